Background: an optimization exercise with open tools, aiming at small area, a short achievable clock period and few clock cycles per item. Do not read the settings as production practice.
Where RTL was checked, it was by simulation tests only, not by an equivalence proof against the original.
The runs stand in the order in which they began. Some may have run side by side, so a run need not build on the results above it, and the first need not be the original design.
Not every run is shown, and edits may drop behaviour that the tests do not exercise.
For runs 5 to 7, only the layout was checked, not whether the RTL still works.
Power figures rest on the tool's default switching activity, not on a simulated workload.

===== design/flow/run.sh =====
#!/bin/bash
# synth_recipe.tcl (not shown) runs the flow's synth.tcl, then flattens the netlist and writes it again
# the make line also repeats each setting of config.mk as NAME=value (left out here)
make -C /OpenROAD-flow-scripts/flow DESIGN_CONFIG=/design/flow/config.mk WORK_HOME=/design/flow/orfs CLKGATE_MAP_FILE= SYNTH_SCRIPT=/design/flow/synth_recipe.tcl finish

===== design/flow/config.mk =====
export PLATFORM = sky130hd
export DESIGN_NAME = cpu16
export DESIGN_NICKNAME = cpu16
export VERILOG_FILES = /design/flow/design.v
export SDC_FILE = /design/flow/constraint.sdc
export NUM_CORES = 4
export LEC_CHECK = 0
export CAP_MARGIN = 20
export CORE_MARGIN = 2
export CORE_UTILIZATION = 25
export PLACE_DENSITY = 0.45
export SLEW_MARGIN = 20

===== design/flow/constraint.sdc =====
create_clock -name core_clock -period 8.0 [get_ports {clk}]
set_input_delay 1.6000 -clock core_clock [delete_from_list [all_inputs] [get_ports {clk}]]
set_output_delay 1.6000 -clock core_clock [all_outputs]
set_load 0.01 [all_outputs]

===== design/flow/design.v =====
module cpu16 (
    input  wire         clk,
    input  wire         rst,           
    input  wire [15:0]  reset_pc,
    input  wire [15:0]  reset_sp,
    input  wire         step_valid,
    input  wire         step_irq,      
    input  wire [7:0]   step_vector,
    output wire         step_ready,
    output wire         step_done,
    output wire [127:0] regs,          
    output wire [15:0]  sr_out,
    output wire         halted,
    output wire [1:0]   fault_kind,
    output wire [15:0]  fault_pc,
    output wire [16:0]  fault_info,
    output reg          mem_req,
    output reg          mem_we,
    output reg  [15:0]  mem_addr,
    output reg  [15:0]  mem_wdata,
    output reg  [1:0]   mem_be,
    input  wire [15:0]  mem_rdata,
    input  wire         mem_ready
);
    localparam OP_MOVE = 5'd0,  OP_PUSH = 5'd1,  OP_POP  = 5'd2,  OP_ADD = 5'd3;
    localparam OP_CMP  = 5'd4,  OP_SUB  = 5'd5,  OP_LSL  = 5'd6,  OP_LSR = 5'd7;
    localparam OP_AND  = 5'd8,  OP_OR   = 5'd9,  OP_XOR  = 5'd10, OP_NOT = 5'd11;
    localparam OP_BRA  = 5'd24, OP_JMP  = 5'd25, OP_BSR  = 5'd26, OP_JSR = 5'd27;
    localparam OP_RTS  = 5'd28, OP_TRAP = 5'd29, OP_RTE  = 5'd30;
    localparam F_ILLEGAL = 2'd1, F_RANGE = 2'd2, F_IMMUTABLE = 2'd3;
    localparam S_IDLE    = 5'd0,  S_FETCH1  = 5'd1,  S_DECODE  = 5'd2,  S_FETCH2  = 5'd3;
    localparam S_DECODE2 = 5'd4,  S_PUSH_SP = 5'd5,  S_RDA     = 5'd6,  S_RDA_MEM = 5'd7;
    localparam S_EXEC    = 5'd8,  S_PUSH_WR = 5'd9,  S_SUB_WR  = 5'd10, S_POP_RD  = 5'd11;
    localparam S_WRD     = 5'd12, S_WRD_MEM = 5'd13, S_POSTW   = 5'd14, S_NOT_LOC = 5'd15;
    localparam S_NOT_RD  = 5'd16, S_NOT_WR  = 5'd17, S_RTS_RD  = 5'd18, S_RTE_RD1 = 5'd19;
    localparam S_RTE_RD2 = 5'd20, S_INT_CHK = 5'd21, S_INT_W1  = 5'd22, S_INT_W2  = 5'd23;
    localparam S_INT_VEC = 5'd24, S_COMMIT  = 5'd25;
    reg [15:0] x [0:7];
    reg [15:0] sr;
    reg        halted_r;
    reg [1:0]  fault_kind_r;
    reg [15:0] fault_pc_r;
    reg [16:0] fault_info_r;
    reg        done_r;
    reg [15:0] t_x [0:7];
    reg [15:0] t_sr;
    reg [4:0]  st;
    reg [15:0] ir;         
    reg [15:0] ext;        
    reg [15:0] step_pc;    
    reg [15:0] opv;        
    reg [15:0] ea;         
    reg [15:0] push_a;     
    reg [15:0] tgt;        
    reg [7:0]  vec;        
    integer i;
    wire [4:0] op = ir[15:11];
    wire is_f0   = (op == OP_RTS) || (op == OP_RTE);
    wire is_f2   = (op >= OP_ADD) && (op <= OP_XOR);
    wire is_move = (op == OP_MOVE);
    wire is_f1   = !is_f0 && !is_f2 && !is_move && (op != 5'd31);
    wire is_rel  = ((op >= 5'd12) && (op <= 5'd17)) || (op == OP_BRA) || (op == OP_BSR);
    wire       mv_h  = ir[10];
    wire       mv_l  = ir[9];
    wire [2:0] mv_sm = ir[8:6];
    wire [2:0] mv_dm = ir[5:3];
    wire [2:0] mv_r  = ir[2:0];
    wire       mv_s_rf = (mv_sm < 3'd4);
    wire       mv_d_rf = (mv_dm < 3'd4);
    reg illegal1;
    always @(*) begin
        illegal1 = 1'b0;
        if (op == 5'd31)
            illegal1 = 1'b1;
        else if (is_f0)
            illegal1 = (ir[10:0] != 11'd0);
        else if (is_f2)
            illegal1 = (ir[7:5] > 3'd5) || ((ir[7:5] < 3'd4) && (ir[4:3] != 2'd0));
        else if (is_move)
            illegal1 = (!mv_h && !mv_l) || (mv_sm > 3'd5) || (mv_dm > 3'd5) ||
                       (mv_dm == 3'd4) || (!mv_s_rf && !mv_d_rf);
        else begin
            illegal1 = (ir[10:8] > 3'd5) || ((ir[10:8] < 3'd4) && (ir[7:3] != 5'd0));
            if (op == OP_TRAP && ir[10:8] != 3'd4)
                illegal1 = 1'b1;
        end
    end
    reg [2:0]  a_mode, d_mode;
    reg [2:0]  a_reg,  d_reg;
    reg [15:0] a_val,  d_val;
    always @(*) begin
        a_mode = 3'd0; a_reg = 3'd0; a_val = 16'd0;
        d_mode = 3'd0; d_reg = 3'd0; d_val = 16'd0;
        if (is_move) begin
            if (mv_d_rf) begin
                d_mode = mv_dm; d_reg = mv_r;
                a_mode = mv_sm; a_reg = ext[2:0]; a_val = ext;
            end else begin
                d_mode = mv_dm; d_val = ext;
                a_mode = mv_sm; a_reg = mv_r;
            end
        end else if (is_f2) begin
            a_mode = ir[7:5]; a_reg = ir[2:0]; a_val = {11'd0, ir[4:0]};
        end else begin
            a_mode = ir[10:8]; a_reg = ir[2:0];
            if (ir[10:8] == 3'd4 && is_rel)
                a_val = {{8{ir[7]}}, ir[7:0]};
            else
                a_val = {8'd0, ir[7:0]};
            d_mode = a_mode; d_reg = a_reg; d_val = a_val;
        end
    end
    wire [15:0] alu_d = t_x[ir[10:8]];
    wire [15:0] alu_s = opv;
    reg  [15:0] alu_r;
    reg         alu_c;
    always @(*) begin
        alu_r = 16'd0;
        alu_c = 1'b0;
        case (op)
            OP_ADD: {alu_c, alu_r} = {1'b0, alu_d} + {1'b0, alu_s};
            OP_CMP, OP_SUB: begin
                alu_r = alu_d - alu_s;
                alu_c = (alu_s > alu_d);
            end
            OP_LSL: begin
                if (alu_s >= 16'd16) alu_r = 16'd0;
                else                 alu_r = alu_d << alu_s[3:0];
                if (alu_s == 16'd0 || alu_s > 16'd16) alu_c = 1'b0;
                else                                  alu_c = alu_d[4'd0 - alu_s[3:0]];    
            end
            OP_LSR: begin
                if (alu_s >= 16'd16) alu_r = 16'd0;
                else                 alu_r = alu_d >> alu_s[3:0];
                if (alu_s == 16'd0 || alu_s > 16'd16) alu_c = 1'b0;
                else                                  alu_c = alu_d[alu_s[3:0] - 4'd1];    
            end
            OP_AND: alu_r = alu_d & alu_s;
            OP_OR:  alu_r = alu_d | alu_s;
            OP_XOR: alu_r = alu_d ^ alu_s;
            default: ;
        endcase
    end
    wire fc = t_sr[0];
    wire fz = t_sr[1];
    wire fn = t_sr[2];
    wire lt = fn ^ fc;
    reg  cond;
    always @(*) begin
        case (op)
            5'd12, 5'd18: cond = fz;
            5'd13, 5'd19: cond = !fz;
            5'd14, 5'd20: cond = lt;
            5'd15, 5'd21: cond = !lt;
            5'd16, 5'd22: cond = fz || lt;
            5'd17, 5'd23: cond = !fz && !lt;
            default:      cond = 1'b1;
        endcase
    end
    wire [15:0] rel_tgt = t_x[7] + opv - 16'd2;
    wire [15:0] xfer_tgt = is_rel ? rel_tgt : opv;
    wire        mv_word = is_move ? (mv_h && mv_l) : 1'b1;
    wire [7:0]  mv_byte = mv_h ? opv[15:8] : opv[7:0];
    wire [2:0]  mv_flags = mv_word ? {opv[15], opv == 16'd0, 1'b0}
                                   : {mv_byte[7], mv_byte == 8'd0, 1'b0};
    wire [15:0] d_cur = t_x[d_reg];
    wire [15:0] d_merged = mv_word ? opv :
                           mv_h    ? {opv[15:8], d_cur[7:0]} :
                                     {d_cur[15:8], opv[7:0]};
    wire [15:0] not_r = ~opv;
    wire [15:0] not_reg_r = ~d_cur;
    wire [15:0] sp_m2 = t_x[6] - 16'd2;
    wire [15:0] sp_m4 = t_x[6] - 16'd4;
    wire [15:0] sp_p2 = t_x[6] + 16'd2;
    reg acc_bad;    
    always @(*) begin
        mem_req   = 1'b0;
        mem_we    = 1'b0;
        mem_addr  = 16'd0;
        mem_wdata = 16'd0;
        mem_be    = 2'b11;
        case (st)
            S_FETCH1:  begin mem_addr = t_x[7]; end
            S_FETCH2:  begin mem_addr = t_x[7]; end
            S_RDA_MEM: begin mem_addr = ea; end
            S_PUSH_WR: begin mem_addr = push_a; mem_we = 1'b1; mem_wdata = opv; end
            S_SUB_WR:  begin mem_addr = t_x[6]; mem_we = 1'b1; mem_wdata = t_x[7]; end
            S_POP_RD:  begin mem_addr = t_x[6]; end
            S_WRD_MEM: begin
                mem_addr = ea; mem_we = 1'b1; mem_wdata = opv;
                mem_be = mv_word ? 2'b11 : (mv_h ? 2'b10 : 2'b01);
            end
            S_NOT_RD:  begin mem_addr = ea; end
            S_NOT_WR:  begin mem_addr = ea; mem_we = 1'b1; mem_wdata = not_r; end
            S_RTS_RD:  begin mem_addr = t_x[6]; end
            S_RTE_RD1: begin mem_addr = t_x[6]; end
            S_RTE_RD2: begin mem_addr = t_x[6]; end
            S_INT_W1:  begin mem_addr = sp_m2; mem_we = 1'b1; mem_wdata = t_x[7]; end
            S_INT_W2:  begin mem_addr = sp_m2; mem_we = 1'b1; mem_wdata = t_sr; end
            S_INT_VEC: begin mem_addr = {8'd0, vec}; end
            default: ;
        endcase
        acc_bad = (mem_addr == 16'hFFFF) && mem_be[0];
        case (st)
            S_FETCH1, S_FETCH2, S_RDA_MEM, S_PUSH_WR, S_SUB_WR, S_POP_RD, S_WRD_MEM,
            S_NOT_RD, S_NOT_WR, S_RTS_RD, S_RTE_RD1, S_RTE_RD2, S_INT_W1, S_INT_W2,
            S_INT_VEC:
                mem_req = !acc_bad;
            default: ;
        endcase
    end
    wire acc_done = mem_req && mem_ready;
    task do_fault(input [1:0] kind, input [16:0] info);
        begin
            halted_r     <= 1'b1;
            fault_kind_r <= kind;
            fault_pc_r   <= step_pc;
            fault_info_r <= info;
            done_r       <= 1'b1;
            st           <= S_IDLE;
        end
    endtask
    always @(posedge clk) begin
        if (rst) begin
            for (i = 0; i < 8; i = i + 1) begin
                x[i]   <= 16'd0;
                t_x[i] <= 16'd0;
            end
            x[7]         <= reset_pc;
            x[6]         <= reset_sp;
            sr           <= 16'd0;
            t_sr         <= 16'd0;
            halted_r     <= 1'b0;
            fault_kind_r <= 2'd0;
            fault_pc_r   <= 16'd0;
            fault_info_r <= 17'd0;
            done_r       <= 1'b0;
            st           <= S_IDLE;
            ir           <= 16'd0;
            ext          <= 16'd0;
            step_pc      <= 16'd0;
            opv          <= 16'd0;
            ea           <= 16'd0;
            push_a       <= 16'd0;
            tgt          <= 16'd0;
            vec          <= 8'd0;
        end else begin
            done_r <= 1'b0;
            case (st)
                S_IDLE: begin
                    for (i = 0; i < 8; i = i + 1)
                        t_x[i] <= x[i];
                    t_sr <= sr;
                    if (step_valid) begin
                        step_pc <= x[7];
                        if (halted_r) begin
                            done_r <= 1'b1;        
                        end else if (step_irq) begin
                            vec <= step_vector;
                            st  <= S_INT_CHK;
                        end else begin
                            st  <= S_FETCH1;
                        end
                    end
                end
                S_FETCH1: begin
                    if (acc_bad) do_fault(F_RANGE, 17'h10000);
                    else if (acc_done) begin
                        ir     <= mem_rdata;
                        t_x[7] <= t_x[7] + 16'd2;
                        st     <= S_DECODE;
                    end
                end
                S_DECODE: begin
                    if (illegal1) do_fault(F_ILLEGAL, {1'b0, ir});
                    else begin
                        case (op)
                            OP_MOVE: st <= S_FETCH2;
                            OP_PUSH: st <= S_PUSH_SP;
                            OP_POP:  st <= S_POP_RD;
                            OP_NOT:  st <= S_NOT_LOC;
                            OP_RTS:  st <= S_RTS_RD;
                            OP_RTE:  st <= S_RTE_RD1;
                            OP_TRAP: begin
                                vec <= ir[7:0];
                                st  <= S_INT_CHK;
                            end
                            default: st <= S_RDA;    
                        endcase
                    end
                end
                S_FETCH2: begin
                    if (acc_bad) do_fault(F_RANGE, 17'h10000);
                    else if (acc_done) begin
                        ext    <= mem_rdata;
                        t_x[7] <= t_x[7] + 16'd2;
                        st     <= S_DECODE2;
                    end
                end
                S_DECODE2: begin
                    if (mv_s_rf && mv_d_rf && ext[15:3] != 13'd0)
                        do_fault(F_ILLEGAL, {1'b0, ir});
                    else
                        st <= S_RDA;
                end
                S_PUSH_SP: begin
                    t_x[6] <= sp_m2;
                    push_a <= sp_m2;
                    st     <= S_RDA;
                end
                S_RDA: begin
                    case (a_mode)
                        3'd0: begin opv <= t_x[a_reg]; st <= S_EXEC; end
                        3'd1: begin
                            t_x[a_reg] <= t_x[a_reg] - 16'd2;
                            ea         <= t_x[a_reg] - 16'd2;
                            st         <= S_RDA_MEM;
                        end
                        3'd2: begin ea <= t_x[a_reg]; st <= S_RDA_MEM; end
                        3'd3: begin
                            ea         <= t_x[a_reg];
                            t_x[a_reg] <= t_x[a_reg] + 16'd2;
                            st         <= S_RDA_MEM;
                        end
                        3'd4: begin opv <= a_val; st <= S_EXEC; end
                        default: begin ea <= a_val; st <= S_RDA_MEM; end
                    endcase
                end
                S_RDA_MEM: begin
                    if (acc_bad) do_fault(F_RANGE, 17'h10000);
                    else if (acc_done) begin
                        opv <= mem_rdata;
                        st  <= S_EXEC;
                    end
                end
                S_EXEC: begin
                    if (is_move) begin
                        st <= S_WRD;
                    end else if (op == OP_PUSH) begin
                        st <= S_PUSH_WR;
                    end else if (is_f2) begin
                        if (op != OP_CMP)
                            t_x[ir[10:8]] <= alu_r;
                        t_sr[2:0] <= {alu_r[15], alu_r == 16'd0, alu_c};
                        st <= S_COMMIT;
                    end else if (op == OP_BSR || op == OP_JSR) begin
                        tgt    <= xfer_tgt;
                        t_x[6] <= sp_m2;
                        st     <= S_SUB_WR;
                    end else begin
                        if (cond)
                            t_x[7] <= xfer_tgt;
                        st <= S_COMMIT;
                    end
                end
                S_PUSH_WR: begin
                    if (acc_bad) do_fault(F_RANGE, 17'h10000);
                    else if (acc_done) begin
                        t_sr[2:0] <= {opv[15], opv == 16'd0, 1'b0};
                        st        <= S_COMMIT;
                    end
                end
                S_SUB_WR: begin
                    if (acc_bad) do_fault(F_RANGE, 17'h10000);
                    else if (acc_done) begin
                        t_x[7] <= tgt;
                        st     <= S_COMMIT;
                    end
                end
                S_POP_RD: begin
                    if (acc_bad) do_fault(F_RANGE, 17'h10000);
                    else if (acc_done) begin
                        opv <= mem_rdata;
                        st  <= S_WRD;
                    end
                end
                S_WRD: begin
                    case (d_mode)
                        3'd0: begin t_x[d_reg] <= d_merged; st <= S_POSTW; end
                        3'd1: begin
                            t_x[d_reg] <= t_x[d_reg] - 16'd2;
                            ea         <= t_x[d_reg] - 16'd2;
                            st         <= S_WRD_MEM;
                        end
                        3'd2, 3'd3: begin ea <= t_x[d_reg]; st <= S_WRD_MEM; end
                        3'd4: do_fault(F_IMMUTABLE, {1'b0, ir});
                        default: begin ea <= d_val; st <= S_WRD_MEM; end
                    endcase
                end
                S_WRD_MEM: begin
                    if (acc_bad) do_fault(F_RANGE, 17'h10000);
                    else if (acc_done) begin
                        if (d_mode == 3'd3)
                            t_x[d_reg] <= t_x[d_reg] + 16'd2;
                        st <= S_POSTW;
                    end
                end
                S_POSTW: begin
                    if (op == OP_POP) begin
                        t_x[6]    <= sp_p2;
                        t_sr[2:0] <= {opv[15], opv == 16'd0, 1'b0};
                    end else begin
                        t_sr[2:0] <= mv_flags;
                    end
                    st <= S_COMMIT;
                end
                S_NOT_LOC: begin
                    case (d_mode)
                        3'd0: begin
                            t_x[d_reg] <= not_reg_r;
                            t_sr[2:0]  <= {not_reg_r[15], not_reg_r == 16'd0, 1'b0};
                            st         <= S_COMMIT;
                        end
                        3'd1: begin
                            t_x[d_reg] <= t_x[d_reg] - 16'd2;
                            ea         <= t_x[d_reg] - 16'd2;
                            st         <= S_NOT_RD;
                        end
                        3'd2, 3'd3: begin ea <= t_x[d_reg]; st <= S_NOT_RD; end
                        3'd4: do_fault(F_IMMUTABLE, {1'b0, ir});
                        default: begin ea <= d_val; st <= S_NOT_RD; end
                    endcase
                end
                S_NOT_RD: begin
                    if (acc_bad) do_fault(F_RANGE, 17'h10000);
                    else if (acc_done) begin
                        opv <= mem_rdata;
                        st  <= S_NOT_WR;
                    end
                end
                S_NOT_WR: begin
                    if (acc_bad) do_fault(F_RANGE, 17'h10000);
                    else if (acc_done) begin
                        if (d_mode == 3'd3)
                            t_x[d_reg] <= t_x[d_reg] + 16'd2;
                        t_sr[2:0] <= {not_r[15], not_r == 16'd0, 1'b0};
                        st        <= S_COMMIT;
                    end
                end
                S_RTS_RD: begin
                    if (acc_bad) do_fault(F_RANGE, 17'h10000);
                    else if (acc_done) begin
                        t_x[7] <= mem_rdata;
                        t_x[6] <= sp_p2;
                        st     <= S_COMMIT;
                    end
                end
                S_RTE_RD1: begin
                    if (acc_bad) do_fault(F_RANGE, 17'h10000);
                    else if (acc_done) begin
                        t_sr   <= mem_rdata;
                        t_x[6] <= sp_p2;
                        st     <= S_RTE_RD2;
                    end
                end
                S_RTE_RD2: begin
                    if (acc_bad) do_fault(F_RANGE, 17'h10000);
                    else if (acc_done) begin
                        t_x[7] <= mem_rdata;
                        t_x[6] <= sp_p2;
                        st     <= S_COMMIT;
                    end
                end
                S_INT_CHK: begin
                    if (sp_m2 == 16'hFFFF || sp_m4 == 16'hFFFF)
                        do_fault(F_RANGE, 17'h10000);
                    else
                        st <= S_INT_W1;
                end
                S_INT_W1: begin
                    if (acc_done) begin
                        t_x[6] <= sp_m2;
                        st     <= S_INT_W2;
                    end
                end
                S_INT_W2: begin
                    if (acc_done) begin
                        t_x[6] <= sp_m2;
                        st     <= S_INT_VEC;
                    end
                end
                S_INT_VEC: begin
                    if (acc_done) begin
                        t_x[7] <= {8'd0, mem_rdata[15:8]};
                        st     <= S_COMMIT;
                    end
                end
                S_COMMIT: begin
                    for (i = 0; i < 8; i = i + 1)
                        x[i] <= t_x[i];
                    sr     <= t_sr;
                    done_r <= 1'b1;
                    st     <= S_IDLE;
                end
                default: st <= S_IDLE;
            endcase
        end
    end
    genvar g;
    generate
        for (g = 0; g < 8; g = g + 1) begin : g_regs
            assign regs[16*g +: 16] = x[g];
        end
    endgenerate
    assign sr_out     = sr;
    assign halted     = halted_r;
    assign fault_kind = fault_kind_r;
    assign fault_pc   = fault_pc_r;
    assign fault_info = fault_info_r;
    assign step_ready = (st == S_IDLE);
    assign step_done  = done_r;
endmodule

==> results of run 1 <==
-- per-layer routing --
metal,global-route usage (%),wire [µm]
met3,5.609,19160
met4,17.43,14910
met1,39.80,91410
met5,0,30
met2,45.86,96400
-- power groups by stage --
| stage | registers, mW | clock network (mW) | logic [mW] |
|---|---|---|---|
| final | 4.03 | 2.71 | 9.11 |
| after global routing | 3.98 | 2.82 | 9.39 |
| after CTS | 3.95 | 2.74 | 8.80 |
| after detailed placement | 3.99 | 0 | 8.76 |
| after global placement | 4.01 | 0 | 8.81 |
| after floorplan | 3.29 | 0 | 4.84 |
-- worst min path at each step --
stage,start,to
4_1_cts,step_pc[14],fault_pc_r[14]
3_3_place_gp,fault_info_r[6],fault_info_r[6]
2_1_floorplan,ea[12],ea[12]
5_1_grt,step_pc[10],fault_pc_r[10]
3_5_place_dp,step_pc[3],fault_pc_r[3]
6_report,step_pc[14],fault_pc_r[14]
-- layout make-up --
cell class	count	area [µm²]	area share, %
Inverter	137	514.2	1.233
Tap cell	1794	2245	5.382
Multi-Input combinational cell	3450	22060	52.88
Sequential cell	453	10680	25.60
Clock buffer	82	1653	3.963
Clock inverter	19	246.5	0.5910
Antenna cell	11	27.53	0.06599
Timing Repair Buffer	476	4292	10.29
-- flip-flops by register name (all words and copies together), names as in the netlist, 16 cells and up, named ones only --
register,flops
fault_pc_r,16
fault_info_r,17
step_pc,16
x,128
opv,16
t_sr,16
t_x,128
ir,16
tgt,16
ext,16
push_a,16
sr,16
ea,16
-- synth_stat cells, drive strengths merged (87+ instances only) --
master  instances
edfxtp        160
nor2          384
dfxtp         293
buf            88
inv           134
a21oi         437
nand2         727
clkbuf        276
a211oi        120
o21ai         243
ha             87
mux2i         105
nor3           94
nand3         139
-- layout by cell type, fill, tap and decap left out, types with 99 or more instances in the layout --
cell type,netlist,layout
buf_4,7,195
mux2i_1,102,99
edfxtp_1,160,160
o21ai_0,207,207
nand3_1,139,138
dfxtp_1,293,288
nand2_1,723,722
a211oi_1,118,116
nor2_1,383,377
a21oi_1,436,434
clkdlybuf4s50_1,0,277
inv_1,132,132
-- cell families after synthesis --
logic type	synth area share, %
fa+ha+maj	3.328
mux	8.280
xor+xnor	2.664
buf+inv	5.829
flops	30.92
simple gates	21.98
compound gates	27.00
-- worst max-delay path, delay by kind of cell (launching register included) --
kind                     cells  cell delay (ns)
flip-flops                   1             0.98
XOR/XNOR                     1             0.55
AO/OA/AOI/OAI                2             0.53
AND/OR/NAND/NOR              4             0.71
adder cells (fa/ha/maj)      1             0.32
buffers and inverters        3             1.18
==> metrics.yaml, run 1 <==
floorplan:
  die_w_um: 375.6
  die_h_um: 375.6
  rows: 136
  io_pins: 279
  initial_core_util_pct: 25.13
  dieArea_um2: 141000
  core_region_area_um2: 137300
critical_path:
  reg2reg_to: "t_x[7][15]"
  startpoint_type: "flop"
  r2r_setup_slack_ns: 1.56
  cp_slowest_stage_delay_ns: 0.98
  worstSetupEndpoint: "mem_req"
  required_ns: 6.40
  slowest_stage: "edfxtp_1"
  worstPathArrival_ns: 4.94
  reg2reg_depth: 15
  worstSetupEndpointType: "output port"
  worstPathCellList: "inv_1 -> ha_1 -> nor3b_2 -> xnor2_1 -> o211ai_1 -> a211oi_1 -> nor4b_1 -> nand4_1 -> buf_4 -> and2_1 -> clkdlybuf4s50_1"
  critPathMaxFanout: 13
  cp-startpoint: "t_x[6][2]"
  crit_type: "reg2out"
final_layout:
  nFillCells: 14680
  drive_above_1_share_pct: 10.46
  fin_nets: 4723
  stdcell_count: 6422
  final_core_util_pct: 30.37
  area_growth_syn_to_layout_pct: 20.85
  fin_area_um2: 41710
clock_tree:
  post_cts_buffers: 0
  cts_root_buf: "clkbuf_16"
  cts_tree: "built"
  cts_resized: 0
  clk_path_buf_depth: 3
  cts_hold_buf: 0
  htree_levels: 2
  cts.sinks: 453
  cts.clk_slew.worst_paths_ns: 0.06
  cts_buffers: 54
  clk_latency_ns: 0.68
timing:
  final.setup.worst_slack_ns: 1.461
  rsz0062_at_grt: "false"
  slew_headroom_pct: 11.26
  fin_crit_sh_pct: 81.74
  timing.setup.tns_ns: 0
  final.min_clock_period_ns: 6.539
  final_max_slew_viol_count: 0
  skew_ns: 0.02911
  holdWs_ns: 0.4427
  worstMarginPinSlew_ns: 1.319
  max_freq_ghz: 0.1529
  finalHoldViolCount: 0
  setup-violations-final: 0
global_routing:
  grt_pass1_vias: 36200
  grt_use_total_pct: 30.14
  grt_pass1_wl_mm: 302.6
  grt_max_degree: 169
  antenna_found_initial: 14
  grt_overflow: 0
power_and_ir_drop:
  finalPower_mw: 15.84
  leakage_nw: 14.35
  seq_power_share_pct: 25.4
  p_int_mw: 7.279
  switching_power_mw: 8.561
  ir_drop_mv: 0.1758
  p_comb_share_pct: 57.5
  power_density_nw_per_um2: 379.8
  p_sw_share_pct: 54.04
  clockPowerShare_pct: 17.1
place:
  dpl_cell_area_um2: 39740
  place.gp.congestion: 1.022
  dp_hpwl_mm: 169.3
  dp_slack_ns: 1.739
  portBuffers: 278
  dp_cells: 6307
detailed_routing:
  wirelength_mm: 221.9
  post-route-drc-count: 0
  wire_per_inst_um: 34.56
  antenna_left: 0
  first_pass_iters: 6
  num_vias: 39020
  vias_per_cell: 6.076
  first_iter_violations: 5023
worst_hold_path:
  holdPathStages: 2
  hold_class: "reg2reg"
yosys:
  yosysTopAreaCell: "dfxtp_1"
  synth-warning-count: 2
  yosysTopAreaCellShare_pct: 16.99
  synth.avg_cell_area_um2: 7.837
  syn_area_um2: 34510
  synth_nets: 4555
  synth-edff-count: 160
  ys_top_cells_by_area: "dfxtp_1 (17%), edfxtp_1 (14%), nand2_1 (7.9%), a21oi_1 (6.3%), nor2_1 (4.2%)"
  seq_area_frac_synth_pct: 30.92
  ys.flop_type: "dfxtp_1"
  syn_inst: 4404
  synth-seq-cells: 453
  ys_types: 116
  async_reset_ff_share_pct: 0
run:
  cap_violations: 0
run_status:
  status: "finished clean"
Testbench counts, summed over its fixed seeds: cycles 361,708, steps 54,336.
==> run 2: changes to the inputs <==
==> design/flow/design.v (replaced) <==
module cpu16 (
    input  wire         clk,
    input  wire         rst,           
    input  wire [15:0]  reset_pc,
    input  wire [15:0]  reset_sp,
    input  wire         step_valid,
    input  wire         step_irq,      
    input  wire [7:0]   step_vector,
    output wire         step_ready,
    output wire         step_done,
    output wire [127:0] regs,          
    output wire [15:0]  sr_out,
    output wire         halted,
    output wire [1:0]   fault_kind,
    output wire [15:0]  fault_pc,
    output wire [16:0]  fault_info,
    output reg          mem_req,
    output reg          mem_we,
    output reg  [15:0]  mem_addr,
    output reg  [15:0]  mem_wdata,
    output reg  [1:0]   mem_be,
    input  wire [15:0]  mem_rdata,
    input  wire         mem_ready
);
    localparam [1:0] F_ILLEGAL = 2'd1, F_RANGE = 2'd2, F_IMMUTABLE = 2'd3;
    localparam [3:0] M_IDLE  = 4'd0,  M_EX    = 4'd1,  M_MV2   = 4'd2,  M_MV3   = 4'd3;
    localparam [3:0] M_MV3F  = 4'd4,  M_PUSHW = 4'd5,  M_POPW  = 4'd6,  M_POP6  = 4'd7;
    localparam [3:0] M_NOTW  = 4'd8,  M_JSRW  = 4'd9,  M_RTE2  = 4'd10, M_INTPC = 4'd11;
    localparam [3:0] M_INTSR = 4'd12, M_INTV  = 4'd13, M_WB    = 4'd14;
    localparam [3:0] M_BRX   = 4'd15;
    localparam [3:0] A_ADD = 4'd0, A_SUB = 4'd1, A_LSL = 4'd2, A_LSR = 4'd3;
    localparam [3:0] A_AND = 4'd4, A_OR  = 4'd5, A_XOR = 4'd6, A_NOT = 4'd7;
    localparam [3:0] A_MOV = 4'd8;
    reg [127:0] rf;
    reg [15:0]  sr;
    reg [15:0]  ir;         
    reg [15:0]  t;          
    reg [3:0]   ms;
    reg [1:0]   fkind;
    reg         done_r;
    reg         fbad;       
    reg [1:0]   mvhl;       
    wire        hlt = |fkind;
    wire [15:0] r6  = rf[111:96];
    wire [15:0] r7  = rf[127:112];
    reg  st_idle, st_ex, st_mv2;      
    wire [4:0] op = ir[15:11];
    function [15:0] incr(input [15:0] x, input a2, input a4);
        reg c;
        integer i, j;
        begin
            incr[0] = x[0];
            incr[1] = x[1] ^ a2;
            for (i = 2; i < 16; i = i + 1) begin
                c = 1'b1;
                for (j = 2; j < i; j = j + 1)
                    c = c & x[j];
                incr[i] = x[i] ^ (c & (a4 | (a2 & x[1])));
            end
        end
    endfunction
    localparam integer PD_W = 25;
    function [PD_W-1:0] predec(input [15:0] w);
        reg [4:0] o;
        reg mv, f2, f0, ill;
        reg [2:0] am, dmd;
        begin
            o  = w[15:11];
            mv = (o == 5'd0);
            f2 = (o >= 5'd3) && (o <= 5'd10);
            f0 = (o == 5'd28) || (o == 5'd30);
            if (o == 5'd31)
                ill = 1'b1;
            else if (f0)
                ill = (w[10:0] != 11'd0);
            else if (f2)
                ill = (w[7:5] > 3'd5) || (!w[7] && (w[4:3] != 2'd0));
            else if (mv)
                ill = (!w[10] && !w[9]) || (w[8:6] > 3'd5) || (w[5:3] > 3'd5) ||
                      (w[5:3] == 3'd4) || (w[8] && w[5]);
            else
                ill = (w[10:8] > 3'd5) || (!w[10] && (w[7:3] != 5'd0)) ||
                      ((o == 5'd29) && (w[10:8] != 3'd4));
            am  = mv ? w[8:6] : (f2 ? w[7:5] : w[10:8]);
            dmd = mv ? w[5:3] : w[10:8];
            predec = {
                mv,                                               
                (o == 5'd1),                                      
                (o == 5'd2),                                      
                f2,                                               
                (o == 5'd4),                                      
                (o == 5'd11),                                     
                (o >= 5'd12) && (o <= 5'd25),                     
                (o == 5'd26) || (o == 5'd27),                     
                (o == 5'd28),                                     
                (o == 5'd30),                                     
                ((o >= 5'd12) && (o <= 5'd17)) || (o == 5'd24) || (o == 5'd26),  
                ill,                                              
                am,                                               
                dmd,                                              
                f2 ? w[10:8] : w[2:0],                            
                (am == 3'd1) || (am == 3'd3),                     
                (am == 3'd0) || (am == 3'd4),                     
                2'b00};
        end
    endfunction
    reg  [PD_W-1:0] pd;
    reg  [2:0]      ra_r;    
    wire c_move = pd[24];
    wire c_push = pd[23];
    wire c_pop  = pd[22];
    wire c_f2   = pd[21];
    wire c_cmp  = pd[20];
    wire c_not  = pd[19];
    wire c_br   = pd[18];
    wire c_sub  = pd[17];
    wire c_rts  = pd[16];
    wire c_rte  = pd[15];
    wire c_rel  = pd[14];
    wire illegal1 = pd[13];
    wire [2:0] amode = pd[12:10];
    wire [2:0] dmode = pd[9:7];
    wire [2:0] rd    = pd[6:4];
    wire       sfx   = pd[3];
    wire       am_nb = pd[2];
    wire [2:0] ra    = ra_r;
    wire       mv_h = ir[10];
    wire       mv_l = ir[9];
    wire [2:0] sm   = ir[8:6];
    wire [2:0] dm   = ir[5:3];
    wire ext_illegal = !sm[2] && !dm[2] && (t[15:3] != 13'd0);
    wire [15:0] abs_s = c_f2 ? {11'd0, ir[4:0]} : {8'd0, ir[7:0]};
    wire [15:0] pce = incr(r7, st_ex, st_mv2);
    wire pce_ffff = st_ex  ? (r7 == 16'hFFFD) :
                    st_mv2 ? (r7 == 16'hFFFB) : (r7 == 16'hFFFF);
    reg  [15:0] A, D;
    always @(*) begin
        case (ra)
            3'd0: A = rf[15:0];
            3'd1: A = rf[31:16];
            3'd2: A = rf[47:32];
            3'd3: A = rf[63:48];
            3'd4: A = rf[79:64];
            3'd5: A = rf[95:80];
            3'd6: A = rf[111:96];
            default: A = pce;
        endcase
        case (rd)
            3'd0: D = rf[15:0];
            3'd1: D = rf[31:16];
            3'd2: D = rf[47:32];
            3'd3: D = rf[63:48];
            3'd4: D = rf[79:64];
            3'd5: D = rf[95:80];
            3'd6: D = rf[111:96];
            default: D = pce;
        endcase
    end
    wire        a_m4 = (amode == 3'd1) && c_push && (ra == 3'd6);
    wire [15:0] Aadj = addc(A, amode == 3'd1, a_m4);
    wire [15:0] Dadj = addc(D, dmode == 3'd1, 1'b0);
    wire [15:0] spm2 = addc(r6, 1'b1, 1'b0);
    wire [15:0] spp2 = addc(r6, 1'b0, 1'b0);
    function [15:0] addc(input [15:0] x, input dec, input m4);
        reg [15:0] p;
        reg c;
        integer i, j;
        begin
            p = x ^ {16{dec}};
            addc[0] = x[0];
            addc[1] = x[1] ^ !m4;
            for (i = 2; i < 16; i = i + 1) begin
                c = 1'b1;
                for (j = 2; j < i; j = j + 1)
                    c = c & p[j];
                addc[i] = x[i] ^ (c & (m4 | p[1]));
            end
        end
    endfunction
    reg [7:0] e0001, e0003, efffd, effff;
    integer q;
    always @(*) begin
        for (q = 0; q < 7; q = q + 1) begin
            e0001[q] = (rf[16*q +: 16] == 16'h0001);
            e0003[q] = (rf[16*q +: 16] == 16'h0003);
            efffd[q] = (rf[16*q +: 16] == 16'hFFFD);
            effff[q] = (rf[16*q +: 16] == 16'hFFFF);
        end
        e0001[7] = st_ex ? (r7 == 16'hFFFF) : st_mv2 ? (r7 == 16'hFFFD) : (r7 == 16'h0001);
        e0003[7] = st_ex ? (r7 == 16'h0001) : st_mv2 ? (r7 == 16'hFFFF) : (r7 == 16'h0003);
        efffd[7] = st_ex ? (r7 == 16'hFFFB) : st_mv2 ? (r7 == 16'hFFF9) : (r7 == 16'hFFFD);
        effff[7] = pce_ffff;
    end
    wire a_0001 = e0001[ra];
    wire a_ffff = effff[ra];
    wire a_0003 = e0003[ra];
    wire d_0001 = e0001[rd];
    wire d_0003 = e0003[rd];
    wire d_fffd = efffd[rd];
    wire d_ffff = effff[rd];
    wire sp_0001 = (r6 == 16'h0001);
    wire sp_0003 = (r6 == 16'h0003);
    wire sp_fffd = (r6 == 16'hFFFD);
    wire sp_ffff = (r6 == 16'hFFFF);
    wire t_ffff = (t == 16'hFFFF);
    localparam integer AS_PCE = 0, AS_AADJ = 1, AS_A = 2, AS_DADJ = 3, AS_D = 4;
    localparam integer AS_SPM2 = 5, AS_SP = 6, AS_ABS = 7, AS_T = 8, AS_IR = 9;
    localparam integer SS_A = 0, SS_IMM = 1, SS_T = 2, SS_RD = 3, SS_SPM2 = 4;
    localparam integer DS_D = 0, DS_R7 = 1, DS_M2 = 2;
    wire [9:0] src_as  = (amode == 3'd1) ? (10'd1 << AS_AADJ) :
                         (amode == 3'd5) ? (c_move ? (10'd1 << AS_T) : (10'd1 << AS_ABS)) :
                                           (10'd1 << AS_A);
    wire       src_bad = (amode == 3'd1) ? a_0001 : (amode == 3'd5) ? (c_move && t_ffff) : a_ffff;
    wire fc = sr[0], fz = sr[1], fn = sr[2];
    wire lt = fn ^ fc;
    reg  cond;
    always @(*) begin
        case (op)
            5'd12, 5'd18: cond = fz;
            5'd13, 5'd19: cond = !fz;
            5'd14, 5'd20: cond = lt;
            5'd15, 5'd21: cond = !lt;
            5'd16, 5'd22: cond = fz || lt;
            5'd17, 5'd23: cond = !fz && !lt;
            default:      cond = 1'b1;
        endcase
    end
    wire [2:0] tgt_ds = c_rel ? (3'd1 << DS_R7) : 3'd0;
    reg [3:0] f2_op;
    always @(*) begin
        case (op)
            5'd3:       f2_op = A_ADD;
            5'd4, 5'd5: f2_op = A_SUB;
            5'd6:       f2_op = A_LSL;
            5'd7:       f2_op = A_LSR;
            5'd8:       f2_op = A_AND;
            5'd9:       f2_op = A_OR;
            default:    f2_op = A_XOR;
        endcase
    end
    reg        b_rd, b_wr;        
    reg [9:0]  as;                
    reg [2:0]  ws;                
    reg        b_byte;            
    reg        bad;               
    reg        f_now;
    reg [1:0]  f_kind;
    reg        fin;               
    reg [3:0]  nms;
    reg        slot_ok;           
    reg        wg;  reg [2:0] wgi; reg [2:0] wgd;   
    reg        wsp; reg wspd;                       
    reg        wpcr;                                
    reg        wpcv;                                
    reg        wpcd;                                
    reg        wfl, wsr;
    reg        wt, wirt, wmv;
    reg [3:0]  alu_op;
    reg [4:0]  ss;
    reg [2:0]  ds;
    reg        merge_d;           
    reg        hl_src;            
    wire [1:0] hl    = hl_src ? mvhl : {mv_h, mv_l};
    wire       hl_w  = c_move || hl_src;      
    wire       be0   = !hl_w || hl[0];        
    wire       same  = (ra == rd);
    always @(*) begin
        b_rd = 1'b0; b_wr = 1'b0; as = 10'd1 << AS_PCE; ws = 3'b001; b_byte = 1'b0;
        bad = 1'b0; f_now = 1'b0; f_kind = F_RANGE; fin = 1'b0; nms = M_IDLE;
        slot_ok = 1'b0;
        wg = 1'b0; wgi = rd; wgd = 3'b001;
        wsp = 1'b0; wspd = 1'b0; wpcr = 1'b0; wpcv = 1'b0; wpcd = 1'b0;
        wfl = 1'b0; wsr = 1'b0; wt = 1'b0; wirt = 1'b0; wmv = 1'b0;
        alu_op = A_MOV; ss = 5'd1 << SS_RD; ds = 3'd1 << DS_D; merge_d = 1'b0; hl_src = 1'b0;
        case (ms)
            M_IDLE: slot_ok = 1'b1;
            M_EX: begin
                if (c_move) begin
                    b_rd = 1'b1; as = 10'd1 << AS_PCE; bad = pce_ffff;
                    wt = 1'b1;
                    nms = M_MV2;
                end else if (c_f2 || c_br) begin
                    wpcd = 1'b1;
                    fin = 1'b1;
                    if (am_nb) begin
                        ss = (amode == 3'd0) ? (5'd1 << SS_A) : (5'd1 << SS_IMM);
                    end else begin
                        b_rd = 1'b1; as = src_as; bad = src_bad;
                        wg = sfx; wgi = ra; wgd = 3'b010;
                    end
                    if (c_f2) begin
                        alu_op = f2_op;
                        if (am_nb) begin
                            wg = !c_cmp; wgi = rd; wgd = 3'b001;
                            wfl = 1'b1;
                            slot_ok = !(rd == 3'd7 && !c_cmp);
                        end else begin
                            alu_op = A_MOV;
                            wt = 1'b1;
                            fin = 1'b0; nms = M_WB;
                        end
                    end else begin
                        alu_op = c_rel ? A_ADD : A_MOV;
                        ds = tgt_ds;
                        wpcr = cond;
                        slot_ok = am_nb && !cond;
                        if (!am_nb && c_rel && ra == 3'd7 && sfx) begin
                            ds = 3'd1 << DS_M2;
                            wpcr = 1'b0;
                            wt = 1'b1;
                            fin = 1'b0; nms = M_BRX;
                        end
                    end
                end else if (c_sub) begin
                    alu_op = c_rel ? A_ADD : A_MOV;
                    ds = tgt_ds;
                    if (am_nb) begin
                        ss = (amode == 3'd0) ? (5'd1 << SS_A) : (5'd1 << SS_IMM);
                        b_wr = 1'b1; as = 10'd1 << AS_SPM2; ws = 3'b010; bad = sp_0001;
                        wsp = 1'b1; wspd = 1'b0;
                        wpcr = 1'b1;
                        fin = 1'b1;
                    end else begin
                        ds = 3'd1 << DS_M2;
                        b_rd = 1'b1; as = src_as;
                        bad = src_bad ||
                              ((ra == 3'd6 && amode == 3'd1) ? sp_0003 :
                               (ra == 3'd6 && amode == 3'd3) ? sp_ffff : sp_0001);
                        wt = 1'b1;
                        wg = sfx; wgi = ra; wgd = 3'b010;
                        wpcd = 1'b1;
                        nms = M_JSRW;
                    end
                end else if (c_push) begin
                    wpcd = 1'b1;
                    if (am_nb) begin
                        ss = (amode == 3'd4) ? (5'd1 << SS_IMM) :
                             (ra == 3'd6)    ? (5'd1 << SS_SPM2) : (5'd1 << SS_A);
                        b_wr = 1'b1; as = 10'd1 << AS_SPM2; bad = sp_0001;
                        wsp = 1'b1; wspd = 1'b0;
                        wfl = 1'b1;
                        fin = 1'b1;
                    end else begin
                        b_rd = 1'b1;
                        if (amode == 3'd1) begin
                            as = 10'd1 << AS_AADJ; bad = (ra == 3'd6) ? sp_0003 : a_0001;
                        end else if (amode == 3'd5) begin
                            as = 10'd1 << AS_ABS; bad = 1'b0;
                        end else begin
                            as = (ra == 3'd6) ? (10'd1 << AS_SPM2) : (10'd1 << AS_A);
                            bad = (ra == 3'd6) ? sp_0001 : a_ffff;
                        end
                        bad = bad || sp_0001;
                        wt = 1'b1;
                        wg = sfx && (ra != 3'd6); wgi = ra; wgd = 3'b010;
                        nms = M_PUSHW;
                    end
                end else if (c_pop) begin
                    wpcd = 1'b1;
                    if (amode == 3'd4) begin
                        f_now = 1'b1; f_kind = sp_ffff ? F_RANGE : F_IMMUTABLE;
                    end else if (amode == 3'd0) begin
                        b_rd = 1'b1; as = 10'd1 << AS_SP; bad = sp_ffff;
                        wt = 1'b1;
                        wsp = (rd != 3'd6); wspd = 1'b1;
                        nms = M_WB;
                    end else begin
                        b_rd = 1'b1; as = 10'd1 << AS_SP;
                        bad = sp_ffff || ((amode == 3'd1) ? d_0001 : (amode == 3'd5) ? 1'b0 : d_ffff);
                        wt = 1'b1;
                        nms = M_POPW;
                    end
                end else if (c_not) begin
                    wpcd = 1'b1;
                    alu_op = A_NOT;
                    if (amode == 3'd0) begin
                        ss = 5'd1 << SS_A;
                        wg = 1'b1; wgi = rd; wgd = 3'b001;
                        wfl = 1'b1;
                        fin = 1'b1;
                        slot_ok = (rd != 3'd7);
                    end else if (amode == 3'd4) begin
                        f_now = 1'b1; f_kind = F_IMMUTABLE;
                    end else begin
                        b_rd = 1'b1; as = src_as; bad = src_bad;
                        wt = 1'b1;
                        wg = (amode == 3'd1); wgi = ra; wgd = 3'b010;
                        nms = M_NOTW;
                    end
                end else if (c_rts) begin
                    b_rd = 1'b1; as = 10'd1 << AS_SP; bad = sp_ffff;
                    wpcr = 1'b1;
                    wsp = 1'b1; wspd = 1'b1;
                    fin = 1'b1;
                end else if (c_rte) begin
                    b_rd = 1'b1; as = 10'd1 << AS_SP; bad = sp_ffff || sp_fffd;
                    wsr = 1'b1;
                    wsp = 1'b1; wspd = 1'b1;
                    wpcd = 1'b1;
                    nms = M_RTE2;
                end else begin
                    if (sp_0001 || sp_0003) begin
                        f_now = 1'b1; f_kind = F_RANGE;
                    end else begin
                        b_wr = 1'b1; as = 10'd1 << AS_SPM2; ws = 3'b010;
                        wsp = 1'b1; wspd = 1'b0;
                        wpcd = 1'b1;
                        nms = M_INTSR;
                    end
                end
                if (fbad || illegal1) begin
                    f_now = 1'b1; f_kind = fbad ? F_RANGE : F_ILLEGAL;
                    slot_ok = 1'b0;
                end
            end
            M_MV2: begin
                if (!dm[2]) begin
                    wpcd = 1'b1;
                    if (sm == 3'd0 || sm == 3'd4) begin
                        ss = (sm == 3'd0) ? (5'd1 << SS_A) : (5'd1 << SS_T);
                        wfl = 1'b1;
                        fin = 1'b1;
                        if (dm == 3'd0) begin
                            merge_d = 1'b1;
                            wg = 1'b1; wgi = rd; wgd = 3'b001;
                            slot_ok = (rd != 3'd7);
                        end else begin
                            b_wr = 1'b1; b_byte = 1'b1;
                            as = (dm == 3'd1) ? (10'd1 << AS_DADJ) : (10'd1 << AS_D);
                            bad = ((dm == 3'd1) ? d_0001 : d_ffff) && be0;
                            wg = (dm != 3'd2); wgi = rd; wgd = 3'b100;
                        end
                    end else begin
                        b_rd = 1'b1; as = src_as;
                        wg = sfx; wgi = ra; wgd = 3'b010;
                        if (dm == 3'd0) begin
                            bad = src_bad;
                            wt = 1'b1;
                            nms = M_WB;
                        end else begin
                            bad = src_bad || (be0 &&
                                  ((same && sm == 3'd1) ? ((dm == 3'd1) ? d_0003 : d_0001) :
                                   (same && sm == 3'd3) ? ((dm == 3'd1) ? d_ffff : d_fffd) :
                                                          ((dm == 3'd1) ? d_0001 : d_ffff)));
                            wt = 1'b1;
                            wmv = 1'b1;
                            nms = M_MV3;
                        end
                    end
                end else begin
                    wpcd = 1'b1;
                    if (sm == 3'd0) begin
                        ss = 5'd1 << SS_A;
                        b_wr = 1'b1; b_byte = 1'b1; as = 10'd1 << AS_T;
                        bad = t_ffff && be0;
                        wfl = 1'b1;
                        fin = 1'b1;
                    end else begin
                        b_rd = 1'b1; as = src_as; bad = src_bad || (t_ffff && be0);
                        wg = sfx; wgi = ra; wgd = 3'b010;
                        wt = 1'b1;
                        wirt = 1'b1; wmv = 1'b1;
                        nms = M_MV3F;
                    end
                end
                if (ext_illegal) begin
                    f_now = 1'b1; f_kind = F_ILLEGAL;
                    slot_ok = 1'b0;
                end
            end
            M_MV3: begin
                hl_src = 1'b1;
                ss = 5'd1 << SS_T;
                b_wr = 1'b1; b_byte = 1'b1;
                as = (dm == 3'd1) ? (10'd1 << AS_DADJ) : (10'd1 << AS_D);
                wg = (dm != 3'd2); wgi = rd; wgd = 3'b100;
                wfl = 1'b1;
                fin = 1'b1;
            end
            M_MV3F: begin
                hl_src = 1'b1;
                ss = 5'd1 << SS_T;
                b_wr = 1'b1; b_byte = 1'b1; as = 10'd1 << AS_IR;
                wfl = 1'b1;
                fin = 1'b1;
            end
            M_PUSHW: begin
                ss = 5'd1 << SS_T;
                b_wr = 1'b1; as = 10'd1 << AS_SPM2;
                wfl = 1'b1;
                if (ra == 3'd6 && amode == 3'd1) begin
                    wg = 1'b1; wgi = 3'd6; wgd = 3'b010;
                end else if (!(ra == 3'd6 && amode == 3'd3)) begin
                    wsp = 1'b1; wspd = 1'b0;
                end
                fin = 1'b1;
            end
            M_POPW: begin
                ss = 5'd1 << SS_T;
                b_wr = 1'b1;
                as = (amode == 3'd1) ? (10'd1 << AS_DADJ) :
                     (amode == 3'd5) ? (10'd1 << AS_ABS) : (10'd1 << AS_D);
                wfl = 1'b1;
                fin = 1'b1;
                if (rd == 3'd6 && amode != 3'd5) begin
                    if (amode == 3'd2) begin
                        wsp = 1'b1; wspd = 1'b1;
                    end else if (amode == 3'd3) begin
                        wg = 1'b1; wgi = 3'd6; wgd = 3'b100;
                        fin = 1'b0; nms = M_POP6;
                    end
                end else begin
                    wg = sfx && (amode != 3'd5); wgi = rd; wgd = 3'b100;
                    wsp = 1'b1; wspd = 1'b1;
                end
            end
            M_WB: begin
                ss = 5'd1 << SS_T;
                alu_op = c_f2 ? f2_op : A_MOV;
                merge_d = c_move;
                wg = !c_cmp; wgi = rd; wgd = 3'b001;
                wfl = 1'b1;
                if (c_pop && rd == 3'd6) begin
                    nms = M_POP6;
                end else begin
                    fin = 1'b1;
                    slot_ok = !(rd == 3'd7 && !c_cmp);
                end
            end
            M_POP6: begin
                wsp = 1'b1; wspd = 1'b1;
                fin = 1'b1;
            end
            M_NOTW: begin
                ss = 5'd1 << SS_T;
                b_wr = 1'b1;
                as = (amode == 3'd5) ? (10'd1 << AS_ABS) : (10'd1 << AS_A);
                wfl = 1'b1;
                wg = (amode == 3'd3); wgi = ra; wgd = 3'b010;
                fin = 1'b1;
            end
            M_BRX: begin
                ss = 5'd1 << SS_T;
                alu_op = A_ADD; ds = 3'd1 << DS_R7;
                wpcr = cond;
                fin = 1'b1;
                slot_ok = !cond;
            end
            M_JSRW: begin
                ss = 5'd1 << SS_T;
                alu_op = c_rel ? A_ADD : A_MOV; ds = 3'd1 << DS_R7;
                b_wr = 1'b1; as = 10'd1 << AS_SPM2; ws = 3'b010;
                wsp = 1'b1; wspd = 1'b0;
                wpcr = 1'b1;
                fin = 1'b1;
            end
            M_RTE2: begin
                b_rd = 1'b1; as = 10'd1 << AS_SP;
                wpcr = 1'b1;
                wsp = 1'b1; wspd = 1'b1;
                fin = 1'b1;
            end
            M_INTPC: begin
                if (sp_0001 || sp_0003) begin
                    f_now = 1'b1; f_kind = F_RANGE;
                end else begin
                    b_wr = 1'b1; as = 10'd1 << AS_SPM2; ws = 3'b010;
                    wsp = 1'b1; wspd = 1'b0;
                    nms = M_INTSR;
                end
            end
            M_INTSR: begin
                b_wr = 1'b1; as = 10'd1 << AS_SPM2; ws = 3'b100;
                wsp = 1'b1; wspd = 1'b0;
                nms = M_INTV;
            end
            M_INTV: begin
                b_rd = 1'b1; as = 10'd1 << AS_ABS;
                wpcv = 1'b1;
                fin = 1'b1;
            end
            default: ;
        endcase
        if (bad && !f_now) begin
            f_now = 1'b1; f_kind = F_RANGE;
        end
    end
    wire [15:0] imm8 = c_f2 ? {11'd0, ir[4:0]} : c_rel ? {{8{ir[7]}}, ir[7:0]} : {8'd0, ir[7:0]};
    wire [15:0] s = ({16{ss[SS_A]}}    & A) |
                    ({16{ss[SS_IMM]}}  & imm8) |
                    ({16{ss[SS_T]}}    & t) |
                    ({16{ss[SS_RD]}}   & mem_rdata) |
                    ({16{ss[SS_SPM2]}} & spm2);
    wire [15:0] d = ({16{ds[DS_D]}}    & D) |
                    ({16{ds[DS_R7]}}   & r7) |
                    ({16{ds[DS_M2]}}   & 16'hFFFE);
    wire        is_sub = (alu_op == A_SUB);
    wire [16:0] sum    = {1'b0, d} + {1'b0, s ^ {16{is_sub}}} + {16'd0, is_sub};
    wire        lsl = (alu_op == A_LSL);
    wire        sh_big = (s[15:5] != 11'd0) || (s[4] && (s[3:0] != 4'd0));
    reg  [15:0] d_rev;
    integer k;
    always @(*) for (k = 0; k < 16; k = k + 1) d_rev[k] = d[15 - k];
    wire [15:0] sh_in  = lsl ? d_rev : d;
    wire [16:0] sh_out = {sh_in, 1'b0} >> s[4:0];
    reg  [15:0] sh_rev;
    always @(*) for (k = 0; k < 16; k = k + 1) sh_rev[k] = sh_out[16 - k];
    wire [15:0] sh_r = sh_big ? 16'd0 : (lsl ? sh_rev : sh_out[16:1]);
    wire        sh_c = !sh_big && sh_out[0];
    wire mv_hi = !hl_w || hl[1] || !merge_d;    
    wire mv_lo = !hl_w || hl[0] || !merge_d;
    reg [3:0] tt_hi, tt_lo;
    always @(*) begin
        case (alu_op)
            A_AND:   begin tt_hi = 4'b1000; tt_lo = 4'b1000; end
            A_OR:    begin tt_hi = 4'b1110; tt_lo = 4'b1110; end
            A_XOR:   begin tt_hi = 4'b0110; tt_lo = 4'b0110; end
            A_NOT:   begin tt_hi = 4'b0101; tt_lo = 4'b0101; end
            default: begin
                tt_hi = mv_hi ? 4'b1010 : 4'b1100;
                tt_lo = mv_lo ? 4'b1010 : 4'b1100;
            end
        endcase
    end
    reg [15:0] lg;
    always @(*)
        for (k = 0; k < 16; k = k + 1)
            lg[k] = (k >= 8) ? tt_hi[{d[k], s[k]}] : tt_lo[{d[k], s[k]}];
    wire sel_sum = (alu_op == A_ADD) || is_sub;
    wire sel_sh  = (alu_op == A_LSL) || (alu_op == A_LSR);
    wire [15:0] res = sel_sum ? sum[15:0] : sel_sh ? sh_r : lg;
    wire        res_c = sel_sum ? (sum[16] ^ is_sub) : sel_sh ? sh_c : 1'b0;
    wire mv_byte_h = hl_w && hl[1] && !hl[0];
    wire mv_byte_l = hl_w && !hl[1] && hl[0];
    wire z_hi = (res[15:8] == 8'd0);
    wire z_lo = (res[7:0] == 8'd0);
    wire [2:0] flags = {mv_byte_l ? res[7] : res[15],
                        (mv_byte_l || z_hi) && (mv_byte_h || z_lo),
                        res_c};
    wire active = !st_idle;
    wire slot   = !hlt && slot_ok;    
    wire f_req  = !step_irq && !pce_ffff;          
    assign step_ready = hlt || (slot && (mem_ready || !f_req));
    wire accept = step_valid && step_ready && !hlt;
    wire [15:0] new_ir = step_irq ? {5'd29, 3'd4, step_vector} : mem_rdata;
    wire rd_bad = (as[AS_PCE]  && pce_ffff) || (as[AS_AADJ] && (a_m4 ? a_0003 : a_0001)) ||
                  (as[AS_A]    && a_ffff)   || (as[AS_DADJ] && d_0001) ||
                  (as[AS_D]    && d_ffff)   || (as[AS_SPM2] && sp_0001) ||
                  (as[AS_SP]   && sp_ffff)  || (as[AS_T]    && t_ffff) ||
                  (as[AS_IR]   && (ir == 16'hFFFF));
    wire [15:0] addr_bus = ({16{as[AS_PCE]}}  & pce) |
                           ({16{as[AS_AADJ]}} & Aadj) |
                           ({16{as[AS_A]}}    & A) |
                           ({16{as[AS_DADJ]}} & Dadj) |
                           ({16{as[AS_D]}}    & D) |
                           ({16{as[AS_SPM2]}} & spm2) |
                           ({16{as[AS_SP]}}   & r6) |
                           ({16{as[AS_ABS]}}  & abs_s) |
                           ({16{as[AS_T]}}    & t) |
                           ({16{as[AS_IR]}}   & ir);
    always @(*) begin
        mem_req   = slot ? (step_valid && f_req) :
                    (active && ((b_rd && !rd_bad) || (b_wr && !f_now)));
        mem_we    = b_wr;
        mem_addr  = addr_bus;
        mem_wdata = ({16{ws[0]}} & s) | ({16{ws[1]}} & pce) | ({16{ws[2]}} & sr);
        mem_be    = (b_byte && hl_w) ? hl : 2'b11;
    end
    wire acc_ok = !(b_rd || b_wr) || mem_ready;
    wire go     = active && !f_now && acc_ok;
    wire [15:0] wbus = ({16{wgd[0]}} & res) | ({16{wgd[1]}} & Aadj) | ({16{wgd[2]}} & Dadj);
    wire [15:0] spv = wspd ? spp2 : spm2;
    wire [15:0] r7_n = rst ? reset_pc :
                       !go ? r7 :
                       wpcr ? res :
                       (wg && wgi == 3'd7) ? wbus :
                       wpcv ? {8'd0, mem_rdata[15:8]} :
                       wpcd ? pce : r7;
    always @(posedge clk)
        rf[127:112] <= r7_n;
    genvar g;
    generate
        for (g = 0; g < 7; g = g + 1) begin : g_rf
            always @(posedge clk) begin
                if (rst) begin
                    if (g == 6) rf[16*g +: 16] <= reset_sp;
                    else             rf[16*g +: 16] <= 16'd0;
                end else if (go) begin
                    if (wg && wgi == g)
                        rf[16*g +: 16] <= wbus;
                    else if (g == 6 && wsp)
                        rf[16*g +: 16] <= spv;
                end
            end
        end
    endgenerate
    wire [3:0] ms_n = rst ? M_IDLE :
                      accept ? (step_irq ? M_INTPC : M_EX) :
                      (active && f_now) ? M_IDLE :
                      go ? (fin ? M_IDLE : nms) : ms;
    always @(posedge clk) begin
        ms      <= ms_n;
        st_idle <= (ms_n == M_IDLE);
        st_ex   <= (ms_n == M_EX);
        st_mv2  <= (ms_n == M_MV2);
    end
    always @(posedge clk) begin
        if (rst) begin
            sr     <= 16'd0;
            fkind  <= 2'd0;
            done_r <= 1'b0;
            fbad   <= 1'b0;
        end else begin
            done_r <= 1'b0;
            if (active && f_now) begin
                fkind  <= f_kind;
                done_r <= 1'b1;
            end else if (go) begin
                if (wsr) sr <= mem_rdata;
                else if (wfl) sr[2:0] <= flags;
                if (fin)
                    done_r <= 1'b1;
            end
            if (hlt && step_valid)
                done_r <= 1'b1;
            if (accept)
                fbad <= !step_irq && pce_ffff;
        end
    end
    always @(posedge clk) begin
        if (accept) begin
            ir   <= new_ir;
            pd   <= predec(new_ir);
            ra_r <= new_ir[2:0];
        end else if (go) begin
            if (wt)   t <= res;
            if (wirt) ir <= t;
            if (st_ex && c_move && !dm[2]) ra_r <= mem_rdata[2:0];
            if (wmv)  mvhl <= {mv_h, mv_l};
        end
    end
    assign regs       = rf;
    assign sr_out     = sr;
    assign halted     = hlt;
    assign fault_kind = fkind;
    assign fault_pc   = hlt ? r7 : 16'd0;
    assign fault_info = {fkind == F_RANGE, fkind[0] ? ir : 16'd0};
    assign step_done  = done_r;
endmodule
==> metrics.yaml, run 2 <==
global_routing:
  gr-usage-met3_pct: 7.469  # was 5.609%
  grtUsageMet2_pct: 46.83  # was 45.86%
  antenna_found_initial: 15  # was 14
  grt_use_total_pct: 31.65  # was 30.14%
  grt_pass1_vias: 26540  # was 36200
  use_met1_pct: 43.45  # was 39.80%
  grt_pass1_wl_mm: 215.3  # was 302.6 mm
  grt_max_degree: 88  # was 169
  grt_overflow: 0  # unchanged
  grt-busiest-layer: "met2"  # unchanged
timing:
  max_freq_ghz: 0.1350  # was 0.1529 GHz
  fin_crit_sh_pct: 92.60  # was 81.74%
  timing.setup.tns_ns: 0  # unchanged
  final_max_slew_viol_count: 0  # unchanged
  finalHoldViolCount: 0  # unchanged
  skew_ns: 0.04864  # was 0.02911 ns
  setup-violations-final: 0  # unchanged
  slew_headroom_pct: 17.48  # was 11.26%
  rsz0062_at_grt: "false"  # unchanged
  final.min_clock_period_ns: 7.408  # was 6.539 ns
  worstMarginPinSlew_ns: 1.226  # was 1.319 ns
yosys:
  yosys.cell_count.top_type: "nor2_1"  # was nand2_1
  seq_area_frac_synth_pct: 22.58  # was 30.92%
  ys_types: 124  # was 116
  ys.flop_type: "dfxtp_1"  # unchanged
  async_reset_ff_share_pct: 0  # unchanged
  synth_nets: 3128  # was 4555
  synth-edff-count: 92  # was 160
  syn_area_um2: 23140  # was 34510 µm²
  yosysTopAreaCell: "edfxtp_1"  # was dfxtp_1
  synthTopCellsByCount: "nor2_1 (367), nand2_1 (256), a21oi_1 (202)"  # was nand2_1 (723), a21oi_1 (436), nor2_1 (383)
  ys_top_cells_by_area: "edfxtp_1 (12%), dfxtp_1 (11%), mux2i_1 (7.7%), nor2_1 (6.0%), a21oi_1 (4.4%)"  # was dfxtp_1 (17%), edfxtp_1 (14%), nand2_1 (7.9%), a21oi_1 (6.3%), nor2_1 (4.2%)
  yosysTopAreaCellShare_pct: 11.94  # was 16.99%
  synth-warning-count: 1  # was 2
  synth.avg_cell_area_um2: 7.595  # was 7.837 µm²
  syn_inst: 3047  # was 4404
  synth-seq-cells: 215  # was 453
clock_tree:
  cts_tree: "built"  # unchanged
  cts.clk_slew.worst_paths_ns: 0.07  # was 0.06 ns
  cts_root_buf: "clkbuf_16"  # unchanged
  post_cts_buffers: 0  # unchanged
  clk_latency_ns: 0.62  # was 0.68 ns
  clk_path_buf_depth: 3  # unchanged
  cts.sinks: 215  # was 453
  cts_hold_buf: 0  # unchanged
  htree_levels: 1  # was 2
  cts_resized: 0  # unchanged
  cts_buffers: 28  # was 54
worst_hold_path:
  holdPathStages: 2  # unchanged
  hold_class: "reg2reg"  # unchanged
final_layout:
  drive_above_1_share_pct: 10.44  # was 10.46%
  area_growth_syn_to_layout_pct: 22.95  # was 20.85%
  top_regs: "rf (128), pd (23)"  # was t_x (128), x (128), fault_info_r (17)
  fin_area_um2: 28450  # was 41710 µm²
  largest-register: "rf"
  final_core_util_pct: 31.04  # was 30.37%
  largest_reg_flops: 128
  final_cell_mix: "nor2_1 (366), clkdlybuf4s50_1 (277), nand2_1 (256)"  # was nand2_1 (722), a21oi_1 (434), nor2_1 (377)
  fin_nets: 3344  # was 4723
  n_antenna_cell: 0  # was 11
  final_common_cell: "nor2_1"  # was nand2_1
  nFillCells: 9982  # was 14680
place:
  place.gp.congestion: 1.046  # was 1.022
  dpl_cell_area_um2: 27490  # was 39740 µm²
  dp_hpwl_mm: 122.5  # was 169.3 mm
  portBuffers: 278  # unchanged
power_and_ir_drop:
  leakage_nw: 9.816  # was 14.35 nW
  ir_drop_mv: 0.2057  # was 0.1758 mV
  switching_power_mw: 7.742  # was 8.561 mW
  power_density_nw_per_um2: 459.3  # was 379.8 nW/µm²
  p_comb_share_pct: 74.0  # was 57.5%
  seq_power_share_pct: 15.7  # was 25.4%
  clockPowerShare_pct: 10.3  # was 17.1%
  p_int_mw: 5.326  # was 7.279 mW
  p_sw_share_pct: 59.25  # was 54.04%
floorplan:
  die_h_um: 308.2  # was 375.6 µm
  die_w_um: 308.2  # was 375.6 µm
  dieArea_um2: 95010  # was 141000 µm²
  rows: 111  # was 136
  io_pins: 279  # unchanged
  initial_core_util_pct: 25.25  # was 25.13%
  core_region_area_um2: 91660  # was 137300 µm²
critical_path:
  crit_type: "reg2out"  # unchanged
  reg2reg_depth: 20  # was 15
  critPathMaxFanout: 12  # was 13
  worstSetupEndpointType: "output port"  # unchanged
  startpoint_type: "flop"  # unchanged
  required_ns: 6.40  # about the same
  worstPathArrival_ns: 5.81  # was 4.94 ns
detailed_routing:
  wirelength_mm: 155.6  # was 221.9 mm
  vias_per_cell: 6.354  # was 6.076
  post-route-drc-count: 0  # unchanged
  antenna_left: 0  # unchanged
  first_iter_violations: 4091  # was 5023
  wire_per_inst_um: 34.81  # was 34.56 µm
  first_pass_iters: 9  # was 6
  num_vias: 28410  # was 39020
run:
  cap_violations: 0  # unchanged
run_status:
  status: "finished clean"  # unchanged
==> run 2: cell types whose count changed after synthesis, moves of 57 or more <==
cell      delta
nand2_1    -467
a21oi_1    -234
dfxtp_1    -170
clkbuf_1   -134
mux2i_1     +76
edfxtp_1    -68
ha_1        -68
a211oi_1    -66
nand3_1     -57
==> run 2: critical path, cell delays in order (launching register included) <==
cell	delay (ns)
edfxtp_1	0.57
ha_1	0.34
or2_2	0.29
ha_1	0.43
mux2_2	0.33
a221o_1	0.36
a21o_1	0.28
nor4_1	0.39
o221ai_1	0.33
a21oi_1	0.31
nand2_1	0.14
nor2_1	0.15
xnor2_1	0.12
nand2_1	0.07
o21ai_0	0.09
a2111o_1	0.47
clkdlybuf4s50_1	0.50
==> run 2: final cells by class <==
class | instances | area, µm² | area share [%]
multi-input cells | 2500 | 16490 | 57.96
flip-flops and latches | 215 | 5225 | 18.36
repair buffers | 431 | 3970 | 13.95
well taps | 1186 | 1484 | 5.216
clock buffers | 38 | 789.5 | 2.775
inverters | 87 | 326.6 | 1.148
clock inverters | 14 | 165.2 | 0.5805
==> run 2: per-stage QoR <==
step | setup WS, ns | std cells | hold WS, ns | power (mW)
CTS | 0.6761 | 4471 | 0.5095 | 12.66
global placement | 1.122 | 4419 | 0.4921 | 11.39
global route | 0.3045 | 4471 | 0.5630 | 13.43
finish | 0.5923 | 4471 | 0.5151 | 13.07
detailed placement | 1.159 | 4419 | 0.4996 | 11.26
floorplan | 2.334 | 3047 | 0.4976 | 6.958
==> run 2: final timing paths <==
| check | startpoint | to | slack [ns] |
|---|---|---|---|
| min | fkind[1] | fkind[1] | 0.52 |
| max reg2reg | ms[1] | rf[110] | 0.93 |
| max | rf[113] | mem_addr[14] | 0.59 |
| min reg2reg | fkind[1] | fkind[1] | 0.52 |
==> run 2: metal layers <==
| layer | share of wire, % | vias to the layer above |
|---|---|---|
| li1 | - | 12070 |
| met1 | 42 | 13870 |
| met2 | 42 | 2033 |
| met3 | 11 | 430 |
| met4 | 5.4 | 14 |
| met5 | 0.10 | - |
==> run 2: cells by family (layout without fill, tap and decap cells) <==
group / count (synthesis) / count (layout) / synth area share [%]
adders and majority gates: 20 / 20 / 1.114
xor gates and xnor gates: 108 / 108 / 4.147
AOI/OAI and AO/OA: 954 / 954 / 29.37
and+or+nand+nor: 1195 / 1195 / 25.88
muxes: 223 / 223 / 10.42
buffers and inverters: 332 / 570 / 6.488
DFF: 215 / 215 / 22.58
==> run 2: power by group through the flow <==
stage | registers [mW] | clock network [mW] | logic (mW)
4_1_cts | 2.02 | 1.36 | 9.27
5_1_grt | 2.05 | 1.40 | 9.98
3_3_place_gp | 2.05 | 0 | 9.35
6_report | 2.05 | 1.35 | 9.66
2_1_floorplan | 1.62 | 0 | 5.33
3_5_place_dp | 2.04 | 0 | 9.22
Testbench counts for the RTL of run 2, summed over its fixed seeds: cycles 110,991, steps 54,336.
==> run 3: changes to the inputs <==
--- a/design/flow/config.mk
+++ b/design/flow/config.mk
@@ -9,4 +9,4 @@
 export CORE_MARGIN = 2
-export CORE_UTILIZATION = 25
-export PLACE_DENSITY = 0.45
+export CORE_UTILIZATION = 40
+export PLACE_DENSITY = 0.6
 export SLEW_MARGIN = 20
==> metrics.yaml, run 3 <==
run_status:
  status: "finished clean"  # unchanged
power_and_ir_drop:
  clockPowerShare_pct: 9.8  # was 10.3%
  p_int_mw: 5.335  # was 5.326 mW
  power_density_nw_per_um2: 473.2  # was 459.3 nW/µm²
  ir_drop_mv: 0.2075  # was 0.2057 mV
  p_sw_share_pct: 59.65  # was 59.25%
  switching_power_mw: 7.888  # was 7.742 mW
  leakage_nw: 9.846  # was 9.816 nW
  seq_power_share_pct: 14.6  # was 15.7%
  p_comb_share_pct: 75.6  # was 74.0%
timing:
  worstMarginPinSlew_ns: 1.369  # was 1.226 ns
  final_max_slew_viol_count: 0  # unchanged
  timing.setup.tns_ns: 0  # unchanged
  final.min_clock_period_ns: 7.668  # was 7.408 ns
  fin_crit_sh_pct: 95.85  # was 92.60%
  slew_headroom_pct: 7.771  # was 17.48%
  finalHoldViolCount: 0  # unchanged
  setup-violations-final: 0  # unchanged
  max_freq_ghz: 0.1304  # was 0.1350 GHz
  skew_ns: 0.02702  # was 0.04864 ns
  rsz0062_at_grt: "false"  # unchanged
clock_tree:
  cts_root_buf: "clkbuf_16"  # unchanged
  htree_levels: 1  # unchanged
  cts.sinks: 215  # unchanged
  clk_path_buf_depth: 3  # unchanged
  clk_latency_ns: 0.61  # was 0.62 ns
  cts_hold_buf: 0  # unchanged
  cts_tree: "built"  # unchanged
  cts.clk_slew.worst_paths_ns: 0.06  # was 0.07 ns
  cts_buffers: 28  # unchanged
final_layout:
  nFillCells: 5795  # was 9982
  largest_reg_flops: 128  # unchanged
  area_growth_syn_to_layout_pct: 20.76  # was 22.95%
  drive_above_1_share_pct: 10.65  # was 10.44%
  final_cell_mix: "nor2_1 (366), clkdlybuf4s50_1 (277), nand2_1 (256)"  # unchanged
  final_common_cell: "nor2_1"  # unchanged
  fin_area_um2: 27950  # was 28450 µm²
  seqCellArea_um2: 5225  # unchanged
  fin_nets: 3355  # was 3344
  largest-register: "rf"  # unchanged
  multi_input_area_um2: 16530  # was 16490 µm²
  top_regs: "rf (128), pd (23)"  # unchanged
place:
  dpl_cell_area_um2: 27030  # was 27490 µm²
  portBuffers: 278  # unchanged
  place.gp.congestion: 1.121  # was 1.046
  dp_hpwl_mm: 116.2  # was 122.5 mm
critical_path:
  worstSetupEndpointType: "output port"  # unchanged
  critPathMaxFanout: 12  # unchanged
  startpoint_type: "flop"  # unchanged
  cp_slowest_stage_delay_ns: 0.92  # was 0.57 ns
  slowest_stage: "nor4_1"  # was edfxtp_1
  r2r_setup_slack_ns: 1.10  # was 0.93 ns
  worstPathCellList: "buf_4 -> nor4_1 -> nand4_1 -> nor3_2 -> nand2_1 -> o21ai_0 -> nand4_1 -> a31o_2 -> inv_1 -> nand2_1 -> o2111ai_1 -> a21oi_1 -> a21oi_1 -> o32ai_1 -> clkdlybuf4s50_1"  # was ha_1 -> or2_2 -> ha_1 -> mux2_2 -> a221o_1 -> a21o_1 -> nor4_1 -> o221ai_1 -> a21oi_1 -> nand2_1 -> nor2_1 -> xnor2_1 -> nand2_1 -> o21ai_0 -> a2111o_1 -> clkdlybuf4s50_1
  crit_type: "reg2out"  # unchanged
  cp_top_family: "simple AND/OR/NAND/NOR gates"  # was compound AO/OA/AOI/OAI gates
  worstPathArrival_ns: 6.07  # was 5.81 ns
  worst-path-buf-inv: 3  # was 1
  required_ns: 6.40  # about the same
floorplan:
  die_w_um: 244.5  # was 308.2 µm
  io_pins: 279  # unchanged
  die_h_um: 244.5  # was 308.2 µm
  core_region_area_um2: 57480  # was 91660 µm²
  initial_core_util_pct: 40.26  # was 25.25%
  rows: 88  # was 111
  dieArea_um2: 59790  # was 95010 µm²
detailed_routing:
  num_vias: 29640  # was 28410
  post-route-drc-count: 0  # unchanged
  first_iter_violations: 5462  # was 4091
  vias_per_cell: 7.297  # was 6.354
  first_pass_iters: 15  # was 9
  wire_per_inst_um: 36.37  # was 34.81 µm
  antenna_left: 0  # unchanged
  wirelength_mm: 147.7  # was 155.6 mm
yosys:
  ys.flop_type: "dfxtp_1"  # unchanged
  synth-edff-count: 92  # unchanged
  syn_inst: 3047  # unchanged
  ys_top_cells_by_area: "edfxtp_1 (12%), dfxtp_1 (11%), mux2i_1 (7.7%), nor2_1 (6.0%), a21oi_1 (4.4%)"  # unchanged
  yosysTopAreaCellShare_pct: 11.94  # unchanged
  synth_nets: 3128  # unchanged
  synth-seq-cells: 215  # unchanged
  seq_area_frac_synth_pct: 22.58  # unchanged
  yosys.cell_count.top_type: "nor2_1"  # unchanged
  async_reset_ff_share_pct: 0  # unchanged
  synth.avg_cell_area_um2: 7.595  # unchanged
  synth-warning-count: 1  # unchanged
  yosysTopAreaCell: "edfxtp_1"  # unchanged
  syn_area_um2: 23140  # unchanged
  ys_types: 124  # unchanged
  synthTopCellsByCount: "nor2_1 (367), nand2_1 (256), a21oi_1 (202)"  # unchanged
global_routing:
  grt_use_total_pct: 47.00  # was 31.65%
  grt_max_degree: 103  # was 88
  antenna_found_initial: 7  # was 15
  grt_overflow: 0  # unchanged
  grt_pass1_wl_mm: 203.3  # was 215.3 mm
  grt_pass1_vias: 26800  # was 26540
run:
  cap_violations: 0  # unchanged
worst_hold_path:
  hold_class: "reg2reg"  # unchanged
-- run 3: cell counts after synthesis --
No cell type changed its count.
-- run 3: path summary, 6_finish.rpt --
kind                            startpoint  endpoint  depth (start not counted)
worst max-delay path               rf[103]   mem_req                         15
worst min-delay path              fkind[1]  fkind[1]                          2
worst max register to register     ra_r[0]   rf[125]                         17
worst min register to register    fkind[1]  fkind[1]                          2
-- run 3: cell type report --
cell class	count	share of cell area, %
Clock buffer	37	2.700
Clock inverter	14	0.5015
Inverter	87	1.169
Multi-Input combinational cell	2500	59.14
Timing Repair Buffer	442	14.35
Tap cell	765	3.425
Antenna cell	2	0.01791
Sequential cell	215	18.70
-- run 3: what timing repair did --
item | 4_1_cts | 5_1_grt
gates resized for setup | 0 | 1
setup buffers | 0 | 0
endpoints found under the setup margin | 0 | 1
-- run 3: tightest hold or removal path, cell delays in order (launching register included) --
cell,delay [ns]
dfxtp_1,0.34
o21ai_0,0.08
a21oi_1,0.06
-- run 3: kinds of logic after synthesis --
kind of cell / after synthesis / synth area share, %
flip-flops: 215 / 22.58
AND/OR/NAND/NOR: 1195 / 25.88
adder cells (fa/ha/maj): 20 / 1.114
buffers and inverters: 332 / 6.488
XOR/XNOR: 108 / 4.147
multiplexers: 223 / 10.42
AO/OA/AOI/OAI: 954 / 29.37
-- run 3: power groups by stage --
stage / logic [mW] / registers (mW) / clock network (mW)
after global placement: 9.41 / 1.89 / 0
after floorplan: 5.33 / 1.62 / 0
after CTS: 9.40 / 1.88 / 1.28
after detailed placement: 9.36 / 1.90 / 0
after global routing: 10.1 / 1.92 / 1.32
final: 10.0 / 1.93 / 1.29
-- run 3: routing by layer --
metal	GRT usage [%]	vias to the layer above	wire [µm]
met2	66.90	2778	58980
met1	62.62	14230	56350
met4	24.52	8	9977
li1	-	12080	-
met5	0	-	66
met3	15.64	537	22350
-- run 3: per-stage QoR --
stage	instances	hold slack [ns]	util (%)	power (mW)	worst slack, ns
after floorplan	3047	0.4976	-	6.958	2.334
after global placement	4008	0.5151	47.03	11.30	0.9683
after detailed placement	4009	0.5412	47.04	11.26	0.9124
after CTS	4060	0.5485	48.59	12.56	0.2686
after global routing	4060	0.5732	48.61	13.34	0.2319
final	4062	0.5341	48.62	13.22	0.3316
==> run 4: changes to the inputs <==
--- a/design/flow/design.v
+++ b/design/flow/design.v
@@ -47,3 +47,3 @@
     wire [4:0] op = ir[15:11];
-    function [15:0] incr(input [15:0] x, input a2, input a4);
+    function [15:0] decr(input [15:0] x, input a2, input a4);
         reg c;
@@ -51,4 +51,4 @@
         begin
-            incr[0] = x[0];
-            incr[1] = x[1] ^ a2;
+            decr[0] = x[0];
+            decr[1] = x[1] ^ a2;
             for (i = 2; i < 16; i = i + 1) begin
@@ -56,4 +56,4 @@
                 for (j = 2; j < i; j = j + 1)
-                    c = c & x[j];
-                incr[i] = x[i] ^ (c & (a4 | (a2 & x[1])));
+                    c = c & !x[j];
+                decr[i] = x[i] ^ (c & (a4 | (a2 & !x[1])));
             end
@@ -108,2 +108,4 @@
     reg  [2:0]      ra_r;    
+    reg  [15:0]     tgt_r;   
+    reg  [7:0]      ra_oh, rd_oh;
     wire c_move = pd[24];
@@ -132,27 +134,14 @@
     wire [15:0] abs_s = c_f2 ? {11'd0, ir[4:0]} : {8'd0, ir[7:0]};
-    wire [15:0] pce = incr(r7, st_ex, st_mv2);
-    wire pce_ffff = st_ex  ? (r7 == 16'hFFFD) :
-                    st_mv2 ? (r7 == 16'hFFFB) : (r7 == 16'hFFFF);
+    wire [15:0] pce = r7;
+    wire [15:0] r7_arch = decr(r7, st_ex, st_mv2);
+    wire pce_ffff = (r7 == 16'hFFFF);
     reg  [15:0] A, D;
+    integer m;
     always @(*) begin
-        case (ra)
-            3'd0: A = rf[15:0];
-            3'd1: A = rf[31:16];
-            3'd2: A = rf[47:32];
-            3'd3: A = rf[63:48];
-            3'd4: A = rf[79:64];
-            3'd5: A = rf[95:80];
-            3'd6: A = rf[111:96];
-            default: A = pce;
-        endcase
-        case (rd)
-            3'd0: D = rf[15:0];
-            3'd1: D = rf[31:16];
-            3'd2: D = rf[47:32];
-            3'd3: D = rf[63:48];
-            3'd4: D = rf[79:64];
-            3'd5: D = rf[95:80];
-            3'd6: D = rf[111:96];
-            default: D = pce;
-        endcase
+        A = {16{ra_oh[7]}} & pce;
+        D = {16{rd_oh[7]}} & pce;
+        for (m = 0; m < 7; m = m + 1) begin
+            A = A | ({16{ra_oh[m]}} & rf[16*m +: 16]);
+            D = D | ({16{rd_oh[m]}} & rf[16*m +: 16]);
+        end
     end
@@ -188,5 +177,5 @@
         end
-        e0001[7] = st_ex ? (r7 == 16'hFFFF) : st_mv2 ? (r7 == 16'hFFFD) : (r7 == 16'h0001);
-        e0003[7] = st_ex ? (r7 == 16'h0001) : st_mv2 ? (r7 == 16'hFFFF) : (r7 == 16'h0003);
-        efffd[7] = st_ex ? (r7 == 16'hFFFB) : st_mv2 ? (r7 == 16'hFFF9) : (r7 == 16'hFFFD);
+        e0001[7] = (r7 == 16'h0001);
+        e0003[7] = (r7 == 16'h0003);
+        efffd[7] = (r7 == 16'hFFFD);
         effff[7] = pce_ffff;
@@ -206,8 +195,8 @@
     localparam integer AS_PCE = 0, AS_AADJ = 1, AS_A = 2, AS_DADJ = 3, AS_D = 4;
-    localparam integer AS_SPM2 = 5, AS_SP = 6, AS_ABS = 7, AS_T = 8, AS_IR = 9;
+    localparam integer AS_SPM2 = 5, AS_SP = 6, AS_ABS = 7, AS_T = 8, AS_IR = 9, AS_TGT = 10;
     localparam integer SS_A = 0, SS_IMM = 1, SS_T = 2, SS_RD = 3, SS_SPM2 = 4;
     localparam integer DS_D = 0, DS_R7 = 1, DS_M2 = 2;
-    wire [9:0] src_as  = (amode == 3'd1) ? (10'd1 << AS_AADJ) :
-                         (amode == 3'd5) ? (c_move ? (10'd1 << AS_T) : (10'd1 << AS_ABS)) :
-                                           (10'd1 << AS_A);
+    wire [10:0] src_as = (amode == 3'd1) ? (11'd1 << AS_AADJ) :
+                         (amode == 3'd5) ? (c_move ? (11'd1 << AS_T) : (11'd1 << AS_ABS)) :
+                                           (11'd1 << AS_A);
     wire       src_bad = (amode == 3'd1) ? a_0001 : (amode == 3'd5) ? (c_move && t_ffff) : a_ffff;
@@ -241,3 +230,3 @@
     reg        b_rd, b_wr;        
-    reg [9:0]  as;                
+    reg [10:0] as;                
     reg [2:0]  ws;                
@@ -254,3 +243,4 @@
     reg        wpcv;                                
-    reg        wpcd;                                
+    reg        wpcm;                                
+    reg [1:0]  wts;                                 
     reg        wfl, wsr;
@@ -267,3 +257,3 @@
     always @(*) begin
-        b_rd = 1'b0; b_wr = 1'b0; as = 10'd1 << AS_PCE; ws = 3'b001; b_byte = 1'b0;
+        b_rd = 1'b0; b_wr = 1'b0; as = 11'd1 << AS_PCE; ws = 3'b001; b_byte = 1'b0;
         bad = 1'b0; f_now = 1'b0; f_kind = F_RANGE; fin = 1'b0; nms = M_IDLE;
@@ -271,3 +261,3 @@
         wg = 1'b0; wgi = rd; wgd = 3'b001;
-        wsp = 1'b0; wspd = 1'b0; wpcr = 1'b0; wpcv = 1'b0; wpcd = 1'b0;
+        wsp = 1'b0; wspd = 1'b0; wpcr = 1'b0; wpcv = 1'b0; wpcm = 1'b0; wts = 2'd1;
         wfl = 1'b0; wsr = 1'b0; wt = 1'b0; wirt = 1'b0; wmv = 1'b0;
@@ -278,3 +268,3 @@
                 if (c_move) begin
-                    b_rd = 1'b1; as = 10'd1 << AS_PCE; bad = pce_ffff;
+                    b_rd = 1'b1; as = 11'd1 << AS_PCE; bad = pce_ffff;
                     wt = 1'b1;
@@ -282,3 +272,2 @@
                 end else if (c_f2 || c_br) begin
-                    wpcd = 1'b1;
                     fin = 1'b1;
@@ -304,9 +293,13 @@
                         ds = tgt_ds;
-                        wpcr = cond;
-                        slot_ok = am_nb && !cond;
-                        if (!am_nb && c_rel && ra == 3'd7 && sfx) begin
-                            ds = 3'd1 << DS_M2;
-                            wpcr = 1'b0;
-                            wt = 1'b1;
+                        if (am_nb) begin
+                            wpcr = cond;
+                            slot_ok = !(cond && c_rel && amode == 3'd0);
+                            if (cond)
+                                as = c_rel ? (11'd1 << AS_TGT) :
+                                     (amode == 3'd4) ? (11'd1 << AS_ABS) : (11'd1 << AS_A);
+                        end else if (c_rel) begin
+                            wt = 1'b1; wts = 2'd3;
                             fin = 1'b0; nms = M_BRX;
+                        end else begin
+                            wpcm = cond;
                         end
@@ -318,3 +311,3 @@
                         ss = (amode == 3'd0) ? (5'd1 << SS_A) : (5'd1 << SS_IMM);
-                        b_wr = 1'b1; as = 10'd1 << AS_SPM2; ws = 3'b010; bad = sp_0001;
+                        b_wr = 1'b1; as = 11'd1 << AS_SPM2; ws = 3'b010; bad = sp_0001;
                         wsp = 1'b1; wspd = 1'b0;
@@ -323,3 +316,2 @@
                     end else begin
-                        ds = 3'd1 << DS_M2;
                         b_rd = 1'b1; as = src_as;
@@ -328,9 +320,7 @@
                                (ra == 3'd6 && amode == 3'd3) ? sp_ffff : sp_0001);
-                        wt = 1'b1;
+                        wt = 1'b1; wts = c_rel ? 2'd3 : 2'd1;
                         wg = sfx; wgi = ra; wgd = 3'b010;
-                        wpcd = 1'b1;
-                        nms = M_JSRW;
+                            nms = M_JSRW;
                     end
                 end else if (c_push) begin
-                    wpcd = 1'b1;
                     if (am_nb) begin
@@ -338,3 +328,3 @@
                              (ra == 3'd6)    ? (5'd1 << SS_SPM2) : (5'd1 << SS_A);
-                        b_wr = 1'b1; as = 10'd1 << AS_SPM2; bad = sp_0001;
+                        b_wr = 1'b1; as = 11'd1 << AS_SPM2; bad = sp_0001;
                         wsp = 1'b1; wspd = 1'b0;
@@ -345,7 +335,7 @@
                         if (amode == 3'd1) begin
-                            as = 10'd1 << AS_AADJ; bad = (ra == 3'd6) ? sp_0003 : a_0001;
+                            as = 11'd1 << AS_AADJ; bad = (ra == 3'd6) ? sp_0003 : a_0001;
                         end else if (amode == 3'd5) begin
-                            as = 10'd1 << AS_ABS; bad = 1'b0;
+                            as = 11'd1 << AS_ABS; bad = 1'b0;
                         end else begin
-                            as = (ra == 3'd6) ? (10'd1 << AS_SPM2) : (10'd1 << AS_A);
+                            as = (ra == 3'd6) ? (11'd1 << AS_SPM2) : (11'd1 << AS_A);
                             bad = (ra == 3'd6) ? sp_0001 : a_ffff;
@@ -358,3 +348,2 @@
                 end else if (c_pop) begin
-                    wpcd = 1'b1;
                     if (amode == 3'd4) begin
@@ -362,3 +351,3 @@
                     end else if (amode == 3'd0) begin
-                        b_rd = 1'b1; as = 10'd1 << AS_SP; bad = sp_ffff;
+                        b_rd = 1'b1; as = 11'd1 << AS_SP; bad = sp_ffff;
                         wt = 1'b1;
@@ -367,3 +356,3 @@
                     end else begin
-                        b_rd = 1'b1; as = 10'd1 << AS_SP;
+                        b_rd = 1'b1; as = 11'd1 << AS_SP;
                         bad = sp_ffff || ((amode == 3'd1) ? d_0001 : (amode == 3'd5) ? 1'b0 : d_ffff);
@@ -373,3 +362,2 @@
                 end else if (c_not) begin
-                    wpcd = 1'b1;
                     alu_op = A_NOT;
@@ -385,3 +373,3 @@
                         b_rd = 1'b1; as = src_as; bad = src_bad;
-                        wt = 1'b1;
+                        wt = 1'b1; wts = 2'd2;
                         wg = (amode == 3'd1); wgi = ra; wgd = 3'b010;
@@ -390,4 +378,4 @@
                 end else if (c_rts) begin
-                    b_rd = 1'b1; as = 10'd1 << AS_SP; bad = sp_ffff;
-                    wpcr = 1'b1;
+                    b_rd = 1'b1; as = 11'd1 << AS_SP; bad = sp_ffff;
+                    wpcm = 1'b1;
                     wsp = 1'b1; wspd = 1'b1;
@@ -395,6 +383,5 @@
                 end else if (c_rte) begin
-                    b_rd = 1'b1; as = 10'd1 << AS_SP; bad = sp_ffff || sp_fffd;
+                    b_rd = 1'b1; as = 11'd1 << AS_SP; bad = sp_ffff || sp_fffd;
                     wsr = 1'b1;
                     wsp = 1'b1; wspd = 1'b1;
-                    wpcd = 1'b1;
                     nms = M_RTE2;
@@ -404,6 +391,5 @@
                     end else begin
-                        b_wr = 1'b1; as = 10'd1 << AS_SPM2; ws = 3'b010;
+                        b_wr = 1'b1; as = 11'd1 << AS_SPM2; ws = 3'b010;
                         wsp = 1'b1; wspd = 1'b0;
-                        wpcd = 1'b1;
-                        nms = M_INTSR;
+                            nms = M_INTSR;
                     end
@@ -417,3 +403,2 @@
                 if (!dm[2]) begin
-                    wpcd = 1'b1;
                     if (sm == 3'd0 || sm == 3'd4) begin
@@ -428,3 +413,3 @@
                             b_wr = 1'b1; b_byte = 1'b1;
-                            as = (dm == 3'd1) ? (10'd1 << AS_DADJ) : (10'd1 << AS_D);
+                            as = (dm == 3'd1) ? (11'd1 << AS_DADJ) : (11'd1 << AS_D);
                             bad = ((dm == 3'd1) ? d_0001 : d_ffff) && be0;
@@ -450,6 +435,5 @@
                 end else begin
-                    wpcd = 1'b1;
                     if (sm == 3'd0) begin
                         ss = 5'd1 << SS_A;
-                        b_wr = 1'b1; b_byte = 1'b1; as = 10'd1 << AS_T;
+                        b_wr = 1'b1; b_byte = 1'b1; as = 11'd1 << AS_T;
                         bad = t_ffff && be0;
@@ -474,3 +458,3 @@
                 b_wr = 1'b1; b_byte = 1'b1;
-                as = (dm == 3'd1) ? (10'd1 << AS_DADJ) : (10'd1 << AS_D);
+                as = (dm == 3'd1) ? (11'd1 << AS_DADJ) : (11'd1 << AS_D);
                 wg = (dm != 3'd2); wgi = rd; wgd = 3'b100;
@@ -482,3 +466,3 @@
                 ss = 5'd1 << SS_T;
-                b_wr = 1'b1; b_byte = 1'b1; as = 10'd1 << AS_IR;
+                b_wr = 1'b1; b_byte = 1'b1; as = 11'd1 << AS_IR;
                 wfl = 1'b1;
@@ -488,3 +472,3 @@
                 ss = 5'd1 << SS_T;
-                b_wr = 1'b1; as = 10'd1 << AS_SPM2;
+                b_wr = 1'b1; as = 11'd1 << AS_SPM2;
                 wfl = 1'b1;
@@ -500,4 +484,4 @@
                 b_wr = 1'b1;
-                as = (amode == 3'd1) ? (10'd1 << AS_DADJ) :
-                     (amode == 3'd5) ? (10'd1 << AS_ABS) : (10'd1 << AS_D);
+                as = (amode == 3'd1) ? (11'd1 << AS_DADJ) :
+                     (amode == 3'd5) ? (11'd1 << AS_ABS) : (11'd1 << AS_D);
                 wfl = 1'b1;
@@ -536,3 +520,3 @@
                 b_wr = 1'b1;
-                as = (amode == 3'd5) ? (10'd1 << AS_ABS) : (10'd1 << AS_A);
+                as = (amode == 3'd5) ? (11'd1 << AS_ABS) : (11'd1 << AS_A);
                 wfl = 1'b1;
@@ -551,3 +535,3 @@
                 alu_op = c_rel ? A_ADD : A_MOV; ds = 3'd1 << DS_R7;
-                b_wr = 1'b1; as = 10'd1 << AS_SPM2; ws = 3'b010;
+                b_wr = 1'b1; as = 11'd1 << AS_SPM2; ws = 3'b010;
                 wsp = 1'b1; wspd = 1'b0;
@@ -557,4 +541,4 @@
             M_RTE2: begin
-                b_rd = 1'b1; as = 10'd1 << AS_SP;
-                wpcr = 1'b1;
+                b_rd = 1'b1; as = 11'd1 << AS_SP;
+                wpcm = 1'b1;
                 wsp = 1'b1; wspd = 1'b1;
@@ -566,3 +550,3 @@
                 end else begin
-                    b_wr = 1'b1; as = 10'd1 << AS_SPM2; ws = 3'b010;
+                    b_wr = 1'b1; as = 11'd1 << AS_SPM2; ws = 3'b010;
                     wsp = 1'b1; wspd = 1'b0;
@@ -572,3 +556,3 @@
             M_INTSR: begin
-                b_wr = 1'b1; as = 10'd1 << AS_SPM2; ws = 3'b100;
+                b_wr = 1'b1; as = 11'd1 << AS_SPM2; ws = 3'b100;
                 wsp = 1'b1; wspd = 1'b0;
@@ -577,3 +561,3 @@
             M_INTV: begin
-                b_rd = 1'b1; as = 10'd1 << AS_ABS;
+                b_rd = 1'b1; as = 11'd1 << AS_ABS;
                 wpcv = 1'b1;
@@ -591,6 +575,5 @@
                     ({16{ss[SS_T]}}    & t) |
-                    ({16{ss[SS_RD]}}   & mem_rdata) |
                     ({16{ss[SS_SPM2]}} & spm2);
     wire [15:0] d = ({16{ds[DS_D]}}    & D) |
-                    ({16{ds[DS_R7]}}   & r7) |
+                    ({16{ds[DS_R7]}}   & r7_arch) |
                     ({16{ds[DS_M2]}}   & 16'hFFFE);
@@ -641,3 +624,3 @@
     wire slot   = !hlt && slot_ok;    
-    wire f_req  = !step_irq && !pce_ffff;          
+    wire f_req  = !step_irq && !rd_bad;            
     assign step_ready = hlt || (slot && (mem_ready || !f_req));
@@ -645,2 +628,3 @@
     wire [15:0] new_ir = step_irq ? {5'd29, 3'd4, step_vector} : mem_rdata;
+    wire [PD_W-1:0] pd_new = predec(new_ir);
     wire rd_bad = (as[AS_PCE]  && pce_ffff) || (as[AS_AADJ] && (a_m4 ? a_0003 : a_0001)) ||
@@ -649,3 +633,3 @@
                   (as[AS_SP]   && sp_ffff)  || (as[AS_T]    && t_ffff) ||
-                  (as[AS_IR]   && (ir == 16'hFFFF));
+                  (as[AS_IR]   && (ir == 16'hFFFF)) || (as[AS_TGT]  && (tgt_r == 16'hFFFF));
     wire [15:0] addr_bus = ({16{as[AS_PCE]}}  & pce) |
@@ -659,3 +643,4 @@
                            ({16{as[AS_T]}}    & t) |
-                           ({16{as[AS_IR]}}   & ir);
+                           ({16{as[AS_IR]}}   & ir) |
+                           ({16{as[AS_TGT]}}  & tgt_r);
     always @(*) begin
@@ -670,10 +655,15 @@
     wire go     = active && !f_now && acc_ok;
+    wire [15:0] rd_m2 = mem_rdata - 16'd2;
     wire [15:0] wbus = ({16{wgd[0]}} & res) | ({16{wgd[1]}} & Aadj) | ({16{wgd[2]}} & Dadj);
     wire [15:0] spv = wspd ? spp2 : spm2;
+    wire [15:0] r7_p2 = addr_bus + 16'd2;    
     wire [15:0] r7_n = rst ? reset_pc :
+                       (active && f_now) ? r7_arch :
+                       (accept && !step_irq) ? r7_p2 :             
                        !go ? r7 :
+                       (st_ex && c_move) ? r7_p2 :                 
                        wpcr ? res :
+                       wpcm ? mem_rdata :
                        (wg && wgi == 3'd7) ? wbus :
-                       wpcv ? {8'd0, mem_rdata[15:8]} :
-                       wpcd ? pce : r7;
+                       wpcv ? {8'd0, mem_rdata[15:8]} : r7;
     always @(posedge clk)
@@ -726,3 +716,3 @@
             if (accept)
-                fbad <= !step_irq && pce_ffff;
+                fbad <= !step_irq && rd_bad;
         end
@@ -732,8 +722,15 @@
             ir   <= new_ir;
-            pd   <= predec(new_ir);
+            pd   <= pd_new;
             ra_r <= new_ir[2:0];
+            tgt_r <= addr_bus + {{8{mem_rdata[7]}}, mem_rdata[7:0]};
+            ra_oh <= 8'd1 << new_ir[2:0];
+            rd_oh <= 8'd1 << (pd_new[21] ? new_ir[10:8] : new_ir[2:0]);
         end else if (go) begin
-            if (wt)   t <= res;
+            if (wt)   t <= (wts == 2'd0) ? res : (wts == 2'd1) ? mem_rdata :
+                             (wts == 2'd2) ? ~mem_rdata : rd_m2;
             if (wirt) ir <= t;
-            if (st_ex && c_move && !dm[2]) ra_r <= mem_rdata[2:0];
+            if (st_ex && c_move && !dm[2]) begin
+                ra_r  <= mem_rdata[2:0];
+                ra_oh <= 8'd1 << mem_rdata[2:0];
+            end
             if (wmv)  mvhl <= {mv_h, mv_l};
@@ -741,3 +738,3 @@
     end
-    assign regs       = rf;
+    assign regs       = {r7_arch, rf[111:0]};
     assign sr_out     = sr;
--- a/design/flow/config.mk
+++ b/design/flow/config.mk
@@ -9,4 +9,4 @@
 export CORE_MARGIN = 2
-export CORE_UTILIZATION = 40
-export PLACE_DENSITY = 0.6
+export CORE_UTILIZATION = 25
+export PLACE_DENSITY = 0.45
 export SLEW_MARGIN = 20
==> metrics.yaml, run 4 <==
run_status:
  status: "finished clean"  # unchanged
yosys:
  synthTopCellsByCount: "nor2_1 (360), nand2_1 (272), clkbuf_1 (225)"  # was nor2_1 (367), nand2_1 (256), a21oi_1 (202)
  async_reset_ff_share_pct: 0  # unchanged
  ys.flop_type: "edfxtp_1"  # was dfxtp_1
  seq_area_frac_synth_pct: 25.40  # was 22.58%
  synth_nets: 3321  # was 3128
  yosys.cell_count.top_type: "nor2_1"  # unchanged
  synth-edff-count: 124  # was 92
  yosysTopAreaCellShare_pct: 15.29  # was 11.94%
  syn_area_um2: 24360  # was 23140 µm²
  yosysTopAreaCell: "edfxtp_1"  # unchanged
  synth.avg_cell_area_um2: 7.560  # was 7.595 µm²
  synth-seq-cells: 247  # was 215
  synth-warning-count: 1  # unchanged
  ys_top_cells_by_area: "edfxtp_1 (15%), dfxtp_1 (10%), nor2_1 (5.5%), a22oi_1 (5.4%), nand2_1 (4.2%)"  # was edfxtp_1 (12%), dfxtp_1 (11%), mux2i_1 (7.7%), nor2_1 (6.0%), a21oi_1 (4.4%)
  syn_inst: 3222  # was 3047
  ys_types: 106  # was 124
critical_path:
  worstPathArrival_ns: 5.84  # was 6.07 ns
  worstSetupEndpointType: "output port"  # unchanged
  worstPathCellList: "nor2b_1 -> buf_4 -> nand2b_1 -> or3_1 -> a222oi_1 -> nand2_1 -> a21oi_1 -> o21ai_0 -> xnor2_1 -> o211ai_1 -> clkdlybuf4s50_1"  # was buf_4 -> nor4_1 -> nand4_1 -> nor3_2 -> nand2_1 -> o21ai_0 -> nand4_1 -> a31o_2 -> inv_1 -> nand2_1 -> o2111ai_1 -> a21oi_1 -> a21oi_1 -> o32ai_1 -> clkdlybuf4s50_1
  cp_top_family: "compound AO/OA/AOI/OAI gates"  # was simple AND/OR/NAND/NOR gates
  r2r_setup_slack_ns: 0.90  # was 1.10 ns
  worst-path-buf-inv: 2  # was 3
  reg2reg_depth: 21  # was 17
  startpoint_type: "flop"  # unchanged
  critPathMaxFanout: 18  # was 12
  crit_type: "reg2out"  # unchanged
  reg2reg_to: "rf[111]"  # was rf[125]
  slowest_stage: "a222oi_1"  # was nor4_1
  cp_slowest_stage_delay_ns: 0.81  # was 0.92 ns
  timing.rr.start: "ms[2]"  # was ra_r[0]
  required_ns: 6.40  # about the same
clock_tree:
  cts_hold_buf: 0  # unchanged
  cts_tree: "built"  # unchanged
  clk_path_buf_depth: 3  # unchanged
  clk_latency_ns: 0.59  # was 0.61 ns
  htree_levels: 2  # was 1
  post_cts_buffers: 0  # unchanged
  cts.clk_slew.worst_paths_ns: 0.06  # about the same
  cts.sinks: 247  # was 215
  cts_buffers: 34  # was 28
  cts_resized: 0  # unchanged
  cts_root_buf: "clkbuf_16"  # unchanged
floorplan:
  core_region_area_um2: 96570  # was 57480 µm²
  die_h_um: 316.1  # was 244.5 µm
  io_pins: 279  # unchanged
  initial_core_util_pct: 25.22  # was 40.26%
  dieArea_um2: 99950  # was 59790 µm²
  rows: 114  # was 88
  die_w_um: 316.1  # was 244.5 µm
global_routing:
  grt_pass1_vias: 28420  # was 26800
  grt_overflow: 0  # unchanged
  grt_pass1_wl_mm: 232.5  # was 203.3 mm
  antenna_found_initial: 3  # was 7
  grt_max_degree: 62  # was 103
  grt_use_total_pct: 32.64  # was 47.00%
timing:
  rsz0062_at_grt: "false"  # unchanged
  timing.setup.tns_ns: 0  # unchanged
  finalHoldViolCount: 0  # unchanged
  final_max_slew_viol_count: 0  # unchanged
  fin_crit_sh_pct: 92.99  # was 95.85%
  holdWs_ns: 0.5305  # was 0.5341 ns
  setup-violations-final: 0  # unchanged
  worstMarginPinSlew_ns: 1.262  # was 1.369 ns
  final.min_clock_period_ns: 7.439  # was 7.668 ns
  slew_headroom_pct: 15.09  # was 7.771%
  max_freq_ghz: 0.1344  # was 0.1304 GHz
  final.setup.worst_slack_ns: 0.5606  # was 0.3316 ns
  skew_ns: 0.03689  # was 0.02702 ns
detailed_routing:
  post-route-drc-count: 0  # unchanged
  antenna_left: 0  # unchanged
  wire_per_inst_um: 35.70  # was 36.37 µm
  wirelength_mm: 168.8  # was 147.7 mm
  first_iter_violations: 4821  # was 5462
  num_vias: 30440  # was 29640
  first_pass_iters: 10  # was 15
  vias_per_cell: 6.440  # was 7.297
final_layout:
  fin_nets: 3521  # was 3355
  largest-register: "rf"  # unchanged
  stdcell_count: 4727  # was 4062
  drive_above_1_share_pct: 9.252  # was 10.65%
  final_cell_mix: "nor2_1 (356), clkdlybuf4s50_1 (277), nand2_1 (272)"  # was nor2_1 (366), clkdlybuf4s50_1 (277), nand2_1 (256)
  final_common_cell: "nor2_1"  # unchanged
  largest_reg_flops: 128  # unchanged
  area_growth_syn_to_layout_pct: 23.65  # was 20.76%
  top_regs: "rf (128), pd (23)"  # unchanged
  final_core_util_pct: 31.19  # was 48.62%
  fin_area_um2: 30120  # was 27950 µm²
place:
  place.gp.congestion: 1.054  # was 1.121
  dp_hpwl_mm: 131.3  # was 116.2 mm
  dp_cells: 4660  # was 4009
  dp_slack_ns: 1.079  # was 0.9124 ns
  portBuffers: 278  # unchanged
  dpl_cell_area_um2: 28950  # was 27030 µm²
power_and_ir_drop:
  power_density_nw_per_um2: 447.5  # was 473.2 nW/µm²
  leakage_nw: 10.16  # was 9.846 nW
  ir_drop_mv: 0.3863  # was 0.2075 mV
  finalPower_mw: 13.48  # was 13.22 mW
run:
  cap_violations: 0  # unchanged
worst_hold_path:
  hp-start: "fkind[1]"  # unchanged
  holdPathStages: 2  # unchanged
  hold_class: "reg2reg"  # unchanged
  worstHoldEndpoint: "fkind[1]"  # unchanged
run 4: cell types whose count changed after synthesis, moves of 15 or more:
| cell | change |
|---|---|
| a221o_1 | -16 |
| edfxtp_1 | +32 |
| clkbuf_1 | +83 |
| buf_2 | -31 |
| nand4_1 | +25 |
| mux2i_1 | -105 |
| buf_4 | -21 |
| a22oi_1 | +153 |
| nand2_1 | +16 |
| ha_1 | +17 |
| or4_1 | -15 |
| a211oi_1 | +57 |
| xnor2_1 | +28 |
run 4: final cells by class:
type | instances | area [µm²]
fill | 10460 | 66450
tap | 1276 | 1597
inverter | 74 | 277.8
sequential | 247 | 6186
clock buffer | 46 | 968.4
antenna | 3 | 7.507
clock inverter | 16 | 168.9
multi-input combinational | 2632 | 16980
timing repair buffer | 433 | 3939
run 4: metal layers:
metal	GRT usage (%)	vias up	wire (µm)	part of all wire (%)
li1	-	12750	-	-
met1	43.68	14870	67960	40
met2	47.73	2318	70310	42
met3	8.044	509	19200	11
met4	18.41	2	11260	6.7
met5	0	-	14	0.0083
run 4: cells by family after synthesis:
logic type / after synthesis / synth area share, %
flops: 247 / 25.40
buf+inv: 343 / 5.604
mux: 101 / 4.479
fa+ha+maj: 38 / 2.014
simple gates: 1260 / 26.25
xor+xnor: 149 / 5.358
compound gates: 1084 / 30.90
run 4: power breakdown:
part           internal, mW  total, mW  switching [mW]  leakage, nW
registers              1.77       2.66           0.892         2.17
logic                  3.03       9.22            6.19         7.43
clock network         0.902       1.60           0.694        0.554
total                  5.71       13.5            7.77         10.2
run 4: worst reg2reg max path: stages (launching register included):
cell and delay (ns):
dfxtp_1 0.60, buf_4 0.39, or4b_2 0.75, nor2_1 0.20
a211o_1 0.54, buf_4 0.32, nand2_1 0.15, and2_1 0.20
buf_4 0.18, xnor2_1 0.14, ha_1 0.33, a21oi_1 0.21
nor2_1 0.07, o21ai_0 0.40, o31ai_1 0.23, o21ai_0 0.45
o21ai_0 0.21, mux2i_1 0.25, o21a_1 0.35, nor2_1 0.08
nor2_1 0.67, o31ai_1 0.14
run 4: worst max path at each step:
stage                 start  slack (ns)           end  depth (start not counted)
finish               pd[10]        0.56  mem_addr[14]                         11
detailed placement    ms[2]        1.08       rf[111]                         20
global route         pd[11]        0.28  mem_addr[14]                         11
floorplan             ms[2]        1.73       rf[123]                         22
CTS                 rf[110]        0.65  mem_addr[10]                         11
global placement      ms[2]         1.0       rf[111]                         20
Testbench counts for the RTL of run 4, summed over its fixed seeds: cycles 92,534, steps 54,336.
==> run 5: changes to the inputs <==
--- a/design/flow/design.v
+++ b/design/flow/design.v
@@ -229,2 +229,76 @@
     end
+    function [13:0] dpc(input [3:0] st, input [PD_W-1:0] p, input [15:0] w, input [2:0] rs);
+        reg [4:0] ss_;
+        reg [2:0] ds_, am;
+        reg [3:0] ao, f2o;
+        reg md, hs, nb, rl;
+        begin
+            am = p[12:10]; nb = p[2]; rl = p[14];
+            case (w[15:11])
+                5'd3:       f2o = A_ADD;
+                5'd4, 5'd5: f2o = A_SUB;
+                5'd6:       f2o = A_LSL;
+                5'd7:       f2o = A_LSR;
+                5'd8:       f2o = A_AND;
+                5'd9:       f2o = A_OR;
+                default:    f2o = A_XOR;
+            endcase
+            ss_ = 5'd1 << SS_RD; ds_ = 3'd1 << DS_D; ao = A_MOV; md = 1'b0; hs = 1'b0;
+            case (st)
+                M_EX: begin
+                    if (p[24]) begin
+                    end else if (p[21] || p[18]) begin
+                        if (nb) ss_ = (am == 3'd0) ? (5'd1 << SS_A) : (5'd1 << SS_IMM);
+                        if (p[21]) begin
+                            ao = nb ? f2o : A_MOV;
+                        end else begin
+                            ao  = rl ? A_ADD : A_MOV;
+                            ds_ = rl ? (3'd1 << DS_R7) : 3'd0;
+                        end
+                    end else if (p[17]) begin
+                        ao  = rl ? A_ADD : A_MOV;
+                        ds_ = rl ? (3'd1 << DS_R7) : 3'd0;
+                        if (nb) ss_ = (am == 3'd0) ? (5'd1 << SS_A) : (5'd1 << SS_IMM);
+                    end else if (p[23]) begin
+                        if (nb) ss_ = (am == 3'd4) ? (5'd1 << SS_IMM) :
+                                      (rs == 3'd6)  ? (5'd1 << SS_SPM2) : (5'd1 << SS_A);
+                    end else if (p[19]) begin
+                        ao = A_NOT;
+                        if (am == 3'd0) ss_ = 5'd1 << SS_A;
+                    end
+                end
+                M_MV2: begin
+                    if (!w[5]) begin
+                        if (w[8:6] == 3'd0 || w[8:6] == 3'd4) begin
+                            ss_ = (w[8:6] == 3'd0) ? (5'd1 << SS_A) : (5'd1 << SS_T);
+                            md  = (w[5:3] == 3'd0);
+                        end
+                    end else if (w[8:6] == 3'd0) begin
+                        ss_ = 5'd1 << SS_A;
+                    end
+                end
+                M_MV3, M_MV3F: begin hs = 1'b1; ss_ = 5'd1 << SS_T; end
+                M_PUSHW, M_POPW, M_NOTW: ss_ = 5'd1 << SS_T;
+                M_WB: begin
+                    ss_ = 5'd1 << SS_T;
+                    ao  = p[21] ? f2o : A_MOV;
+                    md  = p[24];
+                end
+                M_BRX: begin ss_ = 5'd1 << SS_T; ao = A_ADD; ds_ = 3'd1 << DS_R7; end
+                M_JSRW: begin
+                    ss_ = 5'd1 << SS_T;
+                    ao  = rl ? A_ADD : A_MOV;
+                    ds_ = 3'd1 << DS_R7;
+                end
+                default: ;
+            endcase
+            dpc = {ss_, ds_, ao, md, hs};
+        end
+    endfunction
+    reg  [13:0] dp_r;
+    wire [4:0]  ssr      = dp_r[13:9];
+    wire [2:0]  dsr      = dp_r[8:6];
+    wire [3:0]  alu_opr  = dp_r[5:2];
+    wire        merge_dr = dp_r[1];
+    wire        hl_srcr  = dp_r[0];
     reg        b_rd, b_wr;        
@@ -252,4 +326,4 @@
     reg        hl_src;            
-    wire [1:0] hl    = hl_src ? mvhl : {mv_h, mv_l};
-    wire       hl_w  = c_move || hl_src;      
+    wire [1:0] hl    = hl_srcr ? mvhl : {mv_h, mv_l};
+    wire       hl_w  = c_move || hl_srcr;     
     wire       be0   = !hl_w || hl[0];        
@@ -572,12 +646,12 @@
     wire [15:0] imm8 = c_f2 ? {11'd0, ir[4:0]} : c_rel ? {{8{ir[7]}}, ir[7:0]} : {8'd0, ir[7:0]};
-    wire [15:0] s = ({16{ss[SS_A]}}    & A) |
-                    ({16{ss[SS_IMM]}}  & imm8) |
-                    ({16{ss[SS_T]}}    & t) |
-                    ({16{ss[SS_SPM2]}} & spm2);
-    wire [15:0] d = ({16{ds[DS_D]}}    & D) |
-                    ({16{ds[DS_R7]}}   & r7_arch) |
-                    ({16{ds[DS_M2]}}   & 16'hFFFE);
-    wire        is_sub = (alu_op == A_SUB);
+    wire [15:0] s = ({16{ssr[SS_A]}}    & A) |
+                    ({16{ssr[SS_IMM]}}  & imm8) |
+                    ({16{ssr[SS_T]}}    & t) |
+                    ({16{ssr[SS_SPM2]}} & spm2);
+    wire [15:0] d = ({16{dsr[DS_D]}}    & D) |
+                    ({16{dsr[DS_R7]}}   & r7_arch) |
+                    16'd0;
+    wire        is_sub = (alu_opr == A_SUB);
     wire [16:0] sum    = {1'b0, d} + {1'b0, s ^ {16{is_sub}}} + {16'd0, is_sub};
-    wire        lsl = (alu_op == A_LSL);
+    wire        lsl = (alu_opr == A_LSL);
     wire        sh_big = (s[15:5] != 11'd0) || (s[4] && (s[3:0] != 4'd0));
@@ -592,7 +666,7 @@
     wire        sh_c = !sh_big && sh_out[0];
-    wire mv_hi = !hl_w || hl[1] || !merge_d;    
-    wire mv_lo = !hl_w || hl[0] || !merge_d;
+    wire mv_hi = !hl_w || hl[1] || !merge_dr;    
+    wire mv_lo = !hl_w || hl[0] || !merge_dr;
     reg [3:0] tt_hi, tt_lo;
     always @(*) begin
-        case (alu_op)
+        case (alu_opr)
             A_AND:   begin tt_hi = 4'b1000; tt_lo = 4'b1000; end
@@ -611,4 +685,4 @@
             lg[k] = (k >= 8) ? tt_hi[{d[k], s[k]}] : tt_lo[{d[k], s[k]}];
-    wire sel_sum = (alu_op == A_ADD) || is_sub;
-    wire sel_sh  = (alu_op == A_LSL) || (alu_op == A_LSR);
+    wire sel_sum = (alu_opr == A_ADD) || is_sub;
+    wire sel_sh  = (alu_opr == A_LSL) || (alu_opr == A_LSR);
     wire [15:0] res = sel_sum ? sum[15:0] : sel_sh ? sh_r : lg;
@@ -686,2 +760,8 @@
     endgenerate
+    always @(posedge clk) begin
+        if (accept)
+            dp_r <= dpc(step_irq ? M_INTPC : M_EX, pd_new, new_ir, new_ir[2:0]);
+        else if (go && !fin)
+            dp_r <= dpc(nms, pd, ir, ra_r);
+    end
     wire [3:0] ms_n = rst ? M_IDLE :
==> design/flow/flow/run.sh (new file) <==
#!/bin/bash
export BUFFER_PORTS_ARGS="-buffer_cell sky130_fd_sc_hd__buf_2"
bash standard.sh > standard.log 2>&1
==> design/flow/standard.sh (new file) <==
#!/bin/bash
# synth_recipe.tcl (not shown) runs the flow's synth.tcl, then flattens the netlist and writes it again
# the make line also repeats each setting of config.mk as NAME=value (left out here)
make -C /OpenROAD-flow-scripts/flow DESIGN_CONFIG=/design/flow/config.mk WORK_HOME=/design/flow/orfs CLKGATE_MAP_FILE= SYNTH_SCRIPT=/design/flow/synth_recipe.tcl "${@:-finish}"
removed: design/flow/run.sh
==> metrics.yaml, run 5 <==
run_status:
  status: "finished clean"  # unchanged
yosys:
  synth_xor_area_share_pct: 4.996  # was 5.358%
  synth_mux_area_share_pct: 6.360  # was 4.479%
  synth-edff-count: 136  # was 124
  synth_nets: 3390  # was 3321
  yosys.area_share.simple_pct: 25.34  # was 26.25%
  async_reset_ff_share_pct: 0  # unchanged
  synth-seq-cells: 259  # was 247
  synthTopCellsByCount: "nor2_1 (347), nand2_1 (241), clkbuf_1 (208)"  # was nor2_1 (360), nand2_1 (272), clkbuf_1 (225)
  yosysTopAreaCellShare_pct: 16.07  # was 15.29%
  synth-warning-count: 1  # unchanged
  synth_comb_area_leader: "compound AO/OA/AOI/OAI gates"  # unchanged
  ys_top_cells_by_area: "edfxtp_1 (16%), dfxtp_1 (9.7%), mux2i_1 (5.6%), a22oi_1 (5.3%), nor2_1 (5.1%)"  # was edfxtp_1 (15%), dfxtp_1 (10%), nor2_1 (5.5%), a22oi_1 (5.4%), nand2_1 (4.2%)
  synth.avg_cell_area_um2: 7.724  # was 7.560 µm²
  synth_fa_ha_area_share_pct: 1.930  # was 2.014%
  syn_area_um2: 25420  # was 24360 µm²
  synth_compound_area_share_pct: 29.52  # was 30.90%
  ys.flop_type: "edfxtp_1"  # unchanged
  syn_inst: 3291  # was 3222
  yosysTopAreaCell: "edfxtp_1"  # unchanged
  yosys.cell_count.top_type: "nor2_1"  # unchanged
  ys_types: 115  # was 106
  seq_area_frac_synth_pct: 25.75  # was 25.40%
detailed_routing:
  post-route-drc-count: 0  # unchanged
  wire_per_inst_um: 34.32  # was 35.70 µm
  antenna_left: 0  # unchanged
  num_vias: 30800  # was 30440
  wirelength_mm: 166.3  # was 168.8 mm
  first_iter_violations: 5047  # was 4821
  first_pass_iters: 8  # was 10
  vias_per_cell: 6.356  # was 6.440
clock_tree:
  cts_buffers: 35  # was 34
  cts_resized: 0  # unchanged
  cts_hold_buf: 0  # unchanged
  cts.sinks: 259  # was 247
  cts_tree: "built"  # unchanged
  clk_path_buf_depth: 3  # unchanged
  htree_levels: 2  # unchanged
  clk_latency_ns: 0.60  # was 0.59 ns
  cts_root_buf: "clkbuf_16"  # unchanged
  cts.clk_slew.worst_paths_ns: 0.08  # was 0.06 ns
  post_cts_buffers: 0  # unchanged
power_and_ir_drop:
  p_comb_share_pct: 70.8  # was 68.4%
  p_sw_share_pct: 59.55  # was 57.66%
  leakage_nw: 11.58  # was 10.16 nW
  clockPowerShare_pct: 11.2  # was 11.8%
  p_int_mw: 6.206  # was 5.707 mW
  switching_power_mw: 9.136  # was 7.772 mW
  power_density_nw_per_um2: 518.2  # was 447.5 nW/µm²
  seq_power_share_pct: 18.0  # was 19.7%
  ir_drop_mv: 0.2256  # was 0.3863 mV
critical_path:
  worstPathArrival_ns: 5.35  # was 5.84 ns
  worstSetupEndpointType: "output port"  # unchanged
  crit_type: "reg2out"  # unchanged
  required_ns: 6.40  # about the same
  startpoint_type: "flop"  # unchanged
  critPathMaxFanout: 16  # was 18
global_routing:
  antenna_found_initial: 8  # was 3
  grt_use_total_pct: 30.74  # was 32.64%
  grt_overflow: 0  # unchanged
  grt_pass1_wl_mm: 229.1  # was 232.5 mm
  grtUsageMet2_pct: 46.13  # was 47.73%
  gr-usage-met3_pct: 6.255  # was 8.044%
  grt_max_degree: 85  # was 62
  grt-busiest-layer: "met2"  # unchanged
  use_met1_pct: 41.00  # was 43.68%
  grt_pass1_vias: 28210  # was 28420
timing:
  max_freq_ghz: 0.1439  # was 0.1344 GHz
  finalHoldViolCount: 0  # unchanged
  skew_ns: 0.05431  # was 0.03689 ns
  fin_crit_sh_pct: 86.87  # was 92.99%
  rsz0062_at_grt: "false"  # unchanged
  final.min_clock_period_ns: 6.949  # was 7.439 ns
  setup-violations-final: 0  # unchanged
  worstMarginPinSlew_ns: 1.201  # was 1.262 ns
  final_max_slew_viol_count: 0  # unchanged
  timing.setup.tns_ns: 0  # unchanged
  slew_headroom_pct: 19.17  # was 15.09%
worst_hold_path:
  hold_class: "reg2reg"  # unchanged
final_layout:
  stdcell_count: 4846  # was 4727
  top_regs: "rf (128), pd (23)"  # unchanged
  nFillCells: 11110  # was 10460
  final_cell_mix: "nor2_1 (347), buf_2 (277), nand2_1 (241)"  # was nor2_1 (356), clkdlybuf4s50_1 (277), nand2_1 (272)
  area_growth_syn_to_layout_pct: 16.47  # was 23.65%
  fin_nets: 3561  # was 3521
  drive_above_1_share_pct: 16.63  # was 9.252%
  final_common_cell: "nor2_1"  # unchanged
  largest-register: "rf"  # unchanged
  largest_reg_flops: 128  # unchanged
floorplan:
  core_region_area_um2: 100400  # was 96570 µm²
  rows: 116  # was 114
  dieArea_um2: 104200  # was 99950 µm²
  io_pins: 279  # unchanged
  die_w_um: 322.9  # was 316.1 µm
  die_h_um: 322.9  # was 316.1 µm
  initial_core_util_pct: 25.31  # was 25.22%
place:
  dp_hpwl_mm: 129.6  # was 131.3 mm
  portBuffers: 278  # unchanged
  place.gp.congestion: 1.042  # was 1.054
  dp_cells: 4782  # was 4660
run:
  cap_violations: 0  # unchanged
## run 5: cell families (layout without fill, tap and decap cells)
| family | after synthesis | after routing |
|---|---|---|
| and+or+nand+nor | 1247 | 1247 |
| AOI/OAI and AO/OA | 1072 | 1072 |
| buffers and inverters | 372 | 569 |
| DFF | 259 | 259 |
| muxes | 158 | 158 |
| xor gates and xnor gates | 145 | 145 |
| adders and majority gates | 38 | 38 |
| other | 0 | 1 |
## run 5: cell type report
cell class / instances / area, µm² / share of cell area [%]
clock buffers: 51 / 1085 / 3.664
clock inverters: 12 / 117.6 / 0.3973
inverters: 96 / 360.3 / 1.217
diodes: 1 / 2.502 / 0.008453
repair buffers: 410 / 2389 / 8.068
flip-flops and latches: 259 / 6546 / 22.11
multi-input cells: 2660 / 17410 / 58.80
well taps: 1357 / 1698 / 5.735
## run 5: metrics by stage
| step | power (mW) | hold slack (ns) | utilization [%] | cell area, µm² | setup WS, ns |
|---|---|---|---|---|---|
| 6_report | 15.34 | 0.5452 | 29.48 | 29600 | 1.051 |
| 5_1_grt | 15.78 | 0.5811 | 29.47 | 29600 | 0.8169 |
| 4_1_cts | 14.92 | 0.5444 | 29.47 | 29600 | 1.263 |
| 3_5_place_dp | 13.17 | 0.5314 | 28.27 | 28390 | 1.631 |
| 3_3_place_gp | 13.31 | 0.5258 | 28.26 | 28380 | 1.611 |
| 2_1_floorplan | 8.504 | 0.4925 | - | 25420 | 2.611 |
## run 5: worst max-delay path: stages (launching register included)
cell,delay [ns]
edfxtp_1,0.69
a22oi_1,0.31
nand4_1,0.60
or3_1,0.60
o21a_1,0.20
nor4_1,0.95
nand2_1,0.16
xnor2_1,0.20
a221oi_1,0.55
inv_1,0.30
buf_2,0.22
## run 5: final timing paths
check / from / endpoint / slack, ns / cells past startpoint
worst max-delay path: ra_oh[0] / mem_addr[13] / 1.05 / 10
worst min-delay path: sr[9] / sr[9] / 0.55 / 2
worst max register to register: rf[109] / tgt_r[14] / 1.38 / 24
worst min register to register: sr[9] / sr[9] / 0.55 / 2
## run 5: power by group through the flow
| stage | registers [mW] | clock network (mW) | logic, mW |
|---|---|---|---|
| after floorplan | 2.10 | 0 | 6.41 |
| after global placement | 2.72 | 0 | 10.6 |
| after detailed placement | 2.72 | 0 | 10.4 |
| after CTS | 2.70 | 1.74 | 10.5 |
| after global routing | 2.75 | 1.78 | 11.2 |
| final | 2.77 | 1.71 | 10.9 |
## run 5: layer usage
layer / up-vias / share of wire, %
met4: 8 / 6.6
met3: 512 / 11
met1: 15100 / 40
met5: - / 0.035
li1: 12910 / -
met2: 2268 / 43
==> run 6: changes to the inputs <==
--- a/design/flow/design.v
+++ b/design/flow/design.v
@@ -462,9 +462,6 @@
                 end else begin
-                    if (sp_0001 || sp_0003) begin
-                        f_now = 1'b1; f_kind = F_RANGE;
-                    end else begin
-                        b_wr = 1'b1; as = 11'd1 << AS_SPM2; ws = 3'b010;
-                        wsp = 1'b1; wspd = 1'b0;
-                            nms = M_INTSR;
-                    end
+                    b_wr = 1'b1; as = 11'd1 << AS_SPM2; ws = 3'b010;
+                    wsp = 1'b1; wspd = 1'b0;
+                    nms = M_INTSR;
+                    bad = sp_0001 || sp_0003;
                 end
@@ -621,9 +618,6 @@
             M_INTPC: begin
-                if (sp_0001 || sp_0003) begin
-                    f_now = 1'b1; f_kind = F_RANGE;
-                end else begin
-                    b_wr = 1'b1; as = 11'd1 << AS_SPM2; ws = 3'b010;
-                    wsp = 1'b1; wspd = 1'b0;
-                    nms = M_INTSR;
-                end
+                b_wr = 1'b1; as = 11'd1 << AS_SPM2; ws = 3'b010;
+                wsp = 1'b1; wspd = 1'b0;
+                nms = M_INTSR;
+                bad = sp_0001 || sp_0003;
             end
--- a/design/flow/config.mk
+++ b/design/flow/config.mk
@@ -11,2 +11,3 @@
 export PLACE_DENSITY = 0.45
+export SETUP_SLACK_MARGIN = 2.0
 export SLEW_MARGIN = 20
==> metrics.yaml, run 6 <==
yosys:
  yosysTopAreaCell: "edfxtp_1"  # unchanged
  synth_xor_area_share_pct: 5.220  # was 4.996%
  synth_fa_ha_area_share_pct: 1.962  # was 1.930%
  ys_top_cells_by_area: "edfxtp_1 (16%), dfxtp_1 (9.9%), mux2i_1 (6.2%), a22oi_1 (5.3%), nor2_1 (5.3%)"  # was edfxtp_1 (16%), dfxtp_1 (9.7%), mux2i_1 (5.6%), a22oi_1 (5.3%), nor2_1 (5.1%)
  syn_inst: 3204  # was 3291
  synth-seq-cells: 259  # unchanged
  yosysTopAreaCellShare_pct: 16.34  # was 16.07%
  synth_compound_area_share_pct: 28.04  # was 29.52%
  synthTopCellsByCount: "nor2_1 (354), nand2_1 (245), clkbuf_1 (219)"  # was nor2_1 (347), nand2_1 (241), clkbuf_1 (208)
  synth_comb_area_leader: "compound AO/OA/AOI/OAI gates"  # unchanged
  synth-warning-count: 1  # unchanged
  seq_area_frac_synth_pct: 26.19  # was 25.75%
  syn_area_um2: 25000  # was 25420 µm²
  yosys.area_share.simple_pct: 24.62  # was 25.34%
  synth_nets: 3303  # was 3390
  async_reset_ff_share_pct: 0  # unchanged
  synth_mux_area_share_pct: 8.639  # was 6.360%
  ys_types: 101  # was 115
  synth-edff-count: 136  # unchanged
  ys.flop_type: "edfxtp_1"  # unchanged
  yosys.cell_count.top_type: "nor2_1"  # unchanged
  synth.avg_cell_area_um2: 7.802  # was 7.724 µm²
floorplan:
  io_pins: 279  # unchanged
  core_region_area_um2: 98710  # was 100400 µm²
  rows: 115  # was 116
  dieArea_um2: 102500  # was 104200 µm²
  die_h_um: 320.2  # was 322.9 µm
  die_w_um: 320.2  # was 322.9 µm
  initial_core_util_pct: 25.33  # was 25.31%
critical_path:
  timing.rr.start: "ra_oh[5]"  # was rf[109]
  critPathMaxFanout: 10  # was 16
  worstPathArrival_ns: 6.51  # was 5.35 ns
  r2r_setup_slack_ns: 1.94  # was 1.38 ns
  startpoint_type: "flop"  # unchanged
  crit_type: "reg2reg"  # was reg2out
  reg2reg_to: "rf[114]"  # was tgt_r[14]
  worstSetupEndpointType: "flop"  # was output port
  reg2reg_depth: 13  # was 24
  required_ns: 8.45  # was 6.40 ns
worst_hold_path:
  holdPathStages: 2  # unchanged
  worstHoldEndpoint: "fbad"  # was sr[9]
  hold_class: "reg2reg"  # unchanged
  hp-start: "fbad"  # was sr[9]
detailed_routing:
  post-route-drc-count: 0  # unchanged
  top_layer_used: "met5"  # unchanged
  wire_per_inst_um: 34.28  # was 34.32 µm
  vias_per_cell: 6.407  # was 6.356
  met1_length_mm: 65.96  # was 66.88 mm
  first_pass_iters: 13  # was 8
  antenna_left: 0  # unchanged
  wl_met3_mm: 20.09  # was 17.63 mm
  first_iter_violations: 5012  # was 5047
  routed-wl-met2_mm: 69.41  # was 70.76 mm
  num_vias: 31200  # was 30800
  wirelength_mm: 166.9  # was 166.3 mm
final_layout:
  final_core_util_pct: 31.57  # was 29.48%
  top_regs: "rf (128), pd (23)"  # unchanged
  final_cell_mix: "nor2_1 (352), buf_4 (284), buf_2 (277)"  # was nor2_1 (347), buf_2 (277), nand2_1 (241)
  final_common_cell: "nor2_1"  # unchanged
  largest_reg_flops: 128  # unchanged
  area_growth_syn_to_layout_pct: 24.67  # was 16.47%
  fin_nets: 3651  # was 3561
  largest-register: "rf"  # unchanged
  drive_above_1_share_pct: 22.57  # was 16.63%
  stdcell_count: 4870  # was 4846
global_routing:
  grt_max_degree: 70  # was 85
  antenna_found_initial: 7  # was 8
  grt_use_total_pct: 30.89  # was 30.74%
  grt_pass1_wl_mm: 226.5  # was 229.1 mm
  grt_overflow: 0  # unchanged
  grt_pass1_vias: 27970  # was 28210
clock_tree:
  cts.clk_slew.worst_paths_ns: 0.06  # was 0.08 ns
  cts_root_buf: "clkbuf_16"  # unchanged
  cts_buffers: 36  # was 35
  htree_levels: 2  # unchanged
  cts_tree: "built"  # unchanged
  clk_latency_ns: 0.60  # about the same
  cts.sinks: 259  # unchanged
  cts_hold_buf: 0  # unchanged
  clk_path_buf_depth: 3  # unchanged
place:
  portBuffers: 278  # unchanged
  dp_slack_ns: 1.010  # was 1.631 ns
  place.gp.congestion: 1.061  # was 1.042
  dp_cells: 4626  # was 4782
  dp_hpwl_mm: 128.7  # was 129.6 mm
power_and_ir_drop:
  power_density_nw_per_um2: 540.7  # was 518.2 nW/µm²
  leakage_nw: 12.63  # was 11.58 nW
  ir_drop_mv: 0.1901  # was 0.2256 mV
timing:
  final_max_slew_viol_count: 0  # unchanged
  rsz0062_at_grt: "true"  # was false
  timing.setup.tns_ns: 0  # unchanged
  skew_ns: 0.05828  # was 0.05431 ns
  final.min_clock_period_ns: 6.057  # was 6.949 ns
  slew_headroom_pct: 17.31  # was 19.17%
  holdWs_ns: 0.5040  # was 0.5452 ns
  worstMarginPinSlew_ns: 1.230  # was 1.201 ns
  fin_crit_sh_pct: 75.72  # was 86.87%
  final.setup.worst_slack_ns: 1.943  # was 1.051 ns
  setup-violations-final: 0  # unchanged
  finalHoldViolCount: 0  # unchanged
  max_freq_ghz: 0.1651  # was 0.1439 GHz
run:
  cap_violations: 0  # unchanged
run_status:
  status: "finished clean"  # unchanged
## run 6: cell count changes after synthesis, moves of 14 or more
cell | before | now
nor3_1 | 106 | 82
a221o_1 | 35 | 21
nand4_1 | 91 | 105
mux2_2 | 14 | 36
inv_1 | 92 | 71
o21ai_0 | 187 | 162
a21oi_1 | 206 | 167
## run 6: area by class of cell
cell class / instances / area (µm²)
multi-input cells: 2604 / 17700
flip-flops and latches: 259 / 6555
fillers: 10650 / 67540
inverters: 73 / 277.8
diodes: 3 / 7.507
well taps: 1287 / 1610
clock buffers: 51 / 1041
clock inverters: 15 / 153.9
repair buffers: 578 / 3819
## run 6: logic make-up (layout without fill, tap and decap cells)
group                    Yosys count  in the layout
buffers and inverters            341            717
multiplexers                     200            200
other                              0              3
AO/OA/AOI/OAI                    997            997
flip-flops                       259            259
adder cells (fa/ha/maj)           38             38
AND/OR/NAND/NOR                 1220           1220
XOR/XNOR                         149            149
## run 6: worst max-delay path by stage
stage              from        end  slack (ns)  cells after the start
6_report       ra_oh[5]    rf[114]        1.94                     13
5_1_grt           ms[3]  tgt_r[14]        1.89                     25
4_1_cts           ir[6]  tgt_r[14]        2.01                     21
3_5_place_dp    rf[113]    rf[111]        1.01                     20
3_3_place_gp    rf[113]    rf[111]        1.07                     20
2_1_floorplan     ms[0]       t[0]        2.28                     13
## run 6: timing repair
action	in CTS	in global routing
setup buffers	62	112
endpoints found under the setup margin	162	55
resized for setup	41	58
hold endpoints to repair	0	0
pin swaps	10	17
## run 6: worst max-delay path: stages, from the launching register on
cell and delay, ns:
edfxtp_1 0.55, buf_4 0.25, a22oi_1 0.19, nand4_1 0.56, a221o_1 0.49, a21oi_1 0.49, nor4bb_1 0.39, nand4_1 0.46
o41ai_1 0.50, a21oi_1 0.21, o21ai_2 0.57, nor2_1 0.14, a2111oi_0 0.87, a221o_1 0.26
## run 6: report_power, final
group	total, mW	internal [mW]	switching, mW	leakage (nW)
clock	1.68	0.982	0.697	0.590
sequential	2.68	1.95	0.729	2.29
combinational	12.5	4.07	8.42	9.75
total	16.9	7.00	9.85	12.6
## run 6: metrics by stage
stage          instance area, µm²  power, mW
6_report                    31160      16.85
5_1_grt                     31160      17.28
4_1_cts                     29850      15.79
3_5_place_dp                27980      13.78
3_3_place_gp                27980      13.94
2_1_floorplan               25000      8.818
## run 6: per-layer routing
metal  global-route usage [%]  vias to the layer above
met5                        0                        -
met4                    17.30                        6
met3                    7.975                      562
met2                    45.46                     2464
met1                    40.88                    15160
li1                         -                    13010
==> run 7: changes to the inputs <==
--- a/design/flow/config.mk
+++ b/design/flow/config.mk
@@ -11,3 +11,3 @@
 export PLACE_DENSITY = 0.45
-export SETUP_SLACK_MARGIN = 2.0
+export SETUP_SLACK_MARGIN = 3.0
 export SLEW_MARGIN = 20
==> metrics.yaml, run 7 <==
final_layout:
  drive_above_1_share_pct: 35.83  # was 22.57%
  largest_reg_flops: 128  # unchanged
  final_core_util_pct: 36.46  # was 31.57%
  nFillCells: 10350  # was 10650
  seqCellArea_um2: 6609  # was 6555 µm²
  top_regs: "rf (128), pd (23)"  # unchanged
  fin_nets: 3925  # was 3651
  fin_area_um2: 35990  # was 31160 µm²
  final_common_cell: "buf_4"  # was nor2_1
  area_growth_syn_to_layout_pct: 43.96  # was 24.67%
  stdcell_count: 5139  # was 4870
  multi_input_area_um2: 19780  # was 17700 µm²
  final_cell_mix: "buf_4 (470), nor2_1 (338), buf_2 (263)"  # was nor2_1 (352), buf_4 (284), buf_2 (277)
  largest-register: "rf"  # unchanged
place:
  dp_cells: 4644  # was 4626
  dp_slack_ns: 1.309  # was 1.010 ns
  portBuffers: 278  # unchanged
  dp_hpwl_mm: 132.7  # was 128.7 mm
  dpl_cell_area_um2: 28160  # was 27980 µm²
  place.gp.congestion: 1.028  # was 1.061
critical_path:
  required_ns: 6.40  # was 8.45 ns
  crit_type: "reg2out"  # was reg2reg
  startpoint_type: "flop"  # unchanged
  worstPathCellList: "nor4_1 -> nand4_1 -> o32ai_1 -> mux4_2 -> o2111ai_1 -> o311ai_2 -> o21ai_1 -> a32oi_2 -> a32oi_2 -> a21oi_2 -> o22ai_2 -> buf_2"  # was buf_4 -> a22oi_1 -> nand4_1 -> a221o_1 -> a21oi_1 -> nor4bb_1 -> nand4_1 -> o41ai_1 -> a21oi_1 -> o21ai_2 -> nor2_1 -> a2111oi_0 -> a221o_1
  worstSetupEndpointType: "output port"  # was flop
  cp_slowest_stage_delay_ns: 0.46  # was 0.87 ns
  critPathMaxFanout: 6  # was 10
  crit_path_frequent_cell: "a32oi_2"
  worstPathArrival_ns: 4.05  # was 6.51 ns
  slowest_stage: "nor4_1"  # was a2111oi_0
yosys:
  ys.flop_type: "edfxtp_1"  # unchanged
  synth-warning-count: 1  # unchanged
  ys_types: 101  # unchanged
  synth.avg_cell_area_um2: 7.802  # unchanged
  ys_top_cells_by_area: "edfxtp_1 (16%), dfxtp_1 (9.9%), mux2i_1 (6.2%), a22oi_1 (5.3%), nor2_1 (5.3%)"  # unchanged
  yosysTopAreaCellShare_pct: 16.34  # unchanged
  syn_inst: 3204  # unchanged
  synth_nets: 3303  # unchanged
  syn_area_um2: 25000  # unchanged
  yosysTopAreaCell: "edfxtp_1"  # unchanged
  synth-edff-count: 136  # unchanged
  async_reset_ff_share_pct: 0  # unchanged
  seq_area_frac_synth_pct: 26.19  # unchanged
  yosys.cell_count.top_type: "nor2_1"  # unchanged
  synth-seq-cells: 259  # unchanged
  synthTopCellsByCount: "nor2_1 (354), nand2_1 (245), clkbuf_1 (219)"  # unchanged
detailed_routing:
  vias_per_cell: 6.411  # was 6.407
  post-route-drc-count: 0  # unchanged
  wirelength_mm: 183.3  # was 166.9 mm
  antenna_left: 0  # unchanged
  first_iter_violations: 5264  # was 5012
  first_pass_iters: 10  # was 13
  wire_per_inst_um: 35.66  # was 34.28 µm
  num_vias: 32950  # was 31200
clock_tree:
  clk_latency_ns: 0.61  # was 0.60 ns
  cts_root_buf: "clkbuf_16"  # unchanged
  cts_buffers: 34  # was 36
  cts.sinks: 259  # unchanged
  cts_hold_buf: 0  # unchanged
  clk_path_buf_depth: 3  # unchanged
  cts_tree: "built"  # unchanged
  htree_levels: 2  # unchanged
  cts.clk_slew.worst_paths_ns: 0.06  # about the same
timing:
  timing.setup.tns_ns: 0  # unchanged
  final.min_clock_period_ns: 5.648  # was 6.057 ns
  skew_ns: 0.03787  # was 0.05828 ns
  worstMarginPinSlew_ns: 1.190  # was 1.230 ns
  rsz0062_at_grt: "true"  # unchanged
  final.setup.worst_slack_ns: 2.352  # was 1.943 ns
  holdWs_ns: 0.5044  # was 0.5040 ns
  setup-violations-final: 0  # unchanged
  fin_crit_sh_pct: 70.60  # was 75.72%
  finalHoldViolCount: 0  # unchanged
  max_freq_ghz: 0.1770  # was 0.1651 GHz
  slew_headroom_pct: 20.68  # was 17.31%
  final_max_slew_viol_count: 0  # unchanged
power_and_ir_drop:
  power_density_nw_per_um2: 584.7  # was 540.7 nW/µm²
  finalPower_mw: 21.04  # was 16.85 mW
  ir_drop_mv: 0.2960  # was 0.1901 mV
  leakage_nw: 14.71  # was 12.63 nW
floorplan:
  core_region_area_um2: 98710  # unchanged
  die_h_um: 320.2  # unchanged
  rows: 115  # unchanged
  die_w_um: 320.2  # unchanged
  io_pins: 279  # unchanged
  dieArea_um2: 102500  # unchanged
  initial_core_util_pct: 25.33  # unchanged
global_routing:
  grt_pass1_wl_mm: 246.8  # was 226.5 mm
  grt_use_total_pct: 33.86  # was 30.89%
  grt_pass1_vias: 30000  # was 27970
  grt_max_degree: 81  # was 70
  grt_overflow: 0  # unchanged
  antenna_found_initial: 11  # was 7
run:
  cap_violations: 0  # unchanged
run_status:
  status: "finished clean"  # unchanged
worst_hold_path:
  hold_class: "reg2reg"  # unchanged
run 7: cell counts after synthesis:
Identical to the previous run, type by type.
run 7: layer usage:
metal	track usage, %	part of all wire [%]	vias to the layer above
li1	-	-	13560
met1	44.84	39	16240
met2	50.44	42	2525
met3	8.019	12	611
met4	18.77	7.1	10
met5	0	0.038	-
run 7: timing repair:
action,in CTS,in global routing
gates cloned,1,2
setup buffers,316,114
resized for setup,429,230
pin swaps,151,159
endpoints found under the setup margin,368,134
run 7: where the power goes:
| part | switching (mW) | total (mW) | internal (mW) | leakage (nW) |
|---|---|---|---|---|
| Combinational | 10.3 | 16.8 | 6.51 | 11.8 |
| Sequential | 0.585 | 2.54 | 1.95 | 2.30 |
| Clock | 0.714 | 1.67 | 0.955 | 0.573 |
| Total | 11.6 | 21.0 | 9.41 | 14.7 |
run 7: path summary, 6_finish.rpt:
| check | cells after the start | startpoint | endpoint | slack, ns |
|---|---|---|---|---|
| setup / recovery | 12 | rf[52] | mem_req | 2.35 |
| hold / removal | 2 | fbad | fbad | 0.50 |
| setup reg to reg | 21 | rf[97] | rf[110] | 2.64 |
| hold reg to reg | 2 | fbad | fbad | 0.50 |
run 7: critical path: cells and delay by family, from the launching register on:
family	cells	cell delay, ns
muxes	1	0.36
buffers and inverters	1	0.21
and+or+nand+nor	2	0.83
AOI/OAI and AO/OA	8	1.61
DFF	1	0.44
run 7: final cells by class:
class / count / share of cell area, %
diodes: 1 / 0.006954
clock buffers: 42 / 2.531
clock inverters: 19 / 0.6919
inverters: 73 / 0.8032
multi-input cells: 2605 / 54.96
flip-flops and latches: 259 / 18.37
well taps: 1287 / 4.475
repair buffers: 853 / 18.17
run 7: cell families after synthesis:
group | after synthesis | synth area share (%)
adders and majority gates | 38 | 1.962
and+or+nand+nor | 1220 | 24.62
buffers and inverters | 341 | 5.331
DFF | 259 | 26.19
AOI/OAI and AO/OA | 997 | 28.04
xor gates and xnor gates | 149 | 5.220
muxes | 200 | 8.639
==> run 8: changes to the inputs <==
--- a/design/flow/design.v
+++ b/design/flow/design.v
@@ -727,2 +727,7 @@
     wire [15:0] r7_p2 = addr_bus + 16'd2;    
+    wire [8:0]  tg_lo = {1'b0, addr_bus[7:0]} + {1'b0, mem_rdata[7:0]};
+    wire [7:0]  tg_hi = (tg_lo[8] == mem_rdata[7]) ? addr_bus[15:8] :
+                        mem_rdata[7] ? addr_bus[15:8] - 8'd1 : addr_bus[15:8] + 8'd1;
+    always @(posedge clk)
+        tgt_r <= {tg_hi, tg_lo[7:0]};
     wire [15:0] r7_n = rst ? reset_pc :
@@ -798,3 +803,2 @@
             ra_r <= new_ir[2:0];
-            tgt_r <= addr_bus + {{8{mem_rdata[7]}}, mem_rdata[7:0]};
             ra_oh <= 8'd1 << new_ir[2:0];
--- a/design/flow/config.mk
+++ b/design/flow/config.mk
@@ -11,3 +11,3 @@
 export PLACE_DENSITY = 0.45
-export SETUP_SLACK_MARGIN = 3.0
+export SETUP_SLACK_MARGIN = 2.0
 export SLEW_MARGIN = 20
==> metrics.yaml, run 8 <==
floorplan:
  dieArea_um2: 105100  # was 102500 µm²
  die_h_um: 324.1  # was 320.2 µm
  io_pins: 279  # unchanged
  initial_core_util_pct: 25.18  # was 25.33%
  core_region_area_um2: 101700  # was 98710 µm²
  die_w_um: 324.1  # was 320.2 µm
  rows: 117  # was 115
clock_tree:
  cts.sinks: 259  # unchanged
  clk_latency_ns: 0.61  # about the same
  cts.clk_slew.worst_paths_ns: 0.06  # about the same
  htree_levels: 2  # unchanged
  cts_root_buf: "clkbuf_16"  # unchanged
  clk_path_buf_depth: 3  # unchanged
  cts_tree: "built"  # unchanged
  cts_buffers: 35  # was 34
final_layout:
  final_common_cell: "nor2_1"  # was buf_4
  final_cell_mix: "nor2_1 (341), nand2_1 (280), buf_2 (279)"  # was buf_4 (470), nor2_1 (338), buf_2 (263)
  largest_reg_flops: 128  # unchanged
  nFillCells: 11030  # was 10350
  area_growth_syn_to_layout_pct: 21.71  # was 43.96%
  stdcell_count: 4965  # was 5139
  fin_nets: 3669  # was 3925
  top_regs: "rf (128), pd (23)"  # unchanged
  largest-register: "rf"  # unchanged
  drive_above_1_share_pct: 22.66  # was 35.83%
global_routing:
  antenna_found_initial: 10  # was 11
  grt_use_total_pct: 31.40  # was 33.86%
  grt_overflow: 0  # unchanged
  grt_pass1_wl_mm: 234.9  # was 246.8 mm
  grt_pass1_vias: 28900  # was 30000
  grt_max_degree: 72  # was 81
yosys:
  synth_nets: 3367  # was 3303
  synthTopCellsByCount: "nor2_1 (348), nand2_1 (282), a21oi_1 (175), a22oi_1 (175), clkbuf_1 (156)"  # was nor2_1 (354), nand2_1 (245), clkbuf_1 (219)
  yosys.cell_count.top_type: "nor2_1"  # unchanged
  syn_area_um2: 25620  # was 25000 µm²
  synth-seq-cells: 259  # unchanged
  yosysTopAreaCellShare_pct: 14.06  # was 16.34%
  yosysTopAreaCell: "edfxtp_1"  # unchanged
  synth-edff-count: 120  # was 136
  syn_inst: 3268  # was 3204
  async_reset_ff_share_pct: 0  # unchanged
  ys_types: 138  # was 101
  synth.avg_cell_area_um2: 7.841  # was 7.802 µm²
  ys_top_cells_by_area: "edfxtp_1 (14%), dfxtp_1 (11%), a22oi_1 (5.1%), nor2_1 (5.1%), mux2i_1 (4.6%)"  # was edfxtp_1 (16%), dfxtp_1 (9.9%), mux2i_1 (6.2%), a22oi_1 (5.3%), nor2_1 (5.3%)
  synth-warning-count: 1  # unchanged
  seq_area_frac_synth_pct: 24.92  # was 26.19%
  ys.flop_type: "dfxtp_1"  # was edfxtp_1
critical_path:
  cp-startpoint: "pd[22]"  # was rf[52]
  worstSetupEndpointType: "output port"  # unchanged
  reg2reg_to: "sr[1]"  # was rf[110]
  worstPathArrival_ns: 4.44  # was 4.05 ns
  r2r_setup_slack_ns: 2.02  # was 2.64 ns
  crit_type: "reg2out"  # unchanged
  reg2reg_depth: 18  # was 21
  timing.rr.start: "rf[99]"  # was rf[97]
  critPathMaxFanout: 15  # was 6
  startpoint_type: "flop"  # unchanged
  required_ns: 6.40  # about the same
detailed_routing:
  post-route-drc-count: 0  # unchanged
  first_pass_iters: 10  # unchanged
  wire_per_inst_um: 34.47  # was 35.66 µm
  wirelength_mm: 171.2  # was 183.3 mm
  num_vias: 31620  # was 32950
  first_iter_violations: 5154  # was 5264
  vias_per_cell: 6.369  # was 6.411
  antenna_left: 0  # unchanged
place:
  portBuffers: 278  # unchanged
  place.gp.congestion: 1.076  # was 1.028
  dp_slack_ns: 1.402  # was 1.309 ns
  dp_hpwl_mm: 133.2  # was 132.7 mm
  dp_cells: 4750  # was 4644
worst_hold_path:
  worstHoldEndpoint: "sr[7]"  # was fbad
  holdPathStages: 2  # unchanged
  hold_class: "reg2reg"  # unchanged
  hp-start: "sr[7]"  # was fbad
timing:
  setup-violations-final: 0  # unchanged
  timing.setup.tns_ns: 0  # unchanged
  finalHoldViolCount: 0  # unchanged
  final.min_clock_period_ns: 6.038  # was 5.648 ns
  final_max_slew_viol_count: 0  # unchanged
  slew_headroom_pct: 14.66  # was 20.68%
  max_freq_ghz: 0.1656  # was 0.1770 GHz
  skew_ns: 0.04783  # was 0.03787 ns
  final.setup.worst_slack_ns: 1.962  # was 2.352 ns
  fin_crit_sh_pct: 75.47  # was 70.60%
  rsz0062_at_grt: "true"  # unchanged
  worstMarginPinSlew_ns: 1.263  # was 1.190 ns
power_and_ir_drop:
  finalPower_mw: 13.99  # was 21.04 mW
  power_density_nw_per_um2: 448.5  # was 584.7 nW/µm²
  leakage_nw: 11.68  # was 14.71 nW
  ir_drop_mv: 0.1791  # was 0.2960 mV
run:
  cap_violations: 0  # unchanged
run_status:
  status: "finished clean"  # unchanged
==> run 8: metal layers <==
metal	GRT usage (%)	part of all wire [%]	vias to the layer above
met5	0	0.096	-
met4	18.77	7.7	16
met3	8.316	12	666
met2	47.77	43	2472
met1	39.67	38	15320
li1	-	-	13150
==> run 8: how the worst max path moves through the flow <==
stage	slack, ns	end	cells past startpoint
global placement	1.35	rf[126]	18
floorplan	2.71	t[0]	13
global route	1.83	sr[1]	18
CTS	2.00	mem_addr[14]	11
finish	1.96	mem_wdata[8]	9
detailed placement	1.40	rf[126]	18
==> run 8: logic make-up (layout without fill, tap and decap cells) <==
group,after synthesis,after routing,synth area share [%]
other,0,1,0
flip-flops,259,259,24.92
adder cells (fa/ha/maj),39,39,1.983
buffers and inverters,369,697,6.245
multiplexers,143,143,5.991
AO/OA/AOI/OAI,1074,1074,30.54
XOR/XNOR,137,137,4.712
AND/OR/NAND/NOR,1247,1247,25.61
==> run 8: layout make-up <==
type | instances | area [µm²] | share of cell area, %
Tap cell | 1368 | 1712 | 5.488
Multi-Input combinational cell | 2640 | 18120 | 58.10
Timing Repair Buffer | 536 | 3487 | 11.18
Clock inverter | 26 | 206.4 | 0.6620
Sequential cell | 259 | 6392 | 20.50
Inverter | 98 | 372.9 | 1.196
Antenna cell | 1 | 2.502 | 0.008024
Clock buffer | 37 | 893.4 | 2.864
==> run 8: worst max-delay path, cell delays in order (launching register included) <==
cell,delay (ns)
edfxtp_1,0.69
nor4_2,0.58
nand2_1,0.18
a211oi_2,0.38
nand2_1,0.12
and2_1,0.45
a222oi_1,0.86
clkbuf_4,0.39
inv_1,0.05
buf_2,0.13
==> run 8: power by group <==
part | total [mW] | leakage, nW | switching (mW) | internal [mW]
Clock | 1.58 | 0.539 | 0.727 | 0.857
Combinational | 10.1 | 8.86 | 6.85 | 3.25
Sequential | 2.30 | 2.27 | 0.560 | 1.74
==> run 8: what timing repair did <==
action                     CTS  global route
setup endpoints to repair   63            35
hold buffers                 0             0
setup buffers               40           109
pin swaps                   15            11
resized for setup           34            45
==> run 8: metrics by stage <==
stage                     area (µm²)  hold WS (ns)  util [%]
final                          31190        0.5330     30.65
after detailed placement       28390        0.5173     27.90
after CTS                      29990        0.5356     29.47
after global routing           31180        0.5585     30.65
after global placement         28360        0.5101     27.88
after floorplan                25620        0.4811         -
Testbench counts for the RTL of run 8, summed over its fixed seeds: cycles 92,534, steps 54,336.
==> run 9: changes to the inputs <==
--- a/design/flow/design.v
+++ b/design/flow/design.v
@@ -46,2 +46,3 @@
     reg  st_idle, st_ex, st_mv2;      
+    reg  st_wb, st_brx;
     wire [4:0] op = ir[15:11];
@@ -61,3 +62,3 @@
     endfunction
-    localparam integer PD_W = 25;
+    localparam integer PD_W = 27;
     function [PD_W-1:0] predec(input [15:0] w);
@@ -86,2 +87,5 @@
             predec = {
+                !(f2 && w[10:8] == 3'd7 && o != 5'd4) && !(o == 5'd2 && w[2:0] == 3'd6) &&
+                !(o == 5'd2 && w[2:0] == 3'd7) && !(mv && w[2:0] == 3'd7),
+                mv && (w[8:6] == 3'd0 || w[8:6] == 3'd4) && (w[5:3] == 3'd0) && (w[2:0] != 3'd7),
                 mv,                                               
@@ -103,3 +107,6 @@
                 (am == 3'd0) || (am == 3'd4),                     
-                2'b00};
+                (f2 && (am == 3'd0 || am == 3'd4) && !(w[10:8] == 3'd7 && o != 5'd4)) ||
+                ((o >= 5'd12) && (o <= 5'd25) && (am == 3'd0 || am == 3'd4)) ||
+                ((o == 5'd11) && am == 3'd0 && w[2:0] != 3'd7),
+                (((o >= 5'd12) && (o <= 5'd17)) || (o == 5'd24)) && am == 3'd0};
         end
@@ -691,3 +698,8 @@
     wire active = !st_idle;
-    wire slot   = !hlt && slot_ok;    
+    wire slot_f = st_idle ||
+                  (st_ex && !fbad && !illegal1 && pd[1] && !(cond && pd[0])) ||
+                  (st_mv2 && pd[25] && !ext_illegal) ||
+                  (st_wb && pd[26]) ||
+                  (st_brx && !cond);
+    wire slot   = !hlt && slot_f;
     wire f_req  = !step_irq && !rd_bad;            
@@ -774,2 +786,4 @@
         st_mv2  <= (ms_n == M_MV2);
+        st_wb   <= (ms_n == M_WB);
+        st_brx  <= (ms_n == M_BRX);
     end
==> metrics.yaml, run 9 <==
timing:
  timing.setup.tns_ns: 0  # unchanged
  final.setup.worst_slack_ns: 1.978  # was 1.962 ns
  worstMarginPinSlew_ns: 1.332  # was 1.263 ns
  skew_ns: 0.04021  # was 0.04783 ns
  slew_headroom_pct: 10.25  # was 14.66%
  final_max_slew_viol_count: 0  # unchanged
  rsz0062_at_grt: "true"  # unchanged
  setup-violations-final: 0  # unchanged
  fin_crit_sh_pct: 75.28  # was 75.47%
  finalHoldViolCount: 0  # unchanged
  max_freq_ghz: 0.1660  # was 0.1656 GHz
  final.min_clock_period_ns: 6.022  # was 6.038 ns
final_layout:
  drive_above_1_share_pct: 21.72  # was 22.66%
  fin_area_um2: 31300  # was 31190 µm²
  largest-register: "rf"  # unchanged
  nFillCells: 10930  # was 11030
  largest_reg_flops: 128  # unchanged
  final_cell_mix: "nor2_1 (368), buf_4 (287), buf_2 (277)"  # was nor2_1 (341), nand2_1 (280), buf_2 (279)
  fin_nets: 3732  # was 3669
  final_common_cell: "nor2_1"  # unchanged
  area_growth_syn_to_layout_pct: 23.58  # was 21.71%
  top_regs: "rf (128), pd (27)"  # was rf (128), pd (23)
  final_core_util_pct: 31.20  # was 30.65%
power_and_ir_drop:
  switching_power_mw: 8.190  # was 8.141 mW
  ir_drop_mv: 0.2259  # was 0.1791 mV
  clockPowerShare_pct: 11.3  # about the same
  leakage_nw: 11.71  # was 11.68 nW
  p_comb_share_pct: 72.1  # was 72.2%
  p_sw_share_pct: 58.67  # was 58.20%
  power_density_nw_per_um2: 446.0  # was 448.5 nW/µm²
  seq_power_share_pct: 16.6  # was 16.4%
  p_int_mw: 5.769  # was 5.847 mW
floorplan:
  die_w_um: 322.3  # was 324.1 µm
  dieArea_um2: 103900  # was 105100 µm²
  rows: 116  # was 117
  core_region_area_um2: 100300  # was 101700 µm²
  initial_core_util_pct: 25.25  # was 25.18%
  io_pins: 279  # unchanged
  die_h_um: 322.3  # was 324.1 µm
critical_path:
  worstSetupEndpointType: "output port"  # unchanged
  startpoint_type: "flop"  # unchanged
  critPathMaxFanout: 9  # was 15
  required_ns: 6.40  # about the same
  worstPathArrival_ns: 4.42  # was 4.44 ns
  crit_type: "reg2out"  # unchanged
yosys:
  yosys.cell_count.top_type: "nor2_1"  # unchanged
  syn_area_um2: 25320  # was 25620 µm²
  synth-seq-cells: 265  # was 259
  ys_types: 105  # was 138
  ys.flop_type: "dfxtp_1"  # unchanged
  ys_top_cells_by_area: "edfxtp_1 (15%), dfxtp_1 (11%), nor2_1 (5.5%), a22oi_1 (4.9%), mux2i_1 (4.0%)"  # was edfxtp_1 (14%), dfxtp_1 (11%), a22oi_1 (5.1%), nor2_1 (5.1%), mux2i_1 (4.6%)
  synthTopCellsByCount: "nor2_1 (372), nand2_1 (258), clkbuf_1 (238)"  # was nor2_1 (348), nand2_1 (282), a21oi_1 (175), a22oi_1 (175), clkbuf_1 (156)
  syn_inst: 3304  # was 3268
  seq_area_frac_synth_pct: 25.85  # was 24.92%
  synth_nets: 3403  # was 3367
  yosysTopAreaCellShare_pct: 14.70  # was 14.06%
  synth-warning-count: 1  # unchanged
  synth-edff-count: 124  # was 120
  yosysTopAreaCell: "edfxtp_1"  # unchanged
  synth.avg_cell_area_um2: 7.665  # was 7.841 µm²
  async_reset_ff_share_pct: 0  # unchanged
clock_tree:
  clk_latency_ns: 0.60  # was 0.61 ns
  clk_path_buf_depth: 3  # unchanged
  cts_root_buf: "clkbuf_16"  # unchanged
  cts_hold_buf: 0  # unchanged
  cts.sinks: 265  # was 259
  cts.clk_slew.worst_paths_ns: 0.06  # about the same
  cts_tree: "built"  # unchanged
  cts_buffers: 36  # was 35
  htree_levels: 2  # unchanged
detailed_routing:
  vias_per_cell: 6.417  # was 6.369
  first_pass_iters: 12  # was 10
  first_iter_violations: 5347  # was 5154
  antenna_left: 0  # unchanged
  met1_length_mm: 71.42  # was 64.64 mm
  top_layer_used: "met5"  # unchanged
  wire_per_inst_um: 35.88  # was 34.47 µm
  post-route-drc-count: 0  # unchanged
  wirelength_mm: 180.0  # was 171.2 mm
  wl_met3_mm: 21.48  # was 20.07 mm
  routed-wl-met2_mm: 73.92  # was 73.15 mm
  num_vias: 32200  # was 31620
place:
  portBuffers: 278  # unchanged
  place.gp.congestion: 1.064  # was 1.076
  dp_slack_ns: 1.448  # was 1.402 ns
  dp_hpwl_mm: 136.2  # was 133.2 mm
  dpl_cell_area_um2: 28410  # was 28390 µm²
global_routing:
  antenna_found_initial: 10  # unchanged
  grt_overflow: 0  # unchanged
  grt_pass1_vias: 29470  # was 28900
  grt_use_total_pct: 33.27  # was 31.40%
  grt_pass1_wl_mm: 244.7  # was 234.9 mm
  grt_max_degree: 60  # was 72
run:
  cap_violations: 0  # unchanged
run_status:
  status: "finished clean"  # unchanged
worst_hold_path:
  hold_class: "reg2reg"  # unchanged
-- run 9: worst paths after layout --
path | end | cells past startpoint | from | slack (ns)
min | fbad | 2 | fbad | 0.52
min reg2reg | fbad | 2 | fbad | 0.52
max reg2reg | rf[110] | 21 | rf[113] | 2.03
max | mem_addr[14] | 12 | rf[118] | 1.98
-- run 9: worst max-delay path, cell delays in order, from the launching register on --
cell and delay, ns:
edfxtp_1 0.54, buf_6 0.26, a22oi_1 0.27, and4_1 0.46
nand4_1 0.15, mux2i_2 0.40, and3_1 0.34, o21ai_0 0.17
xor2_1 0.40, nor2_1 0.13, nor3_2 0.32, inv_1 0.21
buf_2 0.19
-- run 9: repair_timing --
action                     4_1_cts  5_1_grt
gates cloned                     0        0
setup endpoints to repair       71       62
setup buffers                   99       77
gates resized for setup         25       47
pin swaps                       16       13
-- run 9: power groups by stage --
stage	registers (mW)	logic [mW]	clock network, mW
after floorplan	1.95	5.14	0
after global placement	2.55	8.80	0
after detailed placement	2.55	8.71	0
after CTS	2.37	9.23	1.61
after global routing	2.31	10.3	1.65
final	2.32	10.1	1.58
-- run 9: per-layer routing --
| metal | track usage [%] | up-vias |
|---|---|---|
| li1 | - | 13390 |
| met1 | 43.77 | 15700 |
| met2 | 48.41 | 2509 |
| met3 | 9.073 | 591 |
| met4 | 19.71 | 4 |
| met5 | 0 | - |
-- run 9: cell type report --
cell class / count / area [µm²] / area share [%]
multi-input combinational: 2670 / 17880 / 57.12
sequential: 265 / 6548 / 20.92
clock buffer: 47 / 983.4 / 3.142
tap: 1357 / 1698 / 5.425
inverter: 84 / 316.6 / 1.012
clock inverter: 14 / 115.1 / 0.3678
timing repair buffer: 576 / 3746 / 11.97
antenna: 5 / 12.51 / 0.03998
-- run 9: kinds of logic (layout without fill, tap and decap cells) --
group           Yosys count  after routing  share of synthesized area (%)
compound gates         1074           1074                          29.84
xor+xnor                149            149                          5.212
fa+ha+maj                38             38                          1.966
buf+inv                 369            721                          5.736
flops                   265            265                          25.85
mux                     129            129                          5.509
other cells               0              5                              0
simple gates           1280           1280                          25.89
-- run 9: per-stage QoR --
step / hold slack [ns] / std cells / total power [mW]
2_1_floorplan: 0.4550 / 3304 / 7.089
3_3_place_gp: 0.5102 / 4775 / 11.35
3_5_place_dp: 0.5026 / 4776 / 11.26
4_1_cts: 0.5111 / 4936 / 13.21
5_1_grt: 0.5330 / 5013 / 14.27
6_report: 0.5186 / 5018 / 13.96
Testbench counts for the RTL of run 9, summed over its fixed seeds: cycles 92,534, steps 54,336.
==> run 10: changes to the inputs <==
--- a/design/flow/design.v
+++ b/design/flow/design.v
@@ -310,6 +310,87 @@
     wire        hl_srcr  = dp_r[0];
-    reg        b_rd, b_wr;        
-    reg [10:0] as;                
-    reg [2:0]  ws;                
-    reg        b_byte;            
+    function [16:0] bsc(input [3:0] st, input [PD_W-1:0] p, input [15:0] w, input [2:0] rs);
+        reg [10:0] a_, sa;
+        reg [2:0] ws_, am;
+        reg rd_, wr_, by_;
+        begin
+            am = p[12:10];
+            sa = (am == 3'd1) ? (11'd1 << AS_AADJ) :
+                 (am == 3'd5) ? (p[24] ? (11'd1 << AS_T) : (11'd1 << AS_ABS)) : (11'd1 << AS_A);
+            a_ = 11'd1 << AS_PCE; ws_ = 3'b001; rd_ = 1'b0; wr_ = 1'b0; by_ = 1'b0;
+            case (st)
+                M_EX: begin
+                    if (p[24]) begin
+                        rd_ = 1'b1;
+                    end else if (p[21] || p[18]) begin
+                        if (!p[2]) begin rd_ = 1'b1; a_ = sa; end
+                    end else if (p[17]) begin
+                        if (p[2]) begin wr_ = 1'b1; a_ = 11'd1 << AS_SPM2; ws_ = 3'b010; end
+                        else begin rd_ = 1'b1; a_ = sa; end
+                    end else if (p[23]) begin
+                        if (p[2]) begin
+                            wr_ = 1'b1; a_ = 11'd1 << AS_SPM2;
+                        end else begin
+                            rd_ = 1'b1;
+                            a_ = (am == 3'd1) ? (11'd1 << AS_AADJ) :
+                                 (am == 3'd5) ? (11'd1 << AS_ABS) :
+                                 (rs == 3'd6) ? (11'd1 << AS_SPM2) : (11'd1 << AS_A);
+                        end
+                    end else if (p[22]) begin
+                        if (am != 3'd4) begin rd_ = 1'b1; a_ = 11'd1 << AS_SP; end
+                    end else if (p[19]) begin
+                        if (am != 3'd0 && am != 3'd4) begin rd_ = 1'b1; a_ = sa; end
+                    end else if (p[16] || p[15]) begin
+                        rd_ = 1'b1; a_ = 11'd1 << AS_SP;
+                    end else begin
+                        wr_ = 1'b1; a_ = 11'd1 << AS_SPM2; ws_ = 3'b010;
+                    end
+                end
+                M_MV2: begin
+                    if (!w[5]) begin
+                        if (w[8:6] == 3'd0 || w[8:6] == 3'd4) begin
+                            if (w[5:3] != 3'd0) begin
+                                wr_ = 1'b1; by_ = 1'b1;
+                                a_ = (w[5:3] == 3'd1) ? (11'd1 << AS_DADJ) : (11'd1 << AS_D);
+                            end
+                        end else begin
+                            rd_ = 1'b1; a_ = sa;
+                        end
+                    end else if (w[8:6] == 3'd0) begin
+                        wr_ = 1'b1; by_ = 1'b1; a_ = 11'd1 << AS_T;
+                    end else begin
+                        rd_ = 1'b1; a_ = sa;
+                    end
+                end
+                M_MV3: begin
+                    wr_ = 1'b1; by_ = 1'b1;
+                    a_ = (w[5:3] == 3'd1) ? (11'd1 << AS_DADJ) : (11'd1 << AS_D);
+                end
+                M_MV3F:  begin wr_ = 1'b1; by_ = 1'b1; a_ = 11'd1 << AS_IR; end
+                M_PUSHW: begin wr_ = 1'b1; a_ = 11'd1 << AS_SPM2; end
+                M_POPW: begin
+                    wr_ = 1'b1;
+                    a_ = (am == 3'd1) ? (11'd1 << AS_DADJ) :
+                         (am == 3'd5) ? (11'd1 << AS_ABS) : (11'd1 << AS_D);
+                end
+                M_NOTW: begin
+                    wr_ = 1'b1;
+                    a_ = (am == 3'd5) ? (11'd1 << AS_ABS) : (11'd1 << AS_A);
+                end
+                M_JSRW, M_INTPC: begin wr_ = 1'b1; a_ = 11'd1 << AS_SPM2; ws_ = 3'b010; end
+                M_INTSR: begin wr_ = 1'b1; a_ = 11'd1 << AS_SPM2; ws_ = 3'b100; end
+                M_RTE2:  begin rd_ = 1'b1; a_ = 11'd1 << AS_SP; end
+                M_INTV:  begin rd_ = 1'b1; a_ = 11'd1 << AS_ABS; end
+                default: ;
+            endcase
+            bsc = {a_, ws_, rd_, wr_, by_};
+        end
+    endfunction
+    reg  [16:0] bs_r;
+    wire        brtk  = st_ex && c_br && am_nb && cond;    
+    wire [10:0] as_f  = brtk ? (c_rel ? (11'd1 << AS_TGT) :
+                                (amode == 3'd4) ? (11'd1 << AS_ABS) : (11'd1 << AS_A)) : bs_r[16:6];
+    wire [2:0]  ws_f  = bs_r[5:3];
+    wire        brd_f = bs_r[2];
+    wire        bwr_f = bs_r[1];
+    wire        bby_f = bs_r[0];
     reg        bad;               
@@ -319,3 +400,2 @@
     reg [3:0]  nms;
-    reg        slot_ok;           
     reg        wg;  reg [2:0] wgi; reg [2:0] wgd;   
@@ -328,7 +408,2 @@
     reg        wt, wirt, wmv;
-    reg [3:0]  alu_op;
-    reg [4:0]  ss;
-    reg [2:0]  ds;
-    reg        merge_d;           
-    reg        hl_src;            
     wire [1:0] hl    = hl_srcr ? mvhl : {mv_h, mv_l};
@@ -338,5 +413,3 @@
     always @(*) begin
-        b_rd = 1'b0; b_wr = 1'b0; as = 11'd1 << AS_PCE; ws = 3'b001; b_byte = 1'b0;
         bad = 1'b0; f_now = 1'b0; f_kind = F_RANGE; fin = 1'b0; nms = M_IDLE;
-        slot_ok = 1'b0;
         wg = 1'b0; wgi = rd; wgd = 3'b001;
@@ -344,8 +417,7 @@
         wfl = 1'b0; wsr = 1'b0; wt = 1'b0; wirt = 1'b0; wmv = 1'b0;
-        alu_op = A_MOV; ss = 5'd1 << SS_RD; ds = 3'd1 << DS_D; merge_d = 1'b0; hl_src = 1'b0;
         case (ms)
-            M_IDLE: slot_ok = 1'b1;
+            M_IDLE: ;
             M_EX: begin
                 if (c_move) begin
-                    b_rd = 1'b1; as = 11'd1 << AS_PCE; bad = pce_ffff;
+                    bad = pce_ffff;
                     wt = 1'b1;
@@ -354,6 +426,4 @@
                     fin = 1'b1;
-                    if (am_nb) begin
-                        ss = (amode == 3'd0) ? (5'd1 << SS_A) : (5'd1 << SS_IMM);
-                    end else begin
-                        b_rd = 1'b1; as = src_as; bad = src_bad;
+                    if (!am_nb) begin
+                        bad = src_bad;
                         wg = sfx; wgi = ra; wgd = 3'b010;
@@ -361,3 +431,2 @@
                     if (c_f2) begin
-                        alu_op = f2_op;
                         if (am_nb) begin
@@ -365,5 +434,3 @@
                             wfl = 1'b1;
-                            slot_ok = !(rd == 3'd7 && !c_cmp);
                         end else begin
-                            alu_op = A_MOV;
                             wt = 1'b1;
@@ -372,10 +439,4 @@
                     end else begin
-                        alu_op = c_rel ? A_ADD : A_MOV;
-                        ds = tgt_ds;
                         if (am_nb) begin
                             wpcr = cond;
-                            slot_ok = !(cond && c_rel && amode == 3'd0);
-                            if (cond)
-                                as = c_rel ? (11'd1 << AS_TGT) :
-                                     (amode == 3'd4) ? (11'd1 << AS_ABS) : (11'd1 << AS_A);
                         end else if (c_rel) begin
@@ -388,7 +449,4 @@
                 end else if (c_sub) begin
-                    alu_op = c_rel ? A_ADD : A_MOV;
-                    ds = tgt_ds;
                     if (am_nb) begin
-                        ss = (amode == 3'd0) ? (5'd1 << SS_A) : (5'd1 << SS_IMM);
-                        b_wr = 1'b1; as = 11'd1 << AS_SPM2; ws = 3'b010; bad = sp_0001;
+                        bad = sp_0001;
                         wsp = 1'b1; wspd = 1'b0;
@@ -397,3 +455,2 @@
                     end else begin
-                        b_rd = 1'b1; as = src_as;
                         bad = src_bad ||
@@ -403,3 +460,3 @@
                         wg = sfx; wgi = ra; wgd = 3'b010;
-                            nms = M_JSRW;
+                        nms = M_JSRW;
                     end
@@ -407,5 +464,3 @@
                     if (am_nb) begin
-                        ss = (amode == 3'd4) ? (5'd1 << SS_IMM) :
-                             (ra == 3'd6)    ? (5'd1 << SS_SPM2) : (5'd1 << SS_A);
-                        b_wr = 1'b1; as = 11'd1 << AS_SPM2; bad = sp_0001;
+                        bad = sp_0001;
                         wsp = 1'b1; wspd = 1'b0;
@@ -414,9 +469,7 @@
                     end else begin
-                        b_rd = 1'b1;
                         if (amode == 3'd1) begin
-                            as = 11'd1 << AS_AADJ; bad = (ra == 3'd6) ? sp_0003 : a_0001;
+                            bad = (ra == 3'd6) ? sp_0003 : a_0001;
                         end else if (amode == 3'd5) begin
-                            as = 11'd1 << AS_ABS; bad = 1'b0;
+                            bad = 1'b0;
                         end else begin
-                            as = (ra == 3'd6) ? (11'd1 << AS_SPM2) : (11'd1 << AS_A);
                             bad = (ra == 3'd6) ? sp_0001 : a_ffff;
@@ -432,3 +485,3 @@
                     end else if (amode == 3'd0) begin
-                        b_rd = 1'b1; as = 11'd1 << AS_SP; bad = sp_ffff;
+                        bad = sp_ffff;
                         wt = 1'b1;
@@ -437,3 +490,2 @@
                     end else begin
-                        b_rd = 1'b1; as = 11'd1 << AS_SP;
                         bad = sp_ffff || ((amode == 3'd1) ? d_0001 : (amode == 3'd5) ? 1'b0 : d_ffff);
@@ -443,5 +495,3 @@
                 end else if (c_not) begin
-                    alu_op = A_NOT;
                     if (amode == 3'd0) begin
-                        ss = 5'd1 << SS_A;
                         wg = 1'b1; wgi = rd; wgd = 3'b001;
@@ -449,3 +499,2 @@
                         fin = 1'b1;
-                        slot_ok = (rd != 3'd7);
                     end else if (amode == 3'd4) begin
@@ -453,3 +502,3 @@
                     end else begin
-                        b_rd = 1'b1; as = src_as; bad = src_bad;
+                        bad = src_bad;
                         wt = 1'b1; wts = 2'd2;
@@ -459,3 +508,3 @@
                 end else if (c_rts) begin
-                    b_rd = 1'b1; as = 11'd1 << AS_SP; bad = sp_ffff;
+                    bad = sp_ffff;
                     wpcm = 1'b1;
@@ -464,3 +513,3 @@
                 end else if (c_rte) begin
-                    b_rd = 1'b1; as = 11'd1 << AS_SP; bad = sp_ffff || sp_fffd;
+                    bad = sp_ffff || sp_fffd;
                     wsr = 1'b1;
@@ -469,3 +518,2 @@
                 end else begin
-                    b_wr = 1'b1; as = 11'd1 << AS_SPM2; ws = 3'b010;
                     wsp = 1'b1; wspd = 1'b0;
@@ -476,3 +524,2 @@
                     f_now = 1'b1; f_kind = fbad ? F_RANGE : F_ILLEGAL;
-                    slot_ok = 1'b0;
                 end
@@ -482,3 +529,2 @@
                     if (sm == 3'd0 || sm == 3'd4) begin
-                        ss = (sm == 3'd0) ? (5'd1 << SS_A) : (5'd1 << SS_T);
                         wfl = 1'b1;
@@ -486,8 +532,4 @@
                         if (dm == 3'd0) begin
-                            merge_d = 1'b1;
                             wg = 1'b1; wgi = rd; wgd = 3'b001;
-                            slot_ok = (rd != 3'd7);
                         end else begin
-                            b_wr = 1'b1; b_byte = 1'b1;
-                            as = (dm == 3'd1) ? (11'd1 << AS_DADJ) : (11'd1 << AS_D);
                             bad = ((dm == 3'd1) ? d_0001 : d_ffff) && be0;
@@ -496,3 +538,2 @@
                     end else begin
-                        b_rd = 1'b1; as = src_as;
                         wg = sfx; wgi = ra; wgd = 3'b010;
@@ -514,4 +555,2 @@
                     if (sm == 3'd0) begin
-                        ss = 5'd1 << SS_A;
-                        b_wr = 1'b1; b_byte = 1'b1; as = 11'd1 << AS_T;
                         bad = t_ffff && be0;
@@ -520,3 +559,3 @@
                     end else begin
-                        b_rd = 1'b1; as = src_as; bad = src_bad || (t_ffff && be0);
+                        bad = src_bad || (t_ffff && be0);
                         wg = sfx; wgi = ra; wgd = 3'b010;
@@ -529,3 +568,2 @@
                     f_now = 1'b1; f_kind = F_ILLEGAL;
-                    slot_ok = 1'b0;
                 end
@@ -533,6 +571,2 @@
             M_MV3: begin
-                hl_src = 1'b1;
-                ss = 5'd1 << SS_T;
-                b_wr = 1'b1; b_byte = 1'b1;
-                as = (dm == 3'd1) ? (11'd1 << AS_DADJ) : (11'd1 << AS_D);
                 wg = (dm != 3'd2); wgi = rd; wgd = 3'b100;
@@ -542,5 +576,2 @@
             M_MV3F: begin
-                hl_src = 1'b1;
-                ss = 5'd1 << SS_T;
-                b_wr = 1'b1; b_byte = 1'b1; as = 11'd1 << AS_IR;
                 wfl = 1'b1;
@@ -549,4 +580,2 @@
             M_PUSHW: begin
-                ss = 5'd1 << SS_T;
-                b_wr = 1'b1; as = 11'd1 << AS_SPM2;
                 wfl = 1'b1;
@@ -560,6 +589,2 @@
             M_POPW: begin
-                ss = 5'd1 << SS_T;
-                b_wr = 1'b1;
-                as = (amode == 3'd1) ? (11'd1 << AS_DADJ) :
-                     (amode == 3'd5) ? (11'd1 << AS_ABS) : (11'd1 << AS_D);
                 wfl = 1'b1;
@@ -579,5 +604,2 @@
             M_WB: begin
-                ss = 5'd1 << SS_T;
-                alu_op = c_f2 ? f2_op : A_MOV;
-                merge_d = c_move;
                 wg = !c_cmp; wgi = rd; wgd = 3'b001;
@@ -588,3 +610,2 @@
                     fin = 1'b1;
-                    slot_ok = !(rd == 3'd7 && !c_cmp);
                 end
@@ -596,5 +617,2 @@
             M_NOTW: begin
-                ss = 5'd1 << SS_T;
-                b_wr = 1'b1;
-                as = (amode == 3'd5) ? (11'd1 << AS_ABS) : (11'd1 << AS_A);
                 wfl = 1'b1;
@@ -604,12 +622,6 @@
             M_BRX: begin
-                ss = 5'd1 << SS_T;
-                alu_op = A_ADD; ds = 3'd1 << DS_R7;
                 wpcr = cond;
                 fin = 1'b1;
-                slot_ok = !cond;
             end
             M_JSRW: begin
-                ss = 5'd1 << SS_T;
-                alu_op = c_rel ? A_ADD : A_MOV; ds = 3'd1 << DS_R7;
-                b_wr = 1'b1; as = 11'd1 << AS_SPM2; ws = 3'b010;
                 wsp = 1'b1; wspd = 1'b0;
@@ -619,3 +631,2 @@
             M_RTE2: begin
-                b_rd = 1'b1; as = 11'd1 << AS_SP;
                 wpcm = 1'b1;
@@ -625,3 +636,2 @@
             M_INTPC: begin
-                b_wr = 1'b1; as = 11'd1 << AS_SPM2; ws = 3'b010;
                 wsp = 1'b1; wspd = 1'b0;
@@ -631,3 +641,2 @@
             M_INTSR: begin
-                b_wr = 1'b1; as = 11'd1 << AS_SPM2; ws = 3'b100;
                 wsp = 1'b1; wspd = 1'b0;
@@ -636,3 +645,2 @@
             M_INTV: begin
-                b_rd = 1'b1; as = 11'd1 << AS_ABS;
                 wpcv = 1'b1;
@@ -709,27 +717,27 @@
     wire [PD_W-1:0] pd_new = predec(new_ir);
-    wire rd_bad = (as[AS_PCE]  && pce_ffff) || (as[AS_AADJ] && (a_m4 ? a_0003 : a_0001)) ||
-                  (as[AS_A]    && a_ffff)   || (as[AS_DADJ] && d_0001) ||
-                  (as[AS_D]    && d_ffff)   || (as[AS_SPM2] && sp_0001) ||
-                  (as[AS_SP]   && sp_ffff)  || (as[AS_T]    && t_ffff) ||
-                  (as[AS_IR]   && (ir == 16'hFFFF)) || (as[AS_TGT]  && (tgt_r == 16'hFFFF));
-    wire [15:0] addr_bus = ({16{as[AS_PCE]}}  & pce) |
-                           ({16{as[AS_AADJ]}} & Aadj) |
-                           ({16{as[AS_A]}}    & A) |
-                           ({16{as[AS_DADJ]}} & Dadj) |
-                           ({16{as[AS_D]}}    & D) |
-                           ({16{as[AS_SPM2]}} & spm2) |
-                           ({16{as[AS_SP]}}   & r6) |
-                           ({16{as[AS_ABS]}}  & abs_s) |
-                           ({16{as[AS_T]}}    & t) |
-                           ({16{as[AS_IR]}}   & ir) |
-                           ({16{as[AS_TGT]}}  & tgt_r);
+    wire rd_bad = (as_f[AS_PCE]  && pce_ffff) || (as_f[AS_AADJ] && (a_m4 ? a_0003 : a_0001)) ||
+                  (as_f[AS_A]    && a_ffff)   || (as_f[AS_DADJ] && d_0001) ||
+                  (as_f[AS_D]    && d_ffff)   || (as_f[AS_SPM2] && sp_0001) ||
+                  (as_f[AS_SP]   && sp_ffff)  || (as_f[AS_T]    && t_ffff) ||
+                  (as_f[AS_IR]   && (ir == 16'hFFFF)) || (as_f[AS_TGT]  && (tgt_r == 16'hFFFF));
+    wire [15:0] addr_bus = ({16{as_f[AS_PCE]}}  & pce) |
+                           ({16{as_f[AS_AADJ]}} & Aadj) |
+                           ({16{as_f[AS_A]}}    & A) |
+                           ({16{as_f[AS_DADJ]}} & Dadj) |
+                           ({16{as_f[AS_D]}}    & D) |
+                           ({16{as_f[AS_SPM2]}} & spm2) |
+                           ({16{as_f[AS_SP]}}   & r6) |
+                           ({16{as_f[AS_ABS]}}  & abs_s) |
+                           ({16{as_f[AS_T]}}    & t) |
+                           ({16{as_f[AS_IR]}}   & ir) |
+                           ({16{as_f[AS_TGT]}}  & tgt_r);
     always @(*) begin
         mem_req   = slot ? (step_valid && f_req) :
-                    (active && ((b_rd && !rd_bad) || (b_wr && !f_now)));
-        mem_we    = b_wr;
+                    (active && ((brd_f && !rd_bad) || (bwr_f && !f_now)));
+        mem_we    = bwr_f;
         mem_addr  = addr_bus;
-        mem_wdata = ({16{ws[0]}} & s) | ({16{ws[1]}} & pce) | ({16{ws[2]}} & sr);
-        mem_be    = (b_byte && hl_w) ? hl : 2'b11;
+        mem_wdata = ({16{ws_f[0]}} & s) | ({16{ws_f[1]}} & pce) | ({16{ws_f[2]}} & sr);
+        mem_be    = (bby_f && hl_w) ? hl : 2'b11;
     end
-    wire acc_ok = !(b_rd || b_wr) || mem_ready;
+    wire acc_ok = !(brd_f || bwr_f) || mem_ready;
     wire go     = active && !f_now && acc_ok;
@@ -772,2 +780,10 @@
     always @(posedge clk) begin
+        if (rst || (active && (f_now || (go && fin)) && !accept))
+            bs_r <= bsc(M_IDLE, pd, ir, ra_r);
+        else if (accept)
+            bs_r <= bsc(step_irq ? M_INTPC : M_EX, pd_new, new_ir, new_ir[2:0]);
+        else if (go)
+            bs_r <= bsc(nms, pd, ir, ra_r);
+    end
+    always @(posedge clk) begin
         if (accept)
==> metrics.yaml, run 10 <==
yosys:
  synth_nets: 3480  # was 3403
  synth-seq-cells: 281  # was 265
  synth-warning-count: 1  # unchanged
  async_reset_ff_share_pct: 0  # unchanged
  yosys.cell_count.top_type: "nor2_1"  # unchanged
  yosysTopAreaCell: "edfxtp_1"  # unchanged
  syn_inst: 3381  # was 3304
  syn_area_um2: 26310  # was 25320 µm²
  synth-edff-count: 124  # unchanged
  seq_area_frac_synth_pct: 26.09  # was 25.85%
  synth.avg_cell_area_um2: 7.783  # was 7.665 µm²
  ys.flop_type: "dfxtp_1"  # unchanged
  ys_types: 127  # was 105
  ys_top_cells_by_area: "edfxtp_1 (14%), dfxtp_1 (12%), mux2i_1 (5.7%), nor2_1 (5.0%), a22oi_1 (5.0%)"  # was edfxtp_1 (15%), dfxtp_1 (11%), nor2_1 (5.5%), a22oi_1 (4.9%), mux2i_1 (4.0%)
  synthTopCellsByCount: "nor2_1 (354), nand2_1 (317), a21oi_1 (213)"  # was nor2_1 (372), nand2_1 (258), clkbuf_1 (238)
  yosysTopAreaCellShare_pct: 14.15  # was 14.70%
final_layout:
  largest-register: "rf"  # unchanged
  fin_nets: 3731  # was 3732
  final_cell_mix: "nor2_1 (352), nand2_1 (316), buf_2 (277)"  # was nor2_1 (368), buf_4 (287), buf_2 (277)
  top_regs: "rf (128), pd (27)"  # unchanged
  final_common_cell: "nor2_1"  # unchanged
  area_growth_syn_to_layout_pct: 19.59  # was 23.58%
  stdcell_count: 5055  # was 5018
  fin_area_um2: 31470  # was 31300 µm²
  largest_reg_flops: 128  # unchanged
  drive_above_1_share_pct: 19.96  # was 21.72%
floorplan:
  core_region_area_um2: 104800  # was 100300 µm²
  initial_core_util_pct: 25.10  # was 25.25%
  die_h_um: 328.4  # was 322.3 µm
  rows: 119  # was 116
  die_w_um: 328.4  # was 322.3 µm
  io_pins: 279  # unchanged
  dieArea_um2: 107900  # was 103900 µm²
timing:
  final_max_slew_viol_count: 0  # unchanged
  slew_headroom_pct: 20.63  # was 10.25%
  skew_ns: 0.02129  # was 0.04021 ns
  final.min_clock_period_ns: 5.973  # was 6.022 ns
  finalHoldViolCount: 0  # unchanged
  rsz0062_at_grt: "true"  # unchanged
  timing.setup.tns_ns: 0  # unchanged
  max_freq_ghz: 0.1674  # was 0.1660 GHz
  worstMarginPinSlew_ns: 1.189  # was 1.332 ns
  setup-violations-final: 0  # unchanged
  fin_crit_sh_pct: 74.67  # was 75.28%
detailed_routing:
  post-route-drc-count: 0  # unchanged
  vias_per_cell: 6.274  # was 6.417
  first_iter_violations: 4990  # was 5347
  wire_per_inst_um: 33.98  # was 35.88 µm
  first_pass_iters: 7  # was 12
  wirelength_mm: 171.8  # was 180.0 mm
  num_vias: 31720  # was 32200
  antenna_left: 0  # unchanged
clock_tree:
  cts_tree: "built"  # unchanged
  cts_buffers: 38  # was 36
  htree_levels: 2  # unchanged
  cts.clk_slew.worst_paths_ns: 0.06  # about the same
  clk_path_buf_depth: 3  # unchanged
  cts.sinks: 281  # was 265
  clk_latency_ns: 0.61  # was 0.60 ns
  cts_root_buf: "clkbuf_16"  # unchanged
place:
  portBuffers: 278  # unchanged
  dp_hpwl_mm: 131.7  # was 136.2 mm
  dpl_cell_area_um2: 29100  # was 28410 µm²
  dp_cells: 4884  # was 4776
  place.gp.congestion: 1.021  # was 1.064
critical_path:
  critPathMaxFanout: 6  # was 9
  startpoint_type: "flop"  # unchanged
  r2r_setup_slack_ns: 2.09  # was 2.03 ns
  timing.rr.start: "rf[127]"  # was rf[113]
  reg2reg_depth: 12  # was 21
  worstSetupEndpointType: "output port"  # unchanged
  worstPathArrival_ns: 4.37  # was 4.42 ns
  crit_type: "reg2out"  # unchanged
  required_ns: 6.40  # about the same
  reg2reg_to: "rf[104]"  # was rf[110]
global_routing:
  antenna_found_initial: 6  # was 10
  grt_pass1_vias: 28570  # was 29470
  grt_max_degree: 117  # was 60
  grt_overflow: 0  # unchanged
  grt_use_total_pct: 30.48  # was 33.27%
  grt_pass1_wl_mm: 234.9  # was 244.7 mm
worst_hold_path:
  hold_class: "reg2reg"  # unchanged
  worstHoldEndpoint: "sr[9]"  # was fbad
  holdPathStages: 2  # unchanged
  hp-start: "sr[9]"  # was fbad
power_and_ir_drop:
  ir_drop_mv: 0.2005  # was 0.2259 mV
  seq_power_share_pct: 16.9  # was 16.6%
  switching_power_mw: 9.309  # was 8.190 mW
  clockPowerShare_pct: 11.6  # was 11.3%
  p_int_mw: 6.559  # was 5.769 mW
  leakage_nw: 12.21  # was 11.71 nW
  p_sw_share_pct: 58.67  # about the same
  p_comb_share_pct: 71.5  # was 72.1%
  power_density_nw_per_um2: 504.3  # was 446.0 nW/µm²
run_status:
  status: "finished clean"  # unchanged
run:
  cap_violations: 0  # unchanged
[run 10: stage by stage]
step / utilization [%] / worst slack [ns] / hold WS [ns] / power [mW]
after floorplan: - / 2.585 / 0.4591 / 8.603
after global placement: 27.76 / 1.633 / 0.4754 / 13.16
after detailed placement: 27.76 / 1.642 / 0.4849 / 13.07
after CTS: 29.61 / 1.913 / 0.4921 / 15.24
after global routing: 30.02 / 1.854 / 0.5104 / 16.32
final: 30.02 / 2.027 / 0.4848 / 15.87
[run 10: cells by family (layout without fill, tap and decap cells)]
| logic type | after synthesis | after routing | synth area share (%) |
|---|---|---|---|
| multiplexers | 162 | 162 | 6.343 |
| other | 0 | 2 | 0 |
| flip-flops | 281 | 281 | 26.09 |
| AND/OR/NAND/NOR | 1308 | 1308 | 25.35 |
| buffers and inverters | 392 | 673 | 6.643 |
| adder cells (fa/ha/maj) | 38 | 38 | 1.892 |
| AO/OA/AOI/OAI | 1061 | 1061 | 28.97 |
| XOR/XNOR | 139 | 139 | 4.707 |
[run 10: final cells by class]
type | count | area [µm²]
well taps | 1391 | 1740
clock buffers | 51 | 1094
inverters | 105 | 394.1
multi-input cells | 2708 | 18050
flip-flops and latches | 281 | 6868
fillers | 11430 | 73350
diodes | 2 | 5.005
repair buffers | 498 | 3120
clock inverters | 19 | 198.9
[run 10: worst max-delay path, stage by stage, from the launching register on]
cell      delay [ns]
dfxtp_1         0.42
nor4_1          0.56
nand4_1         0.36
nor4b_1         0.39
nor4_2          0.16
o31ai_2         0.44
nor2b_1         0.19
a211oi_1        0.10
o31ai_2         0.45
a21oi_2         0.20
nand3_1         0.12
o21ai_0         0.17
buf_2           0.20
[run 10: how the worst max path moves through the flow]
stage	startpoint	endpoint	slack, ns	depth (start not counted)
floorplan	ir[13]	t[0]	2.58	16
global placement	rf[98]	sr[1]	1.63	19
detailed placement	rf[98]	sr[1]	1.64	19
CTS	rf[119]	mem_addr[15]	1.91	13
global route	rf[125]	mem_req	1.85	14
finish	rf[10]	mem_req	2.03	12
[run 10: repair_timing]
item,4_1_cts,5_1_grt
setup buffers,66,33
resized for setup,20,31
pin swaps,11,7
setup endpoints to repair,40,41
hold buffers,0,0
[run 10: layer usage]
layer / up-vias / global-route usage (%) / share of wire (%)
li1: 13360 / - / -
met1: 15650 / 41.62 / 41
met2: 2273 / 45.34 / 42
met3: 425 / 6.525 / 11
met4: 8 / 14.79 / 5.9
met5: - / 0 / 0.033
[run 10: power groups by stage]
stage	logic, mW	clock network [mW]	registers (mW)
finish	11.3	1.84	2.68
global route	11.7	1.92	2.66
CTS	10.7	1.86	2.67
detailed placement	10.2	0	2.85
global placement	10.3	0	2.86
floorplan	6.41	0	2.19
Testbench counts for the RTL of run 10, summed over its fixed seeds: cycles 92,534, steps 54,336.
==> run 11: changes to the inputs <==
==> design/flow/flow/run.sh (replaced) <==
#!/bin/bash
export BUFFER_PORTS_ARGS="-buffer_cell sky130_fd_sc_hd__buf_1"
bash standard.sh > standard.log 2>&1
==> metrics.yaml, run 11 <==
run_status:
  status: "finished clean"  # unchanged
critical_path:
  worstPathArrival_ns: 4.41  # was 4.37 ns
  worstSetupEndpointType: "output port"  # unchanged
  crit_type: "reg2out"  # unchanged
  required_ns: 6.40  # about the same
  startpoint_type: "flop"  # unchanged
  critPathMaxFanout: 9  # was 6
final_layout:
  drive_above_1_share_pct: 12.64  # was 19.96%
  final_core_util_pct: 29.63  # was 30.02%
  final_cell_mix: "nor2_1 (352), nand2_1 (316), buf_1 (275)"  # was nor2_1 (352), nand2_1 (316), buf_2 (277)
  fin_nets: 3732  # was 3731
  largest-register: "rf"  # unchanged
  largest_reg_flops: 128  # unchanged
  fin_area_um2: 31060  # was 31470 µm²
  area_growth_syn_to_layout_pct: 18.03  # was 19.59%
  multi_input_area_um2: 18020  # was 18050 µm²
  top_regs: "rf (128), pd (27)"  # unchanged
  final_common_cell: "nor2_1"  # unchanged
  seqCellArea_um2: 6868  # unchanged
  nFillCells: 11520  # was 11430
floorplan:
  dieArea_um2: 107900  # unchanged
  core_region_area_um2: 104800  # unchanged
  io_pins: 279  # unchanged
  rows: 119  # unchanged
  die_h_um: 328.4  # unchanged
  initial_core_util_pct: 25.10  # unchanged
  die_w_um: 328.4  # unchanged
power_and_ir_drop:
  finalPower_mw: 15.62  # was 15.87 mW
  power_density_nw_per_um2: 502.9  # was 504.3 nW/µm²
  ir_drop_mv: 0.2116  # was 0.2005 mV
  leakage_nw: 11.17  # was 12.21 nW
yosys:
  synth-warning-count: 1  # unchanged
  yosysTopAreaCell: "edfxtp_1"  # unchanged
  synth_nets: 3480  # unchanged
  ys_top_cells_by_area: "edfxtp_1 (14%), dfxtp_1 (12%), mux2i_1 (5.7%), nor2_1 (5.0%), a22oi_1 (5.0%)"  # unchanged
  syn_area_um2: 26310  # unchanged
  seq_area_frac_synth_pct: 26.09  # unchanged
  async_reset_ff_share_pct: 0  # unchanged
  ys_types: 127  # unchanged
  yosys.cell_count.top_type: "nor2_1"  # unchanged
  synth-edff-count: 124  # unchanged
  synth-seq-cells: 281  # unchanged
  yosysTopAreaCellShare_pct: 14.15  # unchanged
  syn_inst: 3381  # unchanged
  synth.avg_cell_area_um2: 7.783  # unchanged
  synthTopCellsByCount: "nor2_1 (354), nand2_1 (317), a21oi_1 (213)"  # unchanged
  ys.flop_type: "dfxtp_1"  # unchanged
global_routing:
  grt_max_degree: 68  # was 117
  grt_pass1_vias: 28610  # was 28570
  antenna_found_initial: 6  # unchanged
  grt_pass1_wl_mm: 232.5  # was 234.9 mm
  grt_overflow: 0  # unchanged
  grt_use_total_pct: 30.07  # was 30.48%
detailed_routing:
  wire_per_inst_um: 33.43  # was 33.98 µm
  first_pass_iters: 8  # was 7
  post-route-drc-count: 0  # unchanged
  antenna_left: 0  # unchanged
  num_vias: 31530  # was 31720
  first_iter_violations: 4788  # was 4990
  wirelength_mm: 169.0  # was 171.8 mm
  vias_per_cell: 6.236  # was 6.274
clock_tree:
  cts_root_buf: "clkbuf_16"  # unchanged
  clk_latency_ns: 0.61  # about the same
  cts_tree: "built"  # unchanged
  htree_levels: 2  # unchanged
  cts.clk_slew.worst_paths_ns: 0.07  # was 0.06 ns
  clk_path_buf_depth: 3  # unchanged
  cts.sinks: 281  # unchanged
  cts_buffers: 38  # unchanged
  cts_hold_buf: 0  # unchanged
timing:
  setup-violations-final: 0  # unchanged
  final.min_clock_period_ns: 6.005  # was 5.973 ns
  timing.setup.tns_ns: 0  # unchanged
  finalHoldViolCount: 0  # unchanged
  fin_crit_sh_pct: 75.07  # was 74.67%
  max_freq_ghz: 0.1665  # was 0.1674 GHz
  rsz0062_at_grt: "true"  # unchanged
  slew_headroom_pct: 14.04  # was 20.63%
  worstMarginPinSlew_ns: 1.276  # was 1.189 ns
  skew_ns: 0.02535  # was 0.02129 ns
  final_max_slew_viol_count: 0  # unchanged
place:
  dpl_cell_area_um2: 28880  # was 29100 µm²
  place.gp.congestion: 1.016  # was 1.021
  dp_hpwl_mm: 130.9  # was 131.7 mm
  portBuffers: 278  # unchanged
run:
  cap_violations: 0  # unchanged
worst_hold_path:
  hold_class: "reg2reg"  # unchanged
run 11: repair_timing:
item / in CTS / in global routing
setup buffers: 57 / 25
gates resized for setup: 20 / 32
endpoints found under the setup margin: 47 / 42
pin swaps: 6 / 6
endpoints found under the hold margin: 0 / 0
run 11: critical path, cell delays in order, from the launching register on:
cell      delay, ns
edfxtp_1       0.51
buf_4          0.27
a22oi_1        0.32
nand4_4        0.39
nor3_1         0.28
a31o_2         0.25
o2111a_1       0.27
xor2_1         0.50
a21oi_1        0.20
o221ai_2       0.56
buf_1          0.22
run 11: final cells by class:
cell class / count / share of cell area, %
inverters: 105 / 1.269
clock inverters: 14 / 0.3747
flip-flops and latches: 281 / 22.11
clock buffers: 56 / 3.747
repair buffers: 499 / 8.843
well taps: 1391 / 5.604
diodes: 3 / 0.02417
multi-input cells: 2708 / 58.03
run 11: worst paths after layout:
check | start | end | slack (ns) | cells past startpoint
setup / recovery | rf[119] | mem_addr[14] | 1.99 | 10
setup reg to reg | pd[23] | rf[120] | 2.20 | 12
hold reg to reg | sr[15] | sr[15] | 0.47 | 2
hold / removal | sr[15] | sr[15] | 0.47 | 2
run 11: power breakdown:
part,switching (mW),total (mW),leakage [nW],internal (mW)
Sequential,0.703,2.67,2.45,1.96
Combinational,7.76,11.2,8.09,3.40
Clock,0.772,1.79,0.631,1.02
run 11: stage by stage:
step / setup WS, ns / hold slack, ns / instances
2_1_floorplan: 2.585 / 0.4591 / 3381
3_3_place_gp: 1.517 / 0.4610 / 4902
3_5_place_dp: 1.455 / 0.4657 / 4902
4_1_cts: 1.771 / 0.4738 / 5029
5_1_grt: 1.921 / 0.5032 / 5055
6_report: 1.995 / 0.4727 / 5057
run 11: per-layer routing:
layer | wire, µm | GRT usage (%)
met1 | 68060 | 39.72
met2 | 70400 | 44.19
met3 | 19370 | 7.972
met4 | 11210 | 16.70
met5 | 0 | 0.08873
run 11: logic make-up after synthesis:
family / after synthesis / synth area share, %
compound gates: 1061 / 28.97
xor+xnor: 139 / 4.707
fa+ha+maj: 38 / 1.892
buf+inv: 392 / 6.643
flops: 281 / 26.09
mux: 162 / 6.343
simple gates: 1308 / 25.35
==> run 12: changes to the inputs <==
==> design/flow/flow/run.sh (replaced) <==
#!/bin/bash
export BUFFER_PORTS_ARGS="-buffer_cell sky130_fd_sc_hd__buf_2"
bash standard.sh > standard.log 2>&1
--- a/design/flow/config.mk
+++ b/design/flow/config.mk
@@ -11,3 +11,3 @@
 export PLACE_DENSITY = 0.45
-export SETUP_SLACK_MARGIN = 2.0
+export SETUP_SLACK_MARGIN = 2.5
 export SLEW_MARGIN = 20
==> metrics.yaml, run 12 <==
yosys:
  ys_top_cells_by_area: "edfxtp_1 (14%), dfxtp_1 (12%), mux2i_1 (5.7%), nor2_1 (5.0%), a22oi_1 (5.0%)"  # unchanged
  yosysTopAreaCell: "edfxtp_1"  # unchanged
  synth-warning-count: 1  # unchanged
  synth.avg_cell_area_um2: 7.783  # unchanged
  synth-seq-cells: 281  # unchanged
  ys.flop_type: "dfxtp_1"  # unchanged
  yosys.cell_count.top_type: "nor2_1"  # unchanged
  seq_area_frac_synth_pct: 26.09  # unchanged
  ys_types: 127  # unchanged
  yosysTopAreaCellShare_pct: 14.15  # unchanged
  synthTopCellsByCount: "nor2_1 (354), nand2_1 (317), a21oi_1 (213)"  # unchanged
  syn_area_um2: 26310  # unchanged
  async_reset_ff_share_pct: 0  # unchanged
  synth-edff-count: 124  # unchanged
  synth_nets: 3480  # unchanged
  syn_inst: 3381  # unchanged
timing:
  rsz0062_at_grt: "true"  # unchanged
  timing.setup.tns_ns: 0  # unchanged
  final.setup.worst_slack_ns: 2.396  # was 1.995 ns
  max_freq_ghz: 0.1784  # was 0.1665 GHz
  finalHoldViolCount: 0  # unchanged
  setup-violations-final: 0  # unchanged
  fin_crit_sh_pct: 70.05  # was 75.07%
  skew_ns: 0.02403  # was 0.02535 ns
  final_max_slew_viol_count: 0  # unchanged
  final.min_clock_period_ns: 5.604  # was 6.005 ns
  slew_headroom_pct: 16.77  # was 14.04%
  worstMarginPinSlew_ns: 1.240  # was 1.276 ns
run:
  cap_violations: 0  # unchanged
floorplan:
  die_w_um: 328.4  # unchanged
  die_h_um: 328.4  # unchanged
  core_region_area_um2: 104800  # unchanged
  rows: 119  # unchanged
  io_pins: 279  # unchanged
  dieArea_um2: 107900  # unchanged
  initial_core_util_pct: 25.10  # unchanged
detailed_routing:
  antenna_left: 0  # unchanged
  wirelength_mm: 174.4  # was 169.0 mm
  wire_per_inst_um: 33.67  # was 33.43 µm
  vias_per_cell: 6.219  # was 6.236
  post-route-drc-count: 0  # unchanged
  first_iter_violations: 5070  # was 4788
  first_pass_iters: 7  # was 8
  num_vias: 32220  # was 31530
final_layout:
  final_common_cell: "nor2_1"  # unchanged
  top_regs: "rf (128), pd (27)"  # unchanged
  final_core_util_pct: 31.51  # was 29.63%
  largest_reg_flops: 128  # unchanged
  final_cell_mix: "nor2_1 (350), buf_4 (335), nand2_1 (314)"  # was nor2_1 (352), nand2_1 (316), buf_1 (275)
  stdcell_count: 5181  # was 5057
  fin_nets: 3858  # was 3732
  area_growth_syn_to_layout_pct: 25.51  # was 18.03%
  nFillCells: 11350  # was 11520
  fin_area_um2: 33030  # was 31060 µm²
  multi_input_area_um2: 18590  # was 18020 µm²
  largest-register: "rf"  # unchanged
  seqCellArea_um2: 6888  # was 6868 µm²
  drive_above_1_share_pct: 24.89  # was 12.64%
power_and_ir_drop:
  leakage_nw: 13.00  # was 11.17 nW
  ir_drop_mv: 0.1837  # was 0.2116 mV
  power_density_nw_per_um2: 507.9  # was 502.9 nW/µm²
critical_path:
  worstPathArrival_ns: 4.00  # was 4.41 ns
  critPathMaxFanout: 6  # was 9
  required_ns: 6.40  # about the same
  startpoint_type: "flop"  # unchanged
  crit_type: "reg2out"  # unchanged
  worstSetupEndpointType: "output port"  # unchanged
clock_tree:
  htree_levels: 2  # unchanged
  clk_path_buf_depth: 3  # unchanged
  cts_hold_buf: 0  # unchanged
  clk_latency_ns: 0.62  # was 0.61 ns
  cts_tree: "built"  # unchanged
  cts_buffers: 38  # unchanged
  cts_root_buf: "clkbuf_16"  # unchanged
  cts.sinks: 281  # unchanged
  cts.clk_slew.worst_paths_ns: 0.06  # was 0.07 ns
run_status:
  status: "finished clean"  # unchanged
worst_hold_path:
  hold_class: "reg2reg"  # unchanged
global_routing:
  grt_overflow: 0  # unchanged
  grt_pass1_wl_mm: 239.0  # was 232.5 mm
  grt_max_degree: 117  # was 68
  grt_pass1_vias: 29280  # was 28610
  grt_use_total_pct: 31.03  # was 30.07%
  antenna_found_initial: 4  # was 6
place:
  dpl_cell_area_um2: 29100  # was 28880 µm²
  dp_slack_ns: 1.642  # was 1.455 ns
  portBuffers: 278  # unchanged
  dp_cells: 4884  # was 4902
  dp_hpwl_mm: 131.7  # was 130.9 mm
  place.gp.congestion: 1.021  # was 1.016
-- run 12: final timing paths --
kind	from	end	slack (ns)	depth (start not counted)
worst min-delay path	sr[9]	sr[9]	0.49	2
worst max register to register	rf[113]	sr[1]	2.56	22
worst min register to register	sr[9]	sr[9]	0.49	2
worst max-delay path	rf[95]	mem_req	2.40	12
-- run 12: through the flow --
stage	hold WS [ns]	total power [mW]
final	0.4873	16.77
after global routing	0.5104	17.22
after CTS	0.4921	15.84
after detailed placement	0.4849	13.07
after global placement	0.4754	13.16
after floorplan	0.4591	8.603
-- run 12: where the power goes --
group	switching [mW]	total (mW)	internal, mW
sequential	0.636	2.60	1.96
clock	0.783	1.85	1.07
combinational	8.22	12.3	4.10
total	9.64	16.8	7.13
-- run 12: critical path, stage by stage (launching register included) --
cell	delay (ns)
dfxtp_1	0.53
nand4_1	0.30
nor4_4	0.52
nand3_1	0.15
a211oi_2	0.33
nand4_1	0.25
o22ai_1	0.23
a22oi_1	0.13
o31ai_4	0.41
a21oi_2	0.14
nand3_1	0.11
o21ai_1	0.11
buf_2	0.17
-- run 12: cell type report --
| cell class | instances | share of cell area [%] |
|---|---|---|
| inverter | 105 | 1.212 |
| antenna | 1 | 0.007577 |
| clock buffer | 51 | 3.311 |
| timing repair buffer | 625 | 12.45 |
| clock inverter | 19 | 0.6024 |
| multi-input combinational | 2708 | 56.29 |
| tap | 1391 | 5.270 |
| sequential | 281 | 20.86 |
-- run 12: cell families (layout without fill, tap and decap cells) --
kind of cell | count (synthesis) | after routing | synth area share [%]
DFF | 281 | 281 | 26.09
other | 0 | 1 | 0
and+or+nand+nor | 1308 | 1308 | 25.35
AOI/OAI and AO/OA | 1061 | 1061 | 28.97
xor gates and xnor gates | 139 | 139 | 4.707
adders and majority gates | 38 | 38 | 1.892
muxes | 162 | 162 | 6.343
buffers and inverters | 392 | 800 | 6.643
-- run 12: metal layers --
metal  wire [µm]  GRT usage [%]  part of all wire [%]  vias up
li1            -              -                     -    13600
met1       71160          42.05                    41    15800
met2       73000          45.94                    42     2347
met5          17              0                0.0097        -
met3       19040          6.868                    11      477
met4       11200          15.94                   6.4        2
-- run 12: what timing repair did --
action | CTS | global route
setup buffers | 171 | 55
hold endpoints to repair | 0 | 0
resized for setup | 116 | 69
endpoints found under the setup margin | 119 | 43
pin swaps | 35 | 42
==> run 13: changes to the inputs <==
==> design/flow/flow/run.sh (replaced) <==
#!/bin/bash
export BUFFER_PORTS_ARGS="-buffer_cell sky130_fd_sc_hd__buf_1"
bash standard.sh > standard.log 2>&1
==> metrics.yaml, run 13 <==
run_status:
  status: "finished clean"  # unchanged
place:
  dp_cells: 4902  # was 4884
  dp_slack_ns: 1.455  # was 1.642 ns
  portBuffers: 278  # unchanged
  place.gp.congestion: 1.016  # was 1.021
  dp_hpwl_mm: 130.9  # was 131.7 mm
floorplan:
  rows: 119  # unchanged
  dieArea_um2: 107900  # unchanged
  initial_core_util_pct: 25.10  # unchanged
  io_pins: 279  # unchanged
  core_region_area_um2: 104800  # unchanged
  die_w_um: 328.4  # unchanged
  die_h_um: 328.4  # unchanged
clock_tree:
  cts_buffers: 38  # unchanged
  cts_root_buf: "clkbuf_16"  # unchanged
  cts.sinks: 281  # unchanged
  cts.clk_slew.worst_paths_ns: 0.06  # about the same
  cts_tree: "built"  # unchanged
  clk_latency_ns: 0.61  # was 0.62 ns
  cts_hold_buf: 0  # unchanged
  htree_levels: 2  # unchanged
  clk_path_buf_depth: 3  # unchanged
power_and_ir_drop:
  seq_power_share_pct: 15.7  # was 15.5%
  p_int_mw: 6.839  # was 7.129 mW
  ir_drop_mv: 0.2249  # was 0.1837 mV
  p_sw_share_pct: 58.27  # was 57.50%
  switching_power_mw: 9.548  # was 9.643 mW
  power_density_nw_per_um2: 504.0  # was 507.9 nW/µm²
  leakage_nw: 11.91  # was 13.00 nW
  clockPowerShare_pct: 11.0  # about the same
  p_comb_share_pct: 73.3  # was 73.5%
final_layout:
  drive_above_1_share_pct: 16.78  # was 24.89%
  stdcell_count: 5161  # was 5181
  largest-register: "rf"  # unchanged
  final_common_cell: "nor2_1"  # unchanged
  multi_input_area_um2: 18580  # was 18590 µm²
  top_regs: "rf (128), pd (27)"  # unchanged
  fin_nets: 3835  # was 3858
  final_core_util_pct: 31.02  # was 31.51%
  nFillCells: 11430  # was 11350
  seqCellArea_um2: 6872  # was 6888 µm²
  largest_reg_flops: 128  # unchanged
  area_growth_syn_to_layout_pct: 23.56  # was 25.51%
  final_cell_mix: "nor2_1 (350), nand2_1 (316), buf_4 (308)"  # was nor2_1 (350), buf_4 (335), nand2_1 (314)
timing:
  worstMarginPinSlew_ns: 1.217  # was 1.240 ns
  fin_crit_sh_pct: 70.75  # was 70.05%
  rsz0062_at_grt: "true"  # unchanged
  slew_headroom_pct: 18.02  # was 16.77%
  final.min_clock_period_ns: 5.660  # was 5.604 ns
  setup-violations-final: 0  # unchanged
  max_freq_ghz: 0.1767  # was 0.1784 GHz
  final.setup.worst_slack_ns: 2.340  # was 2.396 ns
  final_max_slew_viol_count: 0  # unchanged
  finalHoldViolCount: 0  # unchanged
  timing.setup.tns_ns: 0  # unchanged
  skew_ns: 0.02537  # was 0.02403 ns
yosys:
  synth_nets: 3480  # unchanged
  async_reset_ff_share_pct: 0  # unchanged
  syn_inst: 3381  # unchanged
  yosysTopAreaCellShare_pct: 14.15  # unchanged
  ys_top_cells_by_area: "edfxtp_1 (14%), dfxtp_1 (12%), mux2i_1 (5.7%), nor2_1 (5.0%), a22oi_1 (5.0%)"  # unchanged
  synth.avg_cell_area_um2: 7.783  # unchanged
  synth-warning-count: 1  # unchanged
  ys_types: 127  # unchanged
  yosys.cell_count.top_type: "nor2_1"  # unchanged
  syn_area_um2: 26310  # unchanged
  ys.flop_type: "dfxtp_1"  # unchanged
  seq_area_frac_synth_pct: 26.09  # unchanged
  synthTopCellsByCount: "nor2_1 (354), nand2_1 (317), a21oi_1 (213)"  # unchanged
  yosysTopAreaCell: "edfxtp_1"  # unchanged
  synth-edff-count: 124  # unchanged
  synth-seq-cells: 281  # unchanged
detailed_routing:
  wirelength_mm: 171.8  # was 174.4 mm
  first_iter_violations: 5084  # was 5070
  vias_per_cell: 6.263  # was 6.219
  num_vias: 32330  # was 32220
  antenna_left: 0  # unchanged
  wire_per_inst_um: 33.29  # was 33.67 µm
  first_pass_iters: 8  # was 7
  post-route-drc-count: 0  # unchanged
worst_hold_path:
  hold_class: "reg2reg"  # unchanged
  hp-start: "sr[15]"  # was sr[9]
run:
  cap_violations: 0  # unchanged
critical_path:
  worstSetupEndpointType: "output port"  # unchanged
  timing.rr.start: "rf[116]"  # was rf[113]
  crit_type: "reg2out"  # unchanged
  r2r_setup_slack_ns: 2.46  # was 2.56 ns
  critPathMaxFanout: 6  # unchanged
  startpoint_type: "flop"  # unchanged
  cp-startpoint: "rf[66]"  # was rf[95]
  required_ns: 6.40  # about the same
  worstPathArrival_ns: 4.06  # was 4.00 ns
global_routing:
  grt_overflow: 0  # unchanged
  grt_use_total_pct: 30.43  # was 31.03%
  antenna_found_initial: 8  # was 4
  grt_pass1_vias: 29000  # was 29280
  grt_max_degree: 68  # was 117
  grt_pass1_wl_mm: 235.4  # was 239.0 mm
==> run 13: changes by cell type in the layout (fill, tap and decap cells not counted), sizes merged <==
cell and delta:
clkbuf +9, bufinv -3, buf -28, diode +3, clkinv -1, a22o +1
inv -1
==> run 13: power groups by stage <==
stage          clock (mW)  combinational, mW  sequential, mW
4_1_cts              1.81               11.1            2.57
3_3_place_gp            0               10.3            2.81
2_1_floorplan           0               6.41            2.19
3_5_place_dp            0               10.2            2.80
6_report             1.80               12.0            2.58
5_1_grt              1.86               12.4            2.57
==> run 13: repair_timing <==
action	in CTS	in global routing
endpoints found under the hold margin	0	0
pin swaps	32	34
gates cloned	1	0
setup buffers	116	68
endpoints found under the setup margin	140	47
gates resized for setup	103	69
==> run 13: final timing paths <==
check,cells past startpoint,end
hold / removal,2,sr[15]
setup / recovery,12,mem_req
setup reg to reg,15,rf[115]
hold reg to reg,2,sr[15]
==> run 13: final cells by class <==
type	instances	area share, %
multi-input cells	2709	57.16
flip-flops and latches	281	21.14
clock buffers	56	3.579
repair buffers	601	11.16
clock inverters	14	0.3579
inverters	105	1.231
well taps	1391	5.353
diodes	4	0.03079
==> run 13: metal layers <==
layer	global-route usage, %	vias to the layer above	part of all wire, %
li1	-	13570	-
met1	40.17	15810	40
met2	44.90	2424	42
met3	8.255	518	11
met4	16.30	4	6.6
met5	0	-	0.014
==> run 13: metrics by stage <==
stage                     power, mW  cell area [µm²]  hold WS, ns
after global routing          16.86            32500       0.5032
after CTS                     15.45            31590       0.4738
final                         16.39            32510       0.4733
after floorplan               8.603            26310       0.4591
after detailed placement      13.00            28880       0.4657
after global placement        13.08            28870       0.4610
==> run 13: kinds of logic (layout without fill, tap and decap cells) <==
group           count (synthesis)  count (layout)  synth area share, %
fa+ha+maj                      38              38                1.892
mux                           162             162                6.343
simple gates                 1308            1308                25.35
other cells                     0               4                    0
xor+xnor                      139             139                4.707
buf+inv                       392             776                6.643
compound gates               1061            1062                28.97
flops                         281             281                26.09
==> run 13: critical path: stages, from the launching register on <==
cell and delay (ns):
dfxtp_1 0.40, nor4_1 0.43, nand4_1 0.40, nor3_2 0.32
o32ai_1 0.19, o31ai_2 0.37, nor2b_2 0.23, a211oi_2 0.10
o31ai_4 0.40, a21oi_4 0.15, nand3_1 0.11, o21ai_0 0.17
buf_1 0.18
==> run 14: changes to the inputs <==
--- a/design/flow/config.mk
+++ b/design/flow/config.mk
@@ -11,3 +11,3 @@
 export PLACE_DENSITY = 0.45
-export SETUP_SLACK_MARGIN = 2.5
+export SETUP_SLACK_MARGIN = 2.75
 export SLEW_MARGIN = 20
==> metrics.yaml, run 14 <==
floorplan:
  dieArea_um2: 107900  # unchanged
  core_region_area_um2: 104800  # unchanged
  rows: 119  # unchanged
  die_h_um: 328.4  # unchanged
  initial_core_util_pct: 25.10  # unchanged
  io_pins: 279  # unchanged
  die_w_um: 328.4  # unchanged
yosys:
  synthTopCellsByCount: "nor2_1 (354), nand2_1 (317), a21oi_1 (213)"  # unchanged
  syn_area_um2: 26310  # unchanged
  async_reset_ff_share_pct: 0  # unchanged
  synth_xor_area_share_pct: 4.707  # unchanged
  synth_compound_area_share_pct: 28.97  # unchanged
  synth_mux_area_share_pct: 6.343  # unchanged
  ys_top_cells_by_area: "edfxtp_1 (14%), dfxtp_1 (12%), mux2i_1 (5.7%), nor2_1 (5.0%), a22oi_1 (5.0%)"  # unchanged
  yosysTopAreaCellShare_pct: 14.15  # unchanged
  synth-warning-count: 1  # unchanged
  synth_fa_ha_area_share_pct: 1.892  # unchanged
  synth-seq-cells: 281  # unchanged
  synth_nets: 3480  # unchanged
  yosysTopAreaCell: "edfxtp_1"  # unchanged
  synth.avg_cell_area_um2: 7.783  # unchanged
  seq_area_frac_synth_pct: 26.09  # unchanged
  ys.flop_type: "dfxtp_1"  # unchanged
  yosys.area_share.simple_pct: 25.35  # unchanged
  synth-edff-count: 124  # unchanged
  syn_inst: 3381  # unchanged
  yosys.cell_count.top_type: "nor2_1"  # unchanged
  ys_types: 127  # unchanged
  synth_comb_area_leader: "compound AO/OA/AOI/OAI gates"  # unchanged
critical_path:
  r2r_setup_slack_ns: 2.72  # was 2.46 ns
  crit_type: "reg2out"  # unchanged
  startpoint_type: "flop"  # unchanged
  required_ns: 6.40  # about the same
  critPathMaxFanout: 6  # unchanged
  worstPathArrival_ns: 4.01  # was 4.06 ns
  worstSetupEndpointType: "output port"  # unchanged
  timing.rr.start: "rf[98]"  # was rf[116]
  reg2reg_to: "sr[1]"  # was rf[115]
  reg2reg_depth: 19  # was 15
power_and_ir_drop:
  p_sw_share_pct: 57.15  # was 58.27%
  finalPower_mw: 17.46  # was 16.39 mW
  leakage_nw: 12.58  # was 11.91 nW
  power_density_nw_per_um2: 513.8  # was 504.0 nW/µm²
  seq_power_share_pct: 15.1  # was 15.7%
  clockPowerShare_pct: 10.0  # was 11.0%
  p_int_mw: 7.483  # was 6.839 mW
  switching_power_mw: 9.981  # was 9.548 mW
  p_comb_share_pct: 74.9  # was 73.3%
  ir_drop_mv: 0.2822  # was 0.2249 mV
final_layout:
  largest_reg_flops: 128  # unchanged
  seqCellArea_um2: 6897  # was 6872 µm²
  fin_area_um2: 33990  # was 32510 µm²
  drive_above_1_share_pct: 21.68  # was 16.78%
  largest-register: "rf"  # unchanged
  final_common_cell: "buf_4"  # was nor2_1
  nFillCells: 11380  # was 11430
  multi_input_area_um2: 19120  # was 18580 µm²
  top_regs: "rf (128), pd (27)"  # unchanged
  area_growth_syn_to_layout_pct: 29.17  # was 23.56%
  fin_nets: 3944  # was 3835
  final_cell_mix: "buf_4 (397), nor2_1 (348), nand2_1 (311)"  # was nor2_1 (350), nand2_1 (316), buf_4 (308)
place:
  dpl_cell_area_um2: 28790  # was 28880 µm²
  portBuffers: 278  # unchanged
  dp_slack_ns: 1.641  # was 1.455 ns
  place.gp.congestion: 1.009  # was 1.016
  dp_hpwl_mm: 130.7  # was 130.9 mm
worst_hold_path:
  holdPathStages: 2  # unchanged
  worstHoldEndpoint: "sr[7]"  # was sr[15]
  hold_class: "reg2reg"  # unchanged
  hp-start: "sr[7]"  # was sr[15]
detailed_routing:
  wirelength_mm: 175.9  # was 171.8 mm
  post-route-drc-count: 0  # unchanged
  vias_per_cell: 6.239  # was 6.263
  first_pass_iters: 10  # was 8
  num_vias: 32860  # was 32330
  antenna_left: 0  # unchanged
  first_iter_violations: 5217  # was 5084
  wire_per_inst_um: 33.41  # was 33.29 µm
timing:
  rsz0062_at_grt: "true"  # unchanged
  final.min_clock_period_ns: 5.613  # was 5.660 ns
  final_max_slew_viol_count: 0  # unchanged
  finalHoldViolCount: 0  # unchanged
  final.setup.worst_slack_ns: 2.387  # was 2.340 ns
  timing.setup.tns_ns: 0  # unchanged
  worstMarginPinSlew_ns: 1.154  # was 1.217 ns
  skew_ns: 0.03718  # was 0.02537 ns
  fin_crit_sh_pct: 70.16  # was 70.75%
  slew_headroom_pct: 22.45  # was 18.02%
  setup-violations-final: 0  # unchanged
  max_freq_ghz: 0.1782  # was 0.1767 GHz
global_routing:
  grt_overflow: 0  # unchanged
  antenna_found_initial: 10  # was 8
  grt_pass1_wl_mm: 238.9  # was 235.4 mm
  grt_pass1_vias: 29400  # was 29000
  grt_max_degree: 65  # was 68
  grt_use_total_pct: 30.94  # was 30.43%
clock_tree:
  cts_buffers: 38  # unchanged
  clk_path_buf_depth: 3  # unchanged
  clk_latency_ns: 0.63  # was 0.61 ns
  cts.sinks: 281  # unchanged
  cts_root_buf: "clkbuf_16"  # unchanged
  htree_levels: 2  # unchanged
  cts_hold_buf: 0  # unchanged
  cts_tree: "built"  # unchanged
  cts.clk_slew.worst_paths_ns: 0.06  # about the same
run:
  cap_violations: 0  # unchanged
run_status:
  status: "finished clean"  # unchanged
==> run 14: changes by cell type in the layout (fill, tap and decap cells not counted), sizes merged, moves of 2 or more <==
cell	change
clkbuf	-2
buf	+104
clkinv	+2
inv	+2
diode	-3
==> run 14: kinds of logic (layout without fill, tap and decap cells) <==
kind of cell,after synthesis,after routing
AO/OA/AOI/OAI,1061,1062
other,0,1
adder cells (fa/ha/maj),38,38
XOR/XNOR,139,139
AND/OR/NAND/NOR,1308,1308
buffers and inverters,392,885
flip-flops,281,281
multiplexers,162,162
==> run 14: critical path, stage by stage (launching register included) <==
cell	delay (ns)
edfxtp_1	0.54
buf_6	0.21
a22oi_1	0.20
nand4_1	0.48
mux2i_2	0.40
a2111oi_4	0.40
o21ai_1	0.15
xor2_1	0.28
o221ai_2	0.20
a21oi_2	0.25
inv_2	0.12
buf_6	0.14
==> run 14: stage by stage <==
stage | instances | utilization (%) | hold slack (ns)
after floorplan | 3381 | - | 0.4591
after global placement | 4889 | 27.45 | 0.4624
after detailed placement | 4890 | 27.46 | 0.4617
after CTS | 5161 | 30.89 | 0.4720
after global routing | 5266 | 32.42 | 0.4923
final | 5267 | 32.43 | 0.4760
==> run 14: final cells by class <==
| class | count | area share [%] |
|---|---|---|
| Antenna cell | 1 | 0.007362 |
| Timing Repair Buffer | 710 | 13.55 |
| Clock buffer | 50 | 3.114 |
| Clock inverter | 20 | 0.4675 |
| Tap cell | 1391 | 5.120 |
| Multi-Input combinational cell | 2709 | 56.25 |
| Sequential cell | 281 | 20.29 |
| Inverter | 105 | 1.196 |
==> run 14: layer usage <==
metal | vias to the layer above | track usage (%) | part of all wire, %
li1 | 13770 | - | -
met1 | 16020 | 41.53 | 40
met2 | 2524 | 45.74 | 42
met3 | 541 | 7.544 | 12
met4 | 4 | 15.96 | 6.4
met5 | - | 0 | 0.016
==> run 14: how the worst max path moves through the flow <==
| stage | startpoint | endpoint | slack [ns] | cells after the start |
|---|---|---|---|---|
| after floorplan | ir[13] | t[0] | 2.76 | 16 |
| after global placement | rf[98] | sr[1] | 1.66 | 19 |
| after detailed placement | rf[98] | sr[1] | 1.64 | 19 |
| after CTS | ms[0] | mem_req | 2.55 | 11 |
| after global routing | rf[119] | mem_addr[15] | 2.33 | 13 |
| final | ra_oh[2] | mem_addr[15] | 2.39 | 11 |
==> run 14: power by group through the flow <==
stage | registers, mW | logic [mW] | clock network (mW)
floorplan | 2.19 | 6.42 | 0
global placement | 2.90 | 10.1 | 0
detailed placement | 2.90 | 10.1 | 0
CTS | 2.61 | 11.5 | 1.77
global route | 2.63 | 13.4 | 1.81
finish | 2.64 | 13.1 | 1.75
==> run 14: repair_timing <==
action	CTS	global route
setup buffers	199	104
resized for setup	159	171
cloned	2	1
pin swaps	56	82
endpoints found under the hold margin	0	0
setup endpoints to repair	141	89
==> run 15: changes to the inputs <==
--- a/design/flow/config.mk
+++ b/design/flow/config.mk
@@ -10,4 +10,4 @@
 export CORE_UTILIZATION = 25
-export PLACE_DENSITY = 0.45
-export SETUP_SLACK_MARGIN = 2.75
+export PLACE_DENSITY = 0.55
+export SETUP_SLACK_MARGIN = 2.5
 export SLEW_MARGIN = 20
==> metrics.yaml, run 15 <==
global_routing:
  use_met1_pct: 41.11  # was 41.53%
  grt_overflow: 0  # unchanged
  grt_pass1_wl_mm: 235.8  # was 238.9 mm
  grt_max_degree: 63  # was 65
  grtUsageMet2_pct: 44.17  # was 45.74%
  antenna_found_initial: 8  # was 10
  grt_use_total_pct: 30.45  # was 30.94%
  grt_pass1_vias: 29300  # was 29400
  grt-busiest-layer: "met2"  # unchanged
  gr-usage-met3_pct: 8.069  # was 7.544%
clock_tree:
  htree_levels: 2  # unchanged
  clk_latency_ns: 0.60  # was 0.63 ns
  cts_hold_buf: 0  # unchanged
  cts.clk_slew.worst_paths_ns: 0.07  # was 0.06 ns
  cts_tree: "built"  # unchanged
  cts_buffers: 37  # was 38
  cts.sinks: 281  # unchanged
  clk_path_buf_depth: 3  # unchanged
  cts_root_buf: "clkbuf_16"  # unchanged
timing:
  slew_headroom_pct: 21.13  # was 22.45%
  timing.setup.tns_ns: 0  # unchanged
  rsz0062_at_grt: "true"  # unchanged
  final_max_slew_viol_count: 0  # unchanged
  holdWs_ns: 0.4764  # was 0.4760 ns
  max_freq_ghz: 0.1772  # was 0.1782 GHz
  setup-violations-final: 0  # unchanged
  worstMarginPinSlew_ns: 1.171  # was 1.154 ns
  final.min_clock_period_ns: 5.643  # was 5.613 ns
  final.setup.worst_slack_ns: 2.357  # was 2.387 ns
  finalHoldViolCount: 0  # unchanged
  fin_crit_sh_pct: 70.53  # was 70.16%
  skew_ns: 0.04876  # was 0.03718 ns
yosys:
  ys_top_cells_by_area: "edfxtp_1 (14%), dfxtp_1 (12%), mux2i_1 (5.7%), nor2_1 (5.0%), a22oi_1 (5.0%)"  # unchanged
  yosysTopAreaCell: "edfxtp_1"  # unchanged
  synth-seq-cells: 281  # unchanged
  synth_compound_area_share_pct: 28.97  # unchanged
  synth_nets: 3480  # unchanged
  async_reset_ff_share_pct: 0  # unchanged
  synth_mux_area_share_pct: 6.343  # unchanged
  synth_fa_ha_area_share_pct: 1.892  # unchanged
  synthTopCellsByCount: "nor2_1 (354), nand2_1 (317), a21oi_1 (213)"  # unchanged
  ys_types: 127  # unchanged
  yosys.area_share.simple_pct: 25.35  # unchanged
  synth_xor_area_share_pct: 4.707  # unchanged
  yosys.cell_count.top_type: "nor2_1"  # unchanged
  yosysTopAreaCellShare_pct: 14.15  # unchanged
  synth_comb_area_leader: "compound AO/OA/AOI/OAI gates"  # unchanged
  seq_area_frac_synth_pct: 26.09  # unchanged
  ys.flop_type: "dfxtp_1"  # unchanged
  syn_inst: 3381  # unchanged
  synth-warning-count: 1  # unchanged
  synth-edff-count: 124  # unchanged
  syn_area_um2: 26310  # unchanged
  synth.avg_cell_area_um2: 7.783  # unchanged
run:
  cap_violations: 0  # unchanged
critical_path:
  cp-startpoint: "rf[116]"  # was ra_oh[2]
  slowest_stage: "a2111oi_2"  # was edfxtp_1
  required_ns: 6.40  # about the same
  reg2reg_depth: 13  # was 19
  critPathMaxFanout: 9  # was 6
  crit_type: "reg2out"  # unchanged
  crit_path_frequent_cell: "buf_4"  # was buf_6
  reg2reg_to: "rf[112]"  # was sr[1]
  r2r_setup_slack_ns: 2.60  # was 2.72 ns
  cp_slowest_stage_delay_ns: 0.58  # was 0.54 ns
  worstSetupEndpointType: "output port"  # unchanged
  worstSetupEndpoint: "mem_addr[6]"  # was mem_addr[15]
  worstPathArrival_ns: 4.04  # was 4.01 ns
  startpoint_type: "flop"  # unchanged
  worstPathCellList: "buf_4 -> buf_4 -> a22oi_1 -> nand4_1 -> buf_4 -> and4_1 -> a22o_4 -> buf_4 -> xor2_1 -> a2111oi_2 -> o22ai_2 -> buf_1"  # was buf_6 -> a22oi_1 -> nand4_1 -> mux2i_2 -> a2111oi_4 -> o21ai_1 -> xor2_1 -> o221ai_2 -> a21oi_2 -> inv_2 -> buf_6
  timing.rr.start: "pd[18]"  # was rf[98]
final_layout:
  final_common_cell: "nor2_1"  # was buf_4
  largest-register: "rf"  # unchanged
  drive_above_1_share_pct: 18.71  # was 21.68%
  fin_area_um2: 32900  # was 33990 µm²
  stdcell_count: 5181  # was 5267
  n_antenna_cell: 0  # was 1
  fin_nets: 3861  # was 3944
  top_regs: "rf (128), pd (27)"  # unchanged
  final_cell_mix: "nor2_1 (353), buf_4 (332), nand2_1 (313)"  # was buf_4 (397), nor2_1 (348), nand2_1 (311)
  largest_reg_flops: 128  # unchanged
  area_growth_syn_to_layout_pct: 25.01  # was 29.17%
worst_hold_path:
  hold_class: "reg2reg"  # unchanged
  holdPathStages: 2  # unchanged
place:
  dp_hpwl_mm: 130.6  # was 130.7 mm
  place.gp.congestion: 1.039  # was 1.009
  dpl_cell_area_um2: 28740  # was 28790 µm²
  portBuffers: 278  # unchanged
  dp_cells: 4884  # was 4890
  dp_slack_ns: 1.549  # was 1.641 ns
floorplan:
  io_pins: 279  # unchanged
  initial_core_util_pct: 25.10  # unchanged
  dieArea_um2: 107900  # unchanged
  rows: 119  # unchanged
  die_h_um: 328.4  # unchanged
  core_region_area_um2: 104800  # unchanged
  die_w_um: 328.4  # unchanged
detailed_routing:
  first_pass_iters: 14  # was 10
  wire_per_inst_um: 33.24  # was 33.41 µm
  antenna_left: 0  # unchanged
  wirelength_mm: 172.2  # was 175.9 mm
  num_vias: 32660  # was 32860
  post-route-drc-count: 0  # unchanged
  first_iter_violations: 5192  # was 5217
  vias_per_cell: 6.304  # was 6.239
power_and_ir_drop:
  leakage_nw: 12.07  # was 12.58 nW
  ir_drop_mv: 0.2287  # was 0.2822 mV
  power_density_nw_per_um2: 503.6  # was 513.8 nW/µm²
run_status:
  status: "finished clean"  # unchanged
==> run 15: changes by cell type in the layout (fill, tap and decap cells not counted), moves of 6 or more <==
cell     previous run  this run
dfxtp_1           133       119
buf_6              21         8
a22oi_2            22        11
nor4_1             42        36
o21ai_0           129       136
buf_4             397       332
dfxtp_2            24        38
a21oi_2            12         5
a21oi_1           199       206
buf_1             266       272
a22oi_1           155       166
==> run 15: worst min-delay path by stage <==
stage                       from     end
after detailed placement  sr[15]  sr[15]
after CTS                 sr[15]  sr[15]
after global routing      sr[12]  sr[12]
final                     sr[12]  sr[12]
after floorplan             fbad    fbad
after global placement    sr[15]  sr[15]
==> run 15: logic make-up (layout without fill, tap and decap cells) <==
kind of cell,count (synthesis),in the layout
XOR/XNOR,139,139
adder cells (fa/ha/maj),38,38
AO/OA/AOI/OAI,1061,1062
flip-flops,281,281
buffers and inverters,392,800
AND/OR/NAND/NOR,1308,1308
multiplexers,162,162
==> run 15: routing by layer <==
metal | share of wire (%) | vias to the layer above
met4 | 7.0 | 6
met5 | 0.020 | -
met3 | 13 | 540
met2 | 40 | 2621
li1 | - | 13610
met1 | 40 | 15880
==> run 15: timing repair <==
action / 4_1_cts / 5_1_grt
hold endpoints to repair: 0 / 0
endpoints found under the setup margin: 154 / 53
pin swaps: 37 / 47
setup buffers: 149 / 78
gates resized for setup: 113 / 113
gates cloned: 1 / 1
==> run 15: stage by stage <==
stage	power, mW	util (%)
2_1_floorplan	8.603	-
3_3_place_gp	12.99	27.41
3_5_place_dp	12.91	27.42
4_1_cts	15.43	30.34
5_1_grt	17.01	31.38
6_report	16.57	31.38
==> run 15: area by class of cell <==
type / instances / area (µm²)
Tap cell: 1391 / 1740
Clock buffer: 46 / 1012
Sequential cell: 281 / 6914
Timing Repair Buffer: 628 / 3859
Clock inverter: 21 / 252.7
Inverter: 105 / 397.9
Fill cell: 11390 / 71930
Multi-Input combinational cell: 2709 / 18720
==> run 15: report_power, final <==
group | switching [mW] | internal (mW)
Sequential | 0.676 | 1.97
Combinational | 8.17 | 3.97
Clock | 0.770 | 1.02
==> run 15: worst max-delay path, delay by kind of cell, from the launching register on <==
family,cells,cell delay (ns)
flops,1,0.47
xor+xnor,1,0.16
compound gates,4,1.45
simple gates,2,0.42
buf+inv,5,0.92
==> run 16: changes to the inputs <==
--- a/design/flow/config.mk
+++ b/design/flow/config.mk
@@ -10,4 +10,4 @@
 export CORE_UTILIZATION = 25
-export PLACE_DENSITY = 0.55
-export SETUP_SLACK_MARGIN = 2.5
+export PLACE_DENSITY = 0.45
+export SETUP_SLACK_MARGIN = 2.25
 export SLEW_MARGIN = 20
==> metrics.yaml, run 16 <==
critical_path:
  worst-path-buf-inv: 2  # was 5
  startpoint_type: "flop"  # unchanged
  r2r_setup_slack_ns: 2.29  # was 2.60 ns
  worstPathCellList: "nor4_2 -> nand4_1 -> buf_4 -> o31ai_1 -> o211ai_1 -> nor3_2 -> a32o_1 -> a211oi_2 -> o31ai_4 -> a21oi_4 -> nand3_1 -> o21ai_0 -> buf_1"  # was buf_4 -> buf_4 -> a22oi_1 -> nand4_1 -> buf_4 -> and4_1 -> a22o_4 -> buf_4 -> xor2_1 -> a2111oi_2 -> o22ai_2 -> buf_1
  worstSetupEndpointType: "output port"  # unchanged
  worstPathArrival_ns: 4.13  # was 4.04 ns
  crit_type: "reg2out"  # unchanged
  critPathMaxFanout: 6  # was 9
  required_ns: 6.40  # about the same
  cp_slowest_stage_delay_ns: 0.44  # was 0.58 ns
  slowest_stage: "nor4_2"  # was a2111oi_2
  cp_top_family: "compound AO/OA/AOI/OAI gates"  # unchanged
clock_tree:
  cts_root_buf: "clkbuf_16"  # unchanged
  cts_buffers: 38  # was 37
  cts.sinks: 281  # unchanged
  cts.clk_slew.worst_paths_ns: 0.06  # was 0.07 ns
  cts_tree: "built"  # unchanged
  clk_path_buf_depth: 3  # unchanged
  htree_levels: 2  # unchanged
  cts_hold_buf: 0  # unchanged
  clk_latency_ns: 0.61  # was 0.60 ns
final_layout:
  final_cell_mix: "nor2_1 (351), nand2_1 (316), buf_1 (274)"  # was nor2_1 (353), buf_4 (332), nand2_1 (313)
  top_regs: "rf (128), pd (27)"  # unchanged
  drive_above_1_share_pct: 14.77  # was 18.71%
  multi_input_area_um2: 18280  # was 18720 µm²
  final_common_cell: "nor2_1"  # unchanged
  largest-register: "rf"  # unchanged
  fin_area_um2: 31770  # was 32900 µm²
  seqCellArea_um2: 6869  # was 6914 µm²
  nFillCells: 11480  # was 11390
  largest_reg_flops: 128  # unchanged
  fin_nets: 3786  # was 3861
  area_growth_syn_to_layout_pct: 20.75  # was 25.01%
yosys:
  synth.avg_cell_area_um2: 7.783  # unchanged
  syn_area_um2: 26310  # unchanged
  synth-edff-count: 124  # unchanged
  synth_nets: 3480  # unchanged
  seq_area_frac_synth_pct: 26.09  # unchanged
  synth-warning-count: 1  # unchanged
  yosys.cell_count.top_type: "nor2_1"  # unchanged
  yosysTopAreaCell: "edfxtp_1"  # unchanged
  async_reset_ff_share_pct: 0  # unchanged
  ys_top_cells_by_area: "edfxtp_1 (14%), dfxtp_1 (12%), mux2i_1 (5.7%), nor2_1 (5.0%), a22oi_1 (5.0%)"  # unchanged
  syn_inst: 3381  # unchanged
  ys_types: 127  # unchanged
  ys.flop_type: "dfxtp_1"  # unchanged
  yosysTopAreaCellShare_pct: 14.15  # unchanged
  synth-seq-cells: 281  # unchanged
  synthTopCellsByCount: "nor2_1 (354), nand2_1 (317), a21oi_1 (213)"  # unchanged
run_status:
  status: "finished clean"  # unchanged
global_routing:
  antenna_found_initial: 7  # was 8
  grt_overflow: 0  # unchanged
  grt_pass1_vias: 28610  # was 29300
  grt_pass1_wl_mm: 233.3  # was 235.8 mm
  grt_max_degree: 68  # was 63
  grt_use_total_pct: 30.15  # was 30.45%
detailed_routing:
  wire_per_inst_um: 33.28  # was 33.24 µm
  vias_per_cell: 6.243  # was 6.304
  first_pass_iters: 9  # was 14
  post-route-drc-count: 0  # unchanged
  num_vias: 31920  # was 32660
  first_iter_violations: 5061  # was 5192
  antenna_left: 0  # unchanged
  wirelength_mm: 170.2  # was 172.2 mm
floorplan:
  io_pins: 279  # unchanged
  dieArea_um2: 107900  # unchanged
  initial_core_util_pct: 25.10  # unchanged
  core_region_area_um2: 104800  # unchanged
  die_h_um: 328.4  # unchanged
  die_w_um: 328.4  # unchanged
  rows: 119  # unchanged
timing:
  fin_crit_sh_pct: 71.61  # was 70.53%
  worstMarginPinSlew_ns: 1.252  # was 1.171 ns
  slew_headroom_pct: 15.66  # was 21.13%
  final_max_slew_viol_count: 0  # unchanged
  setup-violations-final: 0  # unchanged
  max_freq_ghz: 0.1746  # was 0.1772 GHz
  final.min_clock_period_ns: 5.729  # was 5.643 ns
  finalHoldViolCount: 0  # unchanged
  rsz0062_at_grt: "true"  # unchanged
  timing.setup.tns_ns: 0  # unchanged
  skew_ns: 0.02489  # was 0.04876 ns
run:
  cap_violations: 0  # unchanged
worst_hold_path:
  hold_class: "reg2reg"  # unchanged
place:
  dp_hpwl_mm: 130.9  # was 130.6 mm
  dpl_cell_area_um2: 28880  # was 28740 µm²
  place.gp.congestion: 1.016  # was 1.039
  portBuffers: 278  # unchanged
power_and_ir_drop:
  ir_drop_mv: 0.2182  # was 0.2287 mV
  leakage_nw: 11.57  # was 12.07 nW
  power_density_nw_per_um2: 502.8  # was 503.6 nW/µm²
## run 16: cell counts after synthesis
No cell type changed its count.
## run 16: cell families after synthesis
family,count (synthesis),synth area share [%]
muxes,162,6.343
adders and majority gates,38,1.892
buffers and inverters,392,6.643
and+or+nand+nor,1308,25.35
xor gates and xnor gates,139,4.707
DFF,281,26.09
AOI/OAI and AO/OA,1061,28.97
## run 16: repair_timing
| item | 4_1_cts | 5_1_grt |
|---|---|---|
| setup endpoints to repair | 91 | 46 |
| gates cloned | 0 | 1 |
| setup buffers | 75 | 60 |
| gates resized for setup | 47 | 60 |
| hold endpoints to repair | 0 | 0 |
| pin swaps | 14 | 19 |
## run 16: per-layer routing
metal,GRT usage (%),up-vias,share of wire [%]
met3,7.194,458,11
met4,15.20,2,6.2
li1,-,13460,-
met1,40.38,15690,41
met5,0,-,0.0047
met2,44.97,2305,42
## run 16: layout make-up
cell class / count / area share [%]
diodes: 5 / 0.03938
well taps: 1391 / 5.477
multi-input cells: 2709 / 57.54
clock inverters: 14 / 0.3662
flip-flops and latches: 281 / 21.62
repair buffers: 552 / 10.04
inverters: 105 / 1.260
clock buffers: 56 / 3.662
## run 16: worst register-to-register path, delay by kind of cell, from the launching register on
family	cells	cell delay (ns)
AOI/OAI and AO/OA	9	2.98
xor gates and xnor gates	2	0.31
adders and majority gates	2	0.73
buffers and inverters	2	0.25
DFF	1	0.55
muxes	1	0.48
and+or+nand+nor	1	0.18
## run 16: power by group
part	internal, mW	switching (mW)	leakage, nW
clock network	1.02	0.779	0.631
registers	1.96	0.646	2.45
logic	3.61	7.96	8.49
total	6.59	9.39	11.6
## run 16: path summary, 6_finish.rpt
path | start | end | cells past startpoint
max reg2reg | rf[98] | rf[115] | 17
min reg2reg | sr[15] | sr[15] | 2
min | sr[15] | sr[15] | 2
max | rf[74] | mem_req | 13
## run 16: through the flow
stage,utilization (%),cells,setup slack (ns),hold WS (ns),power (mW)
2_1_floorplan,-,3381,2.585,0.4591,8.603
3_3_place_gp,27.54,4902,1.517,0.4610,13.08
3_5_place_dp,27.55,4902,1.455,0.4657,13.00
4_1_cts,29.53,5047,2.152,0.4738,15.14
5_1_grt,30.31,5110,2.176,0.5032,16.47
6_report,30.31,5113,2.271,0.4772,15.98

## static timing again, ports no longer ideal
In the flow no input, the clock included, has a driving cell. The finished layouts below were timed again as built, in two steps.
Step 1, drivers: a clkbuf_16 drives clk and a buf_2 each remaining input, both assumed.
Step 2, shift: input delay + t, output delay - t, t = (earliest + latest rising clock arrival at the registers) / 2. This alone moves slack from input paths to output paths.
a / b / c = ideal ports / drivers / drivers and shift; a / b = the first two.
run	t, ns	setup WS [ns]	latest minus earliest clock arrival (ns)	slew at the worst register clock pin (ns)	worst data-port slew with drivers (ns)
run 1	0.738	1.461 / 1.384 / 1.564	0.034 / 0.033	0.08 / 0.08	0.10
run 2	0.664	0.592 / 0.524 / 0.934	0.048 / 0.048	0.07 / 0.07	0.07
run 3	0.659	0.332 / 0.272 / 0.932	0.027 / 0.027	0.07 / 0.07	0.05
run 4	0.647	0.561 / 0.488 / 0.895	0.037 / 0.037	0.07 / 0.07	0.10
run 5	0.641	1.051 / 0.985 / 1.381	0.054 / 0.055	0.08 / 0.08	0.05
run 6	0.638	1.943 / 1.936 / 1.943	0.058 / 0.058	0.07 / 0.07	0.05
run 7	0.658	2.352 / 2.282 / 2.645	0.038 / 0.038	0.07 / 0.07	0.08
run 8	0.651	1.962 / 1.894 / 2.019	0.048 / 0.048	0.07 / 0.07	0.05
run 9	0.645	1.978 / 1.909 / 2.034	0.041 / 0.040	0.07 / 0.07	0.05
run 10	0.669	2.027 / 1.960 / 2.088	0.021 / 0.022	0.08 / 0.08	0.06
run 11	0.665	1.995 / 1.927 / 2.194	0.025 / 0.025	0.07 / 0.07	0.07
run 12	0.677	2.396 / 2.330 / 2.124	0.024 / 0.024	0.08 / 0.08	0.07
run 13	0.671	2.340 / 2.270 / 2.235	0.025 / 0.025	0.07 / 0.07	0.09
run 14	0.678	2.387 / 2.316 / 2.258	0.037 / 0.037	0.07 / 0.07	0.06
run 15	0.645	2.357 / 2.291 / 2.537	0.049 / 0.049	0.08 / 0.08	0.07
run 16	0.667	2.271 / 2.204 / 2.132	0.025 / 0.025	0.07 / 0.07	0.08
After both steps every run listed still meets setup and hold. The setup slack of run 12, which loses most, moves by -0.066 ns with the drivers and by -0.272 ns with both steps.
